This is an optimization exercise on Yosys and OpenROAD, whose aim is small area, a short achievable clock period and few clock cycles per item, not a production implementation.
At most, simulation tests tie the RTL to the original design; equivalence was not proved.
The runs stand in the order in which they began. Some may have run side by side, so a run need not build on the results above it, and the first need not be the original design.
Not every run is shown, and edits may drop behaviour that the tests do not exercise.
Only the layout flow was run in runs 1 and 2; the RTL was not checked for function there.

==> design.v <==
module speckr_core (
    input  wire        clk,
    input  wire        rst,         
    input  wire        start,
    input  wire [2:0]  cmd,
    output wire        ready,
    output reg         done,
    input  wire [95:0] key,         
    input  wire [63:0] din,         
    input  wire [63:0] pidx,
    input  wire [63:0] psize,
    input  wire [63:0] boff,
    output reg  [63:0] dout,        
    output wire [63:0] ctr,
    output wire [4:0]  rk_offset
);
    localparam [2:0] CMD_NOP        = 3'd0;
    localparam [2:0] CMD_KEY_EXPAND = 3'd1;
    localparam [2:0] CMD_ENC_CTR    = 3'd3;
    localparam [2:0] CMD_ENC_POS    = 3'd4;
    localparam [2:0] CMD_RESET_CTR  = 3'd5;
    localparam [2:0] CMD_LOAD_CTR   = 3'd6;
    localparam [1:0] S_IDLE = 2'd0;
    localparam [1:0] S_KEY  = 2'd1;
    localparam [1:0] S_ENC  = 2'd2;
    function [63:0] arx;
        input [31:0] x;
        input [31:0] y;
        input [31:0] k;
        reg   [31:0] x1;
        reg   [31:0] y1;
        begin
            x1  = ({x[7:0], x[31:8]} + y) ^ k;
            y1  = {y[28:0], y[31:29]} ^ x1;
            arx = {x1, y1};
        end
    endfunction
    function [31:0] bswap32;
        input [31:0] v;
        begin
            bswap32 = {v[7:0], v[15:8], v[23:16], v[31:24]};
        end
    endfunction
    reg [1:0]  state;
    reg [31:0] rk [0:25];
    reg [31:0] ka, kb, kc;
    reg [4:0]  kidx;
    reg [31:0] x, y;
    reg [4:0]  ridx;
    reg [4:0]  rleft;
    reg        enc_is_ctr;
    reg [63:0] ctr_q;
    reg [4:0]  ofs_q;
    assign ready     = (state == S_IDLE);
    assign ctr       = ctr_q;
    assign rk_offset = ofs_q;
    wire accept = start && ready;
    wire [63:0] pos_nonce = pidx * psize + {boff[60:0], 3'b000};
    wire [31:0] ks_other = kidx[0] ? kc : kb;
    wire [63:0] ks_next  = arx(ks_other, ka, {27'd0, kidx});
    wire [63:0] rnd_next = arx(x, y, rk[ridx]);
    wire [4:0] ofs_plus  = ofs_q + 5'd7;
    wire [4:0] ofs_next  = (ofs_plus >= 5'd18) ? ofs_plus - 5'd18 : ofs_plus;
    always @(posedge clk) begin
        if (rst) begin
            state <= S_IDLE;
            done  <= 1'b0;
            dout  <= 64'd0;
            ctr_q <= 64'd0;
            ofs_q <= 5'd0;
        end else begin
            done <= 1'b0;
            case (state)
                S_IDLE: begin
                    if (accept) begin
                        case (cmd)
                            CMD_KEY_EXPAND: begin
                                ka    <= key[31:0];
                                kb    <= key[63:32];
                                kc    <= key[95:64];
                                kidx  <= 5'd0;
                                state <= S_KEY;
                            end
                            CMD_ENC_CTR: begin
                                x          <= bswap32(ctr_q[63:32]);
                                y          <= bswap32(ctr_q[31:0]);
                                ridx       <= ofs_q;
                                rleft      <= 5'd6;
                                enc_is_ctr <= 1'b1;
                                state      <= S_ENC;
                            end
                            CMD_ENC_POS: begin
                                x          <= bswap32(pos_nonce[63:32]);
                                y          <= bswap32(pos_nonce[31:0]);
                                ridx       <= 5'd0;
                                rleft      <= 5'd25;
                                enc_is_ctr <= 1'b0;
                                state      <= S_ENC;
                            end
                            CMD_RESET_CTR: begin
                                ctr_q <= 64'd0;
                                ofs_q <= 5'd0;
                                done  <= 1'b1;
                            end
                            CMD_LOAD_CTR: begin
                                ctr_q <= din;
                                done  <= 1'b1;
                            end
                            default: begin
                                done <= 1'b1;
                            end
                        endcase
                    end
                end
                S_KEY: begin
                    rk[kidx] <= ka;
                    ka       <= ks_next[31:0];
                    if (kidx[0])
                        kc <= ks_next[63:32];
                    else
                        kb <= ks_next[63:32];
                    kidx <= kidx + 5'd1;
                    if (kidx == 5'd25) begin
                        state <= S_IDLE;
                        done  <= 1'b1;
                    end
                end
                S_ENC: begin
                    x     <= rnd_next[63:32];
                    y     <= rnd_next[31:0];
                    ridx  <= ridx + 5'd1;
                    rleft <= rleft - 5'd1;
                    if (rleft == 5'd0) begin
                        dout[31:0]  <= din[31:0]  ^ rnd_next[63:32];
                        dout[63:32] <= din[63:32] ^ rnd_next[31:0];
                        if (enc_is_ctr) begin
                            ctr_q <= ctr_q + 64'd1;
                            ofs_q <= ofs_next;
                        end
                        state <= S_IDLE;
                        done  <= 1'b1;
                    end
                end
                default: state <= S_IDLE;
            endcase
        end
    end
endmodule
==> run.sh <==
#!/bin/bash
# synth_recipe.tcl (not shown) runs the flow's synth.tcl, then flattens the netlist and writes it again
# the make line also repeats each setting of config.mk as NAME=value (left out here)
make -C /OpenROAD-flow-scripts/flow DESIGN_CONFIG=/design/flow/config.mk WORK_HOME=/design/flow/orfs CLKGATE_MAP_FILE= SYNTH_SCRIPT=/design/flow/synth_recipe.tcl finish
==> config.mk <==
export PLATFORM = sky130hd
export DESIGN_NAME = speckr_core
export DESIGN_NICKNAME = speckr_core
export VERILOG_FILES = /design/flow/design.v
export SDC_FILE = /design/flow/constraint.sdc
export NUM_CORES = 4
export LEC_CHECK = 0
export CAP_MARGIN = 20
export CORE_MARGIN = 2
export CORE_UTILIZATION = 40
export SLEW_MARGIN = 20
==> constraint.sdc <==
create_clock -name core_clock -period 11.0 [get_ports {clk}]
set_input_delay 2.2000 -clock core_clock [delete_from_list [all_inputs] [get_ports {clk}]]
set_output_delay 2.2000 -clock core_clock [all_outputs]
set_load 0.01 [all_outputs]
==> run_results.csv, run 1 <==
group,metric,value,unit
flow_run,cap_violations,0,
sta,slew_headroom,16.3,%
global_route,grt_busiest_layer,"met2",
sta,period_share,97.7,%
floorplan,ios,493,
cts,cts_buffers,102,
worst_setup_path,cp.arrival,11.28,ns
yosys,syn_area,0.116,mm²
sta,fin_crit,10.75,ns
cts,cts.sinks,1149,
worst_setup_path,crit_required,11.53,ns
worst_setup_path,critPathMaxFanout,15,
yosys,ys_warn_count,1,
yosys,synthArstFlopShare,0,%
route,ant_nets,0,
global_route,grtUsageMet3,4.57,%
worst_setup_path,worstSetupEndpoint,"x[4]",
cts,clock_path_buffers,3,
finish,drive_gt1_share,10.9,%
yosys,synth_ff_type,"edfxtp_1",
worst_setup_path,startpoint,"pidx[29]",
floorplan,row_count,197,
global_route,grt_pass1_wl,581000,µm
sta,tns,0,ns
sta,max_clock_freq,0.0930,GHz
cts,clkLatencyLatePin,0.72,ns
worst_setup_path,cpPeakStageDelay,0.57,ns
worst_setup_path,critPathKind,"in -> reg",
route,drc_errors,0,
route,drt-pass1-iter-count,6,
placed_design,hpwl,313000,µm
worst_setup_path,r2r_slack,5.26,ns
yosys,synth_seq_area_share,28.5,%
cts,cts_tree,"built",
worst_setup_path,end_kind,"flip-flop",
worst_setup_path,r2r-end,"dout[43]",
sta,worst_clock_skew,0.0431,ns
floorplan,die_area,0.295,mm²
route,viasPerCell,5.36,
finish,nets,14000,
global_route,grt_use_total,26.9,%
route,drtIter0Drc,7073,
floorplan,core_area,0.288,mm²
worst_hold_path,min_path_type,"reg -> reg",
global_route,grt_util_met1,35.9,%
sta,slew_viol_final,0,
sta,setup_violations,0,
placed_design,place.gp.congestion,0.961,
cts,path_clk_slew,0.07,ns
floorplan,die_w,543,µm
worst_setup_path,start_kind,"primary input",
cts,htree_num_levels,3,
floorplan,start_util,40.3,%
yosys,ys_types,79,
worst_setup_path,cpMaxStageDelayCell,"fa_1",
cts,holdBufCountCts,0,
global_route,globalRouteOverflowTotal,0,
route,routedWlPerCell,25.8,µm
worst_setup_path,reg2reg_depth,9,
worst_setup_path,crit_top_cell,"fa_1",
floorplan,die_y,543,µm
finish,synthToLayoutAreaGrowth,14.8,%
yosys,synth.ff_latch_count,1149,
yosys,syn_inst,10700,
global_route,gr-usage-met2,43.5,%
sta,tightest_slew,1.25,ns
placed_design,port_buffers,489,
yosys,synth-edff-count,1008,
route,drt-total-wl,392000,µm
outcome,outcome,"finished clean",
yosys,syn_avg_cell_area,10.8,µm²
global_route,grt_max_degree,107,
sta,hold_viol_final,0,
cts,cts-root-buf,"clkbuf_16",
global_route,grt_pass1_vias,86900,
global_route,antenna_found_initial,21,
route,via_count,81500,
[logic make-up (layout without fill, tap and decap cells)]
family                     Yosys count  count (layout)  share of synthesized area [%]
AOI/OAI and AO/OA                  873             873                           4.75
xor gates and xnor gates           388             388                           3.09
adders and majority gates         2279            2279                           36.8
buffers and inverters             2602            3299                           8.58
DFF                               1149            1149                           28.5
muxes                              355             355                           5.52
other                                0              12                              0
and+or+nand+nor                   3062            3062                           12.8
[worst max-delay path, delay by kind of cell]
kind,cells,cell delay [ns]
mux,1,0.26
fa+ha+maj,11,5.45
compound gates,3,0.64
buf+inv,14,1.90
simple gates,5,0.81
[worst min path at each step]
stage	end	startpoint	depth (start not counted)	slack [ns]
3_5_place_dp	dout[13]	dout[13]	2	0.45
2_1_floorplan	dout[13]	dout[13]	2	0.48
5_1_grt	dout[51]	dout[51]	2	0.47
4_1_cts	dout[13]	dout[13]	2	0.45
6_report	dout[42]	dout[42]	2	0.45
3_3_place_gp	dout[53]	dout[53]	2	0.45
[through the flow]
stage	utilization, %	worst slack, ns	hold WS, ns	instances	area, µm²
after CTS	46.1	0.0294	0.453	15200	133000
after global placement	44.9	-0.989	0.446	15000	130000
after floorplan	-	0.248	0.476	10700	116000
final	46.3	0.250	0.454	15200	133000
after detailed placement	44.9	-1.00	0.445	15000	130000
after global routing	46.3	-0.0133	0.468	15200	133000
[per-layer routing]
layer  part of all wire [%]  up-vias
met4                    4.7        8
met5                  0.012        -
met1                     40    42800
li1                       -    34700
met2                     47     3317
met3                    8.2      583
[area by class of cell]
type / count / area [µm²]
fill: 26500 / 155000
multi-input combinational: 6957 / 73500
sequential: 1149 / 33100
timing repair buffer: 1148 / 11200
inverter: 1961 / 7360
tap: 3781 / 4730
clock buffer: 122 / 2710
clock inverter: 68 / 728
antenna: 12 / 30.0
[cell usage in the layout (no fill, tap or decap), types with 28 or more instances in the layout]
| master | n |
|---|---|
| mux4_2 | 224 |
| inv_1 | 1958 |
| buf_2 | 46 |
| a31oi_1 | 42 |
| o21a_1 | 34 |
| mux2i_1 | 87 |
| nand2b_1 | 28 |
| clkbuf_16 | 105 |
| nor2b_1 | 35 |
| nand3_1 | 74 |
| nand2_1 | 1416 |
| nor2_4 | 28 |
| xor2_1 | 109 |
| dfxtp_1 | 136 |
| nor2_1 | 240 |
| fa_1 | 1884 |
| and2_1 | 1015 |
| buf_12 | 117 |
| nor3_1 | 73 |
| xnor2_1 | 259 |
| and3_1 | 29 |
| ha_1 | 378 |
| clkdlybuf4s50_1 | 441 |
| a21oi_1 | 281 |
| o21ai_0 | 160 |
| a211oi_1 | 101 |
| a21o_1 | 95 |
| buf_4 | 534 |
| mux2_2 | 43 |
| edfxtp_1 | 1008 |
[timing repair]
item                       in CTS  in global routing
cloned                          0                  0
pin swaps                       0                 14
setup buffers                   0                  1
setup endpoints to repair       3                 19
gates resized for setup         3                 39
[flip-flops by register name, indices dropped and copies added (netlist names), named ones only]
name        count
ofs_q           5
rleft           5
enc_is_ctr      1
done            1
y              32
ridx            5
state           2
ka             32
rk            832
dout           64
ctr_q          64
x              32
kb             32
kc             32
kidx            5
[synthesized netlist by cell type (18+ instances only)]
master | number | area share (%)
nand3_1 | 74 | 0.32
nand4_1 | 24 | 0.13
ha_1 | 384 | 4.1
clkbuf_1 | 572 | 1.8
mux4_2 | 224 | 4.3
and2_1 | 1015 | 5.5
a21oi_1 | 284 | 1.2
nand2_1 | 1417 | 4.6
nor3_1 | 75 | 0.32
edfxtp_1 | 1008 | 26
fa_1 | 1895 | 33
dfxtp_1 | 141 | 2.4
a31oi_1 | 43 | 0.23
xnor2_1 | 261 | 2.0
inv_1 | 1961 | 6.3
nand3b_1 | 19 | 0.12
nand2b_1 | 31 | 0.17
o21a_1 | 34 | 0.22
a211oi_1 | 101 | 0.65
mux2_2 | 43 | 0.42
o21ai_0 | 163 | 0.70
a21o_1 | 95 | 0.61
nor2_1 | 269 | 0.87
xor2_1 | 109 | 0.82
buf_1 | 18 | 0.058
mux2i_1 | 87 | 0.75
or3_1 | 20 | 0.11
nor2b_1 | 37 | 0.20
buf_2 | 24 | 0.10
a311oi_1 | 18 | 0.14
and3_1 | 30 | 0.16
Power of run 1 is left out: the tool's default activity adds up to more than one toggle a clock period on the data nets, which glitch-free logic cannot reach.
==> run 2, diff against run 1 <==
==> design.v (replaced) <==
module speckr_core (
    input  wire        clk,
    input  wire        rst,         
    input  wire        start,
    input  wire [2:0]  cmd,
    output wire        ready,
    output reg         done,
    input  wire [95:0] key,         
    input  wire [63:0] din,         
    input  wire [63:0] pidx,
    input  wire [63:0] psize,
    input  wire [63:0] boff,
    output wire [63:0] dout,        
    output wire [63:0] ctr,
    output wire [4:0]  rk_offset
);
    localparam integer NR = 2;                  
    localparam integer K  = 8;                  
    localparam integer MC = 64 / K;             
    localparam integer CTR_C = (7 + NR - 1) / NR;
    localparam integer POS_R = (26 + NR - 1) / NR;
    localparam integer CTR_LAST = 7 - NR * (CTR_C - 1);    
    localparam integer POS_LAST = 26 - NR * (POS_R - 1);
    localparam integer KEY_C = 1 + (17 + NR - 1) / NR;
    localparam [2:0] CMD_KEY_EXPAND = 3'd1;
    localparam [2:0] CMD_ENC_CTR    = 3'd3;
    localparam [2:0] CMD_ENC_POS    = 3'd4;
    localparam [2:0] CMD_RESET_CTR  = 3'd5;
    localparam [2:0] CMD_LOAD_CTR   = 3'd6;
    localparam [1:0] OP_CTR = 2'd0;
    localparam [1:0] OP_POS = 2'd1;
    localparam [1:0] OP_KEY = 2'd2;
    function [31:0] bswap32;
        input [31:0] v;
        begin
            bswap32 = {v[7:0], v[15:8], v[23:16], v[31:24]};
        end
    endfunction
    function [95:0] kstep;
        input [95:0] s;
        input [4:0]  p;
        reg   [31:0] a, u, v, x1;
        begin
            a  = s[31:0];
            u  = s[63:32];
            v  = s[95:64];
            x1 = ({u[7:0], u[31:8]} + a) ^ {27'd0, p};
            kstep = {x1, v, {a[28:0], a[31:29]} ^ x1};
        end
    endfunction
    function [63:0] cround;
        input [63:0] s;
        input [31:0] k;
        reg   [31:0] x, y, x1;
        begin
            x  = s[63:32];
            y  = s[31:0];
            x1 = ({x[7:0], x[31:8]} + y) ^ k;
            cround = {x1, {y[28:0], y[31:29]} ^ x1};
        end
    endfunction
    reg        busy;
    reg [1:0]  op;
    reg [4:0]  cnt;
    reg        last;        
    reg        wrap;        
    reg [63:0] ctr_q;
    reg [4:0]  ofs_q;
    reg [95:0] m_q;
    reg [95:0] w_q;
    reg [4:0]  wpos;
    reg [4:0]  wrem;
    reg [95:0] p_q;
    reg [4:0]  ppos;
    reg [4:0]  prem;
    reg [63:0] s_q;         
    assign ready     = ~busy;
    assign ctr       = ctr_q;
    assign rk_offset = ofs_q;
    assign dout      = s_q;
    wire accept = start & ~busy;
    wire [95:0] wch [0:NR];
    wire [95:0] pch [0:NR];
    wire [95:0] p_in = busy ? p_q : m_q;
    wire [4:0]  pbase = busy ? ppos : 5'd0;
    assign wch[0] = w_q;
    assign pch[0] = p_in;
    genvar g;
    generate
        for (g = 0; g < NR; g = g + 1) begin : g_ks
            assign wch[g+1] = kstep(wch[g], wpos + g);
            assign pch[g+1] = kstep(pch[g], pbase + g);
        end
    endgenerate
    wire [4:0] wtap = busy ? ((wrem > NR) ? NR : wrem) : NR;
    wire [4:0] pdo  = busy ? prem : ((ofs_q >= 5'd11) ? ofs_q - 5'd11 : 5'd0);
    wire [4:0] ptap = (pdo > NR) ? NR : pdo;
    reg [95:0] w_step, p_step;
    integer t;
    always @(*) begin
        w_step = wch[0];
        p_step = pch[0];
        for (t = 1; t <= NR; t = t + 1) begin
            if (wtap == t) w_step = wch[t];
            if (ptap == t) p_step = pch[t];
        end
    end
    wire        use_p = busy & (op == OP_POS);
    wire [63:0] ctr_blk = {bswap32(ctr_q[63:32]), bswap32(ctr_q[31:0])};
    wire [63:0] rch [0:NR];
    assign rch[0] = busy ? s_q : ctr_blk;
    generate
        for (g = 0; g < NR; g = g + 1) begin : g_rnd
            assign rch[g+1] = cround(rch[g], use_p ? pch[g][31:0] : wch[g][31:0]);
        end
    endgenerate
    wire [63:0] r_full = rch[NR];
    wire [63:0] r_last = (op == OP_POS) ? rch[POS_LAST] : rch[CTR_LAST];
    wire [63:0] r_out  = {din[63:32] ^ r_last[31:0], din[31:0] ^ r_last[63:32]};
    wire [K-1:0] digit   = pidx[63 - K * cnt -: K];
    wire [63:0]  acc_in  = busy ? s_q : 64'd0;
    wire         mlast   = (cnt == MC - 1);
    wire [63:0]  acc_nxt = (acc_in << K) + psize * digit + (mlast ? {boff[60:0], 3'b000} : 64'd0);
    wire [63:0]  nonce_blk = {bswap32(acc_nxt[63:32]), bswap32(acc_nxt[31:0])};
    wire [4:0] ofs_plus = ofs_q + 5'd7;
    wire [4:0] ofs_next = (ofs_plus >= 5'd18) ? ofs_plus - 5'd18 : ofs_plus;
    always @(posedge clk) begin
        if (rst) begin
            busy  <= 1'b0;
            done  <= 1'b0;
            cnt   <= 5'd0;
            last  <= 1'b0;
            ctr_q <= 64'd0;
            ofs_q <= 5'd0;
            wpos  <= 5'd0;
        end else begin
            done <= 1'b0;
            if (!busy) begin
                if (accept) begin
                    case (cmd)
                        CMD_KEY_EXPAND: begin
                            busy <= 1'b1;
                            cnt  <= 5'd1;
                            op   <= OP_KEY;
                            last <= (KEY_C == 2);
                            m_q  <= key;
                            w_q  <= key;
                            wpos <= 5'd0;
                            wrem <= ofs_q;
                        end
                        CMD_ENC_CTR: begin
                            busy <= 1'b1;
                            cnt  <= 5'd1;
                            op   <= OP_CTR;
                            last <= (CTR_C == 2);
                            wrap <= (ofs_q >= 5'd11);
                            s_q  <= r_full;
                            w_q  <= w_step;
                            wpos <= wpos + NR;
                            wrem <= 7 - NR;
                            p_q  <= p_step;
                            ppos <= {2'd0, ptap[2:0]};
                            prem <= pdo - ptap;
                        end
                        CMD_ENC_POS: begin
                            busy <= 1'b1;
                            cnt  <= 5'd1;
                            op   <= OP_POS;
                            last <= 1'b0;
                            s_q  <= (MC == 1) ? nonce_blk : acc_nxt;
                            prem <= 5'd0;
                        end
                        CMD_RESET_CTR: begin
                            ctr_q <= 64'd0;
                            ofs_q <= 5'd0;
                            w_q   <= m_q;
                            wpos  <= 5'd0;
                            done  <= 1'b1;
                        end
                        CMD_LOAD_CTR: begin
                            ctr_q <= din;
                            done  <= 1'b1;
                        end
                        default: begin
                            done <= 1'b1;
                        end
                    endcase
                end
            end else begin
                cnt <= cnt + 5'd1;
                case (op)
                    OP_KEY: begin
                        w_q  <= w_step;
                        wpos <= wpos + wtap;
                        wrem <= wrem - wtap;
                        last <= (cnt == KEY_C - 2);
                    end
                    OP_CTR: begin
                        s_q  <= last ? r_out : r_full;
                        w_q  <= (last && wrap) ? p_step : w_step;
                        wpos <= (last && wrap) ? ppos + ptap : wpos + wtap;
                        wrem <= wrem - wtap;
                        p_q  <= p_step;
                        ppos <= ppos + ptap;
                        prem <= prem - ptap;
                        last <= (cnt == CTR_C - 2);
                        if (last) begin
                            ctr_q <= ctr_q + 64'd1;
                            ofs_q <= ofs_next;
                        end
                    end
                    default: begin   
                        if (cnt < MC) begin
                            s_q <= (cnt == MC - 1) ? nonce_blk : acc_nxt;
                            if (cnt == MC - 1) begin
                                p_q  <= m_q;
                                ppos <= 5'd0;
                                prem <= 5'd26;
                            end
                        end else begin
                            s_q  <= last ? r_out : r_full;
                            p_q  <= p_step;
                            ppos <= ppos + ptap;
                            prem <= prem - ptap;
                        end
                        last <= (cnt == MC + POS_R - 2);
                    end
                endcase
                if (last) begin
                    busy <= 1'b0;
                    cnt  <= 5'd0;
                    done <= 1'b1;
                end
            end
        end
    end
endmodule
==> run_results.csv, run 2 <==
group,metric,value,unit
outcome,outcome,"finished clean",
global_route,grt_pass1_wl,462000,µm
worst_setup_path,cp.arrival,10.58,ns
finish,stdcell_area,0.0737,mm²
yosys,synthArstFlopShare,0,%
sta,tightest_slew,1.28,ns
route,via_count,62900,
finish,synthToLayoutAreaGrowth,15.2,%
sta,slew_headroom,14.2,%
cts,cts_buffers,60,
route,drtIter0Drc,7379,
worst_setup_path,critPathMaxFanout,34,
yosys,ys_warn_count,1,
sta,setup_violations,0,
placed_design,place_area,0.0716,mm²
sta,fin_crit,10.14,ns
placed_design,hpwl,269000,µm
cts,cts-root-buf,"clkbuf_16",
sta,max_clock_freq,0.0986,GHz
cts,post_cts_resized,0,
floorplan,row_count,146,
cts,clock_path_buffers,3,
route,drt-total-wl,332000,µm
sta,tns,0,ns
yosys,yosys-top-cells-count,"919 x nand2_1, 650 x a21oi_1, 585 x inv_1",
cts,cts.sinks,452,
worst_setup_path,end_kind,"flip-flop",
yosys,ys_types,104,
yosys,synth_seq_area_share,19.9,%
floorplan,start_util,40.3,%
global_route,antenna_found_initial,27,
placed_design,port_buffers,489,
cts,cts_tree,"built",
cts,cts_setup_buffers,0,
sta,slew_viol_final,0,
global_route,grt_use_total,39.6,%
floorplan,core_area,0.159,mm²
global_route,grt_pass1_vias,60300,
yosys,syn_area,0.0639,mm²
worst_setup_path,cpMaxStageDelayCell,"nor2_4",
worst_setup_path,start_kind,"primary input",
yosys,syn_inst,7671,
route,ant_nets,0,
yosys,synth.largest_area_cell,"edfxtp_1",
worst_hold_path,min_path_type,"reg -> reg",
route,drc_errors,0,
cts,holdBufCountCts,0,
global_route,grt_max_degree,97,
finish,fill_cells,15800,
cts,path_clk_slew,0.06,ns
finish,final_common_cell,"nand2_1",
sta,period_share,92.2,%
yosys,synth_top_area_share,17.4,%
worst_setup_path,critPathKind,"in -> reg",
route,routedWlPerCell,32.8,µm
cts,htree_num_levels,2,
route,viasPerCell,6.22,
yosys,synth_most_common_cell,"nand2_1",
sta,grt_setup_unrepaired,"false",
yosys,synth-edff-count,370,
worst_setup_path,cpPeakStageDelay,0.69,ns
finish,nets,9105,
yosys,syn_avg_cell_area,8.34,µm²
worst_setup_path,crit_top_cell,"fa_1",
sta,worst_clock_skew,0.0841,ns
global_route,globalRouteOverflowTotal,0,
flow_run,cap_violations,0,
finish,drive_gt1_share,6.34,%
floorplan,ios,493,
sta,hold_viol_final,0,
yosys,synth.ff_latch_count,452,
finish,reg_top3,"m_q: 96 flops, p_q: 96 flops, w_q: 96 flops",
floorplan,die_area,0.163,mm²
cts,clkLatencyLatePin,0.73,ns
floorplan,die_w,404,µm
yosys,synth_ff_type,"edfxtp_1",
route,drt-pass1-iter-count,14,
placed_design,place.gp.congestion,1.04,
worst_setup_path,crit_required,11.43,ns
yosys,synthTopCellsByArea,"edfxtp_1 17%, fa_1 15%, ha_1 5.7%, xnor2_1 5.6%, nand2_1 5.4%",
finish,layout_common_cells,"916 x nand2_1, 647 x a21oi_1, 582 x inv_1, 514 x o21ai_0, 505 x nor2_1",
worst_setup_path,reg2reg_depth,34,
floorplan,die_y,404,µm
worst_hold_path,holdPathStages,2,
-- run 2: cell count changes after synthesis, moves of 366 or more --
cell      change
nand2_1     -498
inv_1      -1376
edfxtp_1    -638
and2_1      -686
a21oi_1     +366
fa_1       -1422
-- run 2: final cells by class --
type	instances	area [µm²]	share of cell area, %
Clock buffer	81	1670	2.27
Tap cell	2072	2590	3.52
Antenna cell	15	37.5	0.0509
Clock inverter	28	333	0.452
Multi-Input combinational cell	6182	47400	64.4
Inverter	586	2200	2.99
Sequential cell	452	12800	17.3
Timing Repair Buffer	702	6640	9.01
-- run 2: logic make-up (layout without fill, tap and decap cells) --
kind of cell,after synthesis,in the layout,share of synthesized area (%)
xor gates and xnor gates,643,643,10.0
other,2,24,0.0117
and+or+nand+nor,2302,2302,16.8
DFF,452,452,19.9
AOI/OAI and AO/OA,2142,2142,21.1
adders and majority gates,763,763,20.5
buffers and inverters,1044,1397,6.26
muxes,323,323,5.43
-- run 2: critical path, delay by kind of cell --
| family | cells | cell delay, ns |
|---|---|---|
| compound gates | 11 | 2.17 |
| xor+xnor | 1 | 0.51 |
| fa+ha+maj | 6 | 2.83 |
| buf+inv | 5 | 1.39 |
| mux | 3 | 0.41 |
| simple gates | 3 | 0.96 |
-- run 2: per-layer routing --
metal / GRT usage [%] / share of wire (%) / vias up
li1: - / - / 27500
met3: 5.51 / 8.2 / 843
met5: 0 / 0.020 / -
met4: 31.7 / 10 / 10
met1: 48.4 / 37 / 30900
met2: 62.9 / 45 / 3643
-- run 2: per-stage QoR --
step | hold WS (ns) | util, % | instances | setup WS, ns
6_report | 0.484 | 46.5 | 10100 | 0.858
4_1_cts | 0.481 | 46.4 | 10100 | 0.924
3_3_place_gp | 0.465 | 45.2 | 9994 | 0.302
3_5_place_dp | 0.469 | 45.2 | 9994 | 0.322
2_1_floorplan | 0.492 | - | 7678 | 0.0110
5_1_grt | 0.497 | 46.5 | 10100 | 0.472
-- run 2: path summary, 6_finish.rpt --
| kind | endpoint | slack [ns] | from |
|---|---|---|---|
| worst max register to register | s_q[59] | 1.17 | cnt[0] |
| worst min register to register | ctr_q[48] | 0.48 | ctr_q[48] |
| worst min-delay path | ctr_q[48] | 0.48 | ctr_q[48] |
| worst max-delay path | s_q[58] | 0.86 | pidx[43] |
Power of run 2 is not shown: the default activity estimate is doubtful for this run.
==> run 3, diff against run 2 <==
==> design.v (replaced) <==
module speckr_core (
    input  wire        clk,
    input  wire        rst,         
    input  wire        start,
    input  wire [2:0]  cmd,
    output wire        ready,
    output reg         done,
    input  wire [95:0] key,         
    input  wire [63:0] din,         
    input  wire [63:0] pidx,
    input  wire [63:0] psize,
    input  wire [63:0] boff,
    output reg  [63:0] dout,        
    output wire [63:0] ctr,
    output wire [4:0]  rk_offset
);
    localparam [2:0] CMD_KEY_EXPAND = 3'd1;
    localparam [2:0] CMD_ENC_CTR    = 3'd3;
    localparam [2:0] CMD_ENC_POS    = 3'd4;
    localparam [2:0] CMD_RESET_CTR  = 3'd5;
    localparam [2:0] CMD_LOAD_CTR   = 3'd6;
    localparam [4:0] CTR_LASTC = 5'd3;      
    localparam [4:0] MUL_LASTC = 5'd8;      
    localparam [4:0] POS_LASTC = 5'd21;     
    localparam [4:0] KEY_LASTC = 5'd9;      
    function [31:0] bswap32;
        input [31:0] v;
        begin
            bswap32 = {v[7:0], v[15:8], v[23:16], v[31:24]};
        end
    endfunction
    function [63:0] bswap2;
        input [63:0] v;
        begin
            bswap2 = {bswap32(v[63:32]), bswap32(v[31:0])};
        end
    endfunction
    function [95:0] kstep;
        input [95:0] s;
        input [4:0]  p;
        reg   [31:0] sum;
        begin
            sum   = {s[39:32], s[63:40]} + s[31:0];
            kstep = {sum ^ {27'd0, p}, s[95:64], sum ^ ({s[28:0], s[31:29]} ^ {27'd0, p})};
        end
    endfunction
    function [63:0] cround;
        input [63:0] s;
        input [31:0] k;
        reg   [31:0] sum;
        begin
            sum    = {s[39:32], s[63:40]} + s[31:0];
            cround = {sum ^ k, sum ^ ({s[28:0], s[31:29]} ^ k)};
        end
    endfunction
    function [127:0] csa;     
        input [63:0] a, b, c;
        begin
            csa = {((a & b) | (a & c) | (b & c)) << 1, a ^ b ^ c};
        end
    endfunction
    reg        busy;
    reg        op_ctr, op_pos, op_key;
    reg        mph;         
    reg [4:0]  cnt;
    reg        last;        
    reg        wrap;        
    reg [63:0] ctr_q;
    reg [4:0]  ofs_q;
    reg [95:0] m_q;
    reg [95:0] w_q;
    reg [4:0]  wpos;        
    reg [4:0]  wrem;        
    reg [95:0] p_q;
    reg [4:0]  ppos;
    reg [4:0]  prem;
    reg [63:0] s_q;         
    reg [63:0] ps_q;        
    reg [63:0] mc_q;        
    reg [1:0]  mcin;        
    reg        bprev;       
    assign ready     = ~busy;
    assign ctr       = ctr_q;
    assign rk_offset = ofs_q;
    wire accept = start & ~busy;
    wire a_key  = accept & (cmd == CMD_KEY_EXPAND);
    wire a_ctr  = accept & (cmd == CMD_ENC_CTR);
    wire a_pos  = accept & (cmd == CMD_ENC_POS);
    wire a_rst  = accept & (cmd == CMD_RESET_CTR);
    wire a_load = accept & (cmd == CMD_LOAD_CTR);
    wire [95:0] w1 = kstep(w_q, wpos);
    wire [95:0] w2 = kstep(w1, wpos + 5'd1);
    wire [95:0] p1 = kstep(p_q, ppos);
    wire [95:0] p2 = kstep(p1, ppos + 5'd1);
    wire       wrap_now = (ofs_q >= 5'd11);
    wire [4:0] pdo  = busy ? prem : (wrap_now ? ofs_q - 5'd11 : 5'd0);
    wire [1:0] ptap = (pdo >= 5'd2) ? 2'd2 : pdo[1:0];
    wire [95:0] p_step = (ptap == 2'd2) ? p2 : (ptap == 2'd1) ? p1 : p_q;
    wire [1:0] wtap = (wrem >= 5'd2) ? 2'd2 : wrem[1:0];
    wire [31:0] k0 = op_pos ? p_q[31:0] : w_q[31:0];
    wire [31:0] k1 = op_pos ? p1[31:0]  : w1[31:0];
    wire [63:0] r1 = cround(s_q, k0);
    wire [63:0] r2 = cround(r1, k1);
    wire [63:0] r_last = op_pos ? r2 : r1;
    wire [63:0] r_out  = {din[63:32] ^ r_last[31:0], din[31:0] ^ r_last[63:32]};
    wire [63:0] xq = bswap2(s_q);
    wire [63:0] ms = p_q[63:0];      
    reg  [63:0] brow [0:3];
    reg  [3:0]  bneg;
    integer bj;
    reg  b2, b1, b0, bone, btwo;
    always @(*) begin
        for (bj = 0; bj < 4; bj = bj + 1) begin
            b2 = xq[2*bj+1];
            b1 = xq[2*bj];
            b0 = (bj == 0) ? bprev : xq[2*bj-1];
            bone = b1 ^ b0;
            btwo = (b2 & ~b1 & ~b0) | (~b2 & b1 & b0);
            bneg[bj] = b2 & ~(b1 & b0);
            brow[bj] = (({64{bone}} & ps_q) | ({64{btwo}} & {ps_q[62:0], 1'b0})) ^ {64{bneg[bj]}};
            brow[bj] = brow[bj] << (2 * bj);
        end
        for (bj = 1; bj < 4; bj = bj + 1)
            brow[bj][2*bj-2] = bneg[bj-1];
    end
    wire [127:0] cs1 = csa(ms, mc_q, brow[0]);
    wire [127:0] cs2 = csa(brow[1], brow[2], brow[3]);
    wire [127:0] cs3 = csa(cs1[63:0], cs1[127:64], cs2[63:0]);
    wire [127:0] cs4 = csa(cs3[63:0], cs3[127:64], cs2[127:64]);
    wire [9:0]  mret   = cs4[7:0] + cs4[71:64] + mcin + {bneg[3], 6'd0};
    wire [63:0] ms_nxt = {8'd0, cs4[63:8]};
    wire [63:0] mc_nxt = {8'd0, cs4[127:72]};
    wire [63:0] xs_nxt = bswap2({mret[7:0], xq[63:8]});
    wire [4:0] ofs_plus = ofs_q + 5'd7;
    wire [4:0] ofs_next = (ofs_plus >= 5'd18) ? ofs_plus - 5'd18 : ofs_plus;
    wire        ctr_inc = busy & last & op_ctr;
    wire [63:0] ctr_d   = (rst | a_rst) ? 64'd0 : a_load ? din : ctr_inc ? ctr_q + 64'd1 : ctr_q;
    always @(posedge clk) begin
        ctr_q <= ctr_d;
        if (rst | a_rst)
            ofs_q <= 5'd0;
        else if (ctr_inc)
            ofs_q <= ofs_next;
    end
    always @(posedge clk) begin
        if (rst | a_rst | a_load | (busy & last & (op_ctr | op_pos)))
            s_q <= bswap2(ctr_d);
        else if (a_pos)
            s_q <= bswap2(pidx);
        else if (busy & mph)
            s_q <= xs_nxt;
        else if (a_ctr | (busy & (op_ctr | op_pos)))
            s_q <= r2;
        else
            s_q <= bswap2(ctr_d);
    end
    always @(posedge clk) begin
        if (busy & last & (op_ctr | op_pos))
            dout <= r_out;
    end
    always @(posedge clk) begin
        ps_q  <= psize;
        mc_q  <= busy ? mc_nxt : 64'd0;
        mcin  <= busy ? mret[9:8] : 2'd0;
        bprev <= busy & xq[7];
    end
    always @(posedge clk) begin
        if (a_key)
            m_q <= key;
    end
    always @(posedge clk) begin
        if (rst) begin
            wpos <= 5'd0;
        end else if (a_key) begin
            w_q  <= key;
            wpos <= 5'd0;
            wrem <= ofs_q;
        end else if (a_rst) begin
            w_q  <= m_q;
            wpos <= 5'd0;
        end else if (a_ctr) begin
            w_q  <= w2;
            wpos <= wpos + 5'd2;
        end else if (busy & op_ctr) begin
            if (last & wrap) begin
                w_q  <= p_q;
                wpos <= ppos;
            end else if (last) begin
                w_q  <= w1;
                wpos <= wpos + 5'd1;
            end else begin
                w_q  <= w2;
                wpos <= wpos + 5'd2;
            end
        end else if (busy & op_key) begin
            w_q  <= (wtap == 2'd2) ? w2 : (wtap == 2'd1) ? w1 : w_q;
            wpos <= wpos + wtap;
            wrem <= wrem - wtap;
        end
    end
    always @(posedge clk) begin
        if (rst | ~busy & ~accept | busy & last | busy & mph & (cnt == MUL_LASTC)) begin
            p_q  <= m_q;
            ppos <= 5'd0;
            prem <= 5'd26;
        end else if (a_pos) begin
            p_q[63:0] <= {boff[60:0], 3'b000};
        end else if (busy & mph) begin
            p_q[63:0] <= ms_nxt;
        end else if (a_ctr | busy & (op_ctr | op_pos)) begin
            p_q  <= p_step;
            ppos <= ppos + ptap;
            prem <= pdo - ptap;
        end
    end
    always @(posedge clk) begin
        if (rst) begin
            busy <= 1'b0;
            done <= 1'b0;
            cnt  <= 5'd0;
            last <= 1'b0;
            mph  <= 1'b0;
            op_key <= 1'b0;
            op_ctr <= 1'b0;
            op_pos <= 1'b0;
        end else begin
            done <= 1'b0;
            if (!busy) begin
                cnt <= 5'd1;
                if (a_key | a_ctr | a_pos) begin
                    busy   <= 1'b1;
                    op_key <= a_key;
                    op_ctr <= a_ctr;
                    op_pos <= a_pos;
                    mph    <= a_pos;
                    wrap   <= wrap_now;
                    last   <= 1'b0;
                end else if (accept) begin
                    done <= 1'b1;
                end
            end else begin
                cnt  <= cnt + 5'd1;
                last <= op_ctr & (cnt == CTR_LASTC - 5'd1) |
                        op_pos & (cnt == POS_LASTC - 5'd1) |
                        op_key & (cnt == KEY_LASTC - 5'd1);
                if (cnt == MUL_LASTC)
                    mph <= 1'b0;
                if (last) begin
                    busy   <= 1'b0;
                    done   <= 1'b1;
                    op_key <= 1'b0;
                    op_ctr <= 1'b0;
                    op_pos <= 1'b0;
                end
            end
        end
    end
endmodule
--- a/config.mk
+++ b/config.mk
@@ -10,2 +10,3 @@
 export CORE_UTILIZATION = 40
+export SETUP_SLACK_MARGIN = 5
 export SLEW_MARGIN = 20
==> run_results.csv, run 3 <==
group,metric,value,unit
sta,slew_viol_final,0,
floorplan,die_y,377,µm
route,via_count,52900,
finish,nets,7384,
placed_design,place.gp.congestion,1.09,
sta,hold_viol_final,0,
sta,max_clock_freq,0.167,GHz
worst_setup_path,critPathMaxFanout,12,
worst_setup_path,critPathKind,"reg -> reg",
sta,fin_crit,5.97,ns
cts,cts.sinks,641,
placed_design,port_buffers,489,
yosys,synth_most_common_cell,"xnor2_1",
cts,path_clk_slew,0.06,ns
outcome,outcome,"finished clean",
global_route,grt_pass1_wl,396000,µm
floorplan,row_count,136,
yosys,synth-edff-count,358,
flow_run,cap_violations,0,
worst_setup_path,r2r_slack,5.03,ns
worst_setup_path,startpoint,"op_pos",
sta,period_share,54.3,%
finish,synthToLayoutAreaGrowth,21.4,%
worst_setup_path,reg2reg_depth,17,
sta,tightest_slew,1.27,ns
yosys,synth_top_area_share,19.4,%
worst_setup_path,crit_required,11.39,ns
route,drtIter0Drc,7081,
worst_setup_path,cpPeakStageDelay,0.94,ns
finish,reg_top3,"m_q: 96 flops, p_q: 96 flops, w_q: 96 flops",
global_route,grt_pass1_vias,50100,
yosys,syn_avg_cell_area,9.03,µm²
global_route,grt_max_degree,96,
finish,fill_cells,13100,
yosys,synth_seq_area_share,29.6,%
global_route,antenna_found_initial,16,
worst_setup_path,crit_chain,"buf_4, mux2i_1, xor2_1, xnor2_1, buf_4, xor2_1, ha_1, a21o_1, o21ai_0, nand2b_2, buf_4, nand2_1, xnor2_1, xnor2_1, xnor2_1, a21oi_1, xor2_1",
yosys,synthTopCellsByArea,"edfxtp_1 19%, dfxtp_1 10%, fa_1 8.8%, xnor2_1 8.0%, ha_1 5.5%",
route,drt-pass1-iter-count,9,
floorplan,die_w,377,µm
route,routedWlPerCell,34.5,µm
worst_setup_path,start_kind,"flip-flop",
cts,clkLatencyLatePin,0.73,ns
worst_setup_path,path_buf_inv,3,
sta,grt_setup_unrepaired,"true",
finish,seq_area,0.0164,mm²
placed_design,hpwl,229000,µm
worst_setup_path,end_kind,"flip-flop",
yosys,synth_ff_type,"edfxtp_1",
sta,worst_clock_skew,0.0372,ns
yosys,synth.largest_area_cell,"edfxtp_1",
sta,holdWs,0.476,ns
sta,tns,0,ns
route,ant_nets,0,
worst_setup_path,crit_top_cell,"xnor2_1",
finish,final_cell_count_no_fill,8408,
yosys,syn_area,0.0555,mm²
cts,cts-root-buf,"clkbuf_16",
worst_setup_path,r2r-start,"op_pos",
finish,multi_input_area,0.0376,mm²
global_route,globalRouteOverflowTotal,0,
finish,final_common_cell,"clkdlybuf4s50_1",
yosys,syn_inst,6150,
worst_setup_path,crit_cells,17,
finish,drive_gt1_share,10.9,%
cts,cts_tree,"built",
worst_hold_path,min_path_type,"reg -> reg",
worst_setup_path,r2r-end,"dout[46]",
worst_setup_path,worstSetupEndpoint,"dout[46]",
floorplan,core_area,0.138,mm²
yosys,yosys-top-cells-count,"507 x xnor2_1, 433 x a21oi_1, 429 x nor2_1",
worst_setup_path,path_delay_family,"XOR/XNOR gates",
global_route,grt_use_total,39.7,%
worst_setup_path,cpMaxStageDelayCell,"mux2i_1",
yosys,synth.ff_latch_count,641,
finish,layout_common_cells,"489 x clkdlybuf4s50_1, 465 x xnor2_1, 419 x nor2_1, 416 x inv_1, 412 x a21oi_1",
cts,cts_buffers,82,
route,viasPerCell,6.30,
cts,clock_path_buffers,3,
floorplan,die_area,0.142,mm²
yosys,ys_types,105,
yosys,synthArstFlopShare,0,%
placed_design,place_inst,8149,
cts,htree_num_levels,3,
worst_setup_path,cp.arrival,6.37,ns
sta,setup_violations,0,
yosys,ys_warn_count,2,
floorplan,ios,493,
sta,slew_headroom,14.8,%
route,drc_errors,0,
route,drt-total-wl,290000,µm
floorplan,start_util,40.3,%
-- run 3: cell types whose count changed in the layout (fill, tap and decap cells not counted), moves of 157 or more --
cell     change
and2_1     -246
nand2_1    -518
inv_1      -166
dfxtp_1    +192
fa_1       -232
a21oi_1    -235
a22oi_1    +246
o21ai_0    -157
-- run 3: worst reg2reg max path, delay by kind of cell, from the launching register on --
kind	cells	cell delay (ns)
muxes	1	0.94
xor gates and xnor gates	7	1.94
buffers and inverters	3	0.53
and+or+nand+nor	2	0.18
adders and majority gates	1	0.44
AOI/OAI and AO/OA	3	1.06
DFF	1	0.57
-- run 3: how the worst min path moves through the flow --
stage	cells past startpoint	slack (ns)	start	endpoint
6_report	2	0.48	prem[1]	prem[1]
5_1_grt	2	0.51	prem[1]	prem[1]
4_1_cts	2	0.48	prem[1]	prem[1]
3_5_place_dp	2	0.47	prem[1]	prem[1]
3_3_place_gp	2	0.45	prem[1]	prem[1]
2_1_floorplan	2	0.44	prem[1]	prem[1]
-- run 3: cells by family (layout without fill, tap and decap cells) --
group,count (synthesis),count (layout),share of synthesized area (%)
AO/OA/AOI/OAI,1828,1828,21.9
XOR/XNOR,898,898,15.1
adder cells (fa/ha/maj),485,485,14.2
buffers and inverters,843,1300,5.88
flip-flops,641,641,29.6
multiplexers,127,127,2.31
other,1,8,0.00675
AND/OR/NAND/NOR,1327,1327,11.0
-- run 3: routing by layer --
layer  global-route usage, %  up-vias  part of all wire [%]
met2                    59.7     3528                    43
met4                    31.3       12                   9.6
met1                    49.3    25900                    38
met5                       0        -                 0.027
li1                        -    22600                     -
met3                    8.93      890                    10
-- run 3: area by class of cell --
cell class	count	area share (%)
diodes	6	0.0223
clock buffers	93	3.20
clock inverters	58	0.854
inverters	424	2.37
multi-input cells	4667	55.8
flip-flops and latches	641	24.4
well taps	1794	3.33
repair buffers	725	10.0
-- run 3: repair_timing --
action | 4_1_cts | 5_1_grt
setup endpoints to repair | 119 | 85
setup buffers | 50 | 52
resized for setup | 156 | 141
hold buffers | 0 | 0
pin swaps | 29 | 49
-- run 3: stage by stage --
step           instance area (µm²)  worst slack [ns]  util [%]
2_1_floorplan                55500              5.07         -
3_3_place_gp                 62200              3.97      45.2
3_5_place_dp                 62200              3.95      45.2
4_1_cts                      66200              4.88      48.1
5_1_grt                      67400              4.95      49.0
6_report                     67400              5.03      49.0
Testbench counts for the RTL of run 3, summed over its fixed seeds: cycles 22,497, items 2,400.
Power of run 3 is not shown: the default activity estimate is doubtful for this run.
==> run 4, diff against run 3 <==
--- a/design.v
+++ b/design.v
@@ -22,4 +22,4 @@
     localparam [4:0] CTR_LASTC = 5'd3;      
-    localparam [4:0] MUL_LASTC = 5'd8;      
-    localparam [4:0] POS_LASTC = 5'd21;     
+    localparam [4:0] MUL_LASTC = 5'd7;      
+    localparam [4:0] POS_LASTC = 5'd20;     
     localparam [4:0] KEY_LASTC = 5'd9;      
@@ -77,3 +77,2 @@
     reg [63:0] s_q;         
-    reg [63:0] ps_q;        
     reg [63:0] mc_q;        
@@ -81,2 +80,3 @@
     reg        bprev;       
+    reg        mfirst;      
     assign ready     = ~busy;
@@ -105,4 +105,3 @@
     wire [63:0] r_out  = {din[63:32] ^ r_last[31:0], din[31:0] ^ r_last[63:32]};
-    wire [63:0] xq = bswap2(s_q);
-    wire [63:0] ms = p_q[63:0];      
+    wire [63:0] xq = busy ? bswap2(s_q) : pidx;
     reg  [63:0] brow [0:3];
@@ -115,3 +114,3 @@
             b1 = xq[2*bj];
-            b0 = (bj == 0) ? bprev : xq[2*bj-1];
+            b0 = (bj == 0) ? busy & bprev : xq[2*bj-1];
             bone = b1 ^ b0;
@@ -119,3 +118,3 @@
             bneg[bj] = b2 & ~(b1 & b0);
-            brow[bj] = (({64{bone}} & ps_q) | ({64{btwo}} & {ps_q[62:0], 1'b0})) ^ {64{bneg[bj]}};
+            brow[bj] = (({64{bone}} & psize) | ({64{btwo}} & {psize[62:0], 1'b0})) ^ {64{bneg[bj]}};
             brow[bj] = brow[bj] << (2 * bj);
@@ -125,3 +124,7 @@
     end
-    wire [127:0] cs1 = csa(ms, mc_q, brow[0]);
+    wire [63:0] ms_in = ~busy ? {boff[60:0], 3'b000} : mfirst ? {8'd0, p_q[63:8]} : p_q[63:0];
+    wire [63:0] mc_in = ~busy ? {57'd0, bneg[3], 6'd0} : mfirst ? {8'd0, mc_q[63:8]} : mc_q;
+    wire [8:0]  mret0 = p_q[7:0] + mc_q[7:0];
+    wire [1:0]  mcin_in = mfirst ? {1'b0, mret0[8]} : mcin;
+    wire [127:0] cs1 = csa(ms_in, mc_in, brow[0]);
     wire [127:0] cs2 = csa(brow[1], brow[2], brow[3]);
@@ -129,6 +132,7 @@
     wire [127:0] cs4 = csa(cs3[63:0], cs3[127:64], cs2[127:64]);
-    wire [9:0]  mret   = cs4[7:0] + cs4[71:64] + mcin + {bneg[3], 6'd0};
-    wire [63:0] ms_nxt = {8'd0, cs4[63:8]};
-    wire [63:0] mc_nxt = {8'd0, cs4[127:72]};
-    wire [63:0] xs_nxt = bswap2({mret[7:0], xq[63:8]});
+    wire [9:0]  mret   = cs4[7:0] + cs4[71:64] + mcin_in + {busy & bneg[3], 6'd0};
+    wire [63:0] ms_nxt = busy ? {8'd0, cs4[63:8]} : cs4[63:0];
+    wire [63:0] mc_nxt = busy ? {8'd0, cs4[127:72]} : cs4[127:64];
+    wire [63:0] xs_nxt = bswap2(~busy ? {8'd0, xq[63:8]} :
+                                mfirst ? {mret[7:0], mret0[7:0], xq[55:8]} : {mret[7:0], xq[63:8]});
     wire [4:0] ofs_plus = ofs_q + 5'd7;
@@ -147,5 +151,3 @@
             s_q <= bswap2(ctr_d);
-        else if (a_pos)
-            s_q <= bswap2(pidx);
-        else if (busy & mph)
+        else if (a_pos | busy & mph)
             s_q <= xs_nxt;
@@ -161,6 +163,6 @@
     always @(posedge clk) begin
-        ps_q  <= psize;
-        mc_q  <= busy ? mc_nxt : 64'd0;
-        mcin  <= busy ? mret[9:8] : 2'd0;
-        bprev <= busy & xq[7];
+        mc_q  <= mc_nxt;
+        mcin   <= mret[9:8];
+        bprev  <= xq[7];
+        mfirst <= ~busy;
     end
@@ -205,5 +207,3 @@
             prem <= 5'd26;
-        end else if (a_pos) begin
-            p_q[63:0] <= {boff[60:0], 3'b000};
-        end else if (busy & mph) begin
+        end else if (a_pos | busy & mph) begin
             p_q[63:0] <= ms_nxt;
--- a/config.mk
+++ b/config.mk
@@ -9,3 +9,3 @@
 export CORE_MARGIN = 2
-export CORE_UTILIZATION = 40
+export CORE_UTILIZATION = 55
 export SETUP_SLACK_MARGIN = 5
==> run_results.csv, run 4 <==
group,metric,value,unit
outcome,outcome,"finished clean",
worst_setup_path,r2r-start,"op_pos",
worst_setup_path,crit_required,11.43,ns
global_route,grt_pass1_wl,398000,µm
route,drt-total-wl,296000,µm
finish,reg_top3,"m_q: 96 flops, p_q: 96 flops, w_q: 96 flops",
global_route,grt_max_degree,102,
yosys,synth_most_common_cell,"nor2_1",
sta,finalWorstSetupSlack,4.84,ns
yosys,synth-edff-count,358,
placed_design,hpwl,221000,µm
sta,tightest_slew,1.28,ns
floorplan,ios,493,
cts,cts-root-buf,"clkbuf_16",
finish,final_common_cell,"nor2_1",
route,drtIter0Drc,9733,
cts,cts_buffers,73,
worst_hold_path,holdCritStartpoint,"prem[1]",
yosys,synth.largest_area_cell,"edfxtp_1",
sta,tns,0,ns
yosys,synth.ff_latch_count,586,
route,drt-pass1-iter-count,10,
cts,clkLatencyLatePin,0.71,ns
finish,synthToLayoutAreaGrowth,22.8,%
yosys,ys_types,87,
yosys,synthArstFlopShare,0,%
flow_run,cap_violations,0,
yosys,syn_inst,6359,
route,viasPerCell,7.09,
yosys,synth_seq_area_share,27.2,%
floorplan,die_y,324,µm
worst_setup_path,cp.arrival,6.59,ns
route,drc_errors,0,
placed_design,post-place-ws,2.89,ns
worst_setup_path,end_kind,"flip-flop",
sta,grt_setup_unrepaired,"true",
sta,max_clock_freq,0.162,GHz
sta,fin_crit,6.16,ns
yosys,synth_ff_type,"edfxtp_1",
cts,cts_tree,"built",
worst_setup_path,startpoint,"pidx[2]",
finish,multi_input_area,0.0403,mm²
finish,fill_cells,8144,
finish,fin_util,68.0,%
finish,drive_gt1_share,13.0,%
sta,period_share,56.0,%
placed_design,place.gp.congestion,1.10,
floorplan,die_area,0.105,mm²
global_route,grt_pass1_vias,53400,
yosys,synth_top_area_share,19.1,%
floorplan,core_area,0.102,mm²
finish,layout_common_cells,"519 x nor2_1, 478 x clkdlybuf4s50_1, 441 x a21oi_1, 417 x xnor2_1, 414 x inv_1",
cts,cts.sinks,586,
placed_design,port_buffers,489,
yosys,syn_area,0.0563,mm²
sta,worst_clock_skew,0.0349,ns
global_route,grt_use_total,54.0,%
cts,clock_path_buffers,3,
sta,setup_violations,0,
sta,slew_headroom,12.5,%
worst_setup_path,r2r_slack,4.90,ns
floorplan,die_w,324,µm
cts,htree_num_levels,3,
worst_hold_path,whs_endpoint,"prem[1]",
worst_setup_path,critPathKind,"in -> reg",
worst_setup_path,critPathMaxFanout,38,
route,ant_nets,0,
yosys,ys_warn_count,2,
worst_hold_path,holdPathStages,2,
yosys,synthTopCellsByArea,"edfxtp_1 19%, fa_1 8.9%, dfxtp_1 8.1%, xnor2_1 7.4%, xor2_1 6.3%",
floorplan,row_count,117,
route,via_count,58500,
cts,path_clk_slew,0.06,ns
sta,hold_viol_final,0,
finish,nets,7659,
floorplan,start_util,55.4,%
worst_setup_path,start_kind,"primary input",
sta,slew_viol_final,0,
route,routedWlPerCell,35.8,µm
finish,seq_area,0.0153,mm²
worst_setup_path,r2r-end,"s_q[31]",
global_route,antenna_found_initial,25,
yosys,syn_avg_cell_area,8.85,µm²
worst_hold_path,min_path_type,"reg -> reg",
worst_setup_path,reg2reg_depth,17,
yosys,yosys-top-cells-count,"534 x nor2_1, 483 x a21oi_1, 478 x xnor2_1",
global_route,globalRouteOverflowTotal,0,
run 4: cell types whose count changed after synthesis, moves of 24 or more:
| cell | before | now |
|---|---|---|
| nor2_1 | 429 | 534 |
| o221ai_1 | 40 | 82 |
| and2_1 | 81 | 29 |
| a21o_1 | 126 | 102 |
| xor2_1 | 345 | 404 |
| a21oi_1 | 433 | 483 |
| xnor2_1 | 507 | 478 |
| mux2i_1 | 120 | 318 |
| dfxtp_1 | 283 | 228 |
| a222oi_1 | 31 | 0 |
| mux2_2 | 7 | 70 |
run 4: layer usage:
metal	track usage, %	wire length [µm]	vias up
met2	75.8	117000	5668
met4	44.6	32200	32
met5	2.59	706	-
met3	23.3	48200	1648
met1	63.4	97700	27600
li1	-	-	23500
run 4: repair_timing:
action / 4_1_cts / 5_1_grt
resized for setup: 243 / 239
cloned: 7 / 3
pin swaps: 48 / 88
setup buffers: 84 / 99
hold buffers: 0 / 0
endpoints found under the setup margin: 218 / 166
run 4: final cells by class:
class | count | share of cell area [%]
Sequential cell | 586 | 22.2
Multi-Input combinational cell | 4926 | 58.3
Timing Repair Buffer | 796 | 11.1
Clock buffer | 95 | 2.94
Clock inverter | 39 | 0.514
Antenna cell | 18 | 0.0652
Tap cell | 1368 | 2.48
Inverter | 425 | 2.32
run 4: kinds of logic after synthesis:
logic type,after synthesis,synth area share (%)
XOR/XNOR,898,14.4
adder cells (fa/ha/maj),493,14.3
buffers and inverters,851,5.82
multiplexers,388,7.06
AO/OA/AOI/OAI,1814,20.9
other,1,0.00666
flip-flops,586,27.2
AND/OR/NAND/NOR,1328,10.4
run 4: how the worst max path moves through the flow:
stage	endpoint	slack, ns	cells past startpoint
after floorplan	s_q[39]	4.76	18
after global placement	s_q[39]	2.98	18
after detailed placement	s_q[39]	2.89	18
after CTS	w_q[28]	5.00	22
after global routing	s_q[39]	4.81	22
final	p_q[28]	4.84	17
run 4: critical path, cell delays in order:
cell and delay [ns]:
buf_2 0.18, mux2i_4 0.11, buf_4 0.19, buf_4 0.18
o21ai_4 0.25, buf_4 0.19, buf_6 0.34, a22oi_1 0.14
xor2_1 0.18, fa_1 0.48, fa_1 0.56, inv_1 0.05
fa_1 0.70, mux2i_2 0.37, nor3_1 0.12, a21oi_1 0.17
o221ai_1 0.12
run 4: metrics by stage:
step	instances	hold WS (ns)	cell area, µm²
after floorplan	6360	0.441	56600
after global placement	7906	0.453	62500
after detailed placement	7906	0.464	62500
after CTS	8131	0.478	66900
after global routing	8238	0.507	69100
final	8253	0.479	69100
Testbench counts for the RTL of run 4, summed over its fixed seeds: cycles 21,791, items 2,400.
Power of run 4 is not shown: the default activity estimate is doubtful for this run.
==> run 5, diff against run 4 <==
==> flow/run.sh (new file) <==
#!/bin/bash
# The standard layout (standard.sh: standard synthesis, then ORFS from
# floorplan to finish), with one change to how it is made: the buffers that
# buffer_ports puts on every input and output port are sky130 buf_2 cells
# instead of the resizer's default choice. Each ORFS step writes its full
# log under orfs/logs/; make's own output goes to standard.log here.
set -euo pipefail
export BUFFER_PORTS_ARGS="-buffer_cell sky130_fd_sc_hd__buf_2"
bash standard.sh > standard.log 2>&1
==> standard.sh (new file) <==
#!/bin/bash
# synth_recipe.tcl (not shown) runs the flow's synth.tcl, then flattens the netlist and writes it again
# the make line also repeats each setting of config.mk as NAME=value (left out here)
make -C /OpenROAD-flow-scripts/flow DESIGN_CONFIG=/design/flow/config.mk WORK_HOME=/design/flow/orfs CLKGATE_MAP_FILE= SYNTH_SCRIPT=/design/flow/synth_recipe.tcl "${@:-finish}"
removed: run.sh
==> run_results.csv, run 5 <==
group,metric,value,unit
yosys,synthTopCellsByArea,"edfxtp_1 19%, fa_1 8.9%, dfxtp_1 8.1%, xnor2_1 7.4%, xor2_1 6.3%",
sta,grt_setup_unrepaired,"true",
worst_setup_path,cpPeakStageDelay,0.66,ns
route,topRoutingLayerUsed,"met5",
floorplan,core_area,0.102,mm²
sta,max_clock_freq,0.164,GHz
yosys,yosys-top-cells-count,"534 x nor2_1, 483 x a21oi_1, 478 x xnor2_1",
worst_setup_path,r2r-start,"p_q[16]",
sta,hold_viol_final,0,
finish,drive_gt1_share,19.4,%
worst_setup_path,crit_top_cell,"fa_1",
worst_setup_path,cpMaxStageDelayCell,"fa_1",
worst_setup_path,r2r_slack,4.95,ns
route,drc_errors,0,
yosys,synth_top_area_share,19.1,%
worst_setup_path,crit_chain,"buf_8, mux2i_4, inv_2, ha_4, buf_4, buf_12, a22oi_1, xor2_1, fa_1, fa_1, inv_1, fa_1, mux2i_1, nor3_2, a21oi_1, o21ai_0",
worst_setup_path,r2r-end,"p_q[95]",
worst_setup_path,startpoint,"pidx[5]",
yosys,synth_seq_area_share,27.2,%
global_route,grt_pass1_wl,394000,µm
route,dr_wl_met2,116000,µm
sta,tightest_slew,1.26,ns
flow_run,cap_violations,0,
yosys,synth-edff-count,358,
cts,holdBufCountCts,0,
route,drt-pass1-iter-count,9,
finish,synthToLayoutAreaGrowth,18.1,%
outcome,outcome,"finished clean",
worst_setup_path,worstSetupEndpoint,"p_q[31]",
yosys,synth.largest_area_cell,"edfxtp_1",
floorplan,die_y,324,µm
sta,worst_clock_skew,0.0408,ns
placed_design,place.gp.congestion,1.12,
sta,tns,0,ns
finish,reg_top3,"m_q: 96 flops, p_q: 96 flops, w_q: 96 flops",
route,wl_met1,98800,µm
yosys,synth_ff_type,"edfxtp_1",
cts,cts.sinks,586,
cts,cts_buffers,70,
cts,cts_tree,"built",
cts,path_clk_slew,0.06,ns
floorplan,die_area,0.105,mm²
floorplan,row_count,117,
global_route,globalRouteOverflowTotal,0,
global_route,grt_pass1_vias,52300,
route,drtIter0Drc,9272,
sta,setup_violations,0,
worst_setup_path,critPathMaxFanout,29,
finish,layout_common_cells,"520 x nor2_1, 487 x buf_2, 438 x a21oi_1, 417 x xnor2_1, 411 x inv_1",
yosys,syn_avg_cell_area,8.85,µm²
placed_design,place_area,0.0600,mm²
route,ant_nets,0,
route,via_count,57500,
route,dr_wl_met3,45800,µm
yosys,ys_warn_count,2,
yosys,synthArstFlopShare,0,%
worst_hold_path,holdPathStages,2,
worst_setup_path,crit_required,11.40,ns
worst_setup_path,end_kind,"flip-flop",
placed_design,place_inst,7904,
finish,stdcell_area,0.0665,mm²
cts,clock_path_buffers,3,
finish,nets,7627,
yosys,syn_area,0.0563,mm²
worst_setup_path,cp.arrival,6.49,ns
yosys,syn_inst,6359,
sta,fin_crit,6.09,ns
worst_hold_path,min_path_type,"reg -> reg",
placed_design,port_buffers,489,
yosys,ys_types,87,
placed_design,hpwl,218000,µm
sta,period_share,55.4,%
floorplan,start_util,55.4,%
global_route,antenna_found_initial,27,
floorplan,ios,493,
finish,fin_util,65.4,%
floorplan,die_w,324,µm
cts,htree_num_levels,3,
route,drt-total-wl,292000,µm
finish,final_common_cell,"nor2_1",
route,viasPerCell,6.99,
cts,clkLatencyLatePin,0.68,ns
finish,final_cell_count_no_fill,8225,
global_route,grt_max_degree,89,
sta,slew_viol_final,0,
yosys,synth_most_common_cell,"nor2_1",
sta,slew_headroom,13.7,%
worst_setup_path,start_kind,"primary input",
route,routedWlPerCell,35.5,µm
worst_setup_path,critPathKind,"in -> reg",
finish,fill_cells,8578,
worst_setup_path,reg2reg_depth,19,
cts,cts-root-buf,"clkbuf_16",
yosys,synth.ff_latch_count,586,
global_route,grt_use_total,53.7,%
## run 5: cell counts after synthesis
Identical to the previous run, type by type.
## run 5: routing by layer
metal	vias to the layer above	track usage, %
met5	-	0
met4	36	43.7
li1	23500	-
met3	1431	22.1
met1	27300	64.2
met2	5195	75.4
## run 5: cells by family after synthesis
| logic type | Yosys count | synth area share (%) |
|---|---|---|
| buf+inv | 851 | 5.82 |
| flops | 586 | 27.2 |
| compound gates | 1814 | 20.9 |
| fa+ha+maj | 493 | 14.3 |
| other cells | 1 | 0.00666 |
| simple gates | 1328 | 10.4 |
| xor+xnor | 898 | 14.4 |
| mux | 388 | 7.06 |
## run 5: how the worst min path moves through the flow
stage	startpoint	to
final	prem[1]	prem[1]
after global placement	prem[1]	prem[1]
after detailed placement	prem[1]	prem[1]
after CTS	prem[1]	prem[1]
after global routing	cnt[0]	cnt[0]
after floorplan	prem[1]	prem[1]
## run 5: cell type report
class	instances	area, µm²	share of cell area (%)
clock inverters	34	402	0.604
clock buffers	92	2020	3.04
multi-input cells	4928	40200	60.5
well taps	1368	1710	2.58
inverters	425	1610	2.42
repair buffers	765	5130	7.72
diodes	27	67.6	0.102
flip-flops and latches	586	15300	23.1
## run 5: worst max-delay path: cells and delay by family
kind	cells	cell delay, ns
multiplexers	2	0.72
XOR/XNOR	1	0.21
buffers and inverters	5	0.70
AND/OR/NAND/NOR	1	0.12
AO/OA/AOI/OAI	3	0.38
adder cells (fa/ha/maj)	4	2.09
## run 5: what timing repair did
item	CTS	global route
setup buffers	67	83
setup endpoints to repair	245	128
pin swaps	53	67
gates cloned	11	4
resized for setup	223	191
## run 5: stage by stage
| stage | worst slack [ns] | hold WS [ns] |
|---|---|---|
| 2_1_floorplan | 4.76 | 0.441 |
| 3_3_place_gp | 3.29 | 0.452 |
| 3_5_place_dp | 3.20 | 0.466 |
| 4_1_cts | 5.01 | 0.475 |
| 5_1_grt | 4.81 | 0.510 |
| 6_report | 4.91 | 0.475 |
Power of run 5 is not shown: the default activity estimate is doubtful for this run.
==> run 6, diff against run 5 <==
--- a/design.v
+++ b/design.v
@@ -80,3 +80,2 @@
     reg        bprev;       
-    reg        mfirst;      
     assign ready     = ~busy;
@@ -106,2 +105,3 @@
     wire [63:0] xq = busy ? bswap2(s_q) : pidx;
+    wire [63:0] ms = busy ? p_q[63:0] : {boff[60:0], 3'b000};    
     reg  [63:0] brow [0:3];
@@ -124,7 +124,3 @@
     end
-    wire [63:0] ms_in = ~busy ? {boff[60:0], 3'b000} : mfirst ? {8'd0, p_q[63:8]} : p_q[63:0];
-    wire [63:0] mc_in = ~busy ? {57'd0, bneg[3], 6'd0} : mfirst ? {8'd0, mc_q[63:8]} : mc_q;
-    wire [8:0]  mret0 = p_q[7:0] + mc_q[7:0];
-    wire [1:0]  mcin_in = mfirst ? {1'b0, mret0[8]} : mcin;
-    wire [127:0] cs1 = csa(ms_in, mc_in, brow[0]);
+    wire [127:0] cs1 = csa(ms, busy ? mc_q : 64'd0, brow[0]);
     wire [127:0] cs2 = csa(brow[1], brow[2], brow[3]);
@@ -132,7 +128,6 @@
     wire [127:0] cs4 = csa(cs3[63:0], cs3[127:64], cs2[127:64]);
-    wire [9:0]  mret   = cs4[7:0] + cs4[71:64] + mcin_in + {busy & bneg[3], 6'd0};
-    wire [63:0] ms_nxt = busy ? {8'd0, cs4[63:8]} : cs4[63:0];
-    wire [63:0] mc_nxt = busy ? {8'd0, cs4[127:72]} : cs4[127:64];
-    wire [63:0] xs_nxt = bswap2(~busy ? {8'd0, xq[63:8]} :
-                                mfirst ? {mret[7:0], mret0[7:0], xq[55:8]} : {mret[7:0], xq[63:8]});
+    wire [9:0]  mret   = cs4[7:0] + cs4[71:64] + (busy ? mcin : 2'd0) + {bneg[3], 6'd0};
+    wire [63:0] ms_nxt = {8'd0, cs4[63:8]};
+    wire [63:0] mc_nxt = {8'd0, cs4[127:72]};
+    wire [63:0] xs_nxt = bswap2({mret[7:0], xq[63:8]});
     wire [4:0] ofs_plus = ofs_q + 5'd7;
@@ -164,5 +159,4 @@
         mc_q  <= mc_nxt;
-        mcin   <= mret[9:8];
-        bprev  <= xq[7];
-        mfirst <= ~busy;
+        mcin  <= mret[9:8];
+        bprev <= xq[7];
     end
==> run.sh (new file) <==
#!/bin/bash
# synth_recipe.tcl (not shown) runs the flow's synth.tcl, then flattens the netlist and writes it again
# the make line also repeats each setting of config.mk as NAME=value (left out here)
make -C /OpenROAD-flow-scripts/flow DESIGN_CONFIG=/design/flow/config.mk WORK_HOME=/design/flow/orfs CLKGATE_MAP_FILE= SYNTH_SCRIPT=/design/flow/synth_recipe.tcl finish
--- a/config.mk
+++ b/config.mk
@@ -9,4 +9,5 @@
 export CORE_MARGIN = 2
-export CORE_UTILIZATION = 55
+export CORE_UTILIZATION = 40
 export SETUP_SLACK_MARGIN = 5
 export SLEW_MARGIN = 20
+export TNS_END_PERCENT = 0
removed: flow/run.sh
removed: standard.sh
==> run_results.csv, run 6 <==
group,metric,value,unit
cts,clock_path_buffers,3,
cts,htree_num_levels,3,
sta,tns,0,ns
placed_design,port_buffers,489,
yosys,synth_ff_type,"edfxtp_1",
worst_hold_path,holdCritStartpoint,"prem[1]",
yosys,syn_avg_cell_area,9.08,µm²
sta,max_clock_freq,0.161,GHz
sta,finalWorstSetupSlack,4.79,ns
worst_setup_path,end_kind,"flip-flop",
yosys,ys_warn_count,2,
worst_setup_path,cpMaxStageDelayCell,"o31ai_1",
route,routedWlPerCell,32.8,µm
finish,layout_common_cells,"482 x clkdlybuf4s50_1, 477 x xnor2_1, 418 x inv_1, 392 x o21ai_0, 380 x nand2_1",
yosys,syn_inst,5848,
yosys,synthTopCellsByArea,"edfxtp_1 20%, fa_1 9.2%, xnor2_1 8.7%, dfxtp_1 8.3%, xor2_1 5.8%",
worst_setup_path,cp.arrival,6.75,ns
sta,tightest_slew,1.22,ns
sta,period_share,56.5,%
finish,multi_input_area,0.0366,mm²
route,via_count,50200,
floorplan,die_y,368,µm
floorplan,core_area,0.132,mm²
floorplan,ios,493,
route,viasPerCell,6.22,
cts,cts-root-buf,"clkbuf_16",
cts,clkLatencyLatePin,0.73,ns
route,drt-total-wl,265000,µm
cts,cts_tree,"built",
yosys,synth.largest_area_cell,"edfxtp_1",
finish,fill_cells,12400,
worst_setup_path,start_kind,"flip-flop",
flow_run,cap_violations,0,
route,drtIter0Drc,6309,
sta,grt_setup_unrepaired,"true",
worst_setup_path,path_buf_inv,1,
sta,fin_crit,6.21,ns
route,ant_nets,0,
global_route,globalRouteOverflowTotal,0,
finish,drive_gt1_share,10.9,%
sta,holdWs,0.473,ns
floorplan,die_area,0.136,mm²
yosys,synth.ff_latch_count,577,
global_route,grt_pass1_wl,365000,µm
yosys,synthArstFlopShare,0,%
finish,nets,7095,
sta,slew_headroom,17.8,%
cts,cts.sinks,577,
worst_setup_path,crit_required,11.54,ns
sta,worst_clock_skew,0.0455,ns
worst_hold_path,min_path_type,"reg -> reg",
outcome,outcome,"finished clean",
finish,final_common_cell,"clkdlybuf4s50_1",
sta,hold_viol_final,0,
yosys,yosys-top-cells-count,"528 x xnor2_1, 427 x inv_1, 406 x o21ai_0",
floorplan,die_w,368,µm
yosys,synth_seq_area_share,28.5,%
finish,seq_area,0.0152,mm²
route,drt-pass1-iter-count,10,
worst_setup_path,startpoint,"op_pos",
sta,slew_viol_final,0,
finish,synthToLayoutAreaGrowth,22.5,%
cts,holdBufCountCts,0,
route,drc_errors,0,
yosys,synth_top_area_share,20.3,%
floorplan,row_count,133,
yosys,synth_most_common_cell,"xnor2_1",
yosys,ys_types,91,
placed_design,post-place-ws,2.51,ns
floorplan,start_util,40.3,%
global_route,grt_max_degree,83,
sta,setup_violations,0,
cts,path_clk_slew,0.06,ns
finish,stdcell_area,0.0650,mm²
global_route,antenna_found_initial,18,
worst_setup_path,critPathKind,"reg -> reg",
worst_setup_path,cpPeakStageDelay,0.67,ns
global_route,grt_use_total,37.8,%
worst_setup_path,critPathMaxFanout,26,
placed_design,hpwl,205000,µm
global_route,grt_pass1_vias,48100,
worst_setup_path,r2r-start,"op_pos",
placed_design,place.gp.congestion,1.02,
yosys,synth-edff-count,358,
placed_design,place_area,0.0599,mm²
worst_setup_path,path_delay_family,"compound AO/OA/AOI/OAI gates",
finish,reg_top3,"m_q: 96 flops, p_q: 96 flops, w_q: 96 flops",
yosys,syn_area,0.0531,mm²
worst_setup_path,crit_chain,"buf_6, mux2i_1, xnor2_1, xor2_1, ha_1, a21oi_1, nor2_1, o31a_1, o31ai_1, a21oi_1, o21a_1, nor2_1, xnor2_2, xnor2_1, o21ai_0",
cts,cts_buffers,75,
## run 6: changes by cell type after synthesis, sizes merged, moves of 26 or more
cell / delta
a21oi: -140
mux2i: -127
nor2: -173
xnor2: +52
o21ai: +26
xor2: -52
and2: +44
clkbuf: -34
a22oi: +39
## run 6: kinds of logic after synthesis
| kind of cell | count (synthesis) | synth area share, % |
|---|---|---|
| mux | 269 | 5.26 |
| compound gates | 1676 | 20.8 |
| buf+inv | 813 | 5.89 |
| fa+ha+maj | 484 | 14.8 |
| flops | 577 | 28.5 |
| simple gates | 1138 | 9.75 |
| other cells | 1 | 0.00707 |
| xor+xnor | 890 | 15.0 |
## run 6: per-stage QoR
step,util (%),cells
after detailed placement,45.5,7827
after global routing,49.4,8070
after CTS,48.8,8028
after floorplan,-,5849
final,49.4,8075
after global placement,45.5,7826
## run 6: routing by layer
layer	routed length, µm	track usage [%]	up-vias
met4	19900	23.2	4
met3	26700	7.74	574
met2	117000	58.7	3146
met5	27	0	-
met1	101000	48.1	24900
li1	-	-	21600
## run 6: final timing paths
kind | end | slack [ns] | depth (start not counted)
setup / recovery | s_q[13] | 4.79 | 15
hold / removal | prem[1] | 0.47 | 2
setup reg to reg | s_q[13] | 4.79 | 15
hold reg to reg | prem[1] | 0.47 | 2
## run 6: final cells by class
cell class                 instances  share of cell area (%)
multi-input combinational       4460                    56.2
sequential                       577                    23.3
timing repair buffer             708                    10.7
tap                             1755                    3.38
clock buffer                     100                    3.17
inverter                         431                    2.51
clock inverter                    39                   0.679
antenna                            5                  0.0192
## run 6: timing repair
item	CTS	global route
endpoints found under the setup margin	204	119
gates resized for setup	213	84
pin swaps	49	51
endpoints found under the hold margin	0	0
setup buffers	51	42
gates cloned	11	0
## run 6: worst register-to-register path, stage by stage, from the launching register on
cell and delay (ns):
dfxtp_4 0.57, buf_6 0.38, mux2i_1 0.21, xnor2_1 0.61
xor2_1 0.56, ha_1 0.35, a21oi_1 0.21, nor2_1 0.16
o31a_1 0.35, o31ai_1 0.67, a21oi_1 0.21, o21a_1 0.24
nor2_1 0.34, xnor2_2 0.26, xnor2_1 0.23, o21ai_0 0.66
Testbench counts for the RTL of run 6, summed over its fixed seeds: cycles 21,791, items 2,400.
Power of run 6 is not shown: the default activity estimate is doubtful for this run.
==> run 7, diff against run 6 <==
==> flow/run.sh (new file) <==
#!/bin/bash
set -euo pipefail
export SETUP_SLACK_MARGIN=5.4
export BUFFER_PORTS_ARGS="-buffer_cell sky130_fd_sc_hd__buf_2"
bash standard.sh > standard.log 2>&1
==> standard.sh (new file) <==
#!/bin/bash
# synth_recipe.tcl (not shown) runs the flow's synth.tcl, then flattens the netlist and writes it again
# the make line also repeats each setting of config.mk as NAME=value (left out here)
make -C /OpenROAD-flow-scripts/flow DESIGN_CONFIG=/design/flow/config.mk WORK_HOME=/design/flow/orfs CLKGATE_MAP_FILE= SYNTH_SCRIPT=/design/flow/synth_recipe.tcl "${@:-finish}"
--- a/config.mk
+++ b/config.mk
@@ -10,3 +10,2 @@
 export CORE_UTILIZATION = 40
-export SETUP_SLACK_MARGIN = 5
 export SLEW_MARGIN = 20
removed: run.sh
==> run_results.csv, run 7 <==
group,metric,value,unit
yosys,syn_inst,5848,
worst_setup_path,crit_cells,19,
floorplan,row_count,133,
worst_setup_path,crit_chain,"buf_2, mux2i_4, inv_2, ha_4, nor2_4, xor2_1, fa_1, inv_1, fa_1, fa_1, inv_1, fa_1, inv_1, ha_4, o21a_1, o21a_1, o21ai_4, o31ai_2, a2bb2oi_1",
floorplan,start_util,40.3,%
yosys,syn_avg_cell_area,9.08,µm²
finish,layout_common_cells,"489 x buf_2, 480 x xnor2_1, 422 x inv_1, 391 x o21ai_0, 382 x nand2_1",
worst_setup_path,path_delay_family,"adder cells",
floorplan,die_w,368,µm
global_route,grt_use_total,37.5,%
sta,holdWs,0.476,ns
sta,grt_setup_unrepaired,"true",
yosys,synth-edff-count,358,
worst_setup_path,end_kind,"flip-flop",
finish,drive_gt1_share,17.7,%
cts,cts.sinks,577,
route,viasPerCell,6.21,
sta,fin_crit,6.15,ns
route,drtIter0Drc,6497,
finish,synthToLayoutAreaGrowth,17.4,%
route,via_count,50100,
route,ant_nets,0,
yosys,synth_seq_area_share,28.5,%
route,drt-total-wl,262000,µm
placed_design,hpwl,202000,µm
cts,cts-root-buf,"clkbuf_16",
worst_setup_path,r2r-end,"p_q[28]",
finish,reg_top3,"m_q: 96 flops, p_q: 96 flops, w_q: 96 flops",
global_route,grt_pass1_vias,47700,
worst_setup_path,critPathKind,"in -> reg",
cts,cts_tree,"built",
yosys,synth_top_area_share,20.3,%
worst_setup_path,critPathMaxFanout,11,
placed_design,port_buffers,489,
worst_setup_path,reg2reg_depth,21,
sta,hold_viol_final,0,
yosys,ys_types,91,
sta,setup_violations,0,
worst_setup_path,cp.arrival,6.78,ns
cts,clock_path_buffers,3,
route,drt-pass1-iter-count,6,
route,routedWlPerCell,32.5,µm
worst_setup_path,r2r-start,"p_q[0]",
yosys,synth.ff_latch_count,577,
sta,max_clock_freq,0.163,GHz
worst_setup_path,crit_top_cell,"fa_1",
finish,nets,7075,
yosys,synth_most_common_cell,"xnor2_1",
cts,path_clk_slew,0.06,ns
yosys,ys_warn_count,2,
worst_hold_path,whs_endpoint,"prem[1]",
cts,clkLatencyLatePin,0.73,ns
yosys,synth.largest_area_cell,"edfxtp_1",
global_route,grt_pass1_wl,362000,µm
flow_run,cap_violations,0,
outcome,outcome,"finished clean",
worst_setup_path,cpPeakStageDelay,0.49,ns
yosys,syn_area,0.0531,mm²
yosys,synth_ff_type,"edfxtp_1",
worst_setup_path,path_buf_inv,5,
sta,worst_clock_skew,0.0495,ns
yosys,synthTopCellsByArea,"edfxtp_1 20%, fa_1 9.2%, xnor2_1 8.7%, dfxtp_1 8.3%, xor2_1 5.8%",
worst_setup_path,r2r_slack,4.94,ns
placed_design,place.gp.congestion,0.998,
floorplan,die_y,368,µm
sta,slew_viol_final,0,
route,drc_errors,0,
worst_setup_path,crit_required,11.63,ns
worst_hold_path,holdPathStages,2,
sta,tns,0,ns
yosys,yosys-top-cells-count,"528 x xnor2_1, 427 x inv_1, 406 x o21ai_0",
sta,period_share,55.9,%
worst_hold_path,min_path_type,"reg -> reg",
worst_setup_path,start_kind,"primary input",
global_route,globalRouteOverflowTotal,0,
floorplan,ios,493,
worst_hold_path,holdCritStartpoint,"prem[1]",
global_route,grt_max_degree,102,
global_route,antenna_found_initial,21,
floorplan,die_area,0.136,mm²
floorplan,core_area,0.132,mm²
cts,holdBufCountCts,0,
worst_setup_path,cpMaxStageDelayCell,"fa_1",
cts,cts_buffers,74,
sta,tightest_slew,1.18,ns
sta,slew_headroom,20.6,%
finish,final_common_cell,"buf_2",
cts,htree_num_levels,3,
yosys,synthArstFlopShare,0,%
## run 7: cell counts after synthesis
No cell type changed its count.
## run 7: worst reg2reg max path, delay by kind of cell, from the launching register on
family / cells / cell delay, ns
xor gates and xnor gates: 3 / 1.19
adders and majority gates: 3 / 0.86
DFF: 1 / 0.43
AOI/OAI and AO/OA: 9 / 1.98
and+or+nand+nor: 5 / 1.23
buffers and inverters: 1 / 0.07
## run 7: final cells by class
| type | count | area, µm² |
|---|---|---|
| fill | 12700 | 69300 |
| multi-input combinational | 4460 | 36500 |
| sequential | 577 | 15200 |
| timing repair buffer | 689 | 4470 |
| tap | 1755 | 2200 |
| clock buffer | 101 | 2030 |
| inverter | 431 | 1630 |
| clock inverter | 36 | 337 |
| antenna | 12 | 30.0 |
## run 7: worst max-delay path by stage
stage / slack, ns / startpoint / to
2_1_floorplan: 4.47 / pidx[4] / s_q[39]
3_3_place_gp: 2.93 / pidx[5] / s_q[39]
3_5_place_dp: 2.93 / pidx[5] / s_q[39]
4_1_cts: 4.96 / pidx[0] / s_q[39]
5_1_grt: 4.80 / pidx[0] / s_q[39]
6_report: 4.85 / pidx[3] / s_q[39]
## run 7: repair_timing
action | CTS | global route
resized for setup | 204 | 49
gates cloned | 15 | 0
endpoints found under the setup margin | 245 | 193
setup buffers | 58 | 13
pin swaps | 46 | 20
## run 7: cell families after synthesis
kind of cell             share of synthesized area [%]
adder cells (fa/ha/maj)                           14.8
multiplexers                                      5.26
flip-flops                                        28.5
other                                          0.00707
buffers and inverters                             5.89
AND/OR/NAND/NOR                                   9.75
XOR/XNOR                                          15.0
AO/OA/AOI/OAI                                     20.8
## run 7: layer usage
metal / wire [µm] / GRT usage, % / share of wire, % / vias up
li1: - / - / - / 21500
met1: 97600 / 47.2 / 37 / 24500
met2: 115000 / 58.2 / 44 / 3332
met3: 29100 / 7.98 / 11 / 660
met4: 20200 / 24.0 / 7.7 / 14
met5: 85 / 0 / 0.032 / -
## run 7: stage by stage
stage	utilization, %	setup slack (ns)	instance area, µm²	cells
finish	47.3	4.85	62300	8061
global route	47.3	4.80	62300	8049
CTS	47.0	4.96	61900	8036
detailed placement	43.6	2.93	57400	7826
global placement	43.6	2.93	57400	7825
floorplan	-	4.47	53200	5849
Power of run 7 is not shown: the default activity estimate is doubtful for this run.
==> run 8, diff against run 7 <==
==> flow/run.sh (replaced) <==
#!/bin/bash
set -euo pipefail
export SETUP_SLACK_MARGIN=5.2
export BUFFER_PORTS_ARGS="-buffer_cell sky130_fd_sc_hd__buf_2"
bash standard.sh > standard.log 2>&1
--- a/config.mk
+++ b/config.mk
@@ -9,3 +9,3 @@
 export CORE_MARGIN = 2
-export CORE_UTILIZATION = 40
+export CORE_UTILIZATION = 48
 export SLEW_MARGIN = 20
==> run_results.csv, run 8 <==
group,metric,value,unit
finish,fill_cells,10200,
route,viasPerCell,6.51,
yosys,synthTopCellsByArea,"edfxtp_1 20%, fa_1 9.2%, xnor2_1 8.7%, dfxtp_1 8.3%, xor2_1 5.8%",
sta,finalWorstSetupSlack,4.89,ns
worst_setup_path,critPathMaxFanout,5,
sta,max_clock_freq,0.164,GHz
yosys,synth.ff_latch_count,577,
cts,path_clk_slew,0.06,ns
placed_design,post-place-ws,3.24,ns
yosys,synth_seq_area_share,28.5,%
worst_setup_path,path_buf_inv,1,
floorplan,core_area,0.109,mm²
route,drc_errors,0,
floorplan,die_y,337,µm
sta,hold_viol_final,0,
global_route,grt_max_degree,151,
worst_setup_path,crit_required,11.50,ns
sta,slew_viol_final,0,
finish,seq_area,0.0151,mm²
global_route,globalRouteOverflowTotal,0,
sta,setup_violations,0,
worst_setup_path,critPathKind,"reg -> reg",
worst_setup_path,cpPeakStageDelay,0.57,ns
floorplan,start_util,48.6,%
finish,multi_input_area,0.0361,mm²
cts,cts_tree,"built",
finish,synthToLayoutAreaGrowth,16.0,%
floorplan,die_w,337,µm
sta,period_share,55.6,%
yosys,synthSimpleGateAreaFrac,9.75,%
finish,stdcell_area,0.0616,mm²
cts,holdBufCountCts,0,
yosys,synth_comb_area_leader,"compound AO/OA/AOI/OAI gates",
worst_setup_path,crit_chain,"ha_1, fa_2, a211oi_2, o21ai_2, a21oi_1, xnor2_1, inv_1, ha_1, fa_1, a211oi_1, o21ai_0, a211oi_2, a2bb2oi_1, o21a_1, o21bai_1, a21oi_1, xnor2_1, xor2_1, xnor2_1, o221ai_1",
placed_design,place_area,0.0570,mm²
worst_setup_path,path_delay_family,"compound AO/OA/AOI/OAI gates",
finish,layout_common_cells,"489 x xnor2_1, 489 x buf_2, 423 x inv_1, 392 x o21ai_0, 383 x nand2_1",
yosys,syn_inst,5848,
flow_run,cap_violations,0,
cts,clkLatencyLatePin,0.68,ns
yosys,synthArstFlopShare,0,%
route,drt-total-wl,261000,µm
global_route,antenna_found_initial,20,
yosys,synth_most_common_cell,"xnor2_1",
cts,cts.sinks,577,
route,via_count,50600,
route,drt-pass1-iter-count,6,
sta,slew_headroom,19.0,%
floorplan,die_area,0.113,mm²
global_route,grt_pass1_vias,47300,
sta,grt_setup_unrepaired,"true",
worst_setup_path,end_kind,"flip-flop",
sta,worst_clock_skew,0.0317,ns
placed_design,port_buffers,489,
outcome,outcome,"finished clean",
yosys,syn_avg_cell_area,9.08,µm²
yosys,ys_warn_count,2,
yosys,synth_fa_ha_area_share,14.8,%
finish,drive_gt1_share,17.1,%
placed_design,place.gp.congestion,1.03,
sta,tns,0,ns
yosys,synthMuxAreaShare,5.26,%
yosys,syn_area,0.0531,mm²
cts,cts-root-buf,"clkbuf_16",
yosys,synth_xor_area_share,15.0,%
floorplan,ios,493,
worst_setup_path,crit_top_cell,"xnor2_1",
yosys,synth-edff-count,358,
worst_hold_path,min_path_type,"reg -> reg",
yosys,synth.largest_area_cell,"edfxtp_1",
floorplan,row_count,121,
yosys,ys_types,91,
route,routedWlPerCell,33.5,µm
yosys,synth_compound_area_share,20.8,%
placed_design,hpwl,200000,µm
finish,nets,7063,
sta,fin_crit,6.11,ns
cts,cts_buffers,75,
cts,clock_path_buffers,3,
global_route,grt_pass1_wl,357000,µm
worst_setup_path,start_kind,"flip-flop",
worst_setup_path,cp.arrival,6.62,ns
sta,tightest_slew,1.21,ns
worst_setup_path,cpMaxStageDelayCell,"xor2_1",
yosys,synth_top_area_share,20.3,%
finish,reg_top3,"m_q: 96 flops, p_q: 96 flops, w_q: 96 flops",
yosys,yosys-top-cells-count,"528 x xnor2_1, 427 x inv_1, 406 x o21ai_0",
cts,htree_num_levels,3,
route,ant_nets,0,
global_route,grt_use_total,44.8,%
yosys,synth_ff_type,"edfxtp_1",
route,drtIter0Drc,7159,
==> run 8: changes by cell type in the layout (fill, tap and decap cells not counted), moves of 6 or more <==
cell      change
buf_4        -14
xnor2_1       +9
a21oi_1       +7
clkinv_2      +7
a21oi_2       -6
xor2_1        +6
==> run 8: cell type report <==
class | count | area share (%)
Inverter | 431 | 2.64
Sequential cell | 577 | 24.6
Clock buffer | 95 | 3.27
Tap cell | 1476 | 3.00
Antenna cell | 12 | 0.0488
Clock inverter | 44 | 0.644
Multi-Input combinational cell | 4460 | 58.7
Timing Repair Buffer | 676 | 7.14
==> run 8: routing by layer <==
| metal | part of all wire, % | vias up | GRT usage (%) |
|---|---|---|---|
| li1 | - | 21500 | - |
| met1 | 37 | 25000 | 56.6 |
| met2 | 43 | 3394 | 67.0 |
| met3 | 13 | 690 | 14.2 |
| met4 | 7.4 | 22 | 26.6 |
| met5 | 0.099 | - | 0.766 |
==> run 8: stage by stage <==
stage	std cells	util [%]	hold slack [ns]
final	7771	56.3	0.470
after global routing	7764	56.3	0.516
after CTS	7751	56.0	0.473
after detailed placement	7533	52.1	0.460
after global placement	7532	52.1	0.459
after floorplan	5849	-	0.440
==> run 8: worst paths after layout <==
| kind | start | to | slack [ns] | cells after the start |
|---|---|---|---|---|
| max reg2reg | s_q[40] | s_q[20] | 4.89 | 20 |
| min reg2reg | prem[1] | prem[1] | 0.47 | 2 |
| max | s_q[40] | s_q[20] | 4.89 | 20 |
| min | prem[1] | prem[1] | 0.47 | 2 |
==> run 8: logic make-up (layout without fill, tap and decap cells) <==
family / count (synthesis) / in the layout
adders and majority gates: 484 / 484
DFF: 577 / 577
muxes: 269 / 269
AOI/OAI and AO/OA: 1676 / 1676
buffers and inverters: 813 / 1246
and+or+nand+nor: 1138 / 1139
other: 1 / 14
xor gates and xnor gates: 890 / 890
==> run 8: worst reg2reg max path, stage by stage (launching register included) <==
cell and delay (ns):
dfxtp_1 0.34, ha_1 0.24, fa_2 0.39, a211oi_2 0.31, o21ai_2 0.16, a21oi_1 0.25
xnor2_1 0.28, inv_1 0.10, ha_1 0.25, fa_1 0.49, a211oi_1 0.24, o21ai_0 0.23
a211oi_2 0.40, a2bb2oi_1 0.30, o21a_1 0.30, o21bai_1 0.10, a21oi_1 0.19, xnor2_1 0.36
xor2_1 0.57, xnor2_1 0.25, o221ai_1 0.18
==> run 8: timing repair <==
item / 4_1_cts / 5_1_grt
hold endpoints to repair: 0 / 0
pin swaps: 40 / 12
resized for setup: 165 / 40
gates cloned: 15 / 1
setup buffers: 64 / 7
setup endpoints to repair: 181 / 120
Power of run 8 is not shown: the default activity estimate is doubtful for this run.
==> run 9, diff against run 8 <==
--- a/design.v
+++ b/design.v
@@ -80,2 +80,4 @@
     reg        bprev;       
+    reg        mfirst;      
+    reg [7:0]  mlo_s, mlo_c;    
     assign ready     = ~busy;
@@ -105,3 +107,2 @@
     wire [63:0] xq = busy ? bswap2(s_q) : pidx;
-    wire [63:0] ms = busy ? p_q[63:0] : {boff[60:0], 3'b000};    
     reg  [63:0] brow [0:3];
@@ -124,3 +125,7 @@
     end
-    wire [127:0] cs1 = csa(ms, busy ? mc_q : 64'd0, brow[0]);
+    wire [63:0] ms_in = ~busy ? {boff[60:0], 3'b000} : p_q[63:0];
+    wire [63:0] mc_in = ~busy ? {57'd0, bneg[3], 6'd0} : mc_q;
+    wire [8:0]  mret0 = mlo_s + mlo_c;
+    wire [1:0]  mcin_in = mfirst ? {1'b0, mret0[8]} : mcin;
+    wire [127:0] cs1 = csa(ms_in, mc_in, brow[0]);
     wire [127:0] cs2 = csa(brow[1], brow[2], brow[3]);
@@ -128,6 +133,7 @@
     wire [127:0] cs4 = csa(cs3[63:0], cs3[127:64], cs2[127:64]);
-    wire [9:0]  mret   = cs4[7:0] + cs4[71:64] + (busy ? mcin : 2'd0) + {bneg[3], 6'd0};
+    wire [9:0]  mret   = cs4[7:0] + cs4[71:64] + mcin_in + {busy & bneg[3], 6'd0};
     wire [63:0] ms_nxt = {8'd0, cs4[63:8]};
     wire [63:0] mc_nxt = {8'd0, cs4[127:72]};
-    wire [63:0] xs_nxt = bswap2({mret[7:0], xq[63:8]});
+    wire [63:0] xs_nxt = bswap2(~busy ? {8'd0, xq[63:8]} :
+                                mfirst ? {mret[7:0], mret0[7:0], xq[55:8]} : {mret[7:0], xq[63:8]});
     wire [4:0] ofs_plus = ofs_q + 5'd7;
@@ -159,4 +165,7 @@
         mc_q  <= mc_nxt;
-        mcin  <= mret[9:8];
-        bprev <= xq[7];
+        mcin   <= mret[9:8];
+        bprev  <= xq[7];
+        mfirst <= ~busy;
+        mlo_s  <= cs4[7:0];
+        mlo_c  <= cs4[71:64];
     end
==> flow/run.sh (replaced) <==
#!/bin/bash
set -euo pipefail
export SETUP_SLACK_MARGIN=5.4
export BUFFER_PORTS_ARGS="-buffer_cell sky130_fd_sc_hd__buf_2"
bash standard.sh > standard.log 2>&1
--- a/config.mk
+++ b/config.mk
@@ -9,3 +9,3 @@
 export CORE_MARGIN = 2
-export CORE_UTILIZATION = 48
+export CORE_UTILIZATION = 40
 export SLEW_MARGIN = 20
==> run_results.csv, run 9 <==
group,metric,value,unit
finish,drive_gt1_share,18.0,%
yosys,synth_ff_type,"edfxtp_1",
sta,tightest_slew,1.20,ns
outcome,outcome,"finished clean",
cts,cts_tree,"built",
floorplan,start_util,40.3,%
route,drt-pass1-iter-count,6,
route,via_count,51700,
global_route,grtUsageMet3,7.18,%
placed_design,place.gp.congestion,1.05,
floorplan,die_area,0.140,mm²
placed_design,hpwl,206000,µm
finish,synthToLayoutAreaGrowth,17.4,%
finish,layout_common_cells,"488 x buf_2, 423 x xnor2_1, 420 x inv_1, 415 x nand2_1, 409 x nor2_1",
yosys,synth_most_common_cell,"xnor2_1",
global_route,gr-usage-met2,55.3,%
route,drt-total-wl,266000,µm
yosys,synth.largest_area_cell,"edfxtp_1",
worst_setup_path,path_delay_family,"compound AO/OA/AOI/OAI gates",
sta,tns,0,ns
yosys,ys_types,108,
worst_hold_path,min_path_type,"reg -> reg",
cts,clock_path_buffers,3,
sta,period_share,55.2,%
yosys,synthArstFlopShare,0,%
sta,fin_crit,6.07,ns
sta,max_clock_freq,0.165,GHz
global_route,grt_pass1_wl,367000,µm
global_route,grt_busiest_layer,"met2",
worst_setup_path,end_kind,"flip-flop",
sta,hold_viol_final,0,
yosys,ys_warn_count,2,
worst_setup_path,start_kind,"flip-flop",
yosys,yosys-top-cells-count,"459 x xnor2_1, 426 x inv_1, 422 x nor2_1",
floorplan,ios,493,
cts,cts.sinks,592,
global_route,globalRouteOverflowTotal,0,
placed_design,port_buffers,489,
worst_setup_path,critPathKind,"reg -> reg",
floorplan,core_area,0.135,mm²
sta,slew_headroom,19.4,%
yosys,synthTopCellsByArea,"edfxtp_1 20%, fa_1 8.9%, dfxtp_1 8.6%, xnor2_1 7.4%, xor2_1 6.7%",
cts,path_clk_slew,0.06,ns
floorplan,die_y,374,µm
global_route,grt_util_met1,46.9,%
finish,reg_top3,"m_q: 96 flops, p_q: 96 flops, w_q: 96 flops",
floorplan,row_count,135,
cts,htree_num_levels,3,
global_route,grt_pass1_vias,48900,
floorplan,die_w,374,µm
global_route,antenna_found_initial,8,
worst_setup_path,cpMaxStageDelayCell,"xnor2_1",
global_route,grt_max_degree,114,
yosys,synth_top_area_share,19.7,%
yosys,syn_inst,6059,
route,viasPerCell,6.24,
cts,clkLatencyLatePin,0.73,ns
global_route,grt_use_total,36.7,%
worst_setup_path,crit_top_cell,"o21ai_0",
yosys,synth.ff_latch_count,592,
finish,final_common_cell,"buf_2",
route,ant_nets,0,
sta,grt_setup_unrepaired,"true",
worst_setup_path,crit_chain,"ha_2, fa_1, a21oi_2, o21ai_0, a21oi_1, xnor2_1, xor2_2, ha_1, a21o_1, a21oi_1, o21ai_0, a22oi_1, o32ai_1, buf_4, a21boi_1, o21ai_0, xor2_2, xor2_1, a221oi_1, nor2_1",
worst_setup_path,cp.arrival,6.48,ns
worst_setup_path,crit_required,11.41,ns
yosys,syn_avg_cell_area,9.02,µm²
yosys,synth_seq_area_share,28.2,%
route,drc_errors,0,
worst_setup_path,path_buf_inv,1,
yosys,syn_area,0.0546,mm²
sta,setup_violations,0,
yosys,synth-edff-count,358,
route,routedWlPerCell,32.0,µm
sta,worst_clock_skew,0.0596,ns
flow_run,cap_violations,0,
finish,nets,7289,
worst_setup_path,cpPeakStageDelay,0.93,ns
route,drtIter0Drc,6836,
sta,slew_viol_final,0,
cts,cts_buffers,77,
worst_setup_path,critPathMaxFanout,7,
cts,cts-root-buf,"clkbuf_16",
## run 9: changes by cell type in the layout (fill, tap and decap cells not counted), moves of 27 or more
cell      change
a21oi_1      +31
xnor2_1      -66
xor2_1       +63
nand2_1      +32
nor2_1       +60
o21ai_0      -51
buf_4        +27
a22oi_1      -38
a211oi_1     +36
## run 9: per-layer routing
metal | wire length [µm] | part of all wire, %
met1 | 101000 | 38
met2 | 114000 | 43
met3 | 27000 | 10
met5 | 38 | 0.014
met4 | 22900 | 8.6
## run 9: path summary, 6_finish.rpt
kind	to	cells past startpoint	slack (ns)	from
hold / removal	prem[1]	2	0.47	prem[1]
hold reg to reg	prem[1]	2	0.47	prem[1]
setup reg to reg	w_q[25]	20	4.93	w_q[40]
setup / recovery	w_q[25]	20	4.93	w_q[40]
## run 9: final cells by class
class	instances	area [µm²]
Timing Repair Buffer	702	4450
Clock buffer	92	2070
Antenna cell	10	25.0
Fill cell	13100	71300
Clock inverter	52	776
Tap cell	1781	2230
Sequential cell	592	15400
Inverter	428	1620
Multi-Input combinational cell	4639	37500
## run 9: through the flow
stage	cells	area (µm²)	hold slack, ns	utilization [%]	setup slack [ns]
after floorplan	6060	54700	0.441	-	4.39
after global placement	8039	58800	0.456	43.4	3.14
after detailed placement	8039	58800	0.459	43.4	3.10
after CTS	8265	63600	0.471	47.0	5.09
after global routing	8287	64100	0.484	47.3	4.91
final	8296	64100	0.471	47.3	4.93
## run 9: timing repair
item | 4_1_cts | 5_1_grt
endpoints found under the setup margin | 305 | 201
setup buffers | 76 | 20
pin swaps | 63 | 46
resized for setup | 202 | 58
cloned | 6 | 0
hold buffers | 0 | 0
## run 9: worst min-delay path, cell delays in order (launching register included)
cell     delay [ns]
dfxtp_1        0.31
nand2_1        0.05
nand3_1        0.06
## run 9: cells by family after synthesis
logic type	after synthesis	synth area share, %
adder cells (fa/ha/maj)	491	14.6
AO/OA/AOI/OAI	1707	20.8
flip-flops	592	28.2
AND/OR/NAND/NOR	1283	10.7
XOR/XNOR	899	14.9
multiplexers	256	4.88
other	1	0.00686
buffers and inverters	830	5.90
Testbench counts for the RTL of run 9, summed over its fixed seeds: cycles 21,791, items 2,400.
Power of run 9 is not shown: the default activity estimate is doubtful for this run.
==> run 10, diff against run 9 <==
--- a/design.v
+++ b/design.v
@@ -80,4 +80,2 @@
     reg        bprev;       
-    reg        mfirst;      
-    reg [7:0]  mlo_s, mlo_c;    
     assign ready     = ~busy;
@@ -107,2 +105,3 @@
     wire [63:0] xq = busy ? bswap2(s_q) : pidx;
+    wire [63:0] ms = busy ? p_q[63:0] : {boff[60:0], 3'b000};    
     reg  [63:0] brow [0:3];
@@ -125,7 +124,3 @@
     end
-    wire [63:0] ms_in = ~busy ? {boff[60:0], 3'b000} : p_q[63:0];
-    wire [63:0] mc_in = ~busy ? {57'd0, bneg[3], 6'd0} : mc_q;
-    wire [8:0]  mret0 = mlo_s + mlo_c;
-    wire [1:0]  mcin_in = mfirst ? {1'b0, mret0[8]} : mcin;
-    wire [127:0] cs1 = csa(ms_in, mc_in, brow[0]);
+    wire [127:0] cs1 = csa(ms, busy ? mc_q : 64'd0, brow[0]);
     wire [127:0] cs2 = csa(brow[1], brow[2], brow[3]);
@@ -133,7 +128,6 @@
     wire [127:0] cs4 = csa(cs3[63:0], cs3[127:64], cs2[127:64]);
-    wire [9:0]  mret   = cs4[7:0] + cs4[71:64] + mcin_in + {busy & bneg[3], 6'd0};
+    wire [9:0]  mret   = cs4[7:0] + cs4[71:64] + (busy ? mcin : 2'd0) + {bneg[3], 6'd0};
     wire [63:0] ms_nxt = {8'd0, cs4[63:8]};
     wire [63:0] mc_nxt = {8'd0, cs4[127:72]};
-    wire [63:0] xs_nxt = bswap2(~busy ? {8'd0, xq[63:8]} :
-                                mfirst ? {mret[7:0], mret0[7:0], xq[55:8]} : {mret[7:0], xq[63:8]});
+    wire [63:0] xs_nxt = bswap2({mret[7:0], xq[63:8]});
     wire [4:0] ofs_plus = ofs_q + 5'd7;
@@ -159,13 +153,8 @@
     end
-    always @(posedge clk) begin
-        if (busy & last & (op_ctr | op_pos))
-            dout <= r_out;
-    end
+    always @(posedge clk)
+        dout <= r_out;
     always @(posedge clk) begin
         mc_q  <= mc_nxt;
-        mcin   <= mret[9:8];
-        bprev  <= xq[7];
-        mfirst <= ~busy;
-        mlo_s  <= cs4[7:0];
-        mlo_c  <= cs4[71:64];
+        mcin  <= mret[9:8];
+        bprev <= xq[7];
     end
@@ -183,3 +172,3 @@
         end else if (a_rst) begin
-            w_q  <= m_q;
+            w_q  <= p_q;             
             wpos <= 5'd0;
==> flow/run.sh (replaced) <==
#!/bin/bash
set -euo pipefail
export SETUP_SLACK_MARGIN=5.3
export BUFFER_PORTS_ARGS="-buffer_cell sky130_fd_sc_hd__buf_2"
bash standard.sh > standard.log 2>&1
--- a/config.mk
+++ b/config.mk
@@ -9,3 +9,3 @@
 export CORE_MARGIN = 2
-export CORE_UTILIZATION = 40
+export CORE_UTILIZATION = 45
 export SLEW_MARGIN = 20
==> run_results.csv, run 10 <==
group,metric,value,unit
yosys,syn_inst,5887,
route,wl_met1,96400,µm
sta,slew_headroom,16.0,%
finish,nets,7120,
yosys,synth_most_common_cell,"xnor2_1",
route,drt-pass1-iter-count,8,
route,viasPerCell,6.38,
yosys,synth_seq_area_share,27.4,%
sta,max_clock_freq,0.164,GHz
sta,tightest_slew,1.25,ns
sta,hold_viol_final,0,
yosys,synth-edff-count,294,
yosys,synth.largest_area_cell,"edfxtp_1",
yosys,synthArstFlopShare,0,%
finish,reg_top3,"m_q: 96 flops, p_q: 96 flops, w_q: 96 flops",
finish,fin_util,53.1,%
global_route,antenna_found_initial,23,
yosys,yosys-top-cells-count,"502 x xnor2_1, 408 x nand2_1, 407 x inv_1",
cts,cts-root-buf,"clkbuf_16",
worst_setup_path,startpoint,"w_q[4]",
worst_setup_path,cp.arrival,6.51,ns
route,dr_wl_met2,110000,µm
worst_setup_path,start_kind,"flip-flop",
cts,cts_tree,"built",
placed_design,port_buffers,489,
route,routedWlPerCell,32.5,µm
worst_setup_path,crit_required,11.43,ns
global_route,grt_max_degree,102,
worst_setup_path,end_kind,"flip-flop",
finish,drive_gt1_share,18.1,%
route,drc_errors,0,
floorplan,core_area,0.116,mm²
route,dr_wl_met3,28800,µm
finish,final_cell_count_no_fill,7872,
global_route,globalRouteOverflowTotal,0,
worst_setup_path,critPathKind,"reg -> reg",
worst_hold_path,min_path_type,"reg -> reg",
floorplan,ios,493,
placed_design,place.gp.congestion,1.04,
cts,cts_buffers,74,
yosys,syn_avg_cell_area,8.98,µm²
finish,final_common_cell,"buf_2",
finish,stdcell_area,0.0618,mm²
global_route,grt_use_total,41.1,%
worst_setup_path,r2r-start,"w_q[4]",
route,topRoutingLayerUsed,"met5",
global_route,grt_pass1_wl,353000,µm
yosys,synth_top_area_share,16.7,%
sta,grt_setup_unrepaired,"true",
cts,holdBufCountCts,0,
yosys,syn_area,0.0529,mm²
worst_setup_path,crit_top_cell,"xnor2_1",
floorplan,die_y,347,µm
finish,synthToLayoutAreaGrowth,16.9,%
yosys,synthTopCellsByArea,"edfxtp_1 17%, dfxtp_1 11%, fa_1 9.2%, xnor2_1 8.3%, xor2_1 6.3%",
placed_design,place_inst,7619,
sta,fin_crit,6.08,ns
cts,cts.sinks,577,
sta,period_share,55.3,%
route,ant_nets,0,
yosys,synth.ff_latch_count,577,
floorplan,die_w,347,µm
yosys,synth_ff_type,"edfxtp_1",
global_route,grt_pass1_vias,47800,
yosys,ys_types,106,
route,drt-total-wl,255000,µm
sta,slew_viol_final,0,
floorplan,die_area,0.120,mm²
sta,tns,0,ns
worst_setup_path,critPathMaxFanout,5,
worst_hold_path,holdCritStartpoint,"prem[1]",
route,via_count,50200,
outcome,outcome,"finished clean",
sta,setup_violations,0,
route,drtIter0Drc,6515,
yosys,ys_warn_count,2,
cts,clkLatencyLatePin,0.71,ns
worst_setup_path,crit_chain,"ha_1, o211ai_1, o21ai_2, nand2_1, xor2_1, xnor2_1, ha_1, a2111oi_0, a21bo_2, a31oi_2, a31oi_1, o21bai_1, xnor2_1, xnor2_1, a21oi_1, o21ai_0",
sta,worst_clock_skew,0.0436,ns
floorplan,start_util,45.4,%
cts,clock_path_buffers,3,
cts,htree_num_levels,3,
floorplan,row_count,125,
cts,path_clk_slew,0.06,ns
placed_design,hpwl,198000,µm
placed_design,place_area,0.0568,mm²
flow_run,cap_violations,0,
finish,layout_common_cells,"488 x buf_2, 473 x xnor2_1, 403 x nand2_1, 400 x inv_1, 399 x nor2_1",
worst_setup_path,cpPeakStageDelay,0.70,ns
worst_setup_path,cpMaxStageDelayCell,"xor2_1",
## run 10: cell types whose count changed after synthesis, sizes merged, moves of 19 or more
cell	delta
xnor2	+45
o21ai	-39
xor2	-43
dfxtp	+49
edfxtp	-64
inv	-19
## run 10: cell type report
class / instances / area (µm²)
Tap cell: 1524 / 1910
Antenna cell: 16 / 40.0
Sequential cell: 577 / 14500
Clock buffer: 92 / 2020
Multi-Input combinational cell: 4514 / 36700
Inverter: 410 / 1550
Clock inverter: 38 / 564
Fill cell: 11100 / 54500
Timing Repair Buffer: 701 / 4500
## run 10: cells by family (layout without fill, tap and decap cells)
logic type | count (synthesis) | in the layout | share of synthesized area, %
AO/OA/AOI/OAI | 1645 | 1645 | 20.8
XOR/XNOR | 904 | 904 | 15.5
adder cells (fa/ha/maj) | 484 | 484 | 14.9
buffers and inverters | 798 | 1241 | 5.88
flip-flops | 577 | 577 | 27.4
multiplexers | 259 | 259 | 5.08
other | 1 | 18 | 0.00709
AND/OR/NAND/NOR | 1219 | 1220 | 10.4
## run 10: routing by layer
layer  track usage (%)  vias to the layer above
met5                 0                        -
met4              27.3                       18
met3              10.0                      667
met2              62.1                     3138
met1              52.2                    24800
li1                  -                    21600
## run 10: what timing repair did
action | CTS | global route
setup buffers | 65 | 32
resized for setup | 145 | 87
gates cloned | 9 | 0
setup endpoints to repair | 207 | 154
pin swaps | 52 | 56
## run 10: path summary, 6_finish.rpt
path              cells after the start       to  slack, ns
hold / removal                        2  prem[1]       0.48
hold reg to reg                       2  prem[1]       0.48
setup reg to reg                     16  w_q[22]       4.92
setup / recovery                     16  w_q[22]       4.92
## run 10: critical path: cells and delay by family, from the launching register on
kind	cells	cell delay [ns]
adders and majority gates	2	0.88
AOI/OAI and AO/OA	9	2.54
xor gates and xnor gates	4	1.72
and+or+nand+nor	1	0.18
DFF	1	0.48
## run 10: metrics by stage
stage | setup slack (ns) | hold WS (ns)
6_report | 4.92 | 0.477
5_1_grt | 4.96 | 0.519
4_1_cts | 5.07 | 0.473
3_5_place_dp | 3.41 | 0.459
3_3_place_gp | 3.39 | 0.459
2_1_floorplan | 4.60 | 0.441
Testbench counts for the RTL of run 10, summed over its fixed seeds: cycles 21,791, items 2,400.
Power of run 10 is not shown: the default activity estimate is doubtful for this run.
==> run 11, diff against run 10 <==
--- a/design.v
+++ b/design.v
@@ -80,2 +80,4 @@
     reg        bprev;       
+    reg        mfirst;      
+    reg [7:0]  mlo_s, mlo_c;    
     assign ready     = ~busy;
@@ -105,3 +107,2 @@
     wire [63:0] xq = busy ? bswap2(s_q) : pidx;
-    wire [63:0] ms = busy ? p_q[63:0] : {boff[60:0], 3'b000};    
     reg  [63:0] brow [0:3];
@@ -124,3 +125,7 @@
     end
-    wire [127:0] cs1 = csa(ms, busy ? mc_q : 64'd0, brow[0]);
+    wire [63:0] ms_in = ~busy ? {boff[60:0], 3'b000} : p_q[63:0];
+    wire [63:0] mc_in = ~busy ? {57'd0, bneg[3], 6'd0} : mc_q;
+    wire [8:0]  mret0 = mlo_s + mlo_c;
+    wire [1:0]  mcin_in = mfirst ? {1'b0, mret0[8]} : mcin;
+    wire [127:0] cs1 = csa(ms_in, mc_in, brow[0]);
     wire [127:0] cs2 = csa(brow[1], brow[2], brow[3]);
@@ -128,6 +133,7 @@
     wire [127:0] cs4 = csa(cs3[63:0], cs3[127:64], cs2[127:64]);
-    wire [9:0]  mret   = cs4[7:0] + cs4[71:64] + (busy ? mcin : 2'd0) + {bneg[3], 6'd0};
+    wire [9:0]  mret   = cs4[7:0] + cs4[71:64] + mcin_in + {busy & bneg[3], 6'd0};
     wire [63:0] ms_nxt = {8'd0, cs4[63:8]};
     wire [63:0] mc_nxt = {8'd0, cs4[127:72]};
-    wire [63:0] xs_nxt = bswap2({mret[7:0], xq[63:8]});
+    wire [63:0] xs_nxt = bswap2(~busy ? {8'd0, xq[63:8]} :
+                                mfirst ? {mret[7:0], mret0[7:0], xq[55:8]} : {mret[7:0], xq[63:8]});
     wire [4:0] ofs_plus = ofs_q + 5'd7;
@@ -157,4 +163,7 @@
         mc_q  <= mc_nxt;
-        mcin  <= mret[9:8];
-        bprev <= xq[7];
+        mcin   <= mret[9:8];
+        bprev  <= xq[7];
+        mfirst <= ~busy;
+        mlo_s  <= cs4[7:0];
+        mlo_c  <= cs4[71:64];
     end
==> run_results.csv, run 11 <==
group,metric,value,unit
finish,layout_common_cells,"489 x buf_2, 429 x xnor2_1, 419 x inv_1, 419 x nand2_1, 388 x nor2_1",
global_route,grtUsageMet3,12.6,%
cts,htree_num_levels,3,
sta,period_share,54.4,%
yosys,ys_types,101,
cts,clock_path_buffers,3,
cts,cts-root-buf,"clkbuf_16",
cts,cts_tree,"built",
yosys,ys_warn_count,2,
global_route,grt_pass1_wl,365000,µm
yosys,synthArstFlopShare,0,%
cts,clkLatencyLatePin,0.70,ns
finish,fill_cells,11000,
sta,worst_clock_skew,0.0390,ns
placed_design,hpwl,204000,µm
yosys,yosys-top-cells-count,"473 x xnor2_1, 425 x inv_1, 423 x nand2_1",
sta,max_clock_freq,0.167,GHz
global_route,gr-usage-met2,63.2,%
yosys,syn_area,0.0529,mm²
worst_setup_path,critPathMaxFanout,6,
global_route,grt_pass1_vias,47500,
cts,path_clk_slew,0.06,ns
route,via_count,50800,
floorplan,row_count,125,
cts,cts.sinks,592,
route,ant_nets,0,
floorplan,start_util,45.4,%
finish,synthToLayoutAreaGrowth,18.6,%
placed_design,place.gp.congestion,1.05,
route,drc_errors,0,
yosys,synth.largest_area_cell,"edfxtp_1",
global_route,grt_busiest_layer,"met2",
finish,final_common_cell,"buf_2",
yosys,syn_avg_cell_area,9.01,µm²
cts,cts_buffers,76,
sta,grt_setup_unrepaired,"true",
worst_setup_path,end_kind,"flip-flop",
yosys,synth.ff_latch_count,592,
yosys,synth_ff_type,"dfxtp_1",
yosys,synth_seq_area_share,28.0,%
yosys,synthTopCellsByArea,"edfxtp_1 17%, dfxtp_1 11%, fa_1 9.2%, xnor2_1 7.8%, xor2_1 6.8%",
route,drt-pass1-iter-count,8,
sta,tns,0,ns
yosys,synth-edff-count,294,
route,drt-total-wl,268000,µm
global_route,grt_util_met1,53.8,%
sta,fin_crit,5.99,ns
floorplan,core_area,0.116,mm²
worst_setup_path,critPathKind,"reg -> reg",
global_route,grt_use_total,42.8,%
floorplan,die_area,0.120,mm²
worst_hold_path,min_path_type,"reg -> reg",
worst_setup_path,cp.arrival,6.44,ns
global_route,grt_max_degree,107,
sta,setup_violations,0,
sta,slew_viol_final,0,
route,routedWlPerCell,33.8,µm
finish,nets,7172,
route,viasPerCell,6.42,
route,drtIter0Drc,6681,
floorplan,ios,493,
worst_setup_path,start_kind,"flip-flop",
yosys,syn_inst,5870,
floorplan,die_y,347,µm
yosys,synth_most_common_cell,"xnor2_1",
sta,tightest_slew,1.09,ns
finish,reg_top3,"m_q: 96 flops, p_q: 96 flops, w_q: 96 flops",
global_route,antenna_found_initial,37,
sta,hold_viol_final,0,
placed_design,port_buffers,489,
flow_run,cap_violations,0,
sta,slew_headroom,27.6,%
finish,drive_gt1_share,19.3,%
floorplan,die_w,347,µm
yosys,synth_top_area_share,16.7,%
worst_setup_path,crit_required,11.45,ns
outcome,outcome,"finished clean",
global_route,globalRouteOverflowTotal,0,
[run 11: cell count changes after synthesis, moves of 15 or more]
| cell | delta |
|---|---|
| dfxtp_1 | +15 |
| o221ai_1 | -18 |
| xor2_1 | +32 |
| or3_1 | +17 |
| a22oi_1 | -19 |
| nand2_1 | +15 |
| inv_1 | +18 |
| xnor2_1 | -29 |
[run 11: timing repair]
| action | CTS | global route |
|---|---|---|
| cloned | 12 | 3 |
| gates resized for setup | 228 | 90 |
| hold buffers | 0 | 0 |
| setup buffers | 87 | 47 |
| pin swaps | 65 | 51 |
| setup endpoints to repair | 199 | 138 |
[run 11: logic make-up (layout without fill, tap and decap cells)]
kind of cell	after synthesis	in the layout	synth area share, %
and+or+nand+nor	1226	1226	10.4
other	1	18	0.00709
muxes	252	252	4.96
xor gates and xnor gates	909	909	15.5
buffers and inverters	803	1313	5.87
DFF	592	592	28.0
AOI/OAI and AO/OA	1596	1597	20.1
adders and majority gates	491	491	15.1
[run 11: stage by stage]
stage | setup WS (ns) | hold slack (ns) | cell area (µm²) | utilization [%] | std cells
6_report | 5.01 | 0.479 | 62700 | 53.9 | 7922
5_1_grt | 4.94 | 0.488 | 62700 | 53.8 | 7908
4_1_cts | 5.13 | 0.474 | 61700 | 53.0 | 7856
3_5_place_dp | 3.34 | 0.462 | 56800 | 48.8 | 7620
3_3_place_gp | 3.38 | 0.453 | 56800 | 48.8 | 7620
2_1_floorplan | 4.31 | 0.441 | 52900 | - | 5871
[run 11: worst paths after layout]
| check | start | end | slack [ns] | cells past startpoint |
|---|---|---|---|---|
| max | p_q[40] | p_q[31] | 5.01 | 23 |
| min | prem[1] | prem[1] | 0.48 | 2 |
| max reg2reg | p_q[40] | p_q[31] | 5.01 | 23 |
| min reg2reg | prem[1] | prem[1] | 0.48 | 2 |
[run 11: final cells by class]
cell class | count | area, µm² | share of cell area (%)
Antenna cell | 16 | 40.0 | 0.0639
Clock buffer | 100 | 2120 | 3.39
Clock inverter | 37 | 410 | 0.655
Inverter | 428 | 1620 | 2.58
Multi-Input combinational cell | 4477 | 36700 | 58.6
Sequential cell | 592 | 14800 | 23.6
Tap cell | 1524 | 1910 | 3.04
Timing Repair Buffer | 748 | 5040 | 8.04
[run 11: worst max-delay path, cell delays in order (launching register included)]
cell,delay [ns]
edfxtp_1,0.51
ha_2,0.26
inv_1,0.05
fa_1,0.41
nand2b_2,0.25
a211oi_4,0.33
o2111ai_4,0.18
a211oi_2,0.31
o22ai_2,0.15
xor2_2,0.35
xor2_2,0.16
inv_2,0.26
ha_2,0.41
and4_1,0.20
a221oi_4,0.30
nand3b_1,0.13
o22ai_1,0.23
o211ai_1,0.15
a31o_2,0.26
a21o_1,0.23
xor2_1,0.16
xnor2_1,0.23
a211o_1,0.15
nand3_1,0.06
[run 11: metal layers]
metal	wire [µm]	share of wire (%)	vias up
li1	-	-	21600
met1	100000	37	25100
met2	114000	42	3422
met3	31900	12	750
met4	22300	8.3	24
met5	145	0.054	-
Testbench counts for the RTL of run 11, summed over its fixed seeds: cycles 21,791, items 2,400.
Power of run 11 is not shown: the default activity estimate is doubtful for this run.
==> run 12, diff against run 11 <==
==> flow/run.sh (replaced) <==
#!/bin/bash
set -euo pipefail
export SETUP_SLACK_MARGIN=5.2
export BUFFER_PORTS_ARGS="-buffer_cell sky130_fd_sc_hd__buf_2"
bash standard.sh > standard.log 2>&1
--- a/config.mk
+++ b/config.mk
@@ -9,3 +9,3 @@
 export CORE_MARGIN = 2
-export CORE_UTILIZATION = 45
+export CORE_UTILIZATION = 48
 export SLEW_MARGIN = 20
==> run_results.csv, run 12 <==
group,metric,value,unit
outcome,outcome,"finished clean",
yosys,synth-edff-count,294,
worst_setup_path,start_kind,"primary input",
yosys,synth_top_area_share,16.7,%
route,drtIter0Drc,7130,
worst_setup_path,cp.arrival,6.50,ns
worst_setup_path,path_delay_family,"adder cells",
sta,max_clock_freq,0.169,GHz
route,ant_nets,0,
yosys,synthTopCellsByArea,"edfxtp_1 17%, dfxtp_1 11%, fa_1 9.2%, xnor2_1 7.8%, xor2_1 6.8%",
route,drt-pass1-iter-count,10,
worst_setup_path,crit_required,11.57,ns
yosys,synth_fa_ha_area_share,15.1,%
flow_run,cap_violations,0,
sta,tns,0,ns
yosys,syn_inst,5870,
yosys,synth_ff_type,"dfxtp_1",
finish,seq_area,0.0148,mm²
global_route,grt_pass1_wl,359000,µm
global_route,grt_max_degree,86,
cts,holdBufCountCts,0,
placed_design,hpwl,203000,µm
sta,hold_viol_final,0,
worst_setup_path,cpMaxStageDelayCell,"fa_1",
yosys,synth_most_common_cell,"xnor2_1",
sta,worst_clock_skew,0.0466,ns
floorplan,die_w,336,µm
worst_setup_path,critPathKind,"in -> reg",
floorplan,core_area,0.109,mm²
cts,cts.sinks,592,
sta,period_share,53.9,%
cts,clkLatencyLatePin,0.68,ns
sta,fin_crit,5.93,ns
floorplan,row_count,121,
route,routedWlPerCell,33.9,µm
cts,cts_buffers,74,
yosys,synth_comb_area_leader,"compound AO/OA/AOI/OAI gates",
yosys,synth.ff_latch_count,592,
worst_setup_path,crit_top_cell,"fa_1",
yosys,yosys-top-cells-count,"473 x xnor2_1, 425 x inv_1, 423 x nand2_1",
cts,htree_num_levels,3,
finish,multi_input_area,0.0368,mm²
sta,grt_setup_unrepaired,"true",
yosys,ys_warn_count,2,
sta,setup_violations,0,
global_route,grt_pass1_vias,47300,
yosys,synthMuxAreaShare,4.96,%
finish,synthToLayoutAreaGrowth,18.6,%
worst_setup_path,crit_chain,"buf_2, mux2i_4, inv_2, ha_4, buf_16, a22oi_2, xnor2_2, fa_1, inv_1, fa_1, fa_1, inv_1, fa_1, ha_4, inv_1, o21bai_4, xor2_2, a22oi_1, o21ai_1",
floorplan,die_area,0.113,mm²
finish,reg_top3,"m_q: 96 flops, p_q: 96 flops, w_q: 96 flops",
route,drc_errors,0,
yosys,synth_compound_area_share,20.1,%
floorplan,die_y,336,µm
floorplan,start_util,48.5,%
global_route,grt_use_total,45.3,%
route,viasPerCell,6.53,
finish,final_common_cell,"buf_2",
yosys,synthSimpleGateAreaFrac,10.4,%
worst_setup_path,critPathMaxFanout,6,
placed_design,port_buffers,489,
cts,clock_path_buffers,3,
yosys,synth.largest_area_cell,"edfxtp_1",
sta,slew_viol_final,0,
yosys,synth_seq_area_share,28.0,%
yosys,syn_area,0.0529,mm²
yosys,ys_types,101,
sta,tightest_slew,1.18,ns
finish,final_cell_count_no_fill,7836,
global_route,antenna_found_initial,31,
floorplan,ios,493,
yosys,syn_avg_cell_area,9.01,µm²
placed_design,place_inst,7506,
finish,layout_common_cells,"489 x buf_2, 425 x xnor2_1, 419 x inv_1, 418 x nand2_1, 392 x nor2_1",
worst_setup_path,end_kind,"flip-flop",
cts,cts_tree,"built",
cts,path_clk_slew,0.06,ns
worst_setup_path,path_buf_inv,6,
yosys,synth_xor_area_share,15.5,%
placed_design,place.gp.congestion,1.09,
sta,slew_headroom,21.1,%
finish,nets,7186,
global_route,globalRouteOverflowTotal,0,
worst_setup_path,cpPeakStageDelay,0.54,ns
finish,fill_cells,10000,
route,via_count,51200,
cts,cts-root-buf,"clkbuf_16",
worst_hold_path,min_path_type,"reg -> reg",
finish,drive_gt1_share,19.6,%
yosys,synthArstFlopShare,0,%
route,drt-total-wl,266000,µm
-- run 12: layout make-up --
class,instances,share of cell area [%]
Tap cell,1414,2.82
Antenna cell,29,0.116
Clock inverter,33,0.565
Sequential cell,592,23.6
Timing Repair Buffer,764,8.24
Clock buffer,99,3.33
Inverter,428,2.58
Multi-Input combinational cell,4477,58.7
-- run 12: logic make-up (layout without fill, tap and decap cells) --
family,after synthesis,count (layout)
other cells,1,31
xor+xnor,909,909
fa+ha+maj,491,491
flops,592,592
mux,252,252
compound gates,1596,1597
simple gates,1226,1226
buf+inv,803,1324
-- run 12: path summary, 6_finish.rpt --
path / depth (start not counted) / slack (ns) / end / startpoint
setup / recovery: 19 / 5.07 / s_q[39] / pidx[0]
hold / removal: 2 / 0.49 / prem[1] / prem[1]
setup reg to reg: 17 / 5.07 / w_q[30] / w_q[0]
hold reg to reg: 2 / 0.49 / prem[1] / prem[1]
-- run 12: worst min-delay path: stages (launching register included) --
cell and delay [ns]:
dfxtp_1 0.31, nand2_1 0.06, nand3_1 0.06
-- run 12: metrics by stage --
step | area (µm²) | hold WS [ns] | utilization (%) | worst slack [ns]
2_1_floorplan | 52900 | 0.441 | - | 4.31
3_3_place_gp | 56600 | 0.458 | 51.9 | 3.34
3_5_place_dp | 56600 | 0.464 | 51.9 | 3.28
4_1_cts | 61100 | 0.484 | 56.0 | 5.03
5_1_grt | 62600 | 0.513 | 57.5 | 4.90
6_report | 62700 | 0.487 | 57.5 | 5.07
-- run 12: what timing repair did --
item	CTS	global route
resized for setup	170	146
endpoints found under the setup margin	187	141
cloned	11	7
pin swaps	43	61
setup buffers	78	72
-- run 12: layer usage --
metal	up-vias	global-route usage (%)	routed length, µm
li1	21600	-	-
met1	25200	56.8	98300
met2	3586	66.3	112000
met3	792	13.4	32300
met4	10	32.2	23000
met5	-	1.02	302
Power of run 12 is not shown: the default activity estimate is doubtful for this run.
==> run 13, diff against run 12 <==
==> flow/run.sh (replaced) <==
#!/bin/bash
set -euo pipefail
export SETUP_SLACK_MARGIN=5.4
export BUFFER_PORTS_ARGS="-buffer_cell sky130_fd_sc_hd__buf_2"
bash standard.sh > standard.log 2>&1
--- a/config.mk
+++ b/config.mk
@@ -9,3 +9,3 @@
 export CORE_MARGIN = 2
-export CORE_UTILIZATION = 48
+export CORE_UTILIZATION = 42
 export SLEW_MARGIN = 20
==> run_results.csv, run 13 <==
group,metric,value,unit
global_route,antenna_found_initial,19,
cts,cts_buffers,77,
finish,synthToLayoutAreaGrowth,19.1,%
route,wl_met1,98100,µm
yosys,syn_inst,5870,
sta,period_share,54.2,%
cts,cts.sinks,592,
yosys,synth_top_area_share,16.7,%
yosys,yosys-top-cells-count,"473 x xnor2_1, 425 x inv_1, 423 x nand2_1",
finish,layout_common_cells,"487 x buf_2, 425 x xnor2_1, 416 x inv_1, 416 x nand2_1, 391 x nor2_1",
cts,cts-root-buf,"clkbuf_16",
finish,final_common_cell,"buf_2",
worst_setup_path,start_kind,"flip-flop",
worst_setup_path,cp.arrival,6.40,ns
cts,path_clk_slew,0.06,ns
route,dr_wl_met3,28000,µm
flow_run,cap_violations,0,
route,drt-total-wl,262000,µm
finish,fill_cells,12000,
sta,slew_headroom,16.6,%
route,drc_errors,0,
finish,reg_top3,"m_q: 96 flops, p_q: 96 flops, w_q: 96 flops",
yosys,synth_seq_area_share,28.0,%
global_route,grt_pass1_vias,47700,
floorplan,start_util,42.2,%
floorplan,core_area,0.125,mm²
placed_design,place_area,0.0570,mm²
sta,fin_crit,5.96,ns
route,ant_nets,0,
route,routedWlPerCell,32.6,µm
yosys,synth_most_common_cell,"xnor2_1",
yosys,ys_warn_count,2,
finish,nets,7178,
yosys,synthArstFlopShare,0,%
floorplan,ios,493,
cts,htree_num_levels,3,
floorplan,die_y,359,µm
floorplan,row_count,130,
sta,hold_viol_final,0,
route,drt-pass1-iter-count,9,
sta,worst_clock_skew,0.0291,ns
worst_setup_path,end_kind,"flip-flop",
route,dr_wl_met2,115000,µm
worst_setup_path,crit_required,11.44,ns
finish,drive_gt1_share,19.6,%
route,viasPerCell,6.27,
yosys,synth-edff-count,294,
floorplan,die_w,359,µm
finish,stdcell_area,0.0629,mm²
global_route,grt_max_degree,90,
floorplan,die_area,0.129,mm²
worst_hold_path,min_path_type,"reg -> reg",
yosys,synth.ff_latch_count,592,
yosys,synth.largest_area_cell,"edfxtp_1",
cts,clock_path_buffers,3,
sta,slew_viol_final,0,
yosys,synthTopCellsByArea,"edfxtp_1 17%, dfxtp_1 11%, fa_1 9.2%, xnor2_1 7.8%, xor2_1 6.8%",
finish,multi_input_area,0.0369,mm²
yosys,ys_types,101,
sta,tightest_slew,1.25,ns
sta,setup_violations,0,
cts,clkLatencyLatePin,0.70,ns
cts,cts_tree,"built",
sta,grt_setup_unrepaired,"true",
placed_design,port_buffers,489,
worst_setup_path,critPathMaxFanout,5,
worst_setup_path,critPathKind,"reg -> reg",
global_route,grt_use_total,39.3,%
outcome,outcome,"finished clean",
global_route,globalRouteOverflowTotal,0,
yosys,syn_area,0.0529,mm²
yosys,synth_ff_type,"dfxtp_1",
route,drtIter0Drc,6560,
placed_design,place.gp.congestion,1.03,
finish,seq_area,0.0148,mm²
placed_design,hpwl,203000,µm
sta,max_clock_freq,0.168,GHz
sta,tns,0,ns
global_route,grt_pass1_wl,362000,µm
yosys,syn_avg_cell_area,9.01,µm²
route,topRoutingLayerUsed,"met5",
route,via_count,50500,
## run 13: critical path, stage by stage, from the launching register on
cell and delay (ns):
edfxtp_1 0.73, ha_1 0.40, and2_1 0.24, and3_1 0.22, a221oi_2 0.34, a211oi_2 0.17, buf_4 0.17, o21ai_1 0.16
nand2b_1 0.12, xnor2_1 0.94, ha_1 0.46, a21oi_2 0.21, nand3b_1 0.14, o22ai_2 0.20, o211ai_1 0.13, a31o_2 0.26
a21o_1 0.22, xor2_1 0.16, xnor2_1 0.23, a211o_1 0.15, nand3_1 0.05
## run 13: layout make-up
cell class | count | area share (%)
Clock inverter | 45 | 0.811
Inverter | 428 | 2.56
Sequential cell | 592 | 23.5
Timing Repair Buffer | 754 | 7.89
Antenna cell | 14 | 0.0557
Tap cell | 1650 | 3.28
Clock buffer | 98 | 3.30
Multi-Input combinational cell | 4476 | 58.6
## run 13: cells by family after synthesis
logic type / Yosys count / share of synthesized area, %
flip-flops: 592 / 28.0
XOR/XNOR: 909 / 15.5
AND/OR/NAND/NOR: 1226 / 10.4
adder cells (fa/ha/maj): 491 / 15.1
buffers and inverters: 803 / 5.87
AO/OA/AOI/OAI: 1596 / 20.1
multiplexers: 252 / 4.96
other: 1 / 0.00709
## run 13: worst paths after layout
check	startpoint	end	slack [ns]	cells past startpoint
setup / recovery	p_q[52]	p_q[31]	5.04	20
hold reg to reg	prem[1]	prem[1]	0.48	2
hold / removal	prem[1]	prem[1]	0.48	2
setup reg to reg	p_q[52]	p_q[31]	5.04	20
## run 13: stage by stage
step	instances	setup slack, ns	utilization [%]	hold slack, ns
CTS	8003	5.19	49.8	0.483
floorplan	5871	4.48	-	0.441
global route	8045	4.97	50.2	0.507
detailed placement	7748	3.11	45.5	0.474
global placement	7748	3.14	45.5	0.459
finish	8057	5.04	50.3	0.482
## run 13: metal layers
| layer | vias up | track usage [%] |
|---|---|---|
| met3 | 687 | 8.71 |
| met4 | 6 | 26.4 |
| li1 | 21600 | - |
| met1 | 24900 | 49.1 |
| met2 | 3243 | 60.7 |
| met5 | - | 0 |
## run 13: timing repair
item / CTS / global route
cloned: 11 / 0
setup buffers: 101 / 40
pin swaps: 86 / 67
endpoints found under the setup margin: 291 / 214
gates resized for setup: 284 / 52
hold buffers: 0 / 0
Power of run 13 is not shown: the default activity estimate is doubtful for this run.
==> run 14, diff against run 13 <==
--- a/design.v
+++ b/design.v
@@ -53,2 +53,8 @@
             cround = {sum ^ k, sum ^ ({s[28:0], s[31:29]} ^ k)};
+        end
+    endfunction
+    function [15:0] csa8;     
+        input [7:0] a, b, c;
+        begin
+            csa8 = {((a & b) | (a & c) | (b & c)) << 1, a ^ b ^ c};
         end
@@ -133,3 +139,25 @@
     wire [127:0] cs4 = csa(cs3[63:0], cs3[127:64], cs2[127:64]);
-    wire [9:0]  mret   = cs4[7:0] + cs4[71:64] + mcin_in + {busy & bneg[3], 6'd0};
+    wire [63:0] xr = bswap2(s_q);
+    reg  [7:0]  lrow [0:3];
+    reg  [3:0]  lneg;
+    reg  l2, l1, l0, lone, ltwo;
+    always @(*) begin
+        for (bj = 0; bj < 4; bj = bj + 1) begin
+            l2 = xr[2*bj+1];
+            l1 = xr[2*bj];
+            l0 = (bj == 0) ? bprev : xr[2*bj-1];
+            lone = l1 ^ l0;
+            ltwo = (l2 & ~l1 & ~l0) | (~l2 & l1 & l0);
+            lneg[bj] = l2 & ~(l1 & l0);
+            lrow[bj] = (({8{lone}} & psize[7:0]) | ({8{ltwo}} & {psize[6:0], 1'b0})) ^ {8{lneg[bj]}};
+            lrow[bj] = lrow[bj] << (2 * bj);
+        end
+        for (bj = 1; bj < 4; bj = bj + 1)
+            lrow[bj][2*bj-2] = lneg[bj-1];
+    end
+    wire [15:0] cl1 = csa8(p_q[7:0], mc_q[7:0], lrow[0]);
+    wire [15:0] cl2 = csa8(lrow[1], lrow[2], lrow[3]);
+    wire [15:0] cl3 = csa8(cl1[7:0], cl1[15:8], cl2[7:0]);
+    wire [15:0] cl4 = csa8(cl3[7:0], cl3[15:8], cl2[15:8]);
+    wire [9:0]  mret   = cl4[7:0] + cl4[15:8] + mcin_in + {lneg[3], 6'd0};
     wire [63:0] ms_nxt = {8'd0, cs4[63:8]};
==> flow/run.sh (replaced) <==
#!/bin/bash
set -euo pipefail
export SETUP_SLACK_MARGIN=5.2
export BUFFER_PORTS_ARGS="-buffer_cell sky130_fd_sc_hd__buf_2"
bash standard.sh > standard.log 2>&1
--- a/config.mk
+++ b/config.mk
@@ -9,3 +9,3 @@
 export CORE_MARGIN = 2
-export CORE_UTILIZATION = 42
+export CORE_UTILIZATION = 48
 export SLEW_MARGIN = 20
==> run_results.csv, run 14 <==
group,metric,value,unit
sta,hold_viol_final,0,
yosys,synthArstFlopShare,0,%
cts,cts_buffers,75,
finish,layout_common_cells,"489 x buf_2, 455 x xnor2_1, 449 x inv_1, 417 x nor2_1, 391 x xor2_1",
worst_setup_path,start_kind,"flip-flop",
sta,max_clock_freq,0.164,GHz
route,drt-pass1-iter-count,7,
worst_setup_path,end_kind,"flip-flop",
sta,slew_headroom,25.9,%
worst_setup_path,r2r-start,"w_q[0]",
yosys,synth_ff_type,"dfxtp_1",
yosys,synthTopCellsByArea,"edfxtp_1 16%, dfxtp_1 11%, fa_1 9.6%, xnor2_1 8.1%, xor2_1 6.8%",
cts,cts_tree,"built",
finish,reg_top3,"m_q: 96 flops, p_q: 96 flops, w_q: 96 flops",
cts,path_clk_slew,0.07,ns
global_route,grt_use_total,43.9,%
yosys,syn_area,0.0542,mm²
floorplan,core_area,0.112,mm²
sta,slew_viol_final,0,
sta,tns,0,ns
floorplan,ios,493,
yosys,ys_warn_count,3,
cts,cts-root-buf,"clkbuf_16",
finish,drive_gt1_share,17.5,%
worst_setup_path,critPathMaxFanout,6,
yosys,yosys-top-cells-count,"499 x xnor2_1, 451 x inv_1, 426 x nor2_1",
worst_hold_path,min_path_type,"reg -> reg",
route,drc_errors,0,
sta,tightest_slew,1.11,ns
global_route,grt_pass1_vias,47700,
cts,cts.sinks,592,
placed_design,place.gp.congestion,1.04,
cts,holdBufCountCts,0,
sta,worst_clock_skew,0.0392,ns
flow_run,cap_violations,0,
yosys,synth.ff_latch_count,592,
sta,fin_crit,6.08,ns
worst_hold_path,holdPathStages,2,
cts,htree_num_levels,3,
floorplan,die_y,340,µm
worst_setup_path,critPathKind,"reg -> reg",
route,drt-total-wl,263000,µm
floorplan,row_count,123,
yosys,synth_top_area_share,16.3,%
finish,nets,7255,
sta,period_share,55.3,%
global_route,globalRouteOverflowTotal,0,
floorplan,die_w,340,µm
worst_setup_path,startpoint,"w_q[0]",
worst_setup_path,cp.arrival,6.53,ns
placed_design,hpwl,207000,µm
cts,clock_path_buffers,3,
cts,clkLatencyLatePin,0.69,ns
sta,setup_violations,0,
global_route,grt_pass1_wl,361000,µm
sta,grt_setup_unrepaired,"true",
route,drtIter0Drc,6604,
yosys,synth_seq_area_share,27.3,%
outcome,outcome,"finished clean",
floorplan,die_area,0.116,mm²
route,ant_nets,0,
yosys,syn_avg_cell_area,9.03,µm²
finish,fill_cells,10400,
yosys,synth_most_common_cell,"xnor2_1",
worst_setup_path,r2r_slack,4.92,ns
finish,fin_util,55.9,%
yosys,synth.largest_area_cell,"edfxtp_1",
route,viasPerCell,6.39,
floorplan,start_util,48.3,%
worst_hold_path,holdCritStartpoint,"prem[1]",
yosys,ys_types,96,
route,routedWlPerCell,33.0,µm
finish,final_common_cell,"buf_2",
worst_setup_path,crit_required,11.45,ns
yosys,synth-edff-count,294,
global_route,grt_max_degree,95,
finish,synthToLayoutAreaGrowth,15.8,%
worst_hold_path,whs_endpoint,"prem[1]",
worst_setup_path,reg2reg_depth,23,
global_route,antenna_found_initial,29,
yosys,syn_inst,6002,
worst_setup_path,r2r-end,"w_q[28]",
route,via_count,50900,
placed_design,port_buffers,489,
run 14: cell types whose count changed after synthesis, moves of 16 or more:
cell,before,now
nand2_1,423,364
fa_1,244,260
o22ai_1,44,80
a22oi_1,280,298
a221o_1,12,33
buf_1,37,59
xnor2_1,473,499
mux2i_1,172,201
nor2_1,402,426
nor3_1,61,43
a21oi_1,385,401
inv_1,425,451
a211oi_1,102,81
run 14: worst max path at each step:
stage,to,slack [ns],cells after the start
6_report,w_q[28],4.92,23
5_1_grt,w_q[91],4.86,25
4_1_cts,p_q[55],5.02,18
3_5_place_dp,p_q[55],3.41,18
3_3_place_gp,p_q[55],3.56,18
2_1_floorplan,p_q[0],4.57,5
run 14: kinds of logic after synthesis:
family	count (synthesis)	synth area share, %
xor gates and xnor gates	944	15.8
AOI/OAI and AO/OA	1618	19.8
and+or+nand+nor	1212	10.2
DFF	592	27.3
adders and majority gates	517	15.5
buffers and inverters	841	6.00
other	1	0.00692
muxes	277	5.34
run 14: area by class of cell:
| class | count | area, µm² | area share (%) |
|---|---|---|---|
| well taps | 1500 | 1880 | 2.99 |
| multi-input cells | 4571 | 37500 | 59.8 |
| inverters | 452 | 1700 | 2.71 |
| flip-flops and latches | 592 | 14800 | 23.6 |
| diodes | 17 | 42.5 | 0.0678 |
| clock inverters | 42 | 602 | 0.960 |
| repair buffers | 688 | 4150 | 6.62 |
| clock buffers | 95 | 2030 | 3.24 |
run 14: per-stage QoR:
step | std cells | worst slack [ns] | area (µm²) | hold WS [ns]
6_report | 7957 | 4.92 | 62700 | 0.471
5_1_grt | 7945 | 4.86 | 62700 | 0.501
4_1_cts | 7885 | 5.02 | 61700 | 0.472
3_3_place_gp | 7709 | 3.56 | 58000 | 0.458
3_5_place_dp | 7709 | 3.41 | 58000 | 0.459
2_1_floorplan | 6003 | 4.57 | 54200 | 0.441
run 14: metal layers:
metal | vias up | global-route usage [%] | part of all wire [%]
li1 | 21900 | - | -
met1 | 25100 | 57.7 | 39
met4 | 6 | 26.0 | 7.1
met5 | - | 0 | 0.012
met3 | 625 | 12.2 | 12
met2 | 3185 | 64.6 | 42
run 14: repair_timing:
| item | CTS | global route |
|---|---|---|
| hold endpoints to repair | 0 | 0 |
| setup buffers | 37 | 53 |
| endpoints found under the setup margin | 214 | 168 |
| cloned | 2 | 2 |
| resized for setup | 134 | 100 |
| pin swaps | 24 | 35 |
run 14: worst max-delay path, stage by stage, from the launching register on:
cell and delay (ns):
edfxtp_1 0.44, ha_4 0.21, fa_2 0.39, a21oi_4 0.17
o21bai_2 0.10, a21o_1 0.27, a2111oi_4 0.36, buf_4 0.20
buf_4 0.14, o21ai_0 0.11, a21oi_2 0.22, xnor2_2 0.17
xor2_2 0.25, ha_1 0.40, and2_1 0.31, nand3_1 0.15
or4_1 0.54, o211ai_1 0.29, nand2_1 0.10, o21ai_0 0.32
a31oi_1 0.19, xnor2_2 0.27, o22ai_1 0.11, a21o_1 0.16
Testbench counts for the RTL of run 14, summed over its fixed seeds: cycles 21,791, items 2,400.
Power of run 14 is not shown: the default activity estimate is doubtful for this run.
==> run 15, diff against run 14 <==
==> flow/run.sh (replaced) <==
#!/bin/bash
set -euo pipefail
export SETUP_SLACK_MARGIN=5.4
export BUFFER_PORTS_ARGS="-buffer_cell sky130_fd_sc_hd__buf_2"
bash standard.sh > standard.log 2>&1
--- a/config.mk
+++ b/config.mk
@@ -9,3 +9,3 @@
 export CORE_MARGIN = 2
-export CORE_UTILIZATION = 48
+export CORE_UTILIZATION = 42
 export SLEW_MARGIN = 20
==> run_results.csv, run 15 <==
group,metric,value,unit
floorplan,start_util,42.4,%
worst_setup_path,end_kind,"flip-flop",
yosys,syn_inst,6002,
yosys,synth_seq_area_share,27.3,%
cts,path_clk_slew,0.07,ns
sta,tns,0,ns
cts,cts.sinks,592,
global_route,grt_pass1_wl,369000,µm
yosys,ys_types,96,
worst_setup_path,r2r_slack,5.17,ns
route,drc_errors,0,
floorplan,core_area,0.128,mm²
cts,cts_tree,"built",
worst_setup_path,cpMaxStageDelayCell,"xor2_1",
worst_setup_path,crit_chain,"ha_1, fa_1, a21o_1, a21oi_4, o21a_1, o21a_1, xnor2_1, xnor2_1, buf_4, inv_1, ha_1, and4_4, and3_1, and3_1, or2_2, and2_1, a311o_1, a211oi_1, a211oi_1, xor2_1, xnor2_1, o221ai_1",
global_route,grt_use_total,39.6,%
yosys,synth_most_common_cell,"xnor2_1",
sta,max_clock_freq,0.171,GHz
placed_design,hpwl,211000,µm
yosys,yosys-top-cells-count,"499 x xnor2_1, 451 x inv_1, 426 x nor2_1",
worst_setup_path,startpoint,"s_q[0]",
finish,synthToLayoutAreaGrowth,17.7,%
cts,cts-root-buf,"clkbuf_16",
floorplan,die_area,0.132,mm²
route,via_count,51300,
yosys,synth.largest_area_cell,"edfxtp_1",
flow_run,cap_violations,0,
yosys,ys_warn_count,3,
finish,seq_area,0.0148,mm²
yosys,synth.ff_latch_count,592,
sta,tightest_slew,1.27,ns
floorplan,die_y,363,µm
finish,final_common_cell,"buf_2",
floorplan,ios,493,
cts,htree_num_levels,3,
sta,setup_violations,0,
worst_hold_path,min_path_type,"reg -> reg",
finish,drive_gt1_share,18.8,%
sta,grt_setup_unrepaired,"true",
cts,cts_buffers,77,
sta,fin_crit,5.83,ns
sta,slew_headroom,14.9,%
sta,worst_clock_skew,0.0442,ns
outcome,outcome,"finished clean",
sta,slew_viol_final,0,
worst_setup_path,crit_top_cell,"xnor2_1",
global_route,globalRouteOverflowTotal,0,
placed_design,place.gp.congestion,1.05,
finish,fill_cells,12300,
route,drt-pass1-iter-count,6,
global_route,antenna_found_initial,32,
route,drtIter0Drc,7088,
floorplan,row_count,131,
placed_design,port_buffers,489,
yosys,synthArstFlopShare,0,%
global_route,grt_pass1_vias,48900,
worst_hold_path,holdCritStartpoint,"prem[1]",
sta,period_share,53.0,%
route,routedWlPerCell,33.0,µm
floorplan,die_w,363,µm
route,drt-total-wl,269000,µm
route,viasPerCell,6.28,
yosys,syn_area,0.0542,mm²
global_route,grt_max_degree,88,
worst_setup_path,cp.arrival,6.42,ns
worst_setup_path,critPathMaxFanout,5,
yosys,synthTopCellsByArea,"edfxtp_1 16%, dfxtp_1 11%, fa_1 9.6%, xnor2_1 8.1%, xor2_1 6.8%",
route,ant_nets,0,
yosys,synth_top_area_share,16.3,%
finish,reg_top3,"m_q: 96 flops, p_q: 96 flops, w_q: 96 flops",
finish,nets,7290,
finish,multi_input_area,0.0380,mm²
cts,clock_path_buffers,3,
worst_setup_path,critPathKind,"reg -> reg",
yosys,synth_ff_type,"dfxtp_1",
cts,clkLatencyLatePin,0.73,ns
worst_setup_path,crit_required,11.59,ns
worst_setup_path,start_kind,"flip-flop",
worst_setup_path,cpPeakStageDelay,0.59,ns
yosys,synth-edff-count,294,
yosys,syn_avg_cell_area,9.03,µm²
finish,layout_common_cells,"489 x buf_2, 448 x inv_1, 442 x xnor2_1, 417 x nor2_1, 384 x xor2_1",
sta,hold_viol_final,0,
worst_setup_path,r2r-start,"s_q[0]",
-- run 15: cell counts after synthesis --
No cell type changed its count.
-- run 15: worst paths after layout --
path	endpoint	cells after the start
worst max-delay path	s_q[17]	22
worst min register to register	prem[1]	2
worst min-delay path	prem[1]	2
worst max register to register	s_q[17]	22
-- run 15: final cells by class --
class                   instances  area share [%]
diodes                         21          0.0824
clock buffers                  98            3.44
clock inverters                40           0.811
inverters                     452            2.68
multi-input cells            4575            59.7
flip-flops and latches        592            23.2
well taps                    1662            3.26
repair buffers                717            6.83
-- run 15: logic make-up (layout without fill, tap and decap cells) --
kind of cell             after synthesis  count (layout)  share of synthesized area [%]
AO/OA/AOI/OAI                       1618            1620                           19.8
adder cells (fa/ha/maj)              517             517                           15.5
XOR/XNOR                             944             944                           15.8
flip-flops                           592             592                           27.3
multiplexers                         277             277                           5.34
other                                  1              23                        0.00692
AND/OR/NAND/NOR                     1212            1215                           10.2
buffers and inverters                841            1307                           6.00
-- run 15: per-stage QoR --
step / area [µm²] / cells / worst slack (ns) / hold slack (ns) / utilization [%]
after CTS: 62700 / 8088 / 5.24 / 0.482 / 49.1
after detailed placement: 58200 / 7880 / 3.60 / 0.468 / 45.5
final: 63700 / 8157 / 5.17 / 0.477 / 49.9
after floorplan: 54200 / 6003 / 4.57 / 0.441 / -
after global routing: 63700 / 8143 / 5.07 / 0.508 / 49.8
after global placement: 58200 / 7880 / 3.66 / 0.452 / 45.5
-- run 15: critical path, delay by kind of cell, from the launching register on --
family	cells	cell delay, ns
xor+xnor	4	1.52
simple gates	5	1.11
buf+inv	2	0.23
flops	1	0.44
fa+ha+maj	3	0.85
compound gates	8	1.56
-- run 15: routing by layer --
layer	vias to the layer above	GRT usage (%)	part of all wire, %
li1	22000	-	-
met2	3241	61.0	44
met3	702	10.1	11
met5	-	0	0.017
met1	25300	48.8	37
met4	6	26.5	8.0
-- run 15: timing repair --
action,in CTS,in global routing
cloned,4,1
setup buffers,66,47
resized for setup,214,99
setup endpoints to repair,258,186
hold buffers,0,0
pin swaps,53,36
Power of run 15 is not shown: the default activity estimate is doubtful for this run.

-- re-timing with driven ports --
The results above use ideal ports. As a check the final layouts listed here were re-extracted and re-timed, cells and wires unchanged. Step 1 assumes that a clkbuf_16 drives the clock port and a buf_2 every other input. Step 2 moves the port delays by t, midway between the first and last clock arrival at a register: inputs arrive t later, outputs are due t later. That takes back most of the time a late clock gives input paths. a / b / c = ideal / step 1 / step 2; a / b = the first two.
run	shift t [ns]	setup WS [ns]	hold WS [ns]	worst register clock-pin slew, ns	cell pins on the clock port's net
run 1	0.786	0.250 / 0.302 / -0.484	0.454 / 0.454 / 0.454	0.09 / 0.09	1
run 2	0.758	0.858 / 0.902 / 0.145	0.484 / 0.484 / 0.484	0.07 / 0.07	1
run 3	0.794	5.026 / 5.026 / 4.366	0.476 / 0.476 / 0.476	0.07 / 0.07	1
run 4	0.770	4.841 / 4.892 / 4.122	0.479 / 0.479 / 0.479	0.07 / 0.07	1
run 5	0.738	4.909 / 4.947 / 4.210	0.475 / 0.475 / 0.475	0.07 / 0.07	1
run 6	0.784	4.788 / 4.788 / 4.081	0.473 / 0.473 / 0.473	0.07 / 0.07	1
run 7	0.776	4.855 / 4.908 / 4.132	0.476 / 0.476 / 0.476	0.07 / 0.07	1
run 8	0.743	4.887 / 4.887 / 4.293	0.470 / 0.470 / 0.470	0.07 / 0.07	1
run 9	0.786	4.927 / 4.927 / 4.272	0.471 / 0.471 / 0.471	0.07 / 0.07	1
run 10	0.760	4.917 / 4.917 / 4.303	0.477 / 0.477 / 0.477	0.07 / 0.07	1
run 11	0.768	5.012 / 5.012 / 4.372	0.479 / 0.479 / 0.479	0.07 / 0.07	1
run 12	0.737	5.069 / 5.072 / 4.398	0.487 / 0.487 / 0.487	0.07 / 0.07	1
run 13	0.772	5.041 / 5.041 / 4.380	0.482 / 0.482 / 0.482	0.07 / 0.07	1
run 14	0.763	4.920 / 4.920 / 4.354	0.471 / 0.471 / 0.471	0.07 / 0.07	1
run 15	0.800	5.168 / 5.168 / 4.476	0.477 / 0.477 / 0.477	0.07 / 0.07	1
With both steps, setup timing fails in run 1, where it was met with ideal ports. For run 1, which loses most, drivers alone change the setup slack by +0.052 ns; drivers and shift together by -0.734 ns.
